What follows belongs to an exercise in optimizing a design on an open flow for a short achievable clock period and few clock cycles; a production flow would make more cautious choices. RTL that was checked went through simulation tests only; none was proved equivalent to the original. Runs are listed by start time; runs that overlapped did not see each other's results, and the first one shown may already differ from the original design. Not every run is shown, and edits may drop behaviour that the tests do not exercise. Only the layout flow was run in runs 2 to 4 and 6; the RTL was not checked for function there.

$ cat design/flow/design.v
module mc3_engine (
    input  wire        clk,
    input  wire        rst,           
    input  wire        start,         
    input  wire [15:0] prog_len,      
    output wire [15:0] prog_addr,
    input  wire [7:0]  prog_rdata,
    output reg         mem_en,
    output reg         mem_we,
    output reg  [24:0] mem_addr,
    output reg  [23:0] mem_wdata,
    input  wire [23:0] mem_rdata,
    output wire        done,          
    output wire [1:0]  fault,         
    output wire [15:0] pc,            
    output wire [24:0] mem_len        
);
    localparam [7:0] OP_STORE      = 8'd17;
    localparam [7:0] OP_SQRT       = 8'd19;
    localparam [7:0] OP_LOAD_MEM   = 8'd24;
    localparam [7:0] OP_LOAD_CONST = 8'd28;
    localparam [3:0] S_IDLE    = 4'd0,
                     S_OPC     = 4'd1,    
                     S_DEC     = 4'd2,    
                     S_FETCH   = 4'd3,    
                     S_EXEC    = 4'd4,    
                     S_ST_WR   = 4'd5,    
                     S_SQ_LD   = 4'd6,    
                     S_SQ_IT   = 4'd7,    
                     S_SQ_WR   = 4'd8,    
                     S_CP_RD   = 4'd9,    
                     S_CP_WR   = 4'd10,   
                     S_DONE    = 4'd11;
    reg [3:0]  state;
    reg [15:0] pc_r;
    reg [15:0] len_r;        
    reg [1:0]  fault_r;
    reg [24:0] mlen_r;
    reg [7:0]  op_r;
    reg [63:0] opnd;         
    reg [3:0]  fidx;         
    reg [3:0]  width_r;
    reg [24:0] src;          
    reg [24:0] dst;          
    reg [23:0] cnt;          
    reg [23:0] sq_n;         
    reg [13:0] sq_rem;
    reg [11:0] sq_root;
    reg [3:0]  sq_cnt;
    wire [15:0] f_b  = opnd[15:0];
    wire [23:0] f_c  = opnd[39:16];
    wire [15:0] f_c2 = opnd[31:16];
    wire [23:0] f_d  = opnd[63:40];
    assign prog_addr = pc_r + {12'd0, fidx};
    assign done      = (state == S_DONE);
    assign fault     = fault_r;
    assign pc        = pc_r;
    assign mem_len   = mlen_r;
    function [3:0] op_width;
        input [7:0] op;
        begin
            case (op)
                OP_LOAD_CONST: op_width = 4'd6;
                OP_LOAD_MEM:   op_width = 4'd9;
                OP_STORE:      op_width = 4'd5;
                OP_SQRT:       op_width = 4'd9;
                default:       op_width = 4'd0;
            endcase
        end
    endfunction
    wire [3:0]  dec_w      = op_width(prog_rdata);
    wire [16:0] dec_end    = {1'b0, pc_r} + {13'd0, dec_w};
    wire        dec_trunc  = dec_end > {1'b0, len_r};
    wire [13:0] sq_rem_sh  = {sq_rem[11:0], sq_n[23:22]};
    wire [13:0] sq_trial   = {sq_root, 2'b01};
    wire        sq_ge      = sq_rem_sh >= sq_trial;
    always @(*) begin
        mem_en    = 1'b0;
        mem_we    = 1'b0;
        mem_addr  = 25'd0;
        mem_wdata = 24'd0;
        case (state)
            S_EXEC: begin
                case (op_r)
                    OP_LOAD_CONST: begin
                        mem_en = 1'b1; mem_we = 1'b1;
                        mem_addr = {9'd0, f_b}; mem_wdata = f_c;
                    end
                    OP_STORE, OP_SQRT: begin
                        mem_en = 1'b1;
                        mem_addr = {9'd0, f_b};
                    end
                    default: ;
                endcase
            end
            S_ST_WR: begin
                mem_en = 1'b1; mem_we = 1'b1;
                mem_addr = {9'd0, f_c2}; mem_wdata = mem_rdata;
            end
            S_SQ_WR: begin
                mem_en = 1'b1; mem_we = 1'b1;
                mem_addr = {1'b0, f_d}; mem_wdata = {12'd0, sq_root};
            end
            S_CP_RD: begin
                if (cnt != 24'd0) begin
                    mem_en = 1'b1;
                    mem_addr = src;
                end
            end
            S_CP_WR: begin
                mem_en = 1'b1; mem_we = 1'b1;
                mem_addr = dst; mem_wdata = mem_rdata;
            end
            default: ;
        endcase
    end
    always @(posedge clk) begin
        if (rst) begin
            state   <= S_IDLE;
            pc_r    <= 16'd0;
            len_r   <= 16'd0;
            fault_r <= 2'd0;
            mlen_r  <= 25'd0;
            op_r    <= 8'd0;
            opnd    <= 64'd0;
            fidx    <= 4'd0;
            width_r <= 4'd0;
            src     <= 25'd0;
            dst     <= 25'd0;
            cnt     <= 24'd0;
            sq_n    <= 24'd0;
            sq_rem  <= 14'd0;
            sq_root <= 12'd0;
            sq_cnt  <= 4'd0;
        end else begin
            if (mem_en && (mem_addr >= mlen_r))
                mlen_r <= mem_addr + 25'd1;
            case (state)
                S_IDLE, S_DONE: begin
                    if (start) begin
                        pc_r    <= 16'd0;
                        len_r   <= prog_len;
                        fault_r <= 2'd0;
                        mlen_r  <= 25'd0;
                        fidx    <= 4'd0;
                        state   <= S_OPC;
                    end
                end
                S_OPC: begin
                    if (pc_r == len_r) begin
                        state <= S_DONE;
                    end else begin
                        fidx  <= 4'd1;
                        state <= S_DEC;
                    end
                end
                S_DEC: begin
                    if (dec_w == 4'd0) begin
                        fault_r <= 2'd1;
                        state   <= S_DONE;
                    end else if (dec_trunc) begin
                        fault_r <= 2'd2;
                        state   <= S_DONE;
                    end else begin
                        op_r    <= prog_rdata;
                        width_r <= dec_w;
                        opnd    <= 64'd0;
                        fidx    <= 4'd2;
                        state   <= S_FETCH;
                    end
                end
                S_FETCH: begin
                    opnd[(fidx - 4'd2) * 8 +: 8] <= prog_rdata;
                    if (fidx == width_r) begin
                        state <= S_EXEC;
                    end else begin
                        fidx <= fidx + 4'd1;
                    end
                end
                S_EXEC: begin
                    case (op_r)
                        OP_LOAD_CONST: begin
                            pc_r  <= pc_r + {12'd0, width_r};
                            fidx  <= 4'd0;
                            state <= S_OPC;
                        end
                        OP_STORE: state <= S_ST_WR;
                        OP_SQRT:  state <= S_SQ_LD;
                        default: begin    
                            src   <= {1'b0, f_d};
                            dst   <= {9'd0, f_b};
                            cnt   <= f_c;
                            state <= S_CP_RD;
                        end
                    endcase
                end
                S_ST_WR, S_SQ_WR: begin
                    pc_r  <= pc_r + {12'd0, width_r};
                    fidx  <= 4'd0;
                    state <= S_OPC;
                end
                S_SQ_LD: begin
                    sq_n    <= mem_rdata;
                    sq_rem  <= 14'd0;
                    sq_root <= 12'd0;
                    sq_cnt  <= 4'd12;
                    state   <= S_SQ_IT;
                end
                S_SQ_IT: begin
                    if (sq_ge) begin
                        sq_rem  <= sq_rem_sh - sq_trial;
                        sq_root <= {sq_root[10:0], 1'b1};
                    end else begin
                        sq_rem  <= sq_rem_sh;
                        sq_root <= {sq_root[10:0], 1'b0};
                    end
                    sq_n   <= {sq_n[21:0], 2'b00};
                    sq_cnt <= sq_cnt - 4'd1;
                    if (sq_cnt == 4'd1)
                        state <= S_SQ_WR;
                end
                S_CP_RD: begin
                    if (cnt == 24'd0) begin
                        pc_r  <= pc_r + {12'd0, width_r};
                        fidx  <= 4'd0;
                        state <= S_OPC;
                    end else begin
                        state <= S_CP_WR;
                    end
                end
                S_CP_WR: begin
                    src   <= src + 25'd1;
                    dst   <= dst + 25'd1;
                    cnt   <= cnt - 24'd1;
                    state <= S_CP_RD;
                end
                default: state <= S_IDLE;
            endcase
        end
    end
endmodule
$ cat design/flow/run.sh
#!/bin/bash
# synth_recipe.tcl (not shown) runs the flow's synth.tcl, then flattens the netlist and writes it again
# the make line also repeats each setting of config.mk as NAME=value (left out here)
make -C /OpenROAD-flow-scripts/flow DESIGN_CONFIG=/design/flow/config.mk WORK_HOME=/design/flow/orfs CLKGATE_MAP_FILE= SYNTH_SCRIPT=/design/flow/synth_recipe.tcl finish
$ cat design/flow/constraint.sdc
create_clock -name core_clock -period 8.0 [get_ports {clk}]
set_input_delay 1.6000 -clock core_clock [delete_from_list [all_inputs] [get_ports {clk}]]
set_output_delay 1.6000 -clock core_clock [all_outputs]
set_load 0.01 [all_outputs]
$ cat design/flow/config.mk
export PLATFORM = sky130hd
export DESIGN_NAME = mc3_engine
export DESIGN_NICKNAME = mc3_engine
export VERILOG_FILES = /design/flow/design.v
export SDC_FILE = /design/flow/constraint.sdc
export NUM_CORES = 4
export LEC_CHECK = 0
export CAP_MARGIN = 20
export CORE_MARGIN = 2
export CORE_UTILIZATION = 40
export SLEW_MARGIN = 20
==> impl_metrics.csv, run 1 <==
group,metric,value,unit
status,status,"no timing/DRC/antenna violations",
clock_network,cts_made_buffers,34,
placement,gp_congestion,0.861,
floorplanning,start_util,40.3,%
grt,grt_max_degree,84,
setup_path,crit_type,"in2reg",
clock_network,htree_levels,2,
route,wl_per_cell,20.0,um
placement,portBuffers,161,
clock_network,cts_sinks,269,
clock_network,clockBufferDepth,3,
setup_path,end_kind,"register",
sta,tightest_slew,1090,ps
synthesis,syn-num-nets,2188,
grt,grt_pass1_wl,83700,um
synthesis,synth-main-ff-cell,"dfxtp_1",
sta,setup_tns,0,ps
setup_path,slowest_delay,900,ps
setup_path,arrival,7020,ps
sta,clock_skew,22.1,ps
floorplanning,core,0.0406,mm^2
grt,grt-ovfl-total,0,
setup_path,crit_slowest_cell,"a211oi_1",
final_layout,fillers,4050,
synthesis,netlist_top_cells_count,"269 x dfxtp_1, 202 x nand2_1, 180 x a21oi_1",
floorplanning,die_w,206,um
synthesis,synth_top_area_share,32.9,%
sta,hold_viol,0,
synthesis,synth_cell_types,87,
synthesis,yosysSeqAreaShare,32.9,%
floorplanning,die_area,0.0425,mm^2
sta,period_needed,6530,ps
synthesis,synth_edf_count,0,
clock_network,cts_resized,0,
placement,dpl.hpwl,39100,um
flow_run,maxCapViolCount,0,
synthesis,avgSynthCellArea,7.98,um^2
route,antenna_left,0,
synthesis,syn_inst,2048,
clock_network,root_buffer,"clkbuf_16",
grt,antenna_found_initial,0,
sta,fmax,153,MHz
setup_path,crit_required,8490,ps
synthesis,yosysMostFrequentCell,"dfxtp_1",
synthesis,synthArstFlopShare,0,%
sta,layout_worst_path_cycle_share,81.6,%
route,wirelength,53700,um
final_layout,fin_nets,2272,
floorplanning,rows,74,
sta,drv_slew,0,
synthesis,synth_area,0.0163,mm^2
setup_path,crit_chain,"clkdlybuf4s50_1 -> nor4b_1 -> nor3b_1 -> ha_1 -> a21o_1 -> a21oi_1 -> nor2_1 -> xor2_1 -> ha_1 -> nand4_1 -> nor3_1 -> nor2_1 -> o2111ai_1 -> a211o_1 -> nand2_1 -> a211oi_1 -> a22o_1",
floorplanning,dieHeight,206,um
sta,grt_setup_unrepaired,"no",
setup_path,path_max_fanout,8,
final_layout,drive_gt1_share,6.23,%
hold_path,min_path_type,"reg2reg",
synthesis,yosysWarnings,1,
sta,relSlewSlack,26.8,%
route,via_per_inst,6.01,
sta,setup_viol,0,
synthesis,synth_top_cell_by_area,"dfxtp_1",
route,drcViolationCount,0,
floorplanning,io-pin-count,162,
synthesis,synth-seq-cells,269,
clock_network,clk_transition_reported_paths,60,ps
route,first_pass_iters,10,
grt,grt_pass1_vias,15000,
clock_network,hold_buffers,0,
route,vias,16100,
clock_network,worstSkewPairLatency,560,ps
final_layout,antenna_cells,0,
synthesis,synthTopCellsByArea,"dfxtp_1 33%, ha_1 6.6%, a21oi_1 5.5%, nand2_1 4.6%, nor2_1 3.5%",
setup_path,cp-start-kind,"primary input",
clock_network,cts_tree,"done",
route,drt_iter0_markers,1344,
grt,grt_usage,24.9,%
final_layout,syn_to_final_growth,18.3,%
clock_network,cts_setup_buffers,0,
==> kinds of logic (layout without fill, tap and decap cells) <==
kind of cell / Yosys count / in the layout / synth area share (%)
compound gates: 584 / 584 / 24.6
xor+xnor: 85 / 85 / 4.55
fa+ha+maj: 89 / 89 / 6.95
buf+inv: 266 / 368 / 6.46
flops: 269 / 269 / 32.9
mux: 28 / 28 / 1.75
simple gates: 727 / 727 / 22.8
==> per-stage QoR <==
| stage | util, % | area [um^2] | setup slack, ps | instances | hold WS [ps] |
|---|---|---|---|---|---|
| final | 47.7 | 19300 | 1470 | 2682 | 479 |
| after global routing | 47.7 | 19300 | 1150 | 2682 | 498 |
| after CTS | 47.6 | 19300 | 1570 | 2680 | 478 |
| after detailed placement | 45.1 | 18300 | 1020 | 2626 | 470 |
| after global placement | 45.1 | 18300 | 1040 | 2626 | 456 |
| after floorplan | - | 16300 | 2370 | 2048 | 432 |
==> path summary, 6_finish.rpt <==
check	to	slack [ps]	cells after the start	start
max reg2reg	mlen_r[24]$_SDFF_PP0_	2460	16	cnt[2]$_SDFFE_PP0P_
min reg2reg	fault_r[0]$_SDFFE_PP0P_	480	2	fault_r[0]$_SDFFE_PP0P_
min	fault_r[0]$_SDFFE_PP0P_	480	2	fault_r[0]$_SDFFE_PP0P_
max	opnd[62]$_SDFFE_PP0P_	1470	17	prog_rdata[7]
==> state kept, by name, indices dropped and copies added (netlist names), 8 cells and up <==
register and count:
cnt 24, dst 25, len_r 16, mlen_r 25
op_r 8, opnd 64, pc_r 16, sq_n 24
sq_rem 12, sq_root 12, src 25
==> layout make-up <==
type	instances	area (um^2)	share of cell area, %
clock buffers	47	960	4.96
clock inverters	7	80.1	0.414
inverters	125	469	2.43
multi-input cells	1513	9950	51.5
flip-flops and latches	269	5390	27.8
well taps	532	666	3.44
repair buffers	189	1830	9.44
==> metal layers <==
layer	track usage (%)	wire (um)	share of wire, %
met4	8.39	1490	2.8
met2	38.6	23400	44
met3	4.12	4210	7.8
met5	0	0	0
met1	34.9	24600	46
==> cell usage in the layout, fill, tap and decap left out, types with 50 or more instances in the layout <==
master,n
dfxtp_1,268
ha_1,86
clkdlybuf4s50_1,160
a32o_1,50
nand3_1,103
a21oi_1,180
nand2_1,202
inv_1,124
nor2_1,149
o21ai_0,96
==> worst max-delay path, delay by kind of cell <==
family | cells | cell delay (ps)
fa+ha+maj | 2 | 650
buf+inv | 1 | 450
xor+xnor | 1 | 180
simple gates | 7 | 1930
compound gates | 6 | 2210
Testbench counts, summed over its fixed seeds: cycles 56,550.
Power of run 1 is not shown: the default activity estimate is doubtful for this run.
==> inputs of run 2 (changes only) <==
==> design/flow/design.v (replaced) <==
module mc3_engine (
    input  wire        clk,
    input  wire        rst,           
    input  wire        start,         
    input  wire [15:0] prog_len,      
    output wire [15:0] prog_addr,
    input  wire [7:0]  prog_rdata,
    output reg         mem_en,
    output reg         mem_we,
    output reg  [24:0] mem_addr,
    output reg  [23:0] mem_wdata,
    input  wire [23:0] mem_rdata,
    output wire        done,          
    output wire [1:0]  fault,         
    output wire [15:0] pc,            
    output wire [24:0] mem_len        
);
    localparam [7:0] OP_STORE      = 8'd17;
    localparam [7:0] OP_SQRT       = 8'd19;
    localparam [7:0] OP_LOAD_MEM   = 8'd24;
    localparam [7:0] OP_LOAD_CONST = 8'd28;
    localparam [1:0] C_LC = 2'd0, C_ST = 2'd1, C_LM = 2'd2, C_SQ = 2'd3;
    reg        busy;         
    reg        done_r;
    reg        fend;         
    reg [1:0]  fault_r;
    reg [15:0] pc_r;
    reg [24:0] mlen_r;
    reg [15:0] len_r;
    assign done    = done_r;
    assign fault   = fault_r;
    assign pc      = pc_r;
    assign mem_len = mlen_r;
    wire go = start && !busy;
    reg [15:0] qB [0:3];
    reg [23:0] qC [0:3];
    reg [23:0] qD [0:3];
    reg [1:0]  qcls [0:3];
    reg [3:0]  qv;           
    reg [1:0]  rp;           
    reg [2:0]  nres;         
    reg [15:0] fa;           
    reg [15:0] left;         
    reg [3:0]  fidx;         
    reg        fv;           
    reg [1:0]  fcls;         
    reg [15:0] fpc;          
    reg [1:0]  fslot;        
    reg        f_lt5, f_lt6, f_lt9;    
    assign prog_addr = fa;
    reg        t1_v;
    reg [3:0]  t1_idx;
    reg [1:0]  t1_slot;
    reg        t1_last;
    reg [1:0]  t1_cls;
    reg [1:0]  d_cls;
    reg        d_bad;
    wire [1:0] in_cls = (prog_rdata == OP_LOAD_CONST) ? C_LC :
                        (prog_rdata == OP_STORE)      ? C_ST :
                        (prog_rdata == OP_LOAD_MEM)   ? C_LM : C_SQ;
    wire       in_bad = (prog_rdata != OP_LOAD_CONST) && (prog_rdata != OP_STORE) &&
                        (prog_rdata != OP_LOAD_MEM) && (prog_rdata != OP_SQRT);
    wire d_trunc = (d_cls == C_LC) ? f_lt6 : (d_cls == C_ST) ? f_lt5 : f_lt9;
    wire [3:0] f_lastidx = (fcls == C_LC) ? 4'd5 : (fcls == C_ST) ? 4'd4 : 4'd8;
    wire       f_islast  = fv && (fidx >= 4'd3) && (fidx == f_lastidx);
    wire       room      = (nres < 3'd4);
    localparam [3:0] E_IDLE = 4'd0,
                     E_ST_A = 4'd1,   
                     E_ST_B = 4'd2,   
                     E_SQ_A = 4'd3,   
                     E_SQ_B = 4'd4,   
                     E_SQ_I = 4'd5,   
                     E_RA   = 4'd6,   
                     E_RB   = 4'd7,   
                     E_WA   = 4'd8,   
                     E_WB   = 4'd9,   
                     E_BUB  = 4'd10,  
                     E_BUBR = 4'd11,  
                     E_REP  = 4'd12;  
    reg [3:0]  es;
    reg [24:0] raddr;        
    reg [24:0] waddr;        
    reg [23:0] rleft;        
    reg [19:0] sq_n;         
    reg [12:0] sq_R;         
    reg [11:0] sq_r;         
    reg [15:0] sq_t3;        
    reg [2:0]  sq_it;
    wire        h_v   = qv[rp];
    wire [15:0] hB    = qB[rp];
    wire [23:0] hC    = qC[rp];
    wire [23:0] hD    = qD[rp];
    wire [1:0]  hcls  = qcls[rp];
    wire        h_lm_skip = (hC == 24'd0) || ({8'd0, hB} == hD);
    wire        pop   = (es == E_IDLE) && h_v;
    wire [16:0] sq_X  = {sq_R, sq_n[19:16]};
    wire [17:0] sq_c1 = {1'b0, sq_X} - {3'd0, sq_r, 3'b001};
    wire [17:0] sq_c2 = {1'b0, sq_X} - {2'd0, sq_r, 4'b0100};
    wire [17:0] sq_c3 = {1'b0, sq_X} - {2'd0, sq_t3};
    wire [1:0]  sq_d  = !sq_c3[17] ? 2'd3 : !sq_c2[17] ? 2'd2 : !sq_c1[17] ? 2'd1 : 2'd0;
    wire [12:0] sq_Rn = !sq_c3[17] ? sq_c3[12:0] : !sq_c2[17] ? sq_c2[12:0] :
                        !sq_c1[17] ? sq_c1[12:0] : sq_X[12:0];
    wire [11:0] sq_rn = {sq_r[9:0], sq_d};
    wire [15:0] sq_t3x4 = {sq_t3[13:0], 2'b00};
    wire [15:0] sq_t3n = (sq_d == 2'd3) ? sq_t3x4 + 16'd45 :
                         (sq_d == 2'd2) ? sq_t3x4 + 16'd21 :
                         (sq_d == 2'd1) ? sq_t3x4 - 16'd3  : sq_t3x4 - 16'd27;
    wire [3:0]  sq0_x = mem_rdata[23:20];
    wire [1:0]  sq0_d = (sq0_x >= 4'd9) ? 2'd3 : (sq0_x >= 4'd4) ? 2'd2 :
                        (sq0_x >= 4'd1) ? 2'd1 : 2'd0;
    reg [15:0] aB;
    reg [23:0] aC;
    reg [23:0] aD;
    reg        m0_v;
    reg [1:0]  m0_cls;
    reg        m1_v;
    reg [23:0] m1_max;
    reg [23:0] m1_z;
    reg        m2_v;
    reg [24:0] m2_cand;
    wire [23:0] m0_y   = (m0_cls == C_ST) ? {8'd0, aC[15:0]} :
                         (m0_cls == C_LC) ? 24'd0 : aD;
    wire [23:0] m0_max = (m0_y > {8'd0, aB}) ? m0_y : {8'd0, aB};
    wire        m0_skip = (m0_cls == C_LM) && (aC == 24'd0);
    integer i;
    always @(posedge clk) begin
        if (t1_v) begin
            case (t1_idx)
                4'd1: begin qB[t1_slot][7:0]   <= prog_rdata; aB[7:0]   <= prog_rdata; end
                4'd2: begin qB[t1_slot][15:8]  <= prog_rdata; aB[15:8]  <= prog_rdata; end
                4'd3: begin qC[t1_slot][7:0]   <= prog_rdata; aC[7:0]   <= prog_rdata; end
                4'd4: begin qC[t1_slot][15:8]  <= prog_rdata; aC[15:8]  <= prog_rdata; end
                4'd5: begin qC[t1_slot][23:16] <= prog_rdata; aC[23:16] <= prog_rdata; end
                4'd6: begin qD[t1_slot][7:0]   <= prog_rdata; aD[7:0]   <= prog_rdata; end
                4'd7: begin qD[t1_slot][15:8]  <= prog_rdata; aD[15:8]  <= prog_rdata; end
                4'd8: begin qD[t1_slot][23:16] <= prog_rdata; aD[23:16] <= prog_rdata; end
                default: begin
                    d_cls <= in_cls;
                    d_bad <= in_bad;
                    qcls[t1_slot] <= in_cls;
                end
            endcase
        end
        m1_max  <= m0_max;
        m1_z    <= (m0_cls == C_LM) ? aC : 24'd1;
        m2_cand <= {1'b0, m1_max} + {1'b0, m1_z};
        case (es)
            E_SQ_B: begin
                sq_n  <= mem_rdata[19:0];
                sq_r  <= {10'd0, sq0_d};
                sq_R  <= {9'd0, sq0_x - {sq0_d[1] & sq0_d[0], sq0_d[1] & !sq0_d[0], 1'b0, sq0_d[0]}};
                sq_t3 <= (sq0_d == 2'd3) ? 16'd81 : (sq0_d == 2'd2) ? 16'd57 :
                         (sq0_d == 2'd1) ? 16'd33 : 16'd9;
            end
            E_SQ_I: begin
                sq_n  <= {sq_n[15:0], 4'd0};
                sq_r  <= sq_rn;
                sq_R  <= sq_Rn;
                sq_t3 <= sq_t3n;
            end
            default: ;
        endcase
        if (rst) begin
            busy    <= 1'b0;
            done_r  <= 1'b0;
            fend    <= 1'b0;
            fault_r <= 2'd0;
            pc_r    <= 16'd0;
            mlen_r  <= 25'd0;
            len_r   <= 16'd0;
            qv      <= 4'd0;
            rp      <= 2'd0;
            nres    <= 3'd0;
            fa      <= 16'd0;
            left    <= 16'd0;
            fidx    <= 4'd0;
            fv      <= 1'b0;
            fcls    <= 2'd0;
            fpc     <= 16'd0;
            fslot   <= 2'd0;
            f_lt5   <= 1'b0;
            f_lt6   <= 1'b0;
            f_lt9   <= 1'b0;
            t1_v    <= 1'b0;
            t1_idx  <= 4'd0;
            t1_slot <= 2'd0;
            t1_last <= 1'b0;
            t1_cls  <= 2'd0;
            m0_v    <= 1'b0;
            m0_cls  <= 2'd0;
            m1_v    <= 1'b0;
            m2_v    <= 1'b0;
            es      <= E_IDLE;
            mem_en  <= 1'b0;
            mem_we  <= 1'b0;
            sq_it   <= 3'd0;
        end else begin
            t1_v    <= go ? (prog_len != 16'd0) : (fv && !fend);
            t1_idx  <= go ? 4'd0 : fidx;
            t1_slot <= go ? rp : fslot;
            t1_last <= !go && f_islast;
            t1_cls  <= fcls;
            if (go) begin
                busy    <= 1'b1;
                done_r  <= 1'b0;
                fault_r <= 2'd0;
                len_r   <= prog_len;
                fa      <= 16'd1;
                left    <= prog_len - 16'd1;
                fidx    <= 4'd1;
                fpc     <= 16'd0;
                fslot   <= rp;
                f_lt5   <= prog_len < 16'd5;
                f_lt6   <= prog_len < 16'd6;
                f_lt9   <= prog_len < 16'd9;
                if (prog_len == 16'd0) begin
                    fend <= 1'b1;
                    fv   <= 1'b0;
                    pc_r <= 16'd0;
                end else begin
                    fend <= 1'b0;
                    fv   <= 1'b1;
                end
            end else if (busy && !fend) begin
                if (!fv) begin
                    if (room) fv <= 1'b1;
                end else if (fidx == 4'd2) begin
                    if (d_bad || d_trunc) begin
                        fault_r <= d_bad ? 2'd1 : 2'd2;
                        pc_r    <= fpc;
                        fend    <= 1'b1;
                        fv      <= 1'b0;
                    end else begin
                        fcls <= d_cls;
                        if (d_cls == C_SQ) begin
                            fidx <= 4'd6;
                            fa   <= fa + 16'd4;
                            left <= left - 16'd4;
                        end else begin
                            fidx <= 4'd3;
                            fa   <= fa + 16'd1;
                            left <= left - 16'd1;
                        end
                    end
                end else if (f_islast) begin
                    fa    <= fa + 16'd1;
                    left  <= left - 16'd1;
                    fidx  <= 4'd0;
                    fpc   <= fa + 16'd1;
                    fslot <= fslot + 2'd1;
                    f_lt5 <= left < 16'd6;
                    f_lt6 <= left < 16'd7;
                    f_lt9 <= left < 16'd10;
                    if (left == 16'd1) begin
                        fend <= 1'b1;
                        fv   <= 1'b0;
                        pc_r <= len_r;
                    end else begin
                        fv   <= room;
                    end
                end else begin
                    fidx <= fidx + 4'd1;
                    fa   <= fa + 16'd1;
                    left <= left - 16'd1;
                end
            end
            begin : res
                reg add;
                reg sub;
                add = go ? 1'b0 :
                      (busy && !fend && ((!fv && room) || (f_islast && left != 16'd1 && room)));
                sub = pop || (busy && !fend && fv && fidx == 4'd2 && (d_bad || d_trunc));
                if (go)
                    nres <= (prog_len != 16'd0) ? 3'd1 : 3'd0;
                else
                    nres <= nres + {2'd0, add} - {2'd0, sub};
            end
            for (i = 0; i < 4; i = i + 1) begin
                if (t1_v && t1_last && t1_slot == i[1:0])
                    qv[i] <= 1'b1;
                else if (pop && rp == i[1:0])
                    qv[i] <= 1'b0;
            end
            m0_v   <= t1_v && t1_last;
            m0_cls <= t1_cls;
            m1_v   <= m0_v && !m0_skip;
            m2_v   <= m1_v;
            if (go)
                mlen_r <= 25'd0;
            else if (m2_v && (m2_cand > mlen_r))
                mlen_r <= m2_cand;
            mem_en <= 1'b0;
            mem_we <= 1'b0;
            case (es)
                E_IDLE: begin
                    if (h_v) begin
                        rp <= rp + 2'd1;
                        case (hcls)
                            C_LC: begin
                                mem_en    <= 1'b1;
                                mem_we    <= 1'b1;
                                mem_addr  <= {9'd0, hB};
                                mem_wdata <= hC;
                            end
                            C_ST: begin
                                mem_en   <= 1'b1;
                                mem_addr <= {9'd0, hB};
                                waddr    <= {9'd0, hC[15:0]};
                                es       <= E_ST_A;
                            end
                            C_SQ: begin
                                mem_en   <= 1'b1;
                                mem_addr <= {9'd0, hB};
                                waddr    <= {1'b0, hD};
                                es       <= E_SQ_A;
                            end
                            default: begin
                                mem_addr <= {1'b0, hD};
                                raddr    <= {1'b0, hD};
                                waddr    <= {9'd0, hB};
                                rleft    <= hC - 24'd1;
                                if (!h_lm_skip) begin
                                    mem_en <= 1'b1;
                                    es     <= E_RA;
                                end
                            end
                        endcase
                    end
                end
                E_ST_A: es <= E_ST_B;
                E_ST_B: begin
                    mem_en    <= 1'b1;
                    mem_we    <= 1'b1;
                    mem_addr  <= waddr;
                    mem_wdata <= mem_rdata;
                    es        <= E_IDLE;
                end
                E_SQ_A: es <= E_SQ_B;
                E_SQ_B: begin
                    sq_it <= 3'd5;
                    es    <= E_SQ_I;
                end
                E_SQ_I: begin
                    sq_it <= sq_it - 3'd1;
                    if (sq_it == 3'd1) begin
                        mem_en    <= 1'b1;
                        mem_we    <= 1'b1;
                        mem_addr  <= waddr;
                        mem_wdata <= {12'd0, sq_rn};
                        es        <= E_IDLE;
                    end
                end
                E_RA: begin
                    if (waddr == raddr + 25'd1) begin
                        es <= E_BUBR;
                    end else if (rleft != 24'd0) begin
                        mem_en   <= 1'b1;
                        mem_addr <= raddr + 25'd1;
                        raddr    <= raddr + 25'd1;
                        rleft    <= rleft - 24'd1;
                        es       <= E_RB;
                    end else begin
                        es <= E_BUB;
                    end
                end
                E_RB, E_BUB: begin
                    mem_en    <= 1'b1;
                    mem_we    <= 1'b1;
                    mem_addr  <= waddr;
                    mem_wdata <= mem_rdata;
                    waddr     <= waddr + 25'd1;
                    es        <= (es == E_RB) ? E_WA : E_IDLE;
                end
                E_WA: begin
                    mem_en    <= 1'b1;
                    mem_we    <= 1'b1;
                    mem_addr  <= waddr;
                    mem_wdata <= mem_rdata;
                    waddr     <= waddr + 25'd1;
                    es        <= (rleft != 24'd0) ? E_WB : E_IDLE;
                end
                E_WB: begin
                    mem_en   <= 1'b1;
                    mem_addr <= raddr + 25'd1;
                    raddr    <= raddr + 25'd1;
                    rleft    <= rleft - 24'd1;
                    es       <= E_RA;
                end
                E_BUBR: begin
                    mem_en    <= 1'b1;
                    mem_we    <= 1'b1;
                    mem_addr  <= waddr;
                    mem_wdata <= mem_rdata;
                    waddr     <= waddr + 25'd1;
                    es        <= (rleft != 24'd0) ? E_REP : E_IDLE;
                end
                E_REP: begin
                    mem_en   <= 1'b1;
                    mem_we   <= 1'b1;
                    mem_addr <= waddr;
                    waddr    <= waddr + 25'd1;
                    rleft    <= rleft - 24'd1;
                    if (rleft == 24'd1)
                        es <= E_IDLE;
                end
                default: es <= E_IDLE;
            endcase
            if (busy && !go && fend && !t1_v && (qv == 4'd0) && (es == E_IDLE) &&
                !m0_v && !m1_v && !m2_v) begin
                busy   <= 1'b0;
                done_r <= 1'b1;
                fa     <= 16'd0;
                fidx   <= 4'd0;
            end
        end
    end
endmodule
--- a/design/flow/config.mk
+++ b/design/flow/config.mk
@@ -7,2 +7,3 @@
 export LEC_CHECK = 0
+export ABC_CLOCK_PERIOD_IN_PS = 2500
 export CAP_MARGIN = 20
@@ -10,2 +11,3 @@
 export CORE_UTILIZATION = 40
+export SETUP_SLACK_MARGIN = 5
 export SLEW_MARGIN = 20
==> run 2 against run 1 <==
Still clean on timing, DRC and antenna. Worst hold slack got worse by 45 ps. Final cell count rose by 76%. Via count rose by 62%. Largest cell class is now flip-flops and latches. Non-clock buffer count rose by 185. Core utilization rose by 2.5 points.
==> impl_metrics.csv, run 2 <==
group,metric,value,unit
setup_path,path_max_fanout,7,
final_layout,fin_nets,3668,
clock_network,clk_transition_reported_paths,60,ps
synthesis,synth_area,0.0361,mm^2
grt,use_met2,32.9,%
clock_network,htree_levels,3,
synthesis,synth_cell_types,87,
sta,fmax,298,MHz
route,vias,26100,
floorplanning,io-pin-count,162,
route,antenna_left,0,
final_layout,final_common_cell,"edfxtp_1",
grt,grt_util_met1,29.0,%
synthesis,synthTopCellsByArea,"edfxtp_1 43%, dfxtp_1 13%, ha_1 4.7%, mux4_2 4.1%, xnor2_1 3.2%",
placement,dp.cells,4391,
synthesis,syn_inst,3155,
status,status,"no timing/DRC/antenna violations",
synthesis,synth_top_area_share,42.6,%
floorplanning,rows,110,
setup_path,crit_type,"reg2reg",
final_layout,final_util,50.2,%
grt,grt-busiest-layer,"met2",
sta,relSlewSlack,41.9,%
grt,grt_max_degree,65,
synthesis,synth-main-ff-cell,"edfxtp_1",
synthesis,yosysWarnings,1,
clock_network,root_buffer,"clkbuf_16",
final_layout,largestRegisters,"qC: 96 flops, qD: 96 flops, qB: 64 flops",
clock_network,cts_made_buffers,83,
setup_path,arrival,3750,ps
route,first_pass_iters,6,
sta,clock_skew,29.3,ps
setup_path,end_kind,"register",
final_layout,syn_to_final_growth,24.8,%
synthesis,avgSynthCellArea,11.4,um^2
placement,dpl.hpwl,63800,um
route,via_per_inst,5.53,
placement,portBuffers,161,
floorplanning,die_w,304,um
synthesis,synth_top_cell_by_area,"edfxtp_1",
synthesis,yosysMostFrequentCell,"edfxtp_1",
hold_path,min_path_type,"reg2reg",
sta,hold_viol,0,
route,wirelength,99200,um
clock_network,worstSkewPairLatency,650,ps
clock_network,cts_sinks,742,
sta,drv_slew,0,
clock_network,clockBufferDepth,3,
sta,period_needed,3350,ps
grt,grt_pass1_wl,150000,um
grt,grt-ovfl-total,0,
grt,antenna_found_initial,4,
synthesis,netlist_top_cells_count,"512 x edfxtp_1, 305 x nor2_1, 294 x nand2_1",
floorplanning,core,0.0897,mm^2
placement,gp_congestion,0.867,
flow_run,maxCapViolCount,0,
synthesis,yosysSeqAreaShare,55.3,%
grt,grt_usage,20.6,%
synthesis,synth-seq-cells,742,
sta,grt_setup_unrepaired,"yes",
route,drt_iter0_markers,2296,
grt,grt_pass1_vias,25100,
final_layout,drive_gt1_share,18.9,%
setup_path,crit_required,8390,ps
floorplanning,die_area,0.0927,mm^2
synthesis,synth_edf_count,512,
sta,setup_viol,0,
floorplanning,dieHeight,304,um
synthesis,syn-num-nets,3343,
grt,grt_use_met3,3.62,%
sta,layout_worst_path_cycle_share,41.9,%
final_layout,antenna_cells,0,
route,wl_per_cell,21.0,um
sta,worst_hold_slack,433,ps
final_layout,final_cell_mix,"512 x edfxtp_1, 300 x nor2_1, 289 x nand2_1",
route,drcViolationCount,0,
floorplanning,start_util,40.2,%
setup_path,cp-start-kind,"register",
sta,setup_tns,0,ps
synthesis,synthArstFlopShare,0,%
clock_network,cts_tree,"done",
final_layout,fin_cells,4723,
sta,tightest_slew,868,ps
run 2: layout make-up:
cell class | instances | area [um^2]
clock inverters | 53 | 653
repair buffers | 374 | 3490
multi-input cells | 2146 | 16700
inverters | 133 | 503
clock buffers | 99 | 2220
flip-flops and latches | 742 | 20000
well taps | 1176 | 1470
fillers | 7944 | 44700
run 2: path summary, 6_finish.rpt:
kind,cells after the start,end,start,slack [ps]
hold reg to reg,1,m0_cls[0]$_SDFF_PP0_,t1_cls[0]$_SDFF_PP0_,430
setup / recovery,13,rleft[6]$_DFFE_PP_,raddr[1]$_DFFE_PP_,4650
setup reg to reg,13,rleft[6]$_DFFE_PP_,raddr[1]$_DFFE_PP_,4650
hold / removal,1,m0_cls[0]$_SDFF_PP0_,t1_cls[0]$_SDFF_PP0_,430
run 2: kinds of logic (layout without fill, tap and decap cells):
group | Yosys count | count (layout) | synth area share [%]
DFF | 742 | 742 | 55.3
buffers and inverters | 273 | 659 | 2.93
muxes | 173 | 174 | 7.20
adders and majority gates | 137 | 137 | 4.79
and+or+nand+nor | 1035 | 1039 | 13.7
xor gates and xnor gates | 233 | 233 | 5.69
AOI/OAI and AO/OA | 562 | 563 | 10.4
run 2: repair_timing:
item                                    in CTS  in global routing
hold endpoints to repair                     0                  0
cloned                                       8                  6
resized for setup                          289                131
setup buffers                              114                 52
pin swaps                                   60                 49
endpoints found under the setup margin     420                277
hold buffers                                 0                  0
run 2: critical path, cell delays in order, from the launching register on:
cell and delay, ps:
edfxtp_1 400, buf_4 140, and4_4 300, nand4_1 200, or3_1 370, and2_1 230
a2111oi_4 380, and4_4 310, nand3_4 100, a21oi_4 200, buf_6 130, nor3_4 40
buf_12 160, buf_8 130
run 2: per-layer routing:
layer / vias to the layer above / share of wire [%]
met5: - / 0.031
met4: 6 / 2.1
met3: 150 / 6.7
met2: 870 / 46
met1: 12800 / 45
li1: 12300 / -
run 2: per-stage QoR:
stage / worst slack [ps] / instance area, um^2
finish: 4650 / 45100
global route: 4570 / 45100
CTS: 4700 / 44000
detailed placement: 3370 / 39400
global placement: 3430 / 39400
floorplan: 4650 / 36700
Power of run 2 is not shown: the default activity estimate is doubtful for this run.
==> inputs of run 3 (changes only) <==
==> design/flow/design.v (replaced) <==
module mc3_engine (
    input  wire        clk,
    input  wire        rst,           
    input  wire        start,         
    input  wire [15:0] prog_len,      
    output wire [15:0] prog_addr,
    input  wire [7:0]  prog_rdata,
    output reg         mem_en,
    output reg         mem_we,
    output reg  [24:0] mem_addr,
    output reg  [23:0] mem_wdata,
    input  wire [23:0] mem_rdata,
    output wire        done,          
    output wire [1:0]  fault,         
    output wire [15:0] pc,            
    output wire [24:0] mem_len        
);
    localparam [7:0] OP_STORE      = 8'd17;
    localparam [7:0] OP_SQRT       = 8'd19;
    localparam [7:0] OP_LOAD_MEM   = 8'd24;
    localparam [7:0] OP_LOAD_CONST = 8'd28;
    localparam [1:0] C_LC = 2'd0, C_ST = 2'd1, C_LM = 2'd2, C_SQ = 2'd3;
    localparam integer Q = 6;        
    integer i;
    reg        busy;         
    reg        done_r;
    reg        fend;         
    reg [1:0]  fault_r;
    reg [15:0] pc_r;
    reg [24:0] mlen_r;
    reg [15:0] len_r;
    assign done    = done_r;
    assign fault   = fault_r;
    assign pc      = pc_r;
    assign mem_len = mlen_r;
    wire go = start && !busy;
    reg [15:0] qB  [0:Q-1];
    reg [23:0] qC  [0:Q-1];
    reg [23:0] qD  [0:Q-1];
    reg [24:0] qBE [0:Q-1];      
    reg [24:0] qDE [0:Q-1];      
    reg [1:0]  qcls[0:Q-1];
    reg [Q-1:0] qv;              
    reg [Q-1:0] qskip;           
    reg [Q-1:0] qrep;            
    reg [Q-1:0] qlc, qst, qlm, qsq;    
    reg [Q-1:0] qhz;             
    reg [Q-1:0] qph;             
    reg [Q-1:0] rpo;             
    reg [2:0]   rpb;             
    reg [2:0]   nres;            
    wire pop;                    
    reg [15:0] fa;           
    reg [15:0] left;         
    reg [3:0]  fidx;         
    reg        fv;           
    reg [1:0]  fcls;         
    reg [15:0] fpc;          
    reg [2:0]  fslot;        
    reg        f_lt5, f_lt6, f_lt9;    
    assign prog_addr = fa;
    reg        t1_v;
    reg [3:0]  t1_idx;
    reg [2:0]  t1_slot;      
    reg        t1_last;
    reg [1:0]  t1_cls;
    reg [1:0]  d_cls;
    reg        d_bad;
    wire [1:0] in_cls = (prog_rdata == OP_LOAD_CONST) ? C_LC :
                        (prog_rdata == OP_STORE)      ? C_ST :
                        (prog_rdata == OP_LOAD_MEM)   ? C_LM : C_SQ;
    wire       in_bad = (prog_rdata != OP_LOAD_CONST) && (prog_rdata != OP_STORE) &&
                        (prog_rdata != OP_LOAD_MEM) && (prog_rdata != OP_SQRT);
    wire d_trunc = (d_cls == C_LC) ? f_lt6 : (d_cls == C_ST) ? f_lt5 : f_lt9;
    wire d_fault = d_bad || d_trunc;
    wire [3:0] f_lastidx = (fcls == C_LC) ? 4'd5 : (fcls == C_ST) ? 4'd4 : 4'd8;
    wire       f_islast  = fv && (fidx >= 4'd3) && (fidx == f_lastidx);
    wire       f_run     = busy && !fend;
    reg [15:0] aB;
    reg [23:0] aC;
    reg [15:0] aD;           
    reg [15:0] aBE;          
    reg        aBEc;         
    reg [15:0] aDE;          
    reg        aDEc;
    reg        aCz;          
    reg        aR0;          
    reg        aR0b;         
    reg        aR1;          
    wire [7:0] b = prog_rdata;
    wire [8:0] sum_bc0 = {1'b0, aB[7:0]}  + {1'b0, b};
    wire [8:0] sum_bc1 = {1'b0, aB[15:8]} + {1'b0, b} + {8'd0, aBEc};
    wire [8:0] sum_dc0 = {1'b0, aC[7:0]}  + {1'b0, b};
    wire [8:0] sum_dc1 = {1'b0, aC[15:8]} + {1'b0, b} + {8'd0, aDEc};
    wire [8:0] sum_dc2 = {1'b0, aC[23:16]} + {1'b0, b} + {8'd0, aDEc};
    wire [7:0] aBl_m1  = aB[7:0] - 8'd1;
    wire [7:0] aBh_m1  = aB[15:8] - 8'd1;
    localparam [3:0] E_IDLE = 4'd0,
                     E_ST_A = 4'd1,   
                     E_ST_B = 4'd2,   
                     E_RA   = 4'd6,   
                     E_RB   = 4'd7,   
                     E_WA   = 4'd8,   
                     E_WB   = 4'd9,   
                     E_BUB  = 4'd10,  
                     E_BUBR = 4'd11,  
                     E_REP  = 4'd12;  
    reg [3:0]  es;
    reg [24:0] raddr;        
    reg [24:0] waddr;        
    reg [23:0] rleft;        
    reg        lm_rep;
    localparam [2:0] U_IDLE = 3'd0, U_RD = 3'd1, U_CAP = 3'd2, U_DIG = 3'd3, U_RDY = 3'd4;
    reg [2:0]  us   [0:1];
    reg [23:0] uD   [0:1];
    reg [19:0] un   [0:1];   
    reg [12:0] uR   [0:1];   
    reg [11:0] ur   [0:1];   
    reg [15:0] ut3  [0:1];   
    reg [2:0]  uit  [0:1];
    wire [1:0] u_busy = {us[1] != U_IDLE, us[0] != U_IDLE};
    wire [1:0] u_rdy  = {us[1] == U_RDY,  us[0] == U_RDY};
    wire [16:0] sX   [0:1];
    wire [17:0] sc1  [0:1];
    wire [17:0] sc2  [0:1];
    wire [17:0] sc3  [0:1];
    wire [1:0]  sd   [0:1];
    wire [12:0] sRn  [0:1];
    wire [11:0] srn  [0:1];
    wire [15:0] st3n [0:1];
    genvar g;
    generate
        for (g = 0; g < 2; g = g + 1) begin : rootdig
            wire [15:0] t3x4 = {ut3[g][13:0], 2'b00};
            assign sX[g]  = {uR[g], un[g][19:16]};
            assign sc1[g] = {1'b0, sX[g]} - {3'd0, ur[g], 3'b001};
            assign sc2[g] = {1'b0, sX[g]} - {2'd0, ur[g], 4'b0100};
            assign sc3[g] = {1'b0, sX[g]} - {2'd0, ut3[g]};
            assign sd[g]  = !sc3[g][17] ? 2'd3 : !sc2[g][17] ? 2'd2 : !sc1[g][17] ? 2'd1 : 2'd0;
            assign sRn[g] = !sc3[g][17] ? sc3[g][12:0] : !sc2[g][17] ? sc2[g][12:0] :
                            !sc1[g][17] ? sc1[g][12:0] : sX[g][12:0];
            assign srn[g] = {ur[g][9:0], sd[g]};
            assign st3n[g] = (sd[g] == 2'd3) ? t3x4 + 16'd45 :
                             (sd[g] == 2'd2) ? t3x4 + 16'd21 :
                             (sd[g] == 2'd1) ? t3x4 - 16'd3  : t3x4 - 16'd27;
        end
    endgenerate
    wire [3:0]  s0x = mem_rdata[23:20];
    wire [1:0]  s0d = (s0x >= 4'd9) ? 2'd3 : (s0x >= 4'd4) ? 2'd2 :
                      (s0x >= 4'd1) ? 2'd1 : 2'd0;
    wire [3:0]  s0sq = (s0d == 2'd3) ? 4'd9 : (s0d == 2'd2) ? 4'd4 :
                       (s0d == 2'd1) ? 4'd1 : 4'd0;
    wire [15:0] s0t3 = (s0d == 2'd3) ? 16'd81 : (s0d == 2'd2) ? 16'd57 :
                       (s0d == 2'd1) ? 16'd33 : 16'd9;
    function touches;
        input [1:0]  cls;
        input        skip;
        input [15:0] eb;
        input [23:0] ec;
        input [23:0] ed;
        input [24:0] ebe;
        input [24:0] ede;
        input [23:0] a;
        begin
            case (cls)
                C_LC: touches = ({8'd0, eb} == a);
                C_ST: touches = ({8'd0, eb} == a) || ({8'd0, ec[15:0]} == a);
                C_SQ: touches = ({8'd0, eb} == a) || (ed == a);
                default: touches = !skip &&
                    ((({1'b0, a} >= {9'd0, eb}) && ({1'b0, a} < ebe)) ||
                     (({1'b0, a} >= {1'b0, ed}) && ({1'b0, a} < ede)));
            endcase
        end
    endfunction
    function [2:0] nxt;
        input [2:0] k;
        begin
            nxt = (k == Q - 1) ? 3'd0 : k + 3'd1;
        end
    endfunction
    reg [Q-1:0] hzn;         
    reg [Q-1:0] phn;         
    integer k, kp;
    always @(*) begin
        for (k = 0; k < Q; k = k + 1) begin
            kp = (k == 0) ? Q - 1 : k - 1;
            hzn[k] = !qv[k] ||
                (u_busy[0] && touches(qcls[k], qskip[k], qB[k], qC[k], qD[k], qBE[k], qDE[k], uD[0])) ||
                (u_busy[1] && touches(qcls[k], qskip[k], qB[k], qC[k], qD[k], qBE[k], qDE[k], uD[1]));
            phn[k] = qv[k] && qv[kp] && qsq[kp] && !rpo[k] &&
                touches(qcls[k], qskip[k], qB[k], qC[k], qD[k], qBE[k], qDE[k], qD[kp]);
        end
    end
    reg [15:0] hB;
    reg [23:0] hC;
    reg [23:0] hD;
    always @(*) begin
        hB = 16'd0;
        hC = 24'd0;
        hD = 24'd0;
        for (k = 0; k < Q; k = k + 1) begin
            hB = hB | (qB[k] & {16{rpo[k]}});
            hC = hC | (qC[k] & {24{rpo[k]}});
            hD = hD | (qD[k] & {24{rpo[k]}});
        end
    end
    wire h_v    = |(qv & rpo);
    wire h_hz   = |((qhz | qph) & rpo);
    wire h_lc   = |(qlc & rpo);
    wire h_st   = |(qst & rpo);
    wire h_sq   = |(qsq & rpo);
    wire h_skip = |(qskip & rpo);
    wire h_rep  = |(qrep & rpo);
    wire u_free0 = (us[0] == U_IDLE);
    wire u_free1 = (us[1] == U_IDLE);
    wire at_bnd  = (es == E_IDLE);
    wire uw      = at_bnd && (u_rdy != 2'b00);           
    wire uw1     = !u_rdy[0];                            
    wire hz_ok   = (u_busy == 2'b00) || !h_hz;
    assign pop   = at_bnd && !uw && h_v && hz_ok && (!h_sq || u_free0 || u_free1);
    wire pop_u1  = !u_free0;                             
    wire room    = (nres < Q);
    wire f_alloc = f_run && ((!fv && room) || (f_islast && left != 16'd1 && room));
    wire f_fault = f_run && fv && (fidx == 4'd2) && d_fault;
    always @(posedge clk) begin
        if (t1_v) begin
            case (t1_idx)
                4'd1: aB[7:0]  <= b;
                4'd2: aB[15:8] <= b;
                4'd3: begin
                    aC[7:0] <= b;
                    {aBEc, aBE[7:0]} <= sum_bc0;
                    aCz <= (b == 8'd0);
                end
                4'd4: begin
                    aC[15:8] <= b;
                    {aBEc, aBE[15:8]} <= sum_bc1;
                    aCz <= aCz && (b == 8'd0);
                end
                4'd5: begin
                    aC[23:16] <= b;
                    aCz <= aCz && (b == 8'd0);
                end
                4'd6: begin
                    aD[7:0] <= b;
                    {aDEc, aDE[7:0]} <= sum_dc0;
                    aR0  <= (b == aBl_m1);
                    aR0b <= (aB[7:0] == 8'd0);
                end
                4'd7: begin
                    aD[15:8] <= b;
                    {aDEc, aDE[15:8]} <= sum_dc1;
                    aR1 <= aR0 && (aR0b ? ((b == aBh_m1) && (aB[15:8] != 8'd0))
                                        : (b == aB[15:8]));
                end
                default: begin
                    d_cls <= in_cls;
                    d_bad <= in_bad;
                end
            endcase
        end
        for (i = 0; i < Q; i = i + 1) begin
            if (t1_v && t1_last && t1_slot == i) begin
                qB[i]   <= aB;
                qcls[i] <= t1_cls;
                qlc[i]  <= (t1_cls == C_LC);
                qst[i]  <= (t1_cls == C_ST);
                qlm[i]  <= (t1_cls == C_LM);
                qsq[i]  <= (t1_cls == C_SQ);
                qBE[i]  <= {{1'b0, aC[23:16]} + {8'd0, aBEc}, aBE};
                case (t1_cls)
                    C_LC: qC[i] <= {b, aC[15:0]};
                    C_ST: qC[i] <= {8'd0, b, aC[7:0]};
                    default: qC[i] <= aC;
                endcase
                qD[i]    <= {b, aD};
                qDE[i]   <= {sum_dc2, aDE};
                qskip[i] <= (t1_cls == C_LM) && aCz;
                qrep[i]  <= aR1 && (b == 8'd0);
            end
        end
        for (i = 0; i < 2; i = i + 1) begin
            case (us[i])
                U_CAP: begin
                    un[i]  <= mem_rdata[19:0];
                    ur[i]  <= {10'd0, s0d};
                    uR[i]  <= {9'd0, s0x - s0sq};
                    ut3[i] <= s0t3;
                    uit[i] <= 3'd5;
                end
                U_DIG: begin
                    un[i]  <= {un[i][15:0], 4'd0};
                    ur[i]  <= srn[i];
                    uR[i]  <= sRn[i];
                    ut3[i] <= st3n[i];
                    uit[i] <= uit[i] - 3'd1;
                end
                default: ;
            endcase
        end
        if (pop && h_sq) begin
            if (pop_u1) uD[1] <= hD;
            else        uD[0] <= hD;
        end
        if (rst) begin
            busy    <= 1'b0;
            done_r  <= 1'b0;
            fend    <= 1'b0;
            fault_r <= 2'd0;
            pc_r    <= 16'd0;
            mlen_r  <= 25'd0;
            len_r   <= 16'd0;
            qv      <= {Q{1'b0}};
            qhz     <= {Q{1'b1}};
            qph     <= {Q{1'b0}};
            rpo     <= {{(Q-1){1'b0}}, 1'b1};
            rpb     <= 3'd0;
            nres    <= 3'd0;
            fa      <= 16'd0;
            left    <= 16'd0;
            fidx    <= 4'd0;
            fv      <= 1'b0;
            fcls    <= 2'd0;
            fpc     <= 16'd0;
            fslot   <= 3'd0;
            f_lt5   <= 1'b0;
            f_lt6   <= 1'b0;
            f_lt9   <= 1'b0;
            t1_v    <= 1'b0;
            t1_idx  <= 4'd0;
            t1_slot <= 3'd0;
            t1_last <= 1'b0;
            t1_cls  <= 2'd0;
            es      <= E_IDLE;
            mem_en  <= 1'b0;
            mem_we  <= 1'b0;
            us[0]   <= U_IDLE;
            us[1]   <= U_IDLE;
        end else begin
            t1_v    <= go ? (prog_len != 16'd0) : (fv && f_run);
            t1_idx  <= go ? 4'd0 : fidx;
            t1_slot <= go ? rpb : fslot;
            t1_last <= !go && f_islast;
            t1_cls  <= fcls;
            if (go) begin
                busy    <= 1'b1;
                done_r  <= 1'b0;
                fault_r <= 2'd0;
                len_r   <= prog_len;
                fa      <= 16'd1;
                left    <= prog_len - 16'd1;
                fidx    <= 4'd1;
                fpc     <= 16'd0;
                fslot   <= rpb;
                f_lt5   <= prog_len < 16'd5;
                f_lt6   <= prog_len < 16'd6;
                f_lt9   <= prog_len < 16'd9;
                if (prog_len == 16'd0) begin
                    fend <= 1'b1;
                    fv   <= 1'b0;
                    pc_r <= 16'd0;
                end else begin
                    fend <= 1'b0;
                    fv   <= 1'b1;
                end
            end else if (f_run) begin
                if (!fv) begin
                    if (room) fv <= 1'b1;
                end else if (fidx == 4'd2) begin
                    if (d_fault) begin
                        fault_r <= d_bad ? 2'd1 : 2'd2;
                        pc_r    <= fpc;
                        fend    <= 1'b1;
                        fv      <= 1'b0;
                    end else begin
                        fcls <= d_cls;
                        if (d_cls == C_SQ) begin
                            fidx <= 4'd6;
                            fa   <= fa + 16'd4;
                            left <= left - 16'd4;
                        end else begin
                            fidx <= 4'd3;
                            fa   <= fa + 16'd1;
                            left <= left - 16'd1;
                        end
                    end
                end else if (f_islast) begin
                    fa    <= fa + 16'd1;
                    left  <= left - 16'd1;
                    fidx  <= 4'd0;
                    fpc   <= fa + 16'd1;
                    fslot <= nxt(fslot);
                    f_lt5 <= left < 16'd6;
                    f_lt6 <= left < 16'd7;
                    f_lt9 <= left < 16'd10;
                    if (left == 16'd1) begin
                        fend <= 1'b1;
                        fv   <= 1'b0;
                        pc_r <= len_r;
                    end else begin
                        fv   <= room;
                    end
                end else begin
                    fidx <= fidx + 4'd1;
                    fa   <= fa + 16'd1;
                    left <= left - 16'd1;
                end
            end
            if (go)
                nres <= (prog_len != 16'd0) ? 3'd1 : 3'd0;
            else
                nres <= nres + {2'd0, f_alloc} - {2'd0, pop || f_fault};
            for (i = 0; i < Q; i = i + 1) begin
                if (t1_v && t1_last && t1_slot == i)
                    qv[i] <= 1'b1;
                else if (pop && rpo[i])
                    qv[i] <= 1'b0;
            end
            if (pop) begin
                rpo <= {rpo[Q-2:0], rpo[Q-1]};
                rpb <= nxt(rpb);
            end
            qhz <= hzn;
            qph <= phn;
            if (go)
                mlen_r <= 25'd0;
            else if (mem_en && (mem_addr >= mlen_r))
                mlen_r <= mem_addr + 25'd1;
            for (i = 0; i < 2; i = i + 1) begin
                case (us[i])
                    U_RD:  us[i] <= U_CAP;
                    U_CAP: us[i] <= U_DIG;
                    U_DIG: if (uit[i] == 3'd1) us[i] <= U_RDY;
                    U_RDY: if (uw && (uw1 == i[0])) us[i] <= U_IDLE;
                    default: ;
                endcase
            end
            if (pop && h_sq) begin
                if (pop_u1) us[1] <= U_RD;
                else        us[0] <= U_RD;
            end
            mem_en <= 1'b0;
            mem_we <= 1'b0;
            case (es)
                E_IDLE: begin
                    if (uw) begin
                        mem_en    <= 1'b1;
                        mem_we    <= 1'b1;
                        mem_addr  <= {1'b0, uw1 ? uD[1] : uD[0]};
                        mem_wdata <= {12'd0, uw1 ? ur[1] : ur[0]};
                    end else if (pop) begin
                        mem_en    <= !h_skip;
                        mem_we    <= h_lc;
                        mem_addr  <= (h_lc || h_st || h_sq) ? {9'd0, hB} : {1'b0, hD};
                        mem_wdata <= hC;
                        raddr     <= {1'b0, hD} + 25'd1;
                        waddr     <= h_st ? {9'd0, hC[15:0]} : {9'd0, hB};
                        rleft     <= hC - 24'd1;
                        lm_rep    <= h_rep;
                        if (h_st)
                            es <= E_ST_A;
                        else if (!h_lc && !h_sq && !h_skip)
                            es <= E_RA;
                    end
                end
                E_ST_A: es <= E_ST_B;
                E_ST_B: begin
                    mem_en    <= 1'b1;
                    mem_we    <= 1'b1;
                    mem_addr  <= waddr;
                    mem_wdata <= mem_rdata;
                    es        <= E_IDLE;
                end
                E_RA: begin
                    if (lm_rep) begin
                        es <= E_BUBR;
                    end else if (rleft != 24'd0) begin
                        mem_en   <= 1'b1;
                        mem_addr <= raddr;
                        raddr    <= raddr + 25'd1;
                        rleft    <= rleft - 24'd1;
                        es       <= E_RB;
                    end else begin
                        es <= E_BUB;
                    end
                end
                E_RB, E_BUB: begin
                    mem_en    <= 1'b1;
                    mem_we    <= 1'b1;
                    mem_addr  <= waddr;
                    mem_wdata <= mem_rdata;
                    waddr     <= waddr + 25'd1;
                    es        <= (es == E_RB) ? E_WA : E_IDLE;
                end
                E_WA: begin
                    mem_en    <= 1'b1;
                    mem_we    <= 1'b1;
                    mem_addr  <= waddr;
                    mem_wdata <= mem_rdata;
                    waddr     <= waddr + 25'd1;
                    es        <= (rleft != 24'd0) ? E_WB : E_IDLE;
                end
                E_WB: begin
                    mem_en   <= 1'b1;
                    mem_addr <= raddr;
                    raddr    <= raddr + 25'd1;
                    rleft    <= rleft - 24'd1;
                    es       <= E_RA;
                end
                E_BUBR: begin
                    mem_en    <= 1'b1;
                    mem_we    <= 1'b1;
                    mem_addr  <= waddr;
                    mem_wdata <= mem_rdata;
                    waddr     <= waddr + 25'd1;
                    es        <= (rleft != 24'd0) ? E_REP : E_IDLE;
                end
                E_REP: begin
                    mem_en   <= 1'b1;
                    mem_we   <= 1'b1;
                    mem_addr <= waddr;
                    waddr    <= waddr + 25'd1;
                    rleft    <= rleft - 24'd1;
                    if (rleft == 24'd1)
                        es <= E_IDLE;
                end
                default: es <= E_IDLE;
            endcase
            if (busy && !go && fend && !t1_v && !h_v && at_bnd &&
                (u_busy == 2'b00)) begin
                busy   <= 1'b0;
                done_r <= 1'b1;
                fa     <= 16'd0;
                fidx   <= 4'd0;
            end
        end
    end
endmodule
==> run 3 against run 2 <==
Worst hold slack improved by 26 ps. Via count rose to 3.5 times the previous value. Clock skew increased by 25 ps. Largest cell class is now multi-input gates. Non-clock buffer count increased by 673. Core utilization decreased by 0.38 points. Still clean on timing, DRC and antenna. Count of clock-buffer cells in the layout increased by 90. Global-route usage is 21 points higher.
==> impl_metrics.csv, run 3 <==
group,metric,value,unit
route,first_pass_iters,6,
status,status,"no timing/DRC/antenna violations",
grt,grt_pass1_wl,699000,um
sta,setup_viol,0,
final_layout,fin_nets,12300,
clock_network,clk_transition_reported_paths,60,ps
sta,tightest_slew,1350,ps
synthesis,synth_cell_types,95,
setup_path,crit_slowest_cell,"a21oi_1",
synthesis,synthTopCellsByArea,"edfxtp_1 35%, ha_1 22%, a21oi_1 3.7%, dfxtp_1 3.7%, xnor2_1 2.8%",
sta,layout_worst_path_cycle_share,41.5,%
final_layout,final_util,49.9,%
clock_network,worstSkewPairLatency,870,ps
clock_network,htree_levels,4,
synthesis,synth-main-ff-cell,"edfxtp_1",
floorplanning,core,0.239,mm^2
sta,clock_skew,54.3,ps
route,drt_iter0_markers,13400,
synthesis,syn-num-nets,11300,
grt,grt_max_degree,123,
synthesis,syn_inst,9537,
route,drcViolationCount,0,
clock_network,cts_sinks,1292,
setup_path,crit_chain,"buf_12 -> buf_4 -> buf_12 -> ha_1 -> nand4_1 -> buf_4 -> nor3b_4 -> o311ai_0 -> a21oi_1 -> o311ai_4 -> a221o_1",
sta,fmax,301,MHz
grt,antenna_found_initial,65,
synthesis,yosysMostFrequentCell,"ha_1",
synthesis,netlist_top_cells_count,"1,725 x ha_1, 1,116 x edfxtp_1, 716 x a21oi_1",
sta,relSlewSlack,10.1,%
placement,portBuffers,161,
route,via_per_inst,6.59,
synthesis,synthArstFlopShare,0,%
setup_path,arrival,4080,ps
floorplanning,dieHeight,494,um
sta,setup_tns,0,ps
synthesis,avgSynthCellArea,10.1,um^2
synthesis,synth_edf_count,1116,
clock_network,cts_made_buffers,160,
final_layout,drive_gt1_share,18.4,%
synthesis,yosysWarnings,14,
route,vias,91200,
placement,gp_congestion,1.07,
grt,grt-ovfl-total,0,
sta,period_needed,3320,ps
final_layout,syn_to_final_growth,23.7,%
final_layout,largestRegisters,"qBE: 150 flops, qDE: 150 flops",
grt,grt_usage,41.6,%
flow_run,maxCapViolCount,0,
grt,grt_pass1_vias,83900,
setup_path,cp-start-kind,"register",
clock_network,root_buffer,"clkbuf_16",
floorplanning,die_w,494,um
sta,drv_slew,0,
setup_path,crit_required,8750,ps
route,wirelength,526000,um
synthesis,yosysSeqAreaShare,38.5,%
placement,dpl.hpwl,372000,um
floorplanning,io-pin-count,162,
setup_path,crit_type,"reg2reg",
sta,hold_viol,0,
floorplanning,start_util,40.3,%
route,wl_per_cell,38.0,um
hold_path,min_path_type,"reg2reg",
final_layout,final_common_cell,"ha_1",
synthesis,synth_area,0.0962,mm^2
synthesis,synth_top_area_share,34.9,%
route,antenna_left,0,
floorplanning,rows,179,
setup_path,end_kind,"register",
clock_network,cts_tree,"done",
final_layout,final_cell_mix,"1,680 x ha_1, 1,116 x edfxtp_1, 687 x inv_1",
setup_path,slowest_delay,550,ps
setup_path,path_max_fanout,6,
clock_network,clockBufferDepth,3,
synthesis,synth-seq-cells,1292,
synthesis,synth_top_cell_by_area,"edfxtp_1",
sta,grt_setup_unrepaired,"yes",
floorplanning,die_area,0.244,mm^2
==> run 3: cell count changes in the layout (fill, tap and decap cells not counted), moves of 386 or more <==
cell,before,now
edfxtp_1,512,1116
ha_1,123,1680
buf_4,167,646
a21oi_1,131,646
inv_1,125,687
nand2_1,289,675
==> run 3: final timing paths <==
check	end	depth (start not counted)	slack [ps]	start
worst min-delay path	len_r[15]$_SDFFE_PP0P_	2	460	len_r[15]$_SDFFE_PP0P_
worst min register to register	len_r[15]$_SDFFE_PP0P_	2	460	len_r[15]$_SDFFE_PP0P_
worst max-delay path	qhz[1]$_SDFF_PP1_	11	4680	uD[1][17]$_DFFE_PP_
worst max register to register	qhz[1]$_SDFF_PP1_	11	4680	uD[1][17]$_DFFE_PP_
==> run 3: layer usage <==
| metal | vias up | global-route usage (%) | share of wire, % |
|---|---|---|---|
| met3 | 1809 | 14.6 | 13 |
| met1 | 44700 | 51.7 | 37 |
| met5 | - | 0 | 0.050 |
| met2 | 6644 | 58.2 | 40 |
| met4 | 27 | 32.6 | 9.6 |
| li1 | 38100 | - | - |
==> run 3: cells by family (layout without fill, tap and decap cells) <==
family | Yosys count | in the layout | synth area share [%]
fa+ha+maj | 1734 | 1734 | 22.6
buf+inv | 955 | 2050 | 3.92
compound gates | 2371 | 2371 | 15.9
mux | 65 | 65 | 0.692
other cells | 0 | 39 | 0
simple gates | 2574 | 2574 | 13.3
xor+xnor | 546 | 546 | 4.97
flops | 1292 | 1292 | 38.5
==> run 3: what timing repair did <==
action | CTS | global route
hold buffers | 0 | 0
setup endpoints to repair | 614 | 339
setup buffers | 388 | 188
cloned | 10 | 7
pin swaps | 135 | 178
gates resized for setup | 1235 | 439
==> run 3: through the flow <==
step	setup WS (ps)	hold WS, ps	cell area, um^2	cells
floorplan	3900	432	96200	9537
global placement	2470	442	103000	12900
detailed placement	2950	451	103000	12900
CTS	4800	459	115000	13600
global route	4770	472	119000	13800
finish	4680	459	119000	13800
==> run 3: final cells by class <==
class / instances / area, um^2
well taps: 3167 / 3960
clock buffers: 189 / 4170
multi-input cells: 7290 / 59500
diodes: 39 / 97.6
flip-flops and latches: 1292 / 37200
repair buffers: 1047 / 10000
inverters: 709 / 2680
clock inverters: 105 / 1270
fillers: 21500 / 120000
==> run 3: worst max-delay path, delay by kind of cell, from the launching register on <==
family	cells	cell delay, ps
AO/OA/AOI/OAI	4	1270
buffers and inverters	4	650
AND/OR/NAND/NOR	2	500
flip-flops	1	470
adder cells (fa/ha/maj)	1	270
Power of run 3 is not shown: the default activity estimate is doubtful for this run.
==> inputs of run 4 (changes only) <==
--- a/design/flow/design.v
+++ b/design/flow/design.v
@@ -39,4 +39,2 @@
     reg [23:0] qD  [0:Q-1];
-    reg [24:0] qBE [0:Q-1];      
-    reg [24:0] qDE [0:Q-1];      
     reg [1:0]  qcls[0:Q-1];
@@ -46,2 +44,7 @@
     reg [Q-1:0] qlc, qst, qlm, qsq;    
+    reg [Q-1:0] qcmp;            
+    reg [Q-1:0] qbl;             
+    reg [Q-1:0] qlml;            
+    reg [Q-1:0] qc1;             
+    reg [4:0]   qra [0:Q-1];     
     reg [Q-1:0] qhz;             
@@ -81,6 +84,2 @@
     reg [15:0] aD;           
-    reg [15:0] aBE;          
-    reg        aBEc;         
-    reg [15:0] aDE;          
-    reg        aDEc;
     reg        aCz;          
@@ -90,7 +89,2 @@
     wire [7:0] b = prog_rdata;
-    wire [8:0] sum_bc0 = {1'b0, aB[7:0]}  + {1'b0, b};
-    wire [8:0] sum_bc1 = {1'b0, aB[15:8]} + {1'b0, b} + {8'd0, aBEc};
-    wire [8:0] sum_dc0 = {1'b0, aC[7:0]}  + {1'b0, b};
-    wire [8:0] sum_dc1 = {1'b0, aC[15:8]} + {1'b0, b} + {8'd0, aDEc};
-    wire [8:0] sum_dc2 = {1'b0, aC[23:16]} + {1'b0, b} + {8'd0, aDEc};
     wire [7:0] aBl_m1  = aB[7:0] - 8'd1;
@@ -106,4 +100,6 @@
                      E_BUBR = 4'd11,  
-                     E_REP  = 4'd12;  
+                     E_REP  = 4'd12,  
+                     E_LOC  = 4'd13;  
     reg [3:0]  es;
+    reg [23:0] rep_data;     
     reg [24:0] raddr;        
@@ -112,2 +108,11 @@
     reg        lm_rep;
+    reg [2:0]  ex_slot;      
+    reg [4:0]  exB;          
+    reg        ex_loc;
+    localparam integer SH = 32;
+    reg [23:0] sh [0:SH-1];
+    reg        sh_wen;       
+    reg [4:0]  ex_ra;        
+    reg        vacc_en;      
+    reg [5:0]  vacc_addr;
     localparam [2:0] U_IDLE = 3'd0, U_RD = 3'd1, U_CAP = 3'd2, U_DIG = 3'd3, U_RDY = 3'd4;
@@ -115,2 +120,7 @@
     reg [23:0] uD   [0:1];
+    reg [2:0]  uslot[0:1];   
+    reg [4:0]  ua   [0:1];   
+    reg [23:0] uin  [0:1];   
+    reg [1:0]  uloc;         
+    reg [1:0]  udlive;       
     reg [19:0] un   [0:1];   
@@ -147,9 +157,22 @@
     endgenerate
-    wire [3:0]  s0x = mem_rdata[23:20];
-    wire [1:0]  s0d = (s0x >= 4'd9) ? 2'd3 : (s0x >= 4'd4) ? 2'd2 :
-                      (s0x >= 4'd1) ? 2'd1 : 2'd0;
-    wire [3:0]  s0sq = (s0d == 2'd3) ? 4'd9 : (s0d == 2'd2) ? 4'd4 :
-                       (s0d == 2'd1) ? 4'd1 : 4'd0;
-    wire [15:0] s0t3 = (s0d == 2'd3) ? 16'd81 : (s0d == 2'd2) ? 16'd57 :
-                       (s0d == 2'd1) ? 16'd33 : 16'd9;
+    reg  [1:0] u_wr;         
+    wire [11:0] u_root0 = (us[0] == U_RDY) ? ur[0] : srn[0];
+    wire [11:0] u_root1 = (us[1] == U_RDY) ? ur[1] : srn[1];
+    wire [23:0] s0in [0:1];
+    wire [3:0]  s0x  [0:1];
+    wire [1:0]  s0d  [0:1];
+    wire [3:0]  s0sq [0:1];
+    wire [15:0] s0t3 [0:1];
+    generate
+        for (g = 0; g < 2; g = g + 1) begin : firstdig
+            assign s0in[g] = uloc[g] ? uin[g] : mem_rdata;
+            assign s0x[g]  = s0in[g][23:20];
+            assign s0d[g]  = (s0x[g] >= 4'd9) ? 2'd3 : (s0x[g] >= 4'd4) ? 2'd2 :
+                             (s0x[g] >= 4'd1) ? 2'd1 : 2'd0;
+            assign s0sq[g] = (s0d[g] == 2'd3) ? 4'd9 : (s0d[g] == 2'd2) ? 4'd4 :
+                             (s0d[g] == 2'd1) ? 4'd1 : 4'd0;
+            assign s0t3[g] = (s0d[g] == 2'd3) ? 16'd81 : (s0d[g] == 2'd2) ? 16'd57 :
+                             (s0d[g] == 2'd1) ? 16'd33 : 16'd9;
+        end
+    endgenerate
     function touches;
@@ -160,4 +183,2 @@
         input [23:0] ed;
-        input [24:0] ebe;
-        input [24:0] ede;
         input [23:0] a;
@@ -168,5 +189,3 @@
                 C_SQ: touches = ({8'd0, eb} == a) || (ed == a);
-                default: touches = !skip &&
-                    ((({1'b0, a} >= {9'd0, eb}) && ({1'b0, a} < ebe)) ||
-                     (({1'b0, a} >= {1'b0, ed}) && ({1'b0, a} < ede)));
+                default: touches = !skip;
             endcase
@@ -186,7 +205,7 @@
             kp = (k == 0) ? Q - 1 : k - 1;
-            hzn[k] = !qv[k] ||
-                (u_busy[0] && touches(qcls[k], qskip[k], qB[k], qC[k], qD[k], qBE[k], qDE[k], uD[0])) ||
-                (u_busy[1] && touches(qcls[k], qskip[k], qB[k], qC[k], qD[k], qBE[k], qDE[k], uD[1]));
+            hzn[k] = !qv[k] || !qcmp[k] ||
+                (u_busy[0] && touches(qcls[k], qskip[k], qB[k], qC[k], qD[k], uD[0])) ||
+                (u_busy[1] && touches(qcls[k], qskip[k], qB[k], qC[k], qD[k], uD[1]));
             phn[k] = qv[k] && qv[kp] && qsq[kp] && !rpo[k] &&
-                touches(qcls[k], qskip[k], qB[k], qC[k], qD[k], qBE[k], qDE[k], qD[kp]);
+                touches(qcls[k], qskip[k], qB[k], qC[k], qD[k], qD[kp]);
         end
@@ -209,2 +228,3 @@
     wire h_lc   = |(qlc & rpo);
+    wire h_lm   = |(qlm & rpo);
     wire h_st   = |(qst & rpo);
@@ -216,4 +236,4 @@
     wire at_bnd  = (es == E_IDLE);
-    wire uw      = at_bnd && (u_rdy != 2'b00);           
-    wire uw1     = !u_rdy[0];                            
+    wire uw      = at_bnd && (u_wr != 2'b00);            
+    wire uw1     = !u_wr[0];                             
     wire hz_ok   = (u_busy == 2'b00) || !h_hz;
@@ -221,2 +241,16 @@
     wire pop_u1  = !u_free0;                             
+    wire h_cmp   = |(qcmp & rpo);
+    wire        h_bl    = |(qbl & rpo);
+    wire        h_lmloc = |(qlml & rpo);
+    wire        h_c1    = |(qc1 & rpo);
+    reg  [4:0]  hra;
+    always @(*) begin
+        hra = 5'd0;
+        for (k = 0; k < Q; k = k + 1)
+            hra = hra | (qra[k] & {5{rpo[k]}});
+    end
+    wire [6:0]  h_dce   = {2'd0, hD[4:0]} + {1'b0, hC[5:0]};    
+    wire [23:0] sh_rd   = (sh_wen && (mem_addr[4:0] == ex_ra)) ? mem_wdata : sh[ex_ra];
+    wire t1_early = t1_v && (t1_idx == 4'd2) && ((d_cls == C_ST) || (d_cls == C_SQ)) && !fend;
+    wire t1_head  = t1_v && (t1_slot == rpb);            
     wire room    = (nres < Q);
@@ -224,2 +258,68 @@
     wire f_fault = f_run && fv && (fidx == 4'd2) && d_fault;
+    wire m_ge_a = mem_en && (mem_addr >= mlen_r);
+    wire m_ge_v = vacc_en && ({19'd0, vacc_addr} >= mlen_r);
+    wire m_a_v  = (mem_addr >= {19'd0, vacc_addr});
+    wire m_pa   = m_ge_a && (!m_ge_v || m_a_v);
+    wire [1:0] u_lo = {uD[1][23:5] == 19'd0, uD[0][23:5] == 19'd0};
+    wire       n_lo = at_bnd ? (uw ? (uw1 ? u_lo[1] : u_lo[0]) : h_bl)
+                             : (waddr[24:5] == 20'd0);
+    reg        n_en;
+    reg        n_we;
+    reg [24:0] n_addr;
+    reg [23:0] n_wdata;
+    always @(*) begin
+        n_en    = 1'b0;
+        n_we    = 1'b0;
+        n_addr  = waddr;
+        n_wdata = mem_rdata;
+        case (es)
+            E_IDLE: begin
+                if (uw) begin
+                    n_en    = 1'b1;
+                    n_we    = 1'b1;
+                    n_addr  = {1'b0, uw1 ? uD[1] : uD[0]};
+                    n_wdata = {12'd0, uw1 ? u_root1 : u_root0};
+                end else if (pop) begin
+                    if ((h_st || h_sq) && h_bl) begin
+                        n_en    = 1'b0;
+                    end else if (h_lm && h_lmloc) begin
+                        n_en    = 1'b0;
+                    end else begin
+                        n_en    = !h_skip;
+                        n_we    = h_lc;
+                        n_addr  = (h_lc || h_st || h_sq) ? {9'd0, hB} : {1'b0, hD};
+                        n_wdata = hC;
+                    end
+                end
+            end
+            E_ST_B: begin
+                n_en = 1'b1;
+                n_we = 1'b1;
+                if (ex_loc) n_wdata = sh_rd;
+            end
+            E_RB, E_BUB, E_WA, E_BUBR: begin
+                n_en = 1'b1;
+                n_we = 1'b1;
+            end
+            E_LOC: begin
+                n_en    = 1'b1;
+                n_we    = 1'b1;
+                n_wdata = sh_rd;
+            end
+            E_RA: begin
+                n_en   = !lm_rep && (rleft != 24'd0);
+                n_addr = raddr + 25'd1;
+            end
+            E_WB: begin
+                n_en   = 1'b1;
+                n_addr = raddr + 25'd1;
+            end
+            E_REP: begin
+                n_en    = 1'b1;
+                n_we    = 1'b1;
+                n_wdata = rep_data;
+            end
+            default: ;
+        endcase
+    end
     always @(posedge clk) begin
@@ -231,3 +331,2 @@
                     aC[7:0] <= b;
-                    {aBEc, aBE[7:0]} <= sum_bc0;
                     aCz <= (b == 8'd0);
@@ -236,3 +335,2 @@
                     aC[15:8] <= b;
-                    {aBEc, aBE[15:8]} <= sum_bc1;
                     aCz <= aCz && (b == 8'd0);
@@ -245,3 +343,2 @@
                     aD[7:0] <= b;
-                    {aDEc, aDE[7:0]} <= sum_dc0;
                     aR0  <= (b == aBl_m1);
@@ -251,3 +348,2 @@
                     aD[15:8] <= b;
-                    {aDEc, aDE[15:8]} <= sum_dc1;
                     aR1 <= aR0 && (aR0b ? ((b == aBh_m1) && (aB[15:8] != 8'd0))
@@ -262,2 +358,14 @@
         for (i = 0; i < Q; i = i + 1) begin
+            if (t1_early && t1_slot == i) begin
+                qB[i]   <= {b, aB[7:0]};
+                qcls[i] <= d_cls;
+                qlc[i]  <= 1'b0;
+                qst[i]  <= (d_cls == C_ST);
+                qlm[i]  <= 1'b0;
+                qsq[i]  <= (d_cls == C_SQ);
+                qskip[i] <= 1'b0;
+                qrep[i]  <= 1'b0;
+                qbl[i]   <= (b == 8'd0) && (aB[7:5] == 3'd0);
+                qra[i]   <= aB[4:0];
+            end
             if (t1_v && t1_last && t1_slot == i) begin
@@ -269,3 +377,2 @@
                 qsq[i]  <= (t1_cls == C_SQ);
-                qBE[i]  <= {{1'b0, aC[23:16]} + {8'd0, aBEc}, aBE};
                 case (t1_cls)
@@ -276,7 +383,29 @@
                 qD[i]    <= {b, aD};
-                qDE[i]   <= {sum_dc2, aDE};
                 qskip[i] <= (t1_cls == C_LM) && aCz;
                 qrep[i]  <= aR1 && (b == 8'd0);
+                qbl[i]   <= (aB[15:5] == 11'd0);
+                qra[i]   <= (t1_cls == C_LM) ? aD[4:0] : aB[4:0];
+                qlml[i]  <= (b == 8'd0) && (aD[15:5] == 11'd0) && (aC[23:6] == 18'd0) &&
+                            (({2'd0, aD[4:0]} + {1'b0, aC[5:0]}) <= 7'd32);
+                qc1[i]   <= (aC == 24'd1);
             end
         end
+        for (i = 0; i < SH; i = i + 1) begin
+            if (go)
+                sh[i] <= 24'd0;
+            else if (sh_wen && (mem_addr[4:0] == i))
+                sh[i] <= mem_wdata;
+        end
+        vacc_addr <= h_lm ? (h_dce[5:0] - 6'd1) : {1'b0, hB[4:0]};
+        sh_wen <= !rst && n_en && n_we && n_lo;
+        if (es == E_LOC)
+            ex_ra <= ex_ra + 5'd1;
+        else if (es == E_IDLE)
+            ex_ra <= hra;
+        mem_addr  <= n_addr;
+        mem_wdata <= n_wdata;
+        if (es == E_BUBR)
+            rep_data <= mem_rdata;
+        for (i = 0; i < 2; i = i + 1)
+            uin[i] <= sh[ua[i]];
         for (i = 0; i < 2; i = i + 1) begin
@@ -284,6 +413,6 @@
                 U_CAP: begin
-                    un[i]  <= mem_rdata[19:0];
-                    ur[i]  <= {10'd0, s0d};
-                    uR[i]  <= {9'd0, s0x - s0sq};
-                    ut3[i] <= s0t3;
+                    un[i]  <= s0in[i][19:0];
+                    ur[i]  <= {10'd0, s0d[i]};
+                    uR[i]  <= {9'd0, s0x[i] - s0sq[i]};
+                    ut3[i] <= s0t3[i];
                     uit[i] <= 3'd5;
@@ -300,5 +429,15 @@
         end
-        if (pop && h_sq) begin
-            if (pop_u1) uD[1] <= hD;
-            else        uD[0] <= hD;
+        for (i = 0; i < 2; i = i + 1) begin
+            if (us[i] == U_IDLE) begin
+                ua[i]    <= hra;
+                uD[i]    <= h_cmp ? hD : {8'd0, aD};
+                uslot[i] <= rpb;
+                if (t1_head && t1_idx == 4'd6) uD[i][7:0]   <= b;
+                if (t1_head && t1_idx == 4'd7) uD[i][15:8]  <= b;
+                if (t1_head && t1_idx == 4'd8) uD[i][23:16] <= b;
+            end else if (udlive[i] && t1_v && t1_slot == uslot[i]) begin
+                if (t1_idx == 4'd6) uD[i][7:0]   <= b;
+                if (t1_idx == 4'd7) uD[i][15:8]  <= b;
+                if (t1_idx == 4'd8) uD[i][23:16] <= b;
+            end
         end
@@ -337,2 +476,5 @@
             us[0]   <= U_IDLE;
+            vacc_en <= 1'b0;
+            udlive  <= 2'b00;
+            u_wr    <= 2'b00;
             us[1]   <= U_IDLE;
@@ -357,2 +499,3 @@
                 f_lt9   <= prog_len < 16'd9;
+                pc_r    <= 16'd0;
                 if (prog_len == 16'd0) begin
@@ -360,3 +503,2 @@
                     fv   <= 1'b0;
-                    pc_r <= 16'd0;
                 end else begin
@@ -413,3 +555,4 @@
             for (i = 0; i < Q; i = i + 1) begin
-                if (t1_v && t1_last && t1_slot == i)
+                if ((t1_early || (t1_v && t1_last && (t1_cls == C_LC || t1_cls == C_LM))) &&
+                    t1_slot == i)
                     qv[i] <= 1'b1;
@@ -417,2 +560,6 @@
                     qv[i] <= 1'b0;
+                if (t1_early && t1_slot == i)
+                    qcmp[i] <= 1'b0;
+                else if (t1_v && t1_last && t1_slot == i)
+                    qcmp[i] <= 1'b1;
             end
@@ -426,4 +573,7 @@
                 mlen_r <= 25'd0;
-            else if (mem_en && (mem_addr >= mlen_r))
+            else if (m_pa)
                 mlen_r <= mem_addr + 25'd1;
+            else if (m_ge_v)
+                mlen_r <= {19'd0, vacc_addr} + 25'd1;
+            vacc_en <= pop && !uw && !h_skip && (((h_st || h_sq) && h_bl) || (h_lm && h_lmloc));
             for (i = 0; i < 2; i = i + 1) begin
@@ -432,3 +582,4 @@
                     U_CAP: us[i] <= U_DIG;
-                    U_DIG: if (uit[i] == 3'd1) us[i] <= U_RDY;
+                    U_DIG: if (uit[i] == 3'd1)
+                               us[i] <= (uw && (uw1 == i[0])) ? U_IDLE : U_RDY;
                     U_RDY: if (uw && (uw1 == i[0])) us[i] <= U_IDLE;
@@ -436,3 +587,15 @@
                 endcase
+                u_wr[i] <= ((us[i] == U_DIG) && (uit[i] == 3'd2)) ||
+                           (((us[i] == U_RDY) || ((us[i] == U_DIG) && (uit[i] == 3'd1))) &&
+                            !(uw && (uw1 == i[0])));
+            end
+            for (i = 0; i < 2; i = i + 1) begin
+                if (pop && h_sq && (pop_u1 == i[0]))
+                    udlive[i] <= !h_cmp && !(t1_head && t1_idx == 4'd8);
+                else if (udlive[i] && t1_v && t1_slot == uslot[i] && t1_idx == 4'd8)
+                    udlive[i] <= 1'b0;
             end
+            for (i = 0; i < 2; i = i + 1)
+                if (pop && h_sq && (pop_u1 == i[0]))
+                    uloc[i] <= h_bl;
             if (pop && h_sq) begin
@@ -441,23 +604,23 @@
             end
-            mem_en <= 1'b0;
-            mem_we <= 1'b0;
+            mem_en <= n_en;
+            mem_we <= n_we;
             case (es)
                 E_IDLE: begin
-                    if (uw) begin
-                        mem_en    <= 1'b1;
-                        mem_we    <= 1'b1;
-                        mem_addr  <= {1'b0, uw1 ? uD[1] : uD[0]};
-                        mem_wdata <= {12'd0, uw1 ? ur[1] : ur[0]};
-                    end else if (pop) begin
-                        mem_en    <= !h_skip;
-                        mem_we    <= h_lc;
-                        mem_addr  <= (h_lc || h_st || h_sq) ? {9'd0, hB} : {1'b0, hD};
-                        mem_wdata <= hC;
-                        raddr     <= {1'b0, hD} + 25'd1;
-                        waddr     <= h_st ? {9'd0, hC[15:0]} : {9'd0, hB};
-                        rleft     <= hC - 24'd1;
-                        lm_rep    <= h_rep;
-                        if (h_st)
+                    raddr     <= {1'b0, hD};
+                    waddr     <= h_st ? {9'd0, h_cmp ? hC[15:0] : aC[15:0]} : {9'd0, hB};
+                    if (t1_head && t1_idx == 4'd3) waddr[7:0]  <= b;
+                    if (t1_head && t1_idx == 4'd4) waddr[15:8] <= b;
+                    ex_slot   <= rpb;
+                    rleft     <= hC - 24'd1;
+                    lm_rep    <= h_rep;
+                    exB       <= hB[4:0];
+                    ex_loc    <= h_bl;
+                    if (pop) begin
+                        if (h_st && !(h_bl && h_cmp))
                             es <= E_ST_A;
-                        else if (!h_lc && !h_sq && !h_skip)
+                        else if (h_st)
+                            es <= E_ST_B;
+                        else if (h_lm && h_lmloc && !h_skip)
+                            es <= E_LOC;
+                        else if (h_lm && !h_lmloc && !h_skip)
                             es <= E_RA;
@@ -465,10 +628,7 @@
                 end
-                E_ST_A: es <= E_ST_B;
-                E_ST_B: begin
-                    mem_en    <= 1'b1;
-                    mem_we    <= 1'b1;
-                    mem_addr  <= waddr;
-                    mem_wdata <= mem_rdata;
-                    es        <= E_IDLE;
+                E_ST_A: begin
+                    if (t1_v && t1_slot == ex_slot && t1_idx == 4'd4) waddr[15:8] <= b;
+                    es <= E_ST_B;
                 end
+                E_ST_B: es <= E_IDLE;
                 E_RA: begin
@@ -477,4 +637,2 @@
                     end else if (rleft != 24'd0) begin
-                        mem_en   <= 1'b1;
-                        mem_addr <= raddr;
                         raddr    <= raddr + 25'd1;
@@ -487,6 +645,2 @@
                 E_RB, E_BUB: begin
-                    mem_en    <= 1'b1;
-                    mem_we    <= 1'b1;
-                    mem_addr  <= waddr;
-                    mem_wdata <= mem_rdata;
                     waddr     <= waddr + 25'd1;
@@ -495,6 +649,2 @@
                 E_WA: begin
-                    mem_en    <= 1'b1;
-                    mem_we    <= 1'b1;
-                    mem_addr  <= waddr;
-                    mem_wdata <= mem_rdata;
                     waddr     <= waddr + 25'd1;
@@ -503,4 +653,2 @@
                 E_WB: begin
-                    mem_en   <= 1'b1;
-                    mem_addr <= raddr;
                     raddr    <= raddr + 25'd1;
@@ -510,6 +658,2 @@
                 E_BUBR: begin
-                    mem_en    <= 1'b1;
-                    mem_we    <= 1'b1;
-                    mem_addr  <= waddr;
-                    mem_wdata <= mem_rdata;
                     waddr     <= waddr + 25'd1;
@@ -517,6 +661,10 @@
                 end
+                E_LOC: begin
+                    raddr    <= raddr + 25'd1;
+                    waddr    <= waddr + 25'd1;
+                    rleft    <= rleft - 24'd1;
+                    if (rleft == 24'd0)
+                        es <= E_IDLE;
+                end
                 E_REP: begin
-                    mem_en   <= 1'b1;
-                    mem_we   <= 1'b1;
-                    mem_addr <= waddr;
                     waddr    <= waddr + 25'd1;
--- a/design/flow/config.mk
+++ b/design/flow/config.mk
@@ -10,3 +10,3 @@
 export CORE_MARGIN = 2
-export CORE_UTILIZATION = 40
+export CORE_UTILIZATION = 60
 export SETUP_SLACK_MARGIN = 5
==> run 4 against run 3 <==
The run now fails in global routing (5_1_grt). Synthesized cell count grew 30%. Synthesized area grew 12%.
==> impl_metrics.csv, run 4 <==
group,metric,value,unit
status,status,"stopped before the end",
status,stop_stage,"global routing (5_1_grt)",
status,stop_error,"[ERROR GRT-0116] Global routing finished with congestion. Check the congestion regions in the DRC Viewer.",
grt,grt_pass1_wl,1080000,um
placement,gp_congestion,1.27,
clock_network,hold_buffers,0,
synthesis,yosysMostFrequentCell,"nand2_1",
grt,grt_pass1_vias,130000,
clock_network,cts_sinks,1892,
synthesis,synth_top_area_share,23.5,%
synthesis,synth-seq-cells,1892,
grt,grt_usage,84.2,%
synthesis,syn-num-nets,12600,
clock_network,htree_levels,4,
synthesis,synth-main-ff-cell,"dfxtp_1",
floorplanning,start_util,60.2,%
synthesis,synthArstFlopShare,0,%
clock_network,cts_made_buffers,198,
synthesis,synth_top_cell_by_area,"edfxtp_1",
grt,grt-ovfl-total,245,
floorplanning,io-pin-count,162,
grt,grt_max_degree,177,
synthesis,avgSynthCellArea,8.64,um^2
synthesis,yosysSeqAreaShare,43.1,%
placement,dp_worst_setup_slack,3300,ps
synthesis,synth_cell_types,95,
placement,dpl.hpwl,438000,um
synthesis,synth_edf_count,839,
synthesis,synthTopCellsByArea,"edfxtp_1 23%, dfxtp_1 20%, nand2_1 8.2%, a21oi_1 5.6%, a22oi_1 4.6%",
clock_network,clockBufferDepth,3,
placement,portBuffers,161,
synthesis,synth_area,0.107,mm^2
synthesis,yosysWarnings,17,
clock_network,root_buffer,"clkbuf_16",
floorplanning,die_w,427,um
synthesis,netlist_top_cells_count,"2,346 x nand2_1, 1,203 x a21oi_1, 1,053 x dfxtp_1",
synthesis,syn_inst,12400,
floorplanning,rows,155,
floorplanning,dieHeight,427,um
run 4: changes by cell type after synthesis, moves of 139 or more:
cell / delta
nand2_1: +1651
ha_1: -1545
dfxtp_1: +877
clkbuf_1: +711
a21oi_1: +487
inv_1: -457
a22oi_1: +423
a221oi_1: +313
a22o_1: +293
a21o_1: -287
edfxtp_1: -277
xnor2_1: +219
mux2i_1: +139
run 4: kinds of logic after synthesis:
family | Yosys count | share of synthesized area [%]
adder cells (fa/ha/maj) | 184 | 2.17
flip-flops | 1892 | 43.1
AO/OA/AOI/OAI | 3653 | 22.9
AND/OR/NAND/NOR | 4244 | 17.6
XOR/XNOR | 852 | 6.96
buffers and inverters | 1344 | 4.82
multiplexers | 246 | 2.37
run 4: metrics by stage:
| step | hold WS [ps] | utilization [%] | cell area (um^2) | cells |
|---|---|---|---|---|
| 4_1_cts | 463 | 70.1 | 125000 | 15000 |
| 3_5_place_dp | 451 | 62.9 | 112000 | 14300 |
| 3_3_place_gp | 429 | 62.8 | 112000 | 14300 |
| 2_1_floorplan | 427 | - | 108000 | 12400 |
run 4: how the worst max path moves through the flow:
| stage | endpoint | cells after the start | from |
|---|---|---|---|
| 2_1_floorplan | uR[0][2]$_DFFE_PP_ | 11 | mem_rdata[20] |
| 3_3_place_gp | mem_wdata[16]$_DFF_P_ | 10 | rpo[5]$_SDFFE_PP0N_ |
| 3_5_place_dp | sh[24][9]$_SDFFE_PP0P_ | 5 | start |
| 4_1_cts | mem_wdata[20]$_DFF_P_ | 9 | es[2]$_SDFFE_PP0P_ |
run 4: timing repair:
item / 4_1_cts
setup buffers: 297
resized for setup: 1282
cloned: 45
setup endpoints to repair: 1543
pin swaps: 66
run 4: metal layers:
| layer | overflow | GRT usage (%) |
|---|---|---|
| met1 | 26 | 85.6 |
| met2 | 95 | 94.4 |
| met5 | 4 | 56.0 |
| met4 | 86 | 79.2 |
| met3 | 34 | 75.7 |
==> inputs of run 5 (changes only) <==
--- a/design/flow/design.v
+++ b/design/flow/design.v
@@ -44,7 +44,2 @@
     reg [Q-1:0] qlc, qst, qlm, qsq;    
-    reg [Q-1:0] qcmp;            
-    reg [Q-1:0] qbl;             
-    reg [Q-1:0] qlml;            
-    reg [Q-1:0] qc1;             
-    reg [4:0]   qra [0:Q-1];     
     reg [Q-1:0] qhz;             
@@ -100,5 +95,6 @@
                      E_BUBR = 4'd11,  
-                     E_REP  = 4'd12,  
-                     E_LOC  = 4'd13;  
+                     E_REP  = 4'd12;  
     reg [3:0]  es;
+    reg        acc_en;       
+    reg [24:0] acc_addr;
     reg [23:0] rep_data;     
@@ -108,11 +104,2 @@
     reg        lm_rep;
-    reg [2:0]  ex_slot;      
-    reg [4:0]  exB;          
-    reg        ex_loc;
-    localparam integer SH = 32;
-    reg [23:0] sh [0:SH-1];
-    reg        sh_wen;       
-    reg [4:0]  ex_ra;        
-    reg        vacc_en;      
-    reg [5:0]  vacc_addr;
     localparam [2:0] U_IDLE = 3'd0, U_RD = 3'd1, U_CAP = 3'd2, U_DIG = 3'd3, U_RDY = 3'd4;
@@ -120,7 +107,2 @@
     reg [23:0] uD   [0:1];
-    reg [2:0]  uslot[0:1];   
-    reg [4:0]  ua   [0:1];   
-    reg [23:0] uin  [0:1];   
-    reg [1:0]  uloc;         
-    reg [1:0]  udlive;       
     reg [19:0] un   [0:1];   
@@ -160,19 +142,9 @@
     wire [11:0] u_root1 = (us[1] == U_RDY) ? ur[1] : srn[1];
-    wire [23:0] s0in [0:1];
-    wire [3:0]  s0x  [0:1];
-    wire [1:0]  s0d  [0:1];
-    wire [3:0]  s0sq [0:1];
-    wire [15:0] s0t3 [0:1];
-    generate
-        for (g = 0; g < 2; g = g + 1) begin : firstdig
-            assign s0in[g] = uloc[g] ? uin[g] : mem_rdata;
-            assign s0x[g]  = s0in[g][23:20];
-            assign s0d[g]  = (s0x[g] >= 4'd9) ? 2'd3 : (s0x[g] >= 4'd4) ? 2'd2 :
-                             (s0x[g] >= 4'd1) ? 2'd1 : 2'd0;
-            assign s0sq[g] = (s0d[g] == 2'd3) ? 4'd9 : (s0d[g] == 2'd2) ? 4'd4 :
-                             (s0d[g] == 2'd1) ? 4'd1 : 4'd0;
-            assign s0t3[g] = (s0d[g] == 2'd3) ? 16'd81 : (s0d[g] == 2'd2) ? 16'd57 :
-                             (s0d[g] == 2'd1) ? 16'd33 : 16'd9;
-        end
-    endgenerate
+    wire [3:0]  s0x = mem_rdata[23:20];
+    wire [1:0]  s0d = (s0x >= 4'd9) ? 2'd3 : (s0x >= 4'd4) ? 2'd2 :
+                      (s0x >= 4'd1) ? 2'd1 : 2'd0;
+    wire [3:0]  s0sq = (s0d == 2'd3) ? 4'd9 : (s0d == 2'd2) ? 4'd4 :
+                       (s0d == 2'd1) ? 4'd1 : 4'd0;
+    wire [15:0] s0t3 = (s0d == 2'd3) ? 16'd81 : (s0d == 2'd2) ? 16'd57 :
+                       (s0d == 2'd1) ? 16'd33 : 16'd9;
     function touches;
@@ -205,3 +177,3 @@
             kp = (k == 0) ? Q - 1 : k - 1;
-            hzn[k] = !qv[k] || !qcmp[k] ||
+            hzn[k] = !qv[k] ||
                 (u_busy[0] && touches(qcls[k], qskip[k], qB[k], qC[k], qD[k], uD[0])) ||
@@ -228,3 +200,2 @@
     wire h_lc   = |(qlc & rpo);
-    wire h_lm   = |(qlm & rpo);
     wire h_st   = |(qst & rpo);
@@ -241,16 +212,2 @@
     wire pop_u1  = !u_free0;                             
-    wire h_cmp   = |(qcmp & rpo);
-    wire        h_bl    = |(qbl & rpo);
-    wire        h_lmloc = |(qlml & rpo);
-    wire        h_c1    = |(qc1 & rpo);
-    reg  [4:0]  hra;
-    always @(*) begin
-        hra = 5'd0;
-        for (k = 0; k < Q; k = k + 1)
-            hra = hra | (qra[k] & {5{rpo[k]}});
-    end
-    wire [6:0]  h_dce   = {2'd0, hD[4:0]} + {1'b0, hC[5:0]};    
-    wire [23:0] sh_rd   = (sh_wen && (mem_addr[4:0] == ex_ra)) ? mem_wdata : sh[ex_ra];
-    wire t1_early = t1_v && (t1_idx == 4'd2) && ((d_cls == C_ST) || (d_cls == C_SQ)) && !fend;
-    wire t1_head  = t1_v && (t1_slot == rpb);            
     wire room    = (nres < Q);
@@ -258,9 +215,2 @@
     wire f_fault = f_run && fv && (fidx == 4'd2) && d_fault;
-    wire m_ge_a = mem_en && (mem_addr >= mlen_r);
-    wire m_ge_v = vacc_en && ({19'd0, vacc_addr} >= mlen_r);
-    wire m_a_v  = (mem_addr >= {19'd0, vacc_addr});
-    wire m_pa   = m_ge_a && (!m_ge_v || m_a_v);
-    wire [1:0] u_lo = {uD[1][23:5] == 19'd0, uD[0][23:5] == 19'd0};
-    wire       n_lo = at_bnd ? (uw ? (uw1 ? u_lo[1] : u_lo[0]) : h_bl)
-                             : (waddr[24:5] == 20'd0);
     reg        n_en;
@@ -282,20 +232,9 @@
                 end else if (pop) begin
-                    if ((h_st || h_sq) && h_bl) begin
-                        n_en    = 1'b0;
-                    end else if (h_lm && h_lmloc) begin
-                        n_en    = 1'b0;
-                    end else begin
-                        n_en    = !h_skip;
-                        n_we    = h_lc;
-                        n_addr  = (h_lc || h_st || h_sq) ? {9'd0, hB} : {1'b0, hD};
-                        n_wdata = hC;
-                    end
+                    n_en    = !h_skip;
+                    n_we    = h_lc;
+                    n_addr  = (h_lc || h_st || h_sq) ? {9'd0, hB} : {1'b0, hD};
+                    n_wdata = hC;
                 end
             end
-            E_ST_B: begin
-                n_en = 1'b1;
-                n_we = 1'b1;
-                if (ex_loc) n_wdata = sh_rd;
-            end
-            E_RB, E_BUB, E_WA, E_BUBR: begin
+            E_ST_B, E_RB, E_BUB, E_WA, E_BUBR: begin
                 n_en = 1'b1;
@@ -303,7 +242,2 @@
             end
-            E_LOC: begin
-                n_en    = 1'b1;
-                n_we    = 1'b1;
-                n_wdata = sh_rd;
-            end
             E_RA: begin
@@ -358,14 +292,2 @@
         for (i = 0; i < Q; i = i + 1) begin
-            if (t1_early && t1_slot == i) begin
-                qB[i]   <= {b, aB[7:0]};
-                qcls[i] <= d_cls;
-                qlc[i]  <= 1'b0;
-                qst[i]  <= (d_cls == C_ST);
-                qlm[i]  <= 1'b0;
-                qsq[i]  <= (d_cls == C_SQ);
-                qskip[i] <= 1'b0;
-                qrep[i]  <= 1'b0;
-                qbl[i]   <= (b == 8'd0) && (aB[7:5] == 3'd0);
-                qra[i]   <= aB[4:0];
-            end
             if (t1_v && t1_last && t1_slot == i) begin
@@ -385,27 +307,10 @@
                 qrep[i]  <= aR1 && (b == 8'd0);
-                qbl[i]   <= (aB[15:5] == 11'd0);
-                qra[i]   <= (t1_cls == C_LM) ? aD[4:0] : aB[4:0];
-                qlml[i]  <= (b == 8'd0) && (aD[15:5] == 11'd0) && (aC[23:6] == 18'd0) &&
-                            (({2'd0, aD[4:0]} + {1'b0, aC[5:0]}) <= 7'd32);
-                qc1[i]   <= (aC == 24'd1);
             end
         end
-        for (i = 0; i < SH; i = i + 1) begin
-            if (go)
-                sh[i] <= 24'd0;
-            else if (sh_wen && (mem_addr[4:0] == i))
-                sh[i] <= mem_wdata;
-        end
-        vacc_addr <= h_lm ? (h_dce[5:0] - 6'd1) : {1'b0, hB[4:0]};
-        sh_wen <= !rst && n_en && n_we && n_lo;
-        if (es == E_LOC)
-            ex_ra <= ex_ra + 5'd1;
-        else if (es == E_IDLE)
-            ex_ra <= hra;
         mem_addr  <= n_addr;
         mem_wdata <= n_wdata;
+        if (n_en)
+            acc_addr <= n_addr;
         if (es == E_BUBR)
             rep_data <= mem_rdata;
-        for (i = 0; i < 2; i = i + 1)
-            uin[i] <= sh[ua[i]];
         for (i = 0; i < 2; i = i + 1) begin
@@ -413,6 +318,6 @@
                 U_CAP: begin
-                    un[i]  <= s0in[i][19:0];
-                    ur[i]  <= {10'd0, s0d[i]};
-                    uR[i]  <= {9'd0, s0x[i] - s0sq[i]};
-                    ut3[i] <= s0t3[i];
+                    un[i]  <= mem_rdata[19:0];
+                    ur[i]  <= {10'd0, s0d};
+                    uR[i]  <= {9'd0, s0x - s0sq};
+                    ut3[i] <= s0t3;
                     uit[i] <= 3'd5;
@@ -429,15 +334,5 @@
         end
-        for (i = 0; i < 2; i = i + 1) begin
-            if (us[i] == U_IDLE) begin
-                ua[i]    <= hra;
-                uD[i]    <= h_cmp ? hD : {8'd0, aD};
-                uslot[i] <= rpb;
-                if (t1_head && t1_idx == 4'd6) uD[i][7:0]   <= b;
-                if (t1_head && t1_idx == 4'd7) uD[i][15:8]  <= b;
-                if (t1_head && t1_idx == 4'd8) uD[i][23:16] <= b;
-            end else if (udlive[i] && t1_v && t1_slot == uslot[i]) begin
-                if (t1_idx == 4'd6) uD[i][7:0]   <= b;
-                if (t1_idx == 4'd7) uD[i][15:8]  <= b;
-                if (t1_idx == 4'd8) uD[i][23:16] <= b;
-            end
+        if (pop && h_sq) begin
+            if (pop_u1) uD[1] <= hD;
+            else        uD[0] <= hD;
         end
@@ -475,5 +370,4 @@
             mem_we  <= 1'b0;
+            acc_en  <= 1'b0;
             us[0]   <= U_IDLE;
-            vacc_en <= 1'b0;
-            udlive  <= 2'b00;
             u_wr    <= 2'b00;
@@ -555,4 +449,3 @@
             for (i = 0; i < Q; i = i + 1) begin
-                if ((t1_early || (t1_v && t1_last && (t1_cls == C_LC || t1_cls == C_LM))) &&
-                    t1_slot == i)
+                if (t1_v && t1_last && t1_slot == i)
                     qv[i] <= 1'b1;
@@ -560,6 +453,2 @@
                     qv[i] <= 1'b0;
-                if (t1_early && t1_slot == i)
-                    qcmp[i] <= 1'b0;
-                else if (t1_v && t1_last && t1_slot == i)
-                    qcmp[i] <= 1'b1;
             end
@@ -573,7 +462,4 @@
                 mlen_r <= 25'd0;
-            else if (m_pa)
-                mlen_r <= mem_addr + 25'd1;
-            else if (m_ge_v)
-                mlen_r <= {19'd0, vacc_addr} + 25'd1;
-            vacc_en <= pop && !uw && !h_skip && (((h_st || h_sq) && h_bl) || (h_lm && h_lmloc));
+            else if (acc_en && (acc_addr >= mlen_r))
+                mlen_r <= acc_addr + 25'd1;
             for (i = 0; i < 2; i = i + 1) begin
@@ -591,11 +477,2 @@
             end
-            for (i = 0; i < 2; i = i + 1) begin
-                if (pop && h_sq && (pop_u1 == i[0]))
-                    udlive[i] <= !h_cmp && !(t1_head && t1_idx == 4'd8);
-                else if (udlive[i] && t1_v && t1_slot == uslot[i] && t1_idx == 4'd8)
-                    udlive[i] <= 1'b0;
-            end
-            for (i = 0; i < 2; i = i + 1)
-                if (pop && h_sq && (pop_u1 == i[0]))
-                    uloc[i] <= h_bl;
             if (pop && h_sq) begin
@@ -606,2 +483,3 @@
             mem_we <= n_we;
+            acc_en <= n_en;
             case (es)
@@ -609,18 +487,9 @@
                     raddr     <= {1'b0, hD};
-                    waddr     <= h_st ? {9'd0, h_cmp ? hC[15:0] : aC[15:0]} : {9'd0, hB};
-                    if (t1_head && t1_idx == 4'd3) waddr[7:0]  <= b;
-                    if (t1_head && t1_idx == 4'd4) waddr[15:8] <= b;
-                    ex_slot   <= rpb;
+                    waddr     <= h_st ? {9'd0, hC[15:0]} : {9'd0, hB};
                     rleft     <= hC - 24'd1;
                     lm_rep    <= h_rep;
-                    exB       <= hB[4:0];
-                    ex_loc    <= h_bl;
                     if (pop) begin
-                        if (h_st && !(h_bl && h_cmp))
+                        if (h_st)
                             es <= E_ST_A;
-                        else if (h_st)
-                            es <= E_ST_B;
-                        else if (h_lm && h_lmloc && !h_skip)
-                            es <= E_LOC;
-                        else if (h_lm && !h_lmloc && !h_skip)
+                        else if (!h_lc && !h_sq && !h_skip)
                             es <= E_RA;
@@ -628,6 +497,3 @@
                 end
-                E_ST_A: begin
-                    if (t1_v && t1_slot == ex_slot && t1_idx == 4'd4) waddr[15:8] <= b;
-                    es <= E_ST_B;
-                end
+                E_ST_A: es <= E_ST_B;
                 E_ST_B: es <= E_IDLE;
@@ -661,9 +527,2 @@
                 end
-                E_LOC: begin
-                    raddr    <= raddr + 25'd1;
-                    waddr    <= waddr + 25'd1;
-                    rleft    <= rleft - 24'd1;
-                    if (rleft == 24'd0)
-                        es <= E_IDLE;
-                end
                 E_REP: begin
--- a/design/flow/config.mk
+++ b/design/flow/config.mk
@@ -10,3 +10,3 @@
 export CORE_MARGIN = 2
-export CORE_UTILIZATION = 60
+export CORE_UTILIZATION = 40
 export SETUP_SLACK_MARGIN = 5
==> run 5 against run 4 <==
Now clean on timing, DRC and antenna. Synthesized cell count down 50%. Synthesized area down 44%.
==> impl_metrics.csv, run 5 <==
group,metric,value,unit
setup_path,cp_num_buf_inv,2,
clock_network,cts_tree,"done",
final_layout,drive_gt1_share,17.3,%
route,antenna_left,0,
final_layout,final_common_cell,"edfxtp_1",
floorplanning,rows,142,
floorplanning,core,0.150,mm^2
clock_network,clk_transition_reported_paths,70,ps
hold_path,worstHoldPathCells,2,
grt,antenna_found_initial,31,
clock_network,hold_buffers,0,
final_layout,multi_input_area,0.0316,mm^2
synthesis,synth_cell_types,92,
clock_network,worstSkewPairLatency,800,ps
sta,setup_viol,0,
grt,grt_util_met1,51.7,%
sta,fmax,311,MHz
floorplanning,die_w,392,um
synthesis,avgSynthCellArea,9.74,um^2
synthesis,yosysMostFrequentCell,"edfxtp_1",
setup_path,arrival,3940,ps
grt,grt-ovfl-total,0,
sta,hold_viol,0,
route,vias,57000,
synthesis,netlist_top_cells_count,"783 x edfxtp_1, 549 x nand2_1, 497 x xnor2_1",
setup_path,cp_num_cells,9,
floorplanning,die_area,0.153,mm^2
route,via_per_inst,6.67,
setup_path,crit_chain,"buf_6 -> inv_1 -> a21oi_2 -> nor2_1 -> o21ai_0 -> o2111ai_1 -> nor4_2 -> a41oi_1 -> o221ai_1",
grt,grt_usage,41.2,%
clock_network,cts_made_buffers,114,
synthesis,synthTopCellsByArea,"edfxtp_1 39%, dfxtp_1 7.6%, xnor2_1 7.2%, xor2_1 4.4%, nand2_1 3.4%",
grt,grt_pass1_wl,434000,um
sta,period_needed,3210,ps
grt,grt_pass1_vias,51600,
sta,tightest_slew,1270,ps
setup_path,crit_type,"reg2reg",
setup_path,crit_required,8720,ps
route,drt_iter0_markers,8295,
synthesis,syn_inst,6175,
sta,grt_setup_unrepaired,"yes",
setup_path,path_max_fanout,14,
clock_network,clockBufferDepth,3,
synthesis,synth_top_cell_by_area,"edfxtp_1",
sta,drv_slew,0,
hold_path,min_path_type,"reg2reg",
final_layout,fillers,13900,
placement,dpl.hpwl,227000,um
final_layout,syn_to_final_growth,20.4,%
floorplanning,io-pin-count,162,
synthesis,synth-main-ff-cell,"edfxtp_1",
placement,portBuffers,161,
synthesis,syn-num-nets,6367,
setup_path,cp-start-kind,"register",
clock_network,root_buffer,"clkbuf_16",
route,wl_per_cell,38.5,um
floorplanning,dieHeight,392,um
setup_path,crit_slowest_cell,"edfxtp_1",
setup_path,slowest_delay,680,ps
sta,clock_skew,74.6,ps
clock_network,htree_levels,3,
grt,grt_use_met3,16.7,%
synthesis,yosysSeqAreaShare,46.7,%
floorplanning,start_util,40.2,%
flow_run,maxCapViolCount,0,
grt,use_met2,56.7,%
synthesis,synthArstFlopShare,0,%
setup_path,end_kind,"register",
grt,grt_max_degree,67,
sta,layout_worst_path_cycle_share,40.2,%
final_layout,largestRegisters,"qC: 144 flops, qD: 144 flops, qB: 96 flops",
setup_path,critPathTopFamily,"compound AO/OA/AOI/OAI gates",
final_layout,fin_nets,6613,
grt,grt-busiest-layer,"met2",
synthesis,synth_edf_count,783,
sta,setup_tns,0,ps
sta,relSlewSlack,14.9,%
route,wirelength,330000,um
status,status,"no timing/DRC/antenna violations",
route,drcViolationCount,0,
synthesis,yosysWarnings,12,
clock_network,cts_sinks,1010,
placement,gp_congestion,1.17,
final_layout,seqCellArea,0.0282,mm^2
synthesis,synth-seq-cells,1010,
synthesis,synth_top_area_share,39.1,%
final_layout,final_cell_mix,"783 x edfxtp_1, 530 x nand2_1, 496 x xnor2_1",
synthesis,synth_area,0.0601,mm^2
setup_path,r2r_cells,9,
route,first_pass_iters,9,
==> run 5: per-stage QoR <==
stage	cells	setup slack, ps	area (um^2)	util, %	hold slack [ps]
after global placement	8084	3650	64300	43.0	447
after global routing	8541	4910	72400	48.4	481
after CTS	8411	4880	70100	46.8	463
after detailed placement	8085	3650	64300	43.0	451
final	8555	4790	72400	48.4	458
after floorplan	6175	4680	60500	-	409
==> run 5: what timing repair did <==
action	CTS	global route
setup buffers	101	109
setup endpoints to repair	479	241
cloned	9	11
gates resized for setup	683	235
pin swaps	35	64
==> run 5: cell families (layout without fill, tap and decap cells) <==
| kind of cell | Yosys count | in the layout | synth area share [%] |
|---|---|---|---|
| adders and majority gates | 141 | 141 | 2.95 |
| AOI/OAI and AO/OA | 1461 | 1464 | 16.4 |
| xor gates and xnor gates | 799 | 799 | 11.6 |
| and+or+nand+nor | 1898 | 1900 | 15.0 |
| buffers and inverters | 694 | 1035 | 4.43 |
| other | 0 | 18 | 0 |
| DFF | 1010 | 1010 | 46.7 |
| muxes | 172 | 172 | 2.91 |
==> run 5: tightest hold or removal path, stage by stage (launching register included) <==
cell	delay, ps
dfxtp_1	310
nand2_1	50
a21oi_1	50
==> run 5: path summary, 6_finish.rpt <==
path                          startpoint                      to  slack, ps
setup / recovery      uD[1][8]$_DFFE_PP_       qhz[0]$_SDFF_PP1_       4790
hold / removal    len_r[14]$_SDFFE_PP0P_  len_r[14]$_SDFFE_PP0P_        460
setup reg to reg      uD[1][8]$_DFFE_PP_       qhz[0]$_SDFF_PP1_       4790
hold reg to reg   len_r[14]$_SDFFE_PP0P_  len_r[14]$_SDFFE_PP0P_        460
==> run 5: metal layers <==
metal	up-vias	part of all wire, %
met5	-	0.12
met1	27900	37
met4	16	9.4
li1	23300	-
met2	4396	39
met3	1384	14
==> run 5: final cells by class <==
cell class,count,share of cell area (%)
antenna,18,0.0622
clock buffer,143,4.22
clock inverter,73,1.18
inverter,246,1.31
multi-input combinational,4476,43.6
sequential,1010,39.0
tap,2016,3.48
timing repair buffer,573,7.19
Testbench counts for the RTL of run 5, summed over its fixed seeds: cycles 24,782.
Power of run 5 is not shown: the default activity estimate is doubtful for this run.
==> inputs of run 6 (changes only) <==
--- a/design/flow/design.v
+++ b/design/flow/design.v
@@ -22,3 +22,3 @@
     localparam [1:0] C_LC = 2'd0, C_ST = 2'd1, C_LM = 2'd2, C_SQ = 2'd3;
-    localparam integer Q = 6;        
+    localparam integer Q = 4;        
     integer i;
@@ -44,2 +44,7 @@
     reg [Q-1:0] qlc, qst, qlm, qsq;    
+    reg [Q-1:0] qcmp;            
+    reg [Q-1:0] qbl;             
+    reg [Q-1:0] qlml;            
+    reg [Q-1:0] qc1;             
+    reg [4:0]   qra [0:Q-1];     
     reg [Q-1:0] qhz;             
@@ -95,6 +100,5 @@
                      E_BUBR = 4'd11,  
-                     E_REP  = 4'd12;  
+                     E_REP  = 4'd12,  
+                     E_LOC  = 4'd13;  
     reg [3:0]  es;
-    reg        acc_en;       
-    reg [24:0] acc_addr;
     reg [23:0] rep_data;     
@@ -104,2 +108,11 @@
     reg        lm_rep;
+    reg [2:0]  ex_slot;      
+    reg [4:0]  exB;          
+    reg        ex_loc;
+    localparam integer SH = 32;
+    reg [23:0] sh [0:SH-1];
+    reg        sh_wen;       
+    reg [4:0]  ex_ra;        
+    reg        vacc_en;      
+    reg [5:0]  vacc_addr;
     localparam [2:0] U_IDLE = 3'd0, U_RD = 3'd1, U_CAP = 3'd2, U_DIG = 3'd3, U_RDY = 3'd4;
@@ -107,2 +120,7 @@
     reg [23:0] uD   [0:1];
+    reg [2:0]  uslot[0:1];   
+    reg [4:0]  ua   [0:1];   
+    reg [23:0] uin  [0:1];   
+    reg [1:0]  uloc;         
+    reg [1:0]  udlive;       
     reg [19:0] un   [0:1];   
@@ -142,9 +160,19 @@
     wire [11:0] u_root1 = (us[1] == U_RDY) ? ur[1] : srn[1];
-    wire [3:0]  s0x = mem_rdata[23:20];
-    wire [1:0]  s0d = (s0x >= 4'd9) ? 2'd3 : (s0x >= 4'd4) ? 2'd2 :
-                      (s0x >= 4'd1) ? 2'd1 : 2'd0;
-    wire [3:0]  s0sq = (s0d == 2'd3) ? 4'd9 : (s0d == 2'd2) ? 4'd4 :
-                       (s0d == 2'd1) ? 4'd1 : 4'd0;
-    wire [15:0] s0t3 = (s0d == 2'd3) ? 16'd81 : (s0d == 2'd2) ? 16'd57 :
-                       (s0d == 2'd1) ? 16'd33 : 16'd9;
+    wire [23:0] s0in [0:1];
+    wire [3:0]  s0x  [0:1];
+    wire [1:0]  s0d  [0:1];
+    wire [3:0]  s0sq [0:1];
+    wire [15:0] s0t3 [0:1];
+    generate
+        for (g = 0; g < 2; g = g + 1) begin : firstdig
+            assign s0in[g] = uloc[g] ? uin[g] : mem_rdata;
+            assign s0x[g]  = s0in[g][23:20];
+            assign s0d[g]  = (s0x[g] >= 4'd9) ? 2'd3 : (s0x[g] >= 4'd4) ? 2'd2 :
+                             (s0x[g] >= 4'd1) ? 2'd1 : 2'd0;
+            assign s0sq[g] = (s0d[g] == 2'd3) ? 4'd9 : (s0d[g] == 2'd2) ? 4'd4 :
+                             (s0d[g] == 2'd1) ? 4'd1 : 4'd0;
+            assign s0t3[g] = (s0d[g] == 2'd3) ? 16'd81 : (s0d[g] == 2'd2) ? 16'd57 :
+                             (s0d[g] == 2'd1) ? 16'd33 : 16'd9;
+        end
+    endgenerate
     function touches;
@@ -177,3 +205,3 @@
             kp = (k == 0) ? Q - 1 : k - 1;
-            hzn[k] = !qv[k] ||
+            hzn[k] = !qv[k] || !qcmp[k] ||
                 (u_busy[0] && touches(qcls[k], qskip[k], qB[k], qC[k], qD[k], uD[0])) ||
@@ -200,2 +228,3 @@
     wire h_lc   = |(qlc & rpo);
+    wire h_lm   = |(qlm & rpo);
     wire h_st   = |(qst & rpo);
@@ -212,2 +241,18 @@
     wire pop_u1  = !u_free0;                             
+    wire h_cmp   = |(qcmp & rpo);
+    wire        h_bl    = |(qbl & rpo);
+    wire        h_lmloc = |(qlml & rpo);
+    wire        h_c1    = |(qc1 & rpo);
+    reg  [4:0]  hra;
+    always @(*) begin
+        hra = 5'd0;
+        for (k = 0; k < Q; k = k + 1)
+            hra = hra | (qra[k] & {5{rpo[k]}});
+    end
+    wire [6:0]  h_dce   = {2'd0, hD[4:0]} + {1'b0, hC[5:0]};    
+    wire [23:0] sh_rd   = (sh_wen && (mem_addr[4:0] == ex_ra)) ? mem_wdata : sh[ex_ra];
+    reg [Q-1:0] t1_we;       
+    reg [Q-1:0] t1_wl;       
+    reg [Q-1:0] t1_wv;       
+    wire t1_head  = t1_v && (t1_slot == rpb);            
     wire room    = (nres < Q);
@@ -215,2 +260,9 @@
     wire f_fault = f_run && fv && (fidx == 4'd2) && d_fault;
+    wire m_ge_a = mem_en && (mem_addr >= mlen_r);
+    wire m_ge_v = vacc_en && ({19'd0, vacc_addr} >= mlen_r);
+    wire m_a_v  = (mem_addr >= {19'd0, vacc_addr});
+    wire m_pa   = m_ge_a && (!m_ge_v || m_a_v);
+    wire [1:0] u_lo = {uD[1][23:5] == 19'd0, uD[0][23:5] == 19'd0};
+    wire       n_lo = at_bnd ? (uw ? (uw1 ? u_lo[1] : u_lo[0]) : h_bl)
+                             : (waddr[24:5] == 20'd0);
     reg        n_en;
@@ -232,11 +284,27 @@
                 end else if (pop) begin
-                    n_en    = !h_skip;
-                    n_we    = h_lc;
-                    n_addr  = (h_lc || h_st || h_sq) ? {9'd0, hB} : {1'b0, hD};
-                    n_wdata = hC;
+                    if ((h_st || h_sq) && h_bl) begin
+                        n_en    = 1'b0;
+                    end else if (h_lm && h_lmloc) begin
+                        n_en    = 1'b0;
+                    end else begin
+                        n_en    = !h_skip;
+                        n_we    = h_lc;
+                        n_addr  = (h_lc || h_st || h_sq) ? {9'd0, hB} : {1'b0, hD};
+                        n_wdata = hC;
+                    end
                 end
             end
-            E_ST_B, E_RB, E_BUB, E_WA, E_BUBR: begin
+            E_ST_B: begin
                 n_en = 1'b1;
                 n_we = 1'b1;
+                if (ex_loc) n_wdata = sh_rd;
+            end
+            E_RB, E_BUB, E_WA, E_BUBR: begin
+                n_en = 1'b1;
+                n_we = 1'b1;
+            end
+            E_LOC: begin
+                n_en    = 1'b1;
+                n_we    = 1'b1;
+                n_wdata = sh_rd;
             end
@@ -292,3 +360,15 @@
         for (i = 0; i < Q; i = i + 1) begin
-            if (t1_v && t1_last && t1_slot == i) begin
+            if (t1_we[i]) begin
+                qB[i]   <= {b, aB[7:0]};
+                qcls[i] <= d_cls;
+                qlc[i]  <= 1'b0;
+                qst[i]  <= (d_cls == C_ST);
+                qlm[i]  <= 1'b0;
+                qsq[i]  <= (d_cls == C_SQ);
+                qskip[i] <= 1'b0;
+                qrep[i]  <= 1'b0;
+                qbl[i]   <= (b == 8'd0) && (aB[7:5] == 3'd0);
+                qra[i]   <= aB[4:0];
+            end
+            if (t1_wl[i]) begin
                 qB[i]   <= aB;
@@ -307,10 +387,27 @@
                 qrep[i]  <= aR1 && (b == 8'd0);
+                qbl[i]   <= (aB[15:5] == 11'd0);
+                qra[i]   <= (t1_cls == C_LM) ? aD[4:0] : aB[4:0];
+                qlml[i]  <= (b == 8'd0) && (aD[15:5] == 11'd0) && (aC[23:6] == 18'd0) &&
+                            (({2'd0, aD[4:0]} + {1'b0, aC[5:0]}) <= 7'd32);
+                qc1[i]   <= (aC == 24'd1);
             end
         end
+        for (i = 0; i < SH; i = i + 1) begin
+            if (go)
+                sh[i] <= 24'd0;
+            else if (sh_wen && (mem_addr[4:0] == i))
+                sh[i] <= mem_wdata;
+        end
+        vacc_addr <= h_lm ? (h_dce[5:0] - 6'd1) : {1'b0, hB[4:0]};
+        sh_wen <= !rst && n_en && n_we && n_lo;
+        if (es == E_LOC)
+            ex_ra <= ex_ra + 5'd1;
+        else if (es == E_IDLE)
+            ex_ra <= hra;
         mem_addr  <= n_addr;
         mem_wdata <= n_wdata;
-        if (n_en)
-            acc_addr <= n_addr;
         if (es == E_BUBR)
             rep_data <= mem_rdata;
+        for (i = 0; i < 2; i = i + 1)
+            uin[i] <= sh[ua[i]];
         for (i = 0; i < 2; i = i + 1) begin
@@ -318,6 +415,6 @@
                 U_CAP: begin
-                    un[i]  <= mem_rdata[19:0];
-                    ur[i]  <= {10'd0, s0d};
-                    uR[i]  <= {9'd0, s0x - s0sq};
-                    ut3[i] <= s0t3;
+                    un[i]  <= s0in[i][19:0];
+                    ur[i]  <= {10'd0, s0d[i]};
+                    uR[i]  <= {9'd0, s0x[i] - s0sq[i]};
+                    ut3[i] <= s0t3[i];
                     uit[i] <= 3'd5;
@@ -334,5 +431,15 @@
         end
-        if (pop && h_sq) begin
-            if (pop_u1) uD[1] <= hD;
-            else        uD[0] <= hD;
+        for (i = 0; i < 2; i = i + 1) begin
+            if (us[i] == U_IDLE) begin
+                ua[i]    <= hra;
+                uD[i]    <= h_cmp ? hD : {8'd0, aD};
+                uslot[i] <= rpb;
+                if (t1_head && t1_idx == 4'd6) uD[i][7:0]   <= b;
+                if (t1_head && t1_idx == 4'd7) uD[i][15:8]  <= b;
+                if (t1_head && t1_idx == 4'd8) uD[i][23:16] <= b;
+            end else if (udlive[i] && t1_v && t1_slot == uslot[i]) begin
+                if (t1_idx == 4'd6) uD[i][7:0]   <= b;
+                if (t1_idx == 4'd7) uD[i][15:8]  <= b;
+                if (t1_idx == 4'd8) uD[i][23:16] <= b;
+            end
         end
@@ -367,2 +474,5 @@
             t1_cls  <= 2'd0;
+            t1_we   <= {Q{1'b0}};
+            t1_wl   <= {Q{1'b0}};
+            t1_wv   <= {Q{1'b0}};
             es      <= E_IDLE;
@@ -370,4 +480,5 @@
             mem_we  <= 1'b0;
-            acc_en  <= 1'b0;
             us[0]   <= U_IDLE;
+            vacc_en <= 1'b0;
+            udlive  <= 2'b00;
             u_wr    <= 2'b00;
@@ -380,2 +491,9 @@
             t1_cls  <= fcls;
+            for (i = 0; i < Q; i = i + 1) begin
+                t1_we[i] <= !go && f_run && fv && (fidx == 4'd2) && (fslot == i) &&
+                            ((d_cls == C_ST) || (d_cls == C_SQ)) && !d_fault;
+                t1_wl[i] <= !go && f_run && f_islast && (fslot == i);
+                t1_wv[i] <= !go && f_run && f_islast && (fslot == i) &&
+                            ((fcls == C_LC) || (fcls == C_LM));
+            end
             if (go) begin
@@ -449,3 +567,3 @@
             for (i = 0; i < Q; i = i + 1) begin
-                if (t1_v && t1_last && t1_slot == i)
+                if (t1_we[i] || t1_wv[i])
                     qv[i] <= 1'b1;
@@ -453,2 +571,6 @@
                     qv[i] <= 1'b0;
+                if (t1_we[i])
+                    qcmp[i] <= 1'b0;
+                else if (t1_wl[i])
+                    qcmp[i] <= 1'b1;
             end
@@ -462,4 +584,7 @@
                 mlen_r <= 25'd0;
-            else if (acc_en && (acc_addr >= mlen_r))
-                mlen_r <= acc_addr + 25'd1;
+            else if (m_pa)
+                mlen_r <= mem_addr + 25'd1;
+            else if (m_ge_v)
+                mlen_r <= {19'd0, vacc_addr} + 25'd1;
+            vacc_en <= pop && !uw && !h_skip && (((h_st || h_sq) && h_bl) || (h_lm && h_lmloc));
             for (i = 0; i < 2; i = i + 1) begin
@@ -477,2 +602,11 @@
             end
+            for (i = 0; i < 2; i = i + 1) begin
+                if (pop && h_sq && (pop_u1 == i[0]))
+                    udlive[i] <= !h_cmp && !(t1_head && t1_idx == 4'd8);
+                else if (udlive[i] && t1_v && t1_slot == uslot[i] && t1_idx == 4'd8)
+                    udlive[i] <= 1'b0;
+            end
+            for (i = 0; i < 2; i = i + 1)
+                if (pop && h_sq && (pop_u1 == i[0]))
+                    uloc[i] <= h_bl;
             if (pop && h_sq) begin
@@ -483,3 +617,2 @@
             mem_we <= n_we;
-            acc_en <= n_en;
             case (es)
@@ -487,9 +620,18 @@
                     raddr     <= {1'b0, hD};
-                    waddr     <= h_st ? {9'd0, hC[15:0]} : {9'd0, hB};
+                    waddr     <= h_st ? {9'd0, h_cmp ? hC[15:0] : aC[15:0]} : {9'd0, hB};
+                    if (t1_head && t1_idx == 4'd3) waddr[7:0]  <= b;
+                    if (t1_head && t1_idx == 4'd4) waddr[15:8] <= b;
+                    ex_slot   <= rpb;
                     rleft     <= hC - 24'd1;
                     lm_rep    <= h_rep;
+                    exB       <= hB[4:0];
+                    ex_loc    <= h_bl;
                     if (pop) begin
-                        if (h_st)
+                        if (h_st && !(h_bl && h_cmp))
                             es <= E_ST_A;
-                        else if (!h_lc && !h_sq && !h_skip)
+                        else if (h_st)
+                            es <= E_ST_B;
+                        else if (h_lm && h_lmloc && !h_skip)
+                            es <= E_LOC;
+                        else if (h_lm && !h_lmloc && !h_skip)
                             es <= E_RA;
@@ -497,3 +639,6 @@
                 end
-                E_ST_A: es <= E_ST_B;
+                E_ST_A: begin
+                    if (t1_v && t1_slot == ex_slot && t1_idx == 4'd4) waddr[15:8] <= b;
+                    es <= E_ST_B;
+                end
                 E_ST_B: es <= E_IDLE;
@@ -527,2 +672,9 @@
                 end
+                E_LOC: begin
+                    raddr    <= raddr + 25'd1;
+                    waddr    <= waddr + 25'd1;
+                    rleft    <= rleft - 24'd1;
+                    if (rleft == 24'd0)
+                        es <= E_IDLE;
+                end
                 E_REP: begin
--- a/design/flow/config.mk
+++ b/design/flow/config.mk
@@ -10,3 +10,3 @@
 export CORE_MARGIN = 2
-export CORE_UTILIZATION = 40
+export CORE_UTILIZATION = 50
 export SETUP_SLACK_MARGIN = 5
==> run 6 against run 5 <==
The flow now stops in global routing (5_1_grt). Synthesized cell count is 83% higher. Synthesized area increased by 62%.
==> impl_metrics.csv, run 6 <==
group,metric,value,unit
floorplanning,dieHeight,445,um
synthesis,synthArstFlopShare,0,%
grt,grt_usage,65.0,%
synthesis,synth_area,0.0973,mm^2
synthesis,yosysSeqAreaShare,42.7,%
placement,dpl.hpwl,379000,um
placement,dp_worst_setup_slack,3230,ps
synthesis,avgSynthCellArea,8.61,um^2
synthesis,synthTopCellsByArea,"dfxtp_1 22%, edfxtp_1 21%, nand2_1 8.5%, a21oi_1 5.6%, a22oi_1 4.0%",
clock_network,cts_sinks,1735,
synthesis,yosysWarnings,17,
synthesis,synth-seq-cells,1735,
synthesis,syn_inst,11300,
status,stop_stage,"global routing (5_1_grt)",
clock_network,htree_levels,4,
clock_network,clockBufferDepth,3,
synthesis,synth-main-ff-cell,"dfxtp_1",
floorplanning,rows,161,
grt,grt-ovfl-total,1,
synthesis,netlist_top_cells_count,"2,214 x nand2_1, 1,082 x a21oi_1, 1,056 x dfxtp_1",
synthesis,synth_top_cell_by_area,"dfxtp_1",
synthesis,yosysMostFrequentCell,"nand2_1",
floorplanning,io-pin-count,162,
synthesis,synth_top_area_share,21.7,%
floorplanning,die_w,445,um
clock_network,cts_made_buffers,192,
synthesis,synth_cell_types,98,
synthesis,syn-num-nets,11500,
synthesis,synth_edf_count,679,
clock_network,root_buffer,"clkbuf_16",
placement,portBuffers,161,
floorplanning,start_util,50.4,%
status,stop_error,"[ERROR GRT-0232] Routing congestion too high. Check the congestion heatmap in the GUI.",
clock_network,hold_buffers,0,
placement,gp_congestion,1.13,
status,status,"stopped before the end",
grt,grt_max_degree,117,
[run 6: per-stage QoR]
step,instance area [um^2],utilization [%],cells
after global placement,103000,53.2,13400
after floorplan,97500,-,11300
after detailed placement,103000,53.2,13400
after CTS,113000,58.7,14000
[run 6: repair_timing]
action	in CTS
pin swaps	63
cloned	28
endpoints found under the setup margin	1095
gates resized for setup	1134
setup buffers	183
[run 6: cell families after synthesis]
logic type | count (synthesis) | share of synthesized area, %
AOI/OAI and AO/OA | 3387 | 24.0
xor gates and xnor gates | 667 | 6.00
adders and majority gates | 189 | 2.45
buffers and inverters | 1195 | 4.72
DFF | 1735 | 42.7
muxes | 227 | 2.41
and+or+nand+nor | 3898 | 17.8
[run 6: worst min-delay path by stage]
stage,to
4_1_cts,len_r[13]$_SDFFE_PP0P_
3_5_place_dp,len_r[14]$_SDFFE_PP0P_
3_3_place_gp,qv[2]$_SDFFE_PP0P_
2_1_floorplan,qv[0]$_SDFFE_PP0P_
[run 6: per-layer routing]
metal	GRT overflow	global-route usage (%)
met1	0	68.8
met2	1	80.9
met3	0	45.7
met4	0	61.4
met5	0	23.8
==> inputs of run 7 (changes only) <==
--- a/design/flow/design.v
+++ b/design/flow/design.v
@@ -48,3 +48,3 @@
     reg [Q-1:0] qc1;             
-    reg [4:0]   qra [0:Q-1];     
+    reg [31:0]  qra [0:Q-1];     
     reg [Q-1:0] qhz;             
@@ -57,2 +57,3 @@
     reg [15:0] left;         
+    reg        left1;        
     reg [3:0]  fidx;         
@@ -114,3 +115,4 @@
     reg        sh_wen;       
-    reg [4:0]  ex_ra;        
+    reg [31:0] ex_ra;        
+    reg        sh_fwd;       
     reg        vacc_en;      
@@ -121,4 +123,3 @@
     reg [2:0]  uslot[0:1];   
-    reg [4:0]  ua   [0:1];   
-    reg [23:0] uin  [0:1];   
+    reg [23:0] uin;          
     reg [1:0]  uloc;         
@@ -167,3 +168,3 @@
         for (g = 0; g < 2; g = g + 1) begin : firstdig
-            assign s0in[g] = uloc[g] ? uin[g] : mem_rdata;
+            assign s0in[g] = uloc[g] ? uin : mem_rdata;
             assign s0x[g]  = s0in[g][23:20];
@@ -245,10 +246,14 @@
     wire        h_c1    = |(qc1 & rpo);
-    reg  [4:0]  hra;
+    reg  [31:0] hra;
+    reg  [23:0] sh_sel;
     always @(*) begin
-        hra = 5'd0;
+        hra = 32'd0;
         for (k = 0; k < Q; k = k + 1)
-            hra = hra | (qra[k] & {5{rpo[k]}});
+            hra = hra | (qra[k] & {32{rpo[k]}});
+        sh_sel = 24'd0;
+        for (k = 0; k < SH; k = k + 1)
+            sh_sel = sh_sel | (sh[k] & {24{ex_ra[k]}});
     end
     wire [6:0]  h_dce   = {2'd0, hD[4:0]} + {1'b0, hC[5:0]};    
-    wire [23:0] sh_rd   = (sh_wen && (mem_addr[4:0] == ex_ra)) ? mem_wdata : sh[ex_ra];
+    wire [23:0] sh_rd   = sh_fwd ? mem_wdata : sh_sel;
     reg [Q-1:0] t1_we;       
@@ -258,3 +263,3 @@
     wire room    = (nres < Q);
-    wire f_alloc = f_run && ((!fv && room) || (f_islast && left != 16'd1 && room));
+    wire f_alloc = f_run && ((!fv && room) || (f_islast && !left1 && room));
     wire f_fault = f_run && fv && (fidx == 4'd2) && d_fault;
@@ -370,3 +375,3 @@
                 qbl[i]   <= (b == 8'd0) && (aB[7:5] == 3'd0);
-                qra[i]   <= aB[4:0];
+                qra[i]   <= 32'd1 << aB[4:0];
             end
@@ -388,3 +393,3 @@
                 qbl[i]   <= (aB[15:5] == 11'd0);
-                qra[i]   <= (t1_cls == C_LM) ? aD[4:0] : aB[4:0];
+                qra[i]   <= 32'd1 << ((t1_cls == C_LM) ? aD[4:0] : aB[4:0]);
                 qlml[i]  <= (b == 8'd0) && (aD[15:5] == 11'd0) && (aC[23:6] == 18'd0) &&
@@ -402,4 +407,5 @@
         sh_wen <= !rst && n_en && n_we && n_lo;
+        sh_fwd <= (es == E_LOC) && lm_rep && (rleft != 24'd0);
         if (es == E_LOC)
-            ex_ra <= ex_ra + 5'd1;
+            ex_ra <= {ex_ra[30:0], ex_ra[31]};
         else if (es == E_IDLE)
@@ -410,4 +416,3 @@
             rep_data <= mem_rdata;
-        for (i = 0; i < 2; i = i + 1)
-            uin[i] <= sh[ua[i]];
+        uin <= sh_rd;
         for (i = 0; i < 2; i = i + 1) begin
@@ -433,3 +438,2 @@
             if (us[i] == U_IDLE) begin
-                ua[i]    <= hra;
                 uD[i]    <= h_cmp ? hD : {8'd0, aD};
@@ -461,2 +465,3 @@
             left    <= 16'd0;
+            left1   <= 1'b0;
             fidx    <= 4'd0;
@@ -505,2 +510,3 @@
                 left    <= prog_len - 16'd1;
+                left1   <= (prog_len == 16'd2);
                 fidx    <= 4'd1;
@@ -534,2 +540,3 @@
                             left <= left - 16'd4;
+                            left1 <= (left == 16'd5);
                         end else begin
@@ -538,2 +545,3 @@
                             left <= left - 16'd1;
+                            left1 <= (left == 16'd2);
                         end
@@ -543,2 +551,3 @@
                     left  <= left - 16'd1;
+                    left1 <= (left == 16'd2);
                     fidx  <= 4'd0;
@@ -549,3 +558,3 @@
                     f_lt9 <= left < 16'd10;
-                    if (left == 16'd1) begin
+                    if (left1) begin
                         fend <= 1'b1;
@@ -560,2 +569,3 @@
                     left <= left - 16'd1;
+                    left1 <= (left == 16'd2);
                 end
==> run 7 against run 6 <==
Now clean on timing, DRC and antenna. Synthesized cell count down 7.8%. Synthesized area down 3.6%.
==> impl_metrics.csv, run 7 <==
group,metric,value,unit
sta,clock_skew,44.9,ps
sta,relSlewSlack,9.49,%
final_layout,final_cell_area,0.110,mm^2
sta,fmax,317,MHz
clock_network,clockBufferDepth,3,
grt,grt_pass1_wl,608000,um
placement,portBuffers,161,
synthesis,yosysSeqAreaShare,47.8,%
synthesis,synth_cell_types,103,
setup_path,arrival,3920,ps
grt,grt-busiest-layer,"met2",
route,wirelength,442000,um
sta,hold_viol,0,
sta,drv_slew,0,
final_layout,regMostFlops,"sh",
clock_network,worstSkewPairLatency,880,ps
sta,grt_setup_unrepaired,"yes",
setup_path,crit_type,"reg2reg",
clock_network,cts_made_buffers,199,
synthesis,synth_edf_count,802,
final_layout,syn_to_final_growth,17.5,%
floorplanning,die_w,437,um
floorplanning,start_util,50.5,%
setup_path,end_kind,"register",
route,first_pass_iters,9,
grt,grt_usage,44.1,%
synthesis,synthTopCellsByArea,"edfxtp_1 26%, dfxtp_1 22%, nand2_1 8.7%, a21oi_1 5.9%, xnor2_1 4.4%",
route,wl_per_cell,33.6,um
final_layout,fin_nets,10700,
clock_network,hold_buffers,0,
synthesis,yosysMostFrequentCell,"nand2_1",
placement,dp_worst_setup_slack,3630,ps
grt,grt_pass1_vias,81200,
route,drt_iter0_markers,13800,
grt,grt-ovfl-total,0,
sta,setup_ws,4840,ps
grt,grt_util_met1,56.9,%
final_layout,final_cell_mix,"2,129 x nand2_1, 1,088 x a21oi_1, 912 x dfxtp_1",
final_layout,largest_reg_flops,768,
floorplanning,die_area,0.191,mm^2
synthesis,synth-seq-cells,1836,
final_layout,final_util,59.3,%
clock_network,cts_tree,"done",
floorplanning,io-pin-count,162,
floorplanning,rows,158,
floorplanning,dieHeight,437,um
final_layout,largestRegisters,"sh: 768 flops, qra: 128 flops",
placement,dpl_cell_area,0.0974,mm^2
route,drcViolationCount,0,
route,antenna_left,0,
synthesis,synth_top_cell_by_area,"edfxtp_1",
sta,setup_viol,0,
synthesis,yosysWarnings,15,
synthesis,synth_area,0.0938,mm^2
placement,dpl.hpwl,270000,um
sta,period_needed,3160,ps
synthesis,syn-num-nets,10700,
grt,use_met2,64.3,%
placement,gp_congestion,1.13,
sta,setup_tns,0,ps
sta,layout_worst_path_cycle_share,39.5,%
clock_network,htree_levels,4,
hold_path,min_path_type,"reg2reg",
status,status,"no timing/DRC/antenna violations",
synthesis,syn_inst,10400,
flow_run,maxCapViolCount,0,
final_layout,drive_gt1_share,14.4,%
final_layout,final_common_cell,"nand2_1",
clock_network,clk_transition_reported_paths,60,ps
route,vias,88200,
sta,tightest_slew,1360,ps
clock_network,root_buffer,"clkbuf_16",
grt,grt_use_met3,12.6,%
grt,grt_max_degree,210,
synthesis,synthArstFlopShare,0,%
setup_path,cp-start-kind,"register",
route,via_per_inst,6.70,
setup_path,crit_required,8760,ps
synthesis,avgSynthCellArea,9.00,um^2
setup_path,path_max_fanout,6,
clock_network,cts_sinks,1836,
floorplanning,core,0.186,mm^2
synthesis,synth-main-ff-cell,"dfxtp_1",
synthesis,synth_top_area_share,25.7,%
synthesis,netlist_top_cells_count,"2,163 x nand2_1, 1,114 x a21oi_1, 1,034 x dfxtp_1",
grt,antenna_found_initial,20,
run 7: changes by cell type after synthesis, sizes merged, moves of 75 or more:
cell,previous run,this run
a22oi,517,275
nor2,564,489
clkbuf,818,741
a221oi,385,172
mux2i,170,314
edfxtp,679,802
nand4,265,178
a22o,365,159
run 7: worst paths after layout:
| path | to | slack [ps] | cells after the start | start |
|---|---|---|---|---|
| setup reg to reg | mem_wdata[9]$_DFF_P_ | 4840 | 14 | us[0][2]$_SDFF_PP0_ |
| hold / removal | sh[13][19]$_SDFFE_PP0P_ | 450 | 2 | sh[13][19]$_SDFFE_PP0P_ |
| setup / recovery | mem_wdata[9]$_DFF_P_ | 4840 | 14 | us[0][2]$_SDFF_PP0_ |
| hold reg to reg | sh[13][19]$_SDFFE_PP0P_ | 450 | 2 | sh[13][19]$_SDFFE_PP0P_ |
run 7: layout make-up:
| class | count | area, um^2 |
|---|---|---|
| Clock buffer | 302 | 5940 |
| Tap cell | 2480 | 3100 |
| Fill cell | 16100 | 75700 |
| Timing Repair Buffer | 715 | 7570 |
| Clock inverter | 71 | 763 |
| Antenna cell | 17 | 42.5 |
| Sequential cell | 1836 | 45200 |
| Multi-Input combinational cell | 7521 | 46700 |
| Inverter | 217 | 850 |
run 7: routing by layer:
metal | vias up | share of wire (%)
met2 | 6641 | 42
li1 | 37300 | -
met3 | 1737 | 14
met4 | 16 | 8.1
met1 | 42500 | 37
met5 | - | 0.029
run 7: worst max-delay path, stage by stage, from the launching register on:
cell and delay [ps]:
dfxtp_4 340, or3_4 400, buf_12 160, inv_12 70, buf_6 90, a211oi_2 40
a2111oi_4 350, buf_6 170, buf_6 120, nand3b_4 220, buf_16 250, mux2_4 300
o211ai_2 180, a31oi_1 110, o21a_1 230
run 7: timing repair:
action	in CTS	in global routing
resized for setup	1047	220
cloned	36	13
endpoints found under the setup margin	725	444
pin swaps	34	68
setup buffers	193	70
run 7: cells by family after synthesis:
kind of cell	after synthesis	synth area share (%)
flops	1836	47.8
xor+xnor	683	6.38
simple gates	3687	17.3
fa+ha+maj	187	2.52
compound gates	2591	17.6
buf+inv	1070	4.47
mux	367	4.01
run 7: metrics by stage:
step / cells / hold slack [ps]
3_5_place_dp: 12500 / 445
5_1_grt: 13100 / 467
6_report: 13200 / 453
3_3_place_gp: 12400 / 426
4_1_cts: 13100 / 454
2_1_floorplan: 10400 / 417
Testbench counts for the RTL of run 7, summed over its fixed seeds: cycles 23,764.
Power of run 7 is not shown: the default activity estimate is doubtful for this run.
==> inputs of run 8 (changes only) <==
--- a/design/flow/config.mk
+++ b/design/flow/config.mk
@@ -10,3 +10,3 @@
 export CORE_MARGIN = 2
-export CORE_UTILIZATION = 50
+export CORE_UTILIZATION = 45
 export SETUP_SLACK_MARGIN = 5
==> run 8 against run 7 <==
Still clean. Core utilization is 5.8 points lower. Global-route usage is 5.0 points lower. Sequential share of layout area is 0.20 points lower. Count of clock-buffer cells in the layout is 16 lower. Design area is 0.54% higher. Synthesized cell count stayed put. Synthesized area stayed put. Flip-flop and latch count stayed put. Via count is 0.49% lower. Non-clock buffer count is 13 higher. Clock skew is 53 ps higher. Highest routed layer unchanged.
==> impl_metrics.csv, run 8 <==
group,metric,value,unit
status,status,"no timing/DRC/antenna violations",
final_layout,fillers,18500,
grt,grt_util_met1,50.6,%
setup_path,cp_num_buf_inv,1,
floorplanning,start_util,45.3,%
sta,fmax,314,MHz
sta,setup_viol,0,
floorplanning,io-pin-count,162,
synthesis,synthArstFlopShare,0,%
setup_path,crit_path_start,"ex_ra[22]$_DFFE_PP_",
floorplanning,dieHeight,460,um
clock_network,root_buffer,"clkbuf_16",
synthesis,synth_top_area_share,25.7,%
sta,relSlewSlack,14.4,%
final_layout,syn_to_final_growth,18.1,%
placement,dpl.hpwl,262000,um
grt,use_met2,57.1,%
final_layout,final_common_cell,"nand2_1",
clock_network,cts_tree,"done",
synthesis,synth_cell_types,103,
route,wl_per_cell,32.1,um
clock_network,cts_made_buffers,200,
setup_path,critPathTopFamily,"compound AO/OA/AOI/OAI gates",
grt,grt_pass1_vias,80900,
grt,grt_pass1_wl,598000,um
route,vias,87700,
setup_path,crit_type,"reg2reg",
route,antenna_left,0,
synthesis,yosysSeqAreaShare,47.8,%
synthesis,synth-main-ff-cell,"dfxtp_1",
floorplanning,die_w,460,um
sta,layout_worst_path_cycle_share,39.8,%
synthesis,syn-num-nets,10700,
grt,grt-ovfl-total,0,
placement,gp_congestion,1.03,
route,drcViolationCount,0,
hold_path,hold_start,"t1_wv[3]$_SDFF_PP0_",
setup_path,slowest_delay,460,ps
clock_network,cts_sinks,1836,
synthesis,synth_area,0.0938,mm^2
final_layout,fin_cells,13500,
setup_path,path_max_fanout,24,
sta,setup_tns,0,ps
grt,grt_max_degree,110,
clock_network,clockBufferDepth,3,
final_layout,final_cell_mix,"2,127 x nand2_1, 1,099 x a21oi_1, 902 x dfxtp_1",
route,first_pass_iters,10,
synthesis,yosysWarnings,15,
route,drt_iter0_markers,13800,
synthesis,synth_edf_count,802,
sta,drv_slew,0,
setup_path,crit_chain,"buf_4 -> a22o_1 -> a221oi_1 -> nand4_1 -> nor3_4 -> a21oi_1 -> a221oi_1 -> o221ai_1 -> o21a_1",
clock_network,worstSkewPairLatency,930,ps
clock_network,htree_levels,4,
synthesis,netlist_top_cells_count,"2,163 x nand2_1, 1,114 x a21oi_1, 1,034 x dfxtp_1",
grt,grt_use_met3,10.3,%
setup_path,r2r-start,"ex_ra[22]$_DFFE_PP_",
hold_path,min_path_type,"reg2reg",
placement,portBuffers,161,
route,wirelength,433000,um
synthesis,syn_inst,10400,
floorplanning,core,0.207,mm^2
setup_path,path_common_cell,"a221oi_1",
setup_path,crit_required,8780,ps
setup_path,crit_slowest_cell,"nor3_4",
final_layout,regMostFlops,"sh",
sta,period_needed,3190,ps
final_layout,fin_nets,10700,
setup_path,cp-start-kind,"register",
synthesis,avgSynthCellArea,9.00,um^2
route,via_per_inst,6.51,
sta,grt_setup_unrepaired,"yes",
setup_path,end_kind,"register",
sta,clock_skew,97.5,ps
clock_network,clk_transition_reported_paths,60,ps
final_layout,drive_gt1_share,14.6,%
flow_run,maxCapViolCount,0,
placement,dp.cells,12800,
synthesis,synth_top_cell_by_area,"edfxtp_1",
grt,grt-busiest-layer,"met2",
sta,hold_viol,0,
final_layout,multi_input_area,0.0469,mm^2
final_layout,seqCellArea,0.0452,mm^2
grt,antenna_found_initial,23,
sta,tightest_slew,1280,ps
setup_path,arrival,3960,ps
floorplanning,rows,167,
grt,grt_usage,39.1,%
synthesis,yosysMostFrequentCell,"nand2_1",
floorplanning,die_area,0.212,mm^2
final_layout,largestRegisters,"sh: 768 flops, qra: 128 flops",
final_layout,largest_reg_flops,768,
synthesis,synth-seq-cells,1836,
synthesis,synthTopCellsByArea,"edfxtp_1 26%, dfxtp_1 22%, nand2_1 8.7%, a21oi_1 5.9%, xnor2_1 4.4%",
-- run 8: changes by cell type in the layout (fill, tap and decap cells not counted), moves of 8 or more --
cell	before	now
buf_4	419	450
clkbuf_8	46	31
buf_2	46	33
mux2i_1	284	272
a21oi_1	1088	1099
dfxtp_1	912	902
a21oi_2	20	11
buf_6	90	98
clkinv_16	4	12
-- run 8: area by class of cell --
class	instances	share of cell area, %
antenna	10	0.0226
clock buffer	286	5.17
clock inverter	90	0.948
inverter	217	0.767
multi-input combinational	7526	42.3
sequential	1836	40.8
tap	2788	3.15
timing repair buffer	728	6.82
-- run 8: cell families after synthesis --
logic type,after synthesis,share of synthesized area (%)
xor gates and xnor gates,683,6.38
muxes,367,4.01
DFF,1836,47.8
AOI/OAI and AO/OA,2591,17.6
and+or+nand+nor,3687,17.3
adders and majority gates,187,2.52
buffers and inverters,1070,4.47
-- run 8: worst register-to-register path, cell delays in order (launching register included) --
cell,delay [ps]
edfxtp_1,430
buf_4,380
a22o_1,340
a221oi_1,230
nand4_1,240
nor3_4,460
a21oi_1,280
a221oi_1,390
o221ai_1,200
o21a_1,140
-- run 8: worst paths after layout --
path / endpoint / slack, ps / cells after the start
hold reg to reg: qv[3]$_SDFFE_PP0P_ / 450 / 2
hold / removal: qv[3]$_SDFFE_PP0P_ / 450 / 2
setup reg to reg: mem_wdata[3]$_DFF_P_ / 4810 / 9
setup / recovery: mem_wdata[3]$_DFF_P_ / 4810 / 9
-- run 8: repair_timing --
item | in CTS | in global routing
endpoints found under the setup margin | 1087 | 499
setup buffers | 203 | 79
hold buffers | 0 | 0
gates resized for setup | 1057 | 229
pin swaps | 26 | 67
cloned | 35 | 13
-- run 8: stage by stage --
step | util, % | setup WS (ps) | instance area [um^2] | hold slack, ps
final | 53.5 | 4810 | 111000 | 448
after global routing | 53.5 | 4840 | 111000 | 469
after global placement | 47.2 | 3250 | 97800 | 432
after floorplan | - | 4590 | 94000 | 417
after CTS | 52.6 | 4840 | 109000 | 454
after detailed placement | 47.3 | 3190 | 97800 | 441
-- run 8: routing by layer --
layer / vias up / share of wire, %
li1: 37300 / -
met1: 42300 / 38
met2: 6436 / 42
met3: 1606 / 13
met4: 24 / 8.0
met5: - / 0.040
Power of run 8 is not shown: the default activity estimate is doubtful for this run.
==> inputs of run 9 (changes only) <==
--- a/design/flow/design.v
+++ b/design/flow/design.v
@@ -47,4 +47,3 @@
     reg [Q-1:0] qlml;            
-    reg [Q-1:0] qc1;             
-    reg [31:0]  qra [0:Q-1];     
+    reg [4:0]   qra [0:Q-1];     
     reg [Q-1:0] qhz;             
@@ -68,3 +67,2 @@
     reg [2:0]  t1_slot;      
-    reg        t1_last;
     reg [1:0]  t1_cls;
@@ -110,3 +108,2 @@
     reg [2:0]  ex_slot;      
-    reg [4:0]  exB;          
     reg        ex_loc;
@@ -132,3 +129,2 @@
     wire [1:0] u_busy = {us[1] != U_IDLE, us[0] != U_IDLE};
-    wire [1:0] u_rdy  = {us[1] == U_RDY,  us[0] == U_RDY};
     wire [16:0] sX   [0:1];
@@ -245,9 +241,8 @@
     wire        h_lmloc = |(qlml & rpo);
-    wire        h_c1    = |(qc1 & rpo);
-    reg  [31:0] hra;
+    reg  [4:0]  hra;
     reg  [23:0] sh_sel;
     always @(*) begin
-        hra = 32'd0;
+        hra = 5'd0;
         for (k = 0; k < Q; k = k + 1)
-            hra = hra | (qra[k] & {32{rpo[k]}});
+            hra = hra | (qra[k] & {5{rpo[k]}});
         sh_sel = 24'd0;
@@ -375,3 +370,3 @@
                 qbl[i]   <= (b == 8'd0) && (aB[7:5] == 3'd0);
-                qra[i]   <= 32'd1 << aB[4:0];
+                qra[i]   <= aB[4:0];
             end
@@ -393,6 +388,5 @@
                 qbl[i]   <= (aB[15:5] == 11'd0);
-                qra[i]   <= 32'd1 << ((t1_cls == C_LM) ? aD[4:0] : aB[4:0]);
+                qra[i]   <= (t1_cls == C_LM) ? aD[4:0] : aB[4:0];
                 qlml[i]  <= (b == 8'd0) && (aD[15:5] == 11'd0) && (aC[23:6] == 18'd0) &&
                             (({2'd0, aD[4:0]} + {1'b0, aC[5:0]}) <= 7'd32);
-                qc1[i]   <= (aC == 24'd1);
             end
@@ -411,3 +405,3 @@
         else if (es == E_IDLE)
-            ex_ra <= hra;
+            ex_ra <= 32'd1 << hra;
         mem_addr  <= n_addr;
@@ -477,3 +471,2 @@
             t1_slot <= 3'd0;
-            t1_last <= 1'b0;
             t1_cls  <= 2'd0;
@@ -494,3 +487,2 @@
             t1_slot <= go ? rpb : fslot;
-            t1_last <= !go && f_islast;
             t1_cls  <= fcls;
@@ -636,3 +628,2 @@
                     lm_rep    <= h_rep;
-                    exB       <= hB[4:0];
                     ex_loc    <= h_bl;
==> run 9 against run 8 <==
Still clean on timing, DRC and antenna. Synthesized cell count fell by 1.3%. Synthesized area fell by 4.9%. Clock skew fell by 21 ps. Die area shrank 4.8%. Register-to-register slack hardly changed. Via count rose by 0.12%. First-iteration DRC count increased by 6.1%. Core utilization increased by 0.54 points.
==> impl_metrics.csv, run 9 <==
group,metric,value,unit
status,status,"no timing/DRC/antenna violations",
setup_path,crit_type,"reg2reg",
route,antenna_left,0,
clock_network,clk_transition_reported_paths,70,ps
grt,grt_usage,44.3,%
synthesis,avgSynthCellArea,8.68,um^2
route,wl_per_cell,35.3,um
final_layout,final_cell_mix,"2,174 x nand2_1, 1,092 x a21oi_1, 913 x dfxtp_1",
sta,grt_setup_unrepaired,"yes",
synthesis,synthTopCellsByArea,"edfxtp_1 23%, dfxtp_1 23%, nand2_1 9.3%, a21oi_1 6.2%, xnor2_1 3.7%",
floorplanning,start_util,45.2,%
final_layout,largestRegisters,"sh: 768 flops, qC: 96 flops, qD: 96 flops",
route,via_per_inst,6.62,
synthesis,yosysMostFrequentCell,"nand2_1",
synthesis,netlist_top_cells_count,"2,208 x nand2_1, 1,112 x a21oi_1, 1,034 x dfxtp_1",
clock_network,root_buffer,"clkbuf_16",
floorplanning,die_area,0.202,mm^2
final_layout,fin_nets,10700,
setup_path,cp_num_buf_inv,4,
final_layout,drive_gt1_share,15.4,%
floorplanning,rows,163,
synthesis,synth_edf_count,694,
final_layout,regMostFlops,"sh",
route,first_pass_iters,9,
setup_path,path_max_fanout,10,
final_layout,fillers,17800,
sta,hold_viol,0,
synthesis,syn-num-nets,10500,
grt,grt_max_degree,118,
setup_path,end_kind,"register",
setup_path,crit_required,8720,ps
grt,grt_pass1_wl,635000,um
setup_path,path_common_cell,"ha_4",
floorplanning,core,0.197,mm^2
synthesis,synth_top_area_share,23.4,%
grt,antenna_found_initial,36,
clock_network,worstSkewPairLatency,890,ps
clock_network,clockBufferDepth,3,
sta,setup_tns,0,ps
synthesis,synthArstFlopShare,0,%
synthesis,synth-seq-cells,1728,
setup_path,cp-start-kind,"register",
sta,layout_worst_path_cycle_share,39.9,%
synthesis,synth_cell_types,99,
sta,fmax,313,MHz
setup_path,crit_chain,"o21ai_4 -> nand4_1 -> a2111oi_4 -> buf_6 -> inv_6 -> nand2_4 -> ha_4 -> inv_4 -> ha_4 -> inv_2 -> fa_2 -> xor2_2 -> xnor2_1 -> nor2_1",
synthesis,synth-main-ff-cell,"dfxtp_1",
final_layout,syn_to_final_growth,19.4,%
route,wirelength,468000,um
synthesis,yosysSeqAreaShare,46.6,%
placement,gp_congestion,1.09,
sta,clock_skew,76.1,ps
sta,setup_viol,0,
synthesis,synth_top_cell_by_area,"edfxtp_1",
final_layout,final_common_cell,"nand2_1",
synthesis,syn_inst,10300,
sta,drv_slew,0,
route,drt_iter0_markers,14600,
sta,tightest_slew,1280,ps
clock_network,cts_sinks,1728,
clock_network,hold_buffers,0,
setup_path,crit_slowest_cell,"a2111oi_4",
placement,dpl.hpwl,298000,um
sta,period_needed,3190,ps
grt,grt_pass1_vias,81100,
route,vias,87800,
floorplanning,io-pin-count,162,
sta,relSlewSlack,14.1,%
floorplanning,die_w,449,um
grt,grt-ovfl-total,0,
clock_network,cts_tree,"done",
setup_path,arrival,3910,ps
route,drcViolationCount,0,
synthesis,yosysWarnings,15,
final_layout,largest_reg_flops,768,
flow_run,maxCapViolCount,0,
placement,portBuffers,161,
clock_network,cts_made_buffers,189,
synthesis,synth_area,0.0892,mm^2
setup_path,slowest_delay,490,ps
hold_path,min_path_type,"reg2reg",
setup_path,critPathTopFamily,"adder cells",
floorplanning,dieHeight,449,um
clock_network,htree_levels,4,
==> run 9: through the flow <==
| stage | utilization [%] | hold slack (ps) | std cells | instance area (um^2) | worst slack (ps) |
|---|---|---|---|---|---|
| after global placement | 47.6 | 428 | 12500 | 93900 | 3500 |
| after detailed placement | 47.6 | 430 | 12500 | 93900 | 3450 |
| after floorplan | - | 417 | 10300 | 89500 | 4530 |
| after global routing | 54.0 | 468 | 13300 | 106000 | 4720 |
| after CTS | 53.0 | 447 | 13100 | 105000 | 4850 |
| final | 54.0 | 447 | 13300 | 107000 | 4810 |
==> run 9: final cells by class <==
cell class	count	area [um^2]	area share, %
timing repair buffer	845	8330	7.82
clock buffer	263	5390	5.05
antenna	21	52.6	0.0493
tap	2640	3300	3.10
sequential	1728	41900	39.4
clock inverter	86	1040	0.981
inverter	254	1040	0.972
multi-input combinational	7440	45400	42.7
==> run 9: final timing paths <==
kind | cells after the start | to | slack (ps) | startpoint
worst max-delay path | 14 | nres[2]$_SDFF_PP0_ | 4810 | rpo[1]$_SDFFE_PP0P_
worst min-delay path | 2 | qv[1]$_SDFFE_PP0P_ | 450 | t1_wv[1]$_SDFF_PP0_
worst max register to register | 14 | nres[2]$_SDFF_PP0_ | 4810 | rpo[1]$_SDFFE_PP0P_
worst min register to register | 2 | qv[1]$_SDFFE_PP0P_ | 450 | t1_wv[1]$_SDFF_PP0_
==> run 9: worst register-to-register path, stage by stage, from the launching register on <==
cell	delay, ps
dfxtp_4	450
o21ai_4	180
nand4_1	440
a2111oi_4	490
buf_6	260
inv_6	50
nand2_4	60
ha_4	200
inv_4	60
ha_4	120
inv_2	30
fa_2	340
xor2_2	160
xnor2_1	170
nor2_1	50
==> run 9: cells by family after synthesis <==
logic type                 share of synthesized area, %
buffers and inverters                              4.75
adders and majority gates                          2.56
and+or+nand+nor                                    18.4
AOI/OAI and AO/OA                                  18.9
xor gates and xnor gates                           6.52
DFF                                                46.6
muxes                                              2.31
==> run 9: what timing repair did <==
action / CTS / global route
cloned: 30 / 9
resized for setup: 1071 / 229
pin swaps: 40 / 73
setup endpoints to repair: 975 / 616
hold endpoints to repair: 0 / 0
setup buffers: 220 / 106
==> run 9: per-layer routing <==
metal / up-vias / global-route usage [%] / wire [um]
li1: 36900 / - / -
met1: 42600 / 55.7 / 171000
met2: 6588 / 64.6 / 195000
met3: 1724 / 14.1 / 62000
met4: 28 / 30.5 / 39900
met5: - / 0 / 291
Testbench counts for the RTL of run 9, summed over its fixed seeds: cycles 23,764.
Power of run 9 is not shown: the default activity estimate is doubtful for this run.
==> inputs of run 10 (changes only) <==
--- a/design/flow/design.v
+++ b/design/flow/design.v
@@ -47,2 +47,4 @@
     reg [Q-1:0] qlml;            
+    reg [Q-1:0] qpen;            
+    reg [23:0]  qfa [0:Q-1];     
     reg [4:0]   qra [0:Q-1];     
@@ -222,2 +224,9 @@
     end
+    reg  [23:0] hfa;
+    always @(*) begin
+        hfa = 24'd0;
+        for (k = 0; k < Q; k = k + 1)
+            hfa = hfa | (qfa[k] & {24{rpo[k]}});
+    end
+    wire h_pen  = |(qpen & rpo);
     wire h_v    = |(qv & rpo);
@@ -278,19 +287,6 @@
             E_IDLE: begin
-                if (uw) begin
-                    n_en    = 1'b1;
-                    n_we    = 1'b1;
-                    n_addr  = {1'b0, uw1 ? uD[1] : uD[0]};
-                    n_wdata = {12'd0, uw1 ? u_root1 : u_root0};
-                end else if (pop) begin
-                    if ((h_st || h_sq) && h_bl) begin
-                        n_en    = 1'b0;
-                    end else if (h_lm && h_lmloc) begin
-                        n_en    = 1'b0;
-                    end else begin
-                        n_en    = !h_skip;
-                        n_we    = h_lc;
-                        n_addr  = (h_lc || h_st || h_sq) ? {9'd0, hB} : {1'b0, hD};
-                        n_wdata = hC;
-                    end
-                end
+                n_addr  = {1'b0, uw ? (uw1 ? uD[1] : uD[0]) : hfa};
+                n_wdata = uw ? {12'd0, uw1 ? u_root1 : u_root0} : hC;
+                n_en    = uw || (pop && h_pen);
+                n_we    = uw || h_lc;
             end
@@ -370,2 +366,4 @@
                 qbl[i]   <= (b == 8'd0) && (aB[7:5] == 3'd0);
+                qpen[i]  <= !((b == 8'd0) && (aB[7:5] == 3'd0));
+                qfa[i]   <= {8'd0, b, aB[7:0]};
                 qra[i]   <= aB[4:0];
@@ -388,2 +386,10 @@
                 qbl[i]   <= (aB[15:5] == 11'd0);
+                qfa[i]   <= (t1_cls == C_LM) ? {b, aD} : {8'd0, aB};
+                case (t1_cls)
+                    C_LC:    qpen[i] <= 1'b1;
+                    C_LM:    qpen[i] <= !aCz && !((b == 8'd0) && (aD[15:5] == 11'd0) &&
+                                (aC[23:6] == 18'd0) &&
+                                (({2'd0, aD[4:0]} + {1'b0, aC[5:0]}) <= 7'd32));
+                    default: qpen[i] <= !(aB[15:5] == 11'd0);
+                endcase
                 qra[i]   <= (t1_cls == C_LM) ? aD[4:0] : aB[4:0];
==> run 10 against run 9 <==
Synthesized area grew 3.7%. Critical path depth shrank 6. Clock skew shrank 2.5 ps. Sequential share of layout area grew 1.0 points. Routed wire length grew 1.3%. Worst hold slack lost 9.7 ps. First-iteration DRC count grew 1.9%. Non-clock buffer count shrank 62. Register-to-register slack gained 20 ps. Maximum frequency grew 0.74%. Critical endpoint is now qhz[0]$_SDFF_PP1_.
==> impl_metrics.csv, run 10 <==
group,metric,value,unit
sta,setup_ws,4830,ps
grt,grt_pass1_wl,644000,um
sta,grt_setup_unrepaired,"yes",
route,wl_per_cell,35.3,um
setup_path,cp-start-kind,"register",
final_layout,seqCellArea,0.0444,mm^2
placement,dpl.hpwl,302000,um
synthesis,synth_area,0.0925,mm^2
synthesis,synth_cell_types,88,
route,drcViolationCount,0,
setup_path,crit_chain,"buf_4 -> inv_1 -> o2bb2ai_1 -> o21ai_0 -> nand4_1 -> o41ai_2 -> a22o_1 -> a211o_1",
floorplanning,rows,166,
clock_network,cts_made_buffers,198,
floorplanning,dieHeight,457,um
grt,grt_usage,43.4,%
grt,grt_pass1_vias,82100,
sta,period_needed,3170,ps
final_layout,final_common_cell,"nand2_1",
setup_path,cp_num_buf_inv,2,
synthesis,synth-main-ff-cell,"dfxtp_1",
synthesis,yosysWarnings,16,
synthesis,syn-num-nets,10700,
route,wirelength,475000,um
route,via_per_inst,6.66,
clock_network,clk_transition_reported_paths,60,ps
route,antenna_left,0,
synthesis,synthTopCellsByArea,"edfxtp_1 25%, dfxtp_1 22%, nand2_1 8.8%, a21oi_1 6.2%, xnor2_1 3.7%",
sta,setup_tns,0,ps
clock_network,root_buffer,"clkbuf_16",
synthesis,synth_top_cell_by_area,"edfxtp_1",
sta,clock_skew,73.5,ps
hold_path,worstHoldPathCells,2,
route,vias,89500,
sta,layout_worst_path_cycle_share,39.6,%
floorplanning,die_w,457,um
final_layout,fin_nets,10800,
sta,drv_slew,0,
placement,dp_worst_setup_slack,3420,ps
clock_network,hold_buffers,0,
grt,grt-ovfl-total,0,
grt,grt_max_degree,188,
setup_path,path_max_fanout,8,
synthesis,yosysSeqAreaShare,47.6,%
synthesis,synthArstFlopShare,0,%
synthesis,synth_edf_count,776,
synthesis,synth_top_area_share,25.2,%
synthesis,avgSynthCellArea,8.86,um^2
clock_network,worstSkewPairLatency,900,ps
clock_network,htree_levels,4,
synthesis,synth-seq-cells,1810,
final_layout,regMostFlops,"sh",
sta,hold_viol,0,
placement,portBuffers,161,
sta,relSlewSlack,16.6,%
floorplanning,start_util,45.3,%
synthesis,syn_inst,10400,
setup_path,crit_required,8790,ps
setup_path,crit_type,"reg2reg",
route,drt_iter0_markers,14900,
final_layout,drive_gt1_share,15.6,%
synthesis,netlist_top_cells_count,"2,170 x nand2_1, 1,139 x a21oi_1, 1,034 x dfxtp_1",
route,first_pass_iters,9,
setup_path,r2r_cells,8,
placement,gp_congestion,1.11,
synthesis,yosysMostFrequentCell,"nand2_1",
clock_network,cts_sinks,1810,
flow_run,maxCapViolCount,0,
setup_path,critPathTopFamily,"compound AO/OA/AOI/OAI gates",
final_layout,largest_reg_flops,768,
floorplanning,io-pin-count,162,
final_layout,final_cell_mix,"2,145 x nand2_1, 1,117 x a21oi_1, 914 x dfxtp_1",
sta,setup_viol,0,
final_layout,largestRegisters,"sh: 768 flops, qC: 96 flops, qD: 96 flops",
floorplanning,core,0.204,mm^2
final_layout,fin_cells,13400,
setup_path,cp_num_cells,8,
clock_network,cts_tree,"done",
sta,tightest_slew,1250,ps
clock_network,clockBufferDepth,3,
sta,fmax,316,MHz
final_layout,syn_to_final_growth,18.7,%
hold_path,min_path_type,"reg2reg",
final_layout,fillers,18500,
placement,dp.cells,12700,
floorplanning,die_area,0.209,mm^2
setup_path,slowest_delay,550,ps
setup_path,arrival,3960,ps
grt,antenna_found_initial,27,
setup_path,crit_slowest_cell,"edfxtp_1",
setup_path,end_kind,"register",
status,status,"no timing/DRC/antenna violations",
final_layout,multi_input_area,0.0468,mm^2
==> run 10: cell types whose count changed in the layout (fill, tap and decap cells not counted), sizes merged, moves of 37 or more <==
| cell | change |
|---|---|
| a22o | +37 |
| mux2 | +53 |
| a22oi | -38 |
| edfxtp | +82 |
| a221oi | +67 |
| buf | -53 |
| and3 | +41 |
| nor2 | +75 |
| nand2 | -39 |
| a31oi | +41 |
==> run 10: through the flow <==
step	util, %	area (um^2)	hold slack [ps]
after floorplan	-	92800	417
after global placement	47.5	97000	427
after detailed placement	47.5	97100	434
after CTS	52.8	108000	444
after global routing	53.7	110000	466
final	53.7	110000	438
==> run 10: worst paths after layout <==
path | slack (ps) | to | startpoint
max | 4830 | qhz[0]$_SDFF_PP1_ | uD[0][7]$_DFFE_PP_
min | 440 | qv[0]$_SDFFE_PP0P_ | t1_wv[0]$_SDFF_PP0_
max reg2reg | 4830 | qhz[0]$_SDFF_PP1_ | uD[0][7]$_DFFE_PP_
min reg2reg | 440 | qv[0]$_SDFFE_PP0P_ | t1_wv[0]$_SDFF_PP0_
==> run 10: final cells by class <==
| type | instances | area share [%] |
|---|---|---|
| antenna | 11 | 0.0251 |
| multi-input combinational | 7521 | 42.6 |
| inverter | 253 | 0.888 |
| tap | 2688 | 3.06 |
| clock inverter | 107 | 1.15 |
| sequential | 1810 | 40.4 |
| timing repair buffer | 783 | 6.87 |
| clock buffer | 264 | 5.01 |
==> run 10: worst reg2reg max path, stage by stage (launching register included) <==
cell and delay [ps]:
edfxtp_1 550, buf_4 430, inv_1 330, o2bb2ai_1 220, o21ai_0 440, nand4_1 300
o41ai_2 330, a22o_1 340, a211o_1 180
==> run 10: routing by layer <==
metal | up-vias | track usage [%] | routed length (um)
li1 | 37600 | - | -
met1 | 43500 | 56.5 | 177000
met2 | 6795 | 61.7 | 194000
met3 | 1560 | 14.1 | 66900
met4 | 10 | 27.6 | 37300
met5 | - | 0 | 88
==> run 10: kinds of logic after synthesis <==
family | share of synthesized area (%)
buf+inv | 4.54
simple gates | 17.4
mux | 2.89
compound gates | 19.0
flops | 47.6
fa+ha+maj | 2.51
xor+xnor | 6.14
==> run 10: what timing repair did <==
action                     in CTS  in global routing
pin swaps                      46                 78
resized for setup            1063                251
setup buffers                 217                 77
gates cloned                   19                 12
setup endpoints to repair    1033                400
Testbench counts for the RTL of run 10, summed over its fixed seeds: cycles 23,764.
Power of run 10 is not shown: the default activity estimate is doubtful for this run.
==> inputs of run 11 (changes only) <==
--- a/design/flow/design.v
+++ b/design/flow/design.v
@@ -279,3 +279,6 @@
     reg [24:0] n_addr;
-    reg [23:0] n_wdata;
+    wire        n_sh    = ((es == E_ST_B) && ex_loc) || (es == E_LOC);
+    wire [23:0] n_wd_o  = (es == E_IDLE) ? (uw ? {12'd0, uw1 ? u_root1 : u_root0} : hC) :
+                          (es == E_REP)  ? rep_data : mem_rdata;
+    wire [23:0] n_wdata = n_sh ? sh_rd : n_wd_o;
     always @(*) begin
@@ -284,3 +287,2 @@
         n_addr  = waddr;
-        n_wdata = mem_rdata;
         case (es)
@@ -288,3 +290,2 @@
                 n_addr  = {1'b0, uw ? (uw1 ? uD[1] : uD[0]) : hfa};
-                n_wdata = uw ? {12'd0, uw1 ? u_root1 : u_root0} : hC;
                 n_en    = uw || (pop && h_pen);
@@ -295,3 +296,2 @@
                 n_we = 1'b1;
-                if (ex_loc) n_wdata = sh_rd;
             end
@@ -304,3 +304,2 @@
                 n_we    = 1'b1;
-                n_wdata = sh_rd;
             end
@@ -317,3 +316,2 @@
                 n_we    = 1'b1;
-                n_wdata = rep_data;
             end
==> run 11 against run 10 <==
Design area fell by 2.1%. Non-clock buffer count fell by 54. Synthesized cell count fell by 1.6%. Global-route usage fell by 0.98 points. Worst hold slack improved by 4.2 ps. Die area fell by 1.3%. Critical path type unchanged. Still clean. Count of clock-buffer cells in the layout rose by 17. Via count fell by 3.5%.
==> impl_metrics.csv, run 11 <==
group,metric,value,unit
clock_network,root_buffer,"clkbuf_16",
sta,worst_hold_slack,442,ps
sta,setup_ws,4870,ps
setup_path,critPathTopFamily,"simple AND/OR/NAND/NOR gates",
final_layout,largestRegisters,"sh: 768 flops, qC: 96 flops, qD: 96 flops",
setup_path,arrival,3850,ps
route,antenna_left,0,
placement,dp_worst_setup_slack,3520,ps
synthesis,synth_top_cell_by_area,"edfxtp_1",
final_layout,multi_input_area,0.0451,mm^2
synthesis,synthArstFlopShare,0,%
clock_network,clockBufferDepth,3,
final_layout,largest_reg_flops,768,
synthesis,synth_area,0.0913,mm^2
placement,dpl_cell_area,0.0957,mm^2
floorplanning,io-pin-count,162,
sta,relSlewSlack,17.0,%
clock_network,worstSkewPairLatency,910,ps
sta,grt_setup_unrepaired,"yes",
floorplanning,rows,165,
setup_path,cp_num_buf_inv,1,
flow_run,maxCapViolCount,0,
synthesis,synth-seq-cells,1808,
placement,gp_congestion,1.05,
grt,antenna_found_initial,30,
clock_network,hold_buffers,0,
setup_path,crit_type,"reg2reg",
final_layout,final_cell_mix,"2,159 x nand2_1, 1,127 x a21oi_1, 915 x dfxtp_1",
setup_path,crit_chain,"or4_4 -> or4_4 -> or4_4 -> nor2b_4 -> buf_6 -> o31ai_4 -> a21oi_4 -> a21oi_4 -> nor2_4",
floorplanning,start_util,45.2,%
floorplanning,die_w,454,um
sta,hold_viol,0,
setup_path,crit_slowest_cell,"or4_4",
sta,tightest_slew,1240,ps
synthesis,synth-main-ff-cell,"dfxtp_1",
grt,grt_usage,42.4,%
synthesis,netlist_top_cells_count,"2,186 x nand2_1, 1,148 x a21oi_1, 1,034 x dfxtp_1",
clock_network,cts_made_buffers,198,
placement,portBuffers,161,
final_layout,final_common_cell,"nand2_1",
final_layout,fillers,18200,
setup_path,cp-start-kind,"register",
setup_path,crit_required,8720,ps
placement,dpl.hpwl,284000,um
synthesis,yosysWarnings,16,
grt,grt_pass1_wl,621000,um
status,status,"no timing/DRC/antenna violations",
sta,setup_viol,0,
final_layout,final_cell_area,0.108,mm^2
synthesis,yosysMostFrequentCell,"nand2_1",
sta,drv_slew,0,
setup_path,end_kind,"register",
synthesis,yosysSeqAreaShare,48.1,%
synthesis,avgSynthCellArea,8.89,um^2
synthesis,synth_edf_count,774,
grt,grt_max_degree,190,
clock_network,cts_tree,"done",
sta,layout_worst_path_cycle_share,39.2,%
final_layout,drive_gt1_share,14.4,%
floorplanning,core,0.202,mm^2
final_layout,syn_to_final_growth,17.8,%
sta,period_needed,3130,ps
route,vias,86300,
synthesis,synthTopCellsByArea,"edfxtp_1 25%, dfxtp_1 23%, nand2_1 9.0%, a21oi_1 6.3%, xnor2_1 3.9%",
sta,fmax,319,MHz
synthesis,synth_cell_types,87,
sta,setup_tns,0,ps
setup_path,slowest_delay,590,ps
synthesis,syn-num-nets,10500,
synthesis,syn_inst,10300,
synthesis,synth_top_area_share,25.5,%
hold_path,min_path_type,"reg2reg",
route,wl_per_cell,34.4,um
setup_path,path_max_fanout,3,
route,wirelength,456000,um
route,drcViolationCount,0,
clock_network,clk_transition_reported_paths,60,ps
final_layout,seqCellArea,0.0443,mm^2
route,via_per_inst,6.52,
route,first_pass_iters,10,
route,drt_iter0_markers,12900,
floorplanning,dieHeight,454,um
grt,grt_pass1_vias,79800,
clock_network,htree_levels,4,
final_layout,regMostFlops,"sh",
grt,grt-ovfl-total,0,
floorplanning,die_area,0.207,mm^2
clock_network,cts_sinks,1808,
setup_path,path_common_cell,"or4_4",
sta,clock_skew,84.6,ps
final_layout,fin_nets,10600,
run 11: logic make-up after synthesis:
| group | count (synthesis) | synth area share, % |
|---|---|---|
| adders and majority gates | 182 | 2.52 |
| AOI/OAI and AO/OA | 2582 | 17.8 |
| xor gates and xnor gates | 684 | 6.56 |
| muxes | 256 | 2.89 |
| DFF | 1808 | 48.1 |
| buffers and inverters | 1086 | 4.50 |
| and+or+nand+nor | 3676 | 17.6 |
run 11: area by class of cell:
type / count / area share, %
Tap cell: 2672 / 3.11
Timing Repair Buffer: 729 / 6.65
Inverter: 237 / 0.853
Clock buffer: 281 / 5.26
Multi-Input combinational cell: 7387 / 42.0
Clock inverter: 91 / 0.917
Antenna cell: 34 / 0.0791
Sequential cell: 1808 / 41.2
run 11: final timing paths:
| kind | start | to | slack, ps | cells after the start |
|---|---|---|---|---|
| max reg2reg | rleft[19]$_DFFE_PP_ | mem_en$_SDFF_PP0_ | 4870 | 9 |
| min reg2reg | t1_wv[2]$_SDFF_PP0_ | qv[2]$_SDFFE_PP0P_ | 440 | 2 |
| min | t1_wv[2]$_SDFF_PP0_ | qv[2]$_SDFFE_PP0P_ | 440 | 2 |
| max | rleft[19]$_DFFE_PP_ | mem_en$_SDFF_PP0_ | 4870 | 9 |
run 11: metal layers:
| layer | up-vias | GRT usage (%) | routed length (um) |
|---|---|---|---|
| li1 | 36700 | - | - |
| met1 | 41800 | 53.1 | 167000 |
| met2 | 6071 | 63.1 | 194000 |
| met3 | 1692 | 9.72 | 51000 |
| met4 | 6 | 33.1 | 43400 |
| met5 | - | 0 | 38 |
run 11: timing repair:
| item | CTS | global route |
|---|---|---|
| pin swaps | 21 | 39 |
| setup endpoints to repair | 676 | 827 |
| gates cloned | 33 | 13 |
| endpoints found under the hold margin | 0 | 0 |
| setup buffers | 177 | 75 |
| gates resized for setup | 957 | 168 |
run 11: worst min-delay path: stages, from the launching register on:
cell      delay (ps)
dfxtp_1          310
a211oi_1          40
nor2_1            60
run 11: metrics by stage:
stage                     instances  util [%]
after floorplan               10300         -
after global placement        12500      47.4
after detailed placement      12500      47.4
after CTS                     13100      52.5
after global routing          13200      53.3
final                         13200      53.3
Testbench counts for the RTL of run 11, summed over its fixed seeds: cycles 23,764.
Power of run 11 is not shown: the default activity estimate is doubtful for this run.
==> inputs of run 12 (changes only) <==
--- a/design/flow/design.v
+++ b/design/flow/design.v
@@ -113,3 +113,4 @@
     reg [23:0] sh [0:SH-1];
-    reg        sh_wen;       
+    reg [SH-1:0] sh_we;      
+    reg [23:0]   sh_wd;      
     reg [31:0] ex_ra;        
@@ -177,3 +178,6 @@
     function touches;
-        input [1:0]  cls;
+        input        lc;
+        input        st;
+        input        sq;
+        input        lm;
         input        skip;
@@ -183,9 +187,8 @@
         input [23:0] a;
+        reg          eqb, eqc, eqd;
         begin
-            case (cls)
-                C_LC: touches = ({8'd0, eb} == a);
-                C_ST: touches = ({8'd0, eb} == a) || ({8'd0, ec[15:0]} == a);
-                C_SQ: touches = ({8'd0, eb} == a) || (ed == a);
-                default: touches = !skip;
-            endcase
+            eqb = ({8'd0, eb} == a);
+            eqc = ({8'd0, ec[15:0]} == a);
+            eqd = (ed == a);
+            touches = (eqb && (lc || st || sq)) || (eqc && st) || (eqd && sq) || (lm && !skip);
         end
@@ -205,6 +208,6 @@
             hzn[k] = !qv[k] || !qcmp[k] ||
-                (u_busy[0] && touches(qcls[k], qskip[k], qB[k], qC[k], qD[k], uD[0])) ||
-                (u_busy[1] && touches(qcls[k], qskip[k], qB[k], qC[k], qD[k], uD[1]));
+                (u_busy[0] && touches(qlc[k], qst[k], qsq[k], qlm[k], qskip[k], qB[k], qC[k], qD[k], uD[0])) ||
+                (u_busy[1] && touches(qlc[k], qst[k], qsq[k], qlm[k], qskip[k], qB[k], qC[k], qD[k], uD[1]));
             phn[k] = qv[k] && qv[kp] && qsq[kp] && !rpo[k] &&
-                touches(qcls[k], qskip[k], qB[k], qC[k], qD[k], qD[kp]);
+                touches(qlc[k], qst[k], qsq[k], qlm[k], qskip[k], qB[k], qC[k], qD[k], qD[kp]);
         end
@@ -261,3 +264,3 @@
     wire [6:0]  h_dce   = {2'd0, hD[4:0]} + {1'b0, hC[5:0]};    
-    wire [23:0] sh_rd   = sh_fwd ? mem_wdata : sh_sel;
+    wire [23:0] sh_rd   = sh_fwd ? sh_wd : sh_sel;
     reg [Q-1:0] t1_we;       
@@ -400,7 +403,8 @@
                 sh[i] <= 24'd0;
-            else if (sh_wen && (mem_addr[4:0] == i))
-                sh[i] <= mem_wdata;
+            else if (sh_we[i])
+                sh[i] <= sh_wd;
         end
         vacc_addr <= h_lm ? (h_dce[5:0] - 6'd1) : {1'b0, hB[4:0]};
-        sh_wen <= !rst && n_en && n_we && n_lo;
+        for (i = 0; i < SH; i = i + 1)
+            sh_we[i] <= !rst && n_en && n_we && n_lo && (n_addr[4:0] == i);
         sh_fwd <= (es == E_LOC) && lm_rep && (rleft != 24'd0);
@@ -412,2 +416,4 @@
         mem_wdata <= n_wdata;
+        if (n_en && n_we && n_lo)
+            sh_wd <= n_wdata;
         if (es == E_BUBR)
==> run 12 against run 11 <==
Non-clock buffer count fell by 62. Core utilization fell by 0.85 points. Routed wire length fell by 12%. Flip-flop and latch count rose by 47. Highest routed layer unchanged. Synthesized area rose by 2.3%. Still clean on timing, DRC and antenna. Maximum frequency fell by 0.24%. Critical path type unchanged. Clock skew fell by 1.3 ps. First-iteration DRC count fell by 24%. Critical path depth rose by 3. Synthesized cell count fell by 8.0%. Final cell count fell by 6.7%. Worst setup slack got worse by 7.5 ps.
==> impl_metrics.csv, run 12 <==
group,metric,value,unit
status,status,"no timing/DRC/antenna violations",
setup_path,critPathTopFamily,"simple AND/OR/NAND/NOR gates",
floorplanning,io-pin-count,162,
setup_path,end_kind,"register",
final_layout,seqCellArea,0.0454,mm^2
setup_path,crit_type,"reg2reg",
synthesis,avgSynthCellArea,9.89,um^2
sta,clock_skew,83.3,ps
synthesis,yosysWarnings,16,
clock_network,cts_made_buffers,198,
clock_network,root_buffer,"clkbuf_16",
synthesis,synthArstFlopShare,0,%
setup_path,cp_num_buf_inv,2,
synthesis,synth_area,0.0935,mm^2
synthesis,syn-num-nets,9675,
synthesis,synth-main-ff-cell,"dfxtp_1",
clock_network,cts_sinks,1855,
grt,grt_pass1_vias,73900,
synthesis,yosysSeqAreaShare,48.2,%
setup_path,cp-start-kind,"register",
synthesis,synth_top_area_share,25.4,%
sta,tightest_slew,1200,ps
final_layout,syn_to_final_growth,16.0,%
route,antenna_left,0,
sta,drv_slew,0,
final_layout,final_common_cell,"nor2_1",
floorplanning,rows,167,
route,via_per_inst,6.35,
grt,grt_usage,36.5,%
route,drcViolationCount,0,
synthesis,syn_inst,9448,
clock_network,cts_tree,"done",
final_layout,fin_nets,9699,
final_layout,final_cell_mix,"1,191 x nor2_1, 920 x dfxtp_1, 896 x mux2i_1",
placement,dp_worst_setup_slack,3570,ps
final_layout,drive_gt1_share,15.0,%
sta,setup_viol,0,
sta,period_needed,3140,ps
final_layout,multi_input_area,0.0460,mm^2
setup_path,crit_chain,"a22o_1 -> a221oi_4 -> buf_12 -> ha_4 -> inv_2 -> or3_4 -> nor4_4 -> and3_4 -> nand3_4 -> nor4_4 -> xor2_1 -> o21ai_1",
sta,setup_ws,4860,ps
floorplanning,die_area,0.211,mm^2
final_layout,largestRegisters,"sh: 768 flops, qC: 96 flops, qD: 96 flops",
floorplanning,dieHeight,460,um
grt,grt_max_degree,236,
sta,relSlewSlack,19.8,%
setup_path,path_common_cell,"nor4_4",
clock_network,worstSkewPairLatency,880,ps
final_layout,regMostFlops,"sh",
synthesis,synth-seq-cells,1855,
setup_path,path_max_fanout,4,
route,first_pass_iters,7,
placement,portBuffers,161,
route,drt_iter0_markers,9787,
grt,grt-ovfl-total,0,
clock_network,clockBufferDepth,3,
synthesis,synth_cell_types,89,
synthesis,netlist_top_cells_count,"1,207 x nor2_1, 1,065 x dfxtp_1, 900 x mux2i_1",
sta,layout_worst_path_cycle_share,39.2,%
synthesis,synthTopCellsByArea,"edfxtp_1 25%, dfxtp_1 23%, mux2i_1 9.6%, xor2_1 5.1%, nor2_1 4.8%",
floorplanning,die_w,460,um
clock_network,clk_transition_reported_paths,70,ps
setup_path,crit_required,8590,ps
setup_path,arrival,3730,ps
route,wl_per_cell,32.5,um
sta,fmax,318,MHz
floorplanning,start_util,45.2,%
route,wirelength,401000,um
final_layout,largest_reg_flops,768,
clock_network,htree_levels,4,
hold_path,min_path_type,"reg2reg",
synthesis,synth_edf_count,790,
flow_run,maxCapViolCount,0,
placement,gp_congestion,1.03,
sta,hold_viol,0,
sta,setup_tns,0,ps
final_layout,final_util,52.4,%
grt,grt_pass1_wl,554000,um
setup_path,crit_slowest_cell,"edfxtp_1",
route,vias,78400,
synthesis,yosysMostFrequentCell,"nor2_1",
floorplanning,core,0.207,mm^2
final_layout,fillers,18400,
placement,dpl.hpwl,251000,um
synthesis,synth_top_cell_by_area,"edfxtp_1",
grt,antenna_found_initial,16,
setup_path,slowest_delay,540,ps
sta,grt_setup_unrepaired,"yes",
==> run 12: stage by stage <==
stage	cells	area (um^2)	hold slack, ps
CTS	12300	107000	435
floorplan	9448	93900	417
global placement	11700	97500	431
global route	12400	108000	463
detailed placement	11700	97500	430
finish	12400	108000	444
==> run 12: tightest hold or removal path: stages (launching register included) <==
cell,delay (ps)
dfxtp_1,310
a211oi_1,40
nor2_1,80
==> run 12: kinds of logic (layout without fill, tap and decap cells) <==
group           count (synthesis)  after routing  synth area share, %
flops                        1855           1855                 48.2
buf+inv                      1045           1241                 4.25
simple gates                 2792           2793                 13.6
fa+ha+maj                     177            177                 2.39
mux                           970            970                 10.5
xor+xnor                      934            934                 8.75
other cells                     0              4                    0
compound gates               1675           1676                 12.3
==> run 12: final cells by class <==
class                   instances  share of cell area [%]
diodes                          4                 0.00923
clock buffers                 279                    5.18
clock inverters                95                    1.08
inverters                     200                   0.719
multi-input cells            6550                    42.4
flip-flops and latches       1855                    41.9
well taps                    2704                    3.12
repair buffers                667                    5.56
==> run 12: layer usage <==
| layer | global-route usage (%) | share of wire (%) |
|---|---|---|
| met1 | 47.1 | 39 |
| met2 | 56.3 | 44 |
| met3 | 7.81 | 9.7 |
| met4 | 21.4 | 7.1 |
| met5 | 0 | 0.037 |
==> run 12: what timing repair did <==
action                     in CTS  in global routing
resized for setup             871                170
setup endpoints to repair    1215                507
gates cloned                    9                  7
pin swaps                      53                 59
hold buffers                    0                  0
hold endpoints to repair        0                  0
setup buffers                 180                 64
==> run 12: worst paths after layout <==
kind	from	to	slack, ps	cells past startpoint
max	qC[2][0]$_DFFE_PP_	rleft[18]$_DFFE_PP_	4860	12
min	t1_wv[0]$_SDFF_PP0_	qv[0]$_SDFFE_PP0P_	440	2
max reg2reg	qC[2][0]$_DFFE_PP_	rleft[18]$_DFFE_PP_	4860	12
min reg2reg	t1_wv[0]$_SDFF_PP0_	qv[0]$_SDFFE_PP0P_	440	2
Testbench counts for the RTL of run 12, summed over its fixed seeds: cycles 23,764.
Power of run 12 is not shown: the default activity estimate is doubtful for this run.

static timing again, ports no longer ideal:
How much do the figures lean on ideal ports? The routed layouts below were timed once more, with nothing changed but the port constraints. Step 1 assumes that a clkbuf_16 drives the clock port and a buf_2 every other input. Step 2, shift: input delay + t, output delay - t, t = (earliest + latest rising clock arrival at the registers) / 2. This alone moves slack from input paths to output paths. Slacks: no drivers / after step 1 / after step 2; pairs: no drivers / after step 1.
| run | t, ns | setup WS [ns] | pins driven straight from the clock port |
|---|---|---|---|
| run 1 | 0.607 | 1.473 / 1.507 / 0.900 | 1 |
| run 2 | 0.700 | 4.646 / 4.646 / 4.397 | 1 |
| run 3 | 0.941 | 4.679 / 4.679 / 3.965 | 1 |
| run 5 | 0.852 | 4.786 / 4.786 / 4.233 | 1 |
| run 7 | 0.961 | 4.843 / 4.818 / 4.128 | 1 |
| run 8 | 0.974 | 4.814 / 4.782 / 4.111 | 1 |
| run 9 | 0.962 | 4.810 / 4.783 / 4.048 | 1 |
| run 10 | 0.964 | 4.833 / 4.823 / 4.092 | 1 |
| run 11 | 0.972 | 4.868 / 4.810 / 4.081 | 1 |
| run 12 | 0.950 | 4.860 / 4.860 / 4.085 | 1 |
After both steps every run listed still meets setup and hold. For run 11, which loses most, drivers alone change the setup slack by -0.058 ns; drivers and shift together by -0.787 ns.
